Source: an optimization exercise on an open RTL-to-GDS flow (aim: small area, a short achievable clock period and few clock cycles per item). Production flows keep margins and buffers that such runs may drop.
Where RTL was checked, it was by simulation tests only, not by an equivalence proof against the original.
Runs are listed by start time; runs that overlapped did not see each other's results, and the first one shown may already differ from the original design.
The series may have gaps, and a smaller design here may also do less where the tests do not look.
The RTL of runs 7, 8, 10 and 12 to 15 was laid out without a check of its function.

--- flow/run.sh ---
#!/bin/bash
# synth_recipe.tcl (not shown) runs the flow's synth.tcl, then flattens the netlist and writes it again
# the make line also repeats each setting of config.mk as NAME=value (left out here)
make -C /OpenROAD-flow-scripts/flow DESIGN_CONFIG=/design/flow/config.mk WORK_HOME=/design/flow/orfs CLKGATE_MAP_FILE= SYNTH_SCRIPT=/design/flow/synth_recipe.tcl finish
--- flow/config.mk ---
export PLATFORM = sky130hd
export DESIGN_NAME = rm_decoder
export DESIGN_NICKNAME = rm_decoder
export VERILOG_FILES = /design/flow/design.v
export SDC_FILE = /design/flow/constraint.sdc
export NUM_CORES = 4
export LEC_CHECK = 0
export CAP_MARGIN = 20
export CORE_MARGIN = 2
export CORE_UTILIZATION = 40
export SLEW_MARGIN = 20
--- flow/constraint.sdc ---
create_clock -name core_clock -period 7.0 [get_ports {clk}]
set_input_delay 1.4000 -clock core_clock [delete_from_list [all_inputs] [get_ports {clk}]]
set_output_delay 1.4000 -clock core_clock [all_outputs]
set_load 0.01 [all_outputs]
--- flow/design.v ---
module rm_decoder (
    input  wire       clk,
    input  wire       rst,
    input  wire       in_valid,
    input  wire [7:0] in_data,
    input  wire       in_eos,
    output wire       in_ready,
    output wire       out_valid,
    output wire [7:0] out_data,
    output wire       out_eos,
    input  wire       out_ready
);
    localparam [2:0] S_COUNT = 3'd0,   
                     S_VAL   = 3'd1,   
                     S_MASK  = 3'd2,   
                     S_LIT   = 3'd3,   
                     S_OUT   = 3'd4,   
                     S_SKIP  = 3'd5,   
                     S_END   = 3'd6;   
    reg [2:0]   state;
    reg [255:0] chunk;       
    reg [31:0]  pattern;     
    reg [7:0]   ecount;      
    reg [7:0]   val;         
    reg [23:0]  mhi;         
    reg [1:0]   mcnt;        
    reg [4:0]   idx;         
    wire lit_here = ~pattern[31 - idx];
    reg in_rdy;
    always @(*) begin
        case (state)
            S_COUNT, S_VAL, S_MASK, S_SKIP: in_rdy = 1'b1;
            S_LIT:                          in_rdy = lit_here;
            default:                        in_rdy = 1'b0;
        endcase
    end
    assign in_ready = in_rdy;
    assign out_valid = (state == S_OUT) || (state == S_END);
    assign out_data  = (state == S_OUT) ? chunk[255 - 8*idx -: 8] : 8'h00;
    assign out_eos   = (state == S_END);
    wire in_fire  = in_valid && in_rdy;
    wire out_fire = out_valid && out_ready;
    wire [31:0] mask_full = {mhi, in_data};
    integer i;
    always @(posedge clk) begin
        if (rst) begin
            state   <= S_COUNT;
            chunk   <= 256'd0;
            pattern <= 32'd0;
            ecount  <= 8'd0;
            val     <= 8'd0;
            mhi     <= 24'd0;
            mcnt    <= 2'd0;
            idx     <= 5'd0;
        end else begin
            case (state)
                S_COUNT: begin
                    if (in_fire) begin
                        pattern <= 32'd0;
                        idx     <= 5'd0;
                        ecount  <= in_data;
                        if (in_eos)
                            state <= S_END;
                        else if (in_data == 8'hFF)
                            state <= S_SKIP;
                        else if (in_data == 8'h00)
                            state <= S_LIT;
                        else
                            state <= S_VAL;
                    end
                end
                S_VAL: begin
                    if (in_fire) begin
                        if (in_eos) begin
                            state <= S_END;
                        end else begin
                            val   <= in_data;
                            mcnt  <= 2'd0;
                            state <= S_MASK;
                        end
                    end
                end
                S_MASK: begin
                    if (in_fire) begin
                        if (in_eos) begin
                            state <= S_END;
                        end else begin
                            mhi  <= {mhi[15:0], in_data};
                            mcnt <= mcnt + 2'd1;
                            if (mcnt == 2'd3) begin
                                for (i = 0; i < 32; i = i + 1)
                                    if (mask_full[31 - i])
                                        chunk[255 - 8*i -: 8] <= val;
                                pattern <= pattern | mask_full;
                                ecount  <= ecount - 8'd1;
                                state   <= (ecount == 8'd1) ? S_LIT : S_VAL;
                            end
                        end
                    end
                end
                S_LIT: begin
                    if (in_fire && in_eos) begin
                        state <= S_END;
                    end else if (in_fire || !lit_here) begin
                        if (in_fire)
                            chunk[255 - 8*idx -: 8] <= in_data;
                        idx <= idx + 5'd1;
                        if (idx == 5'd31)
                            state <= S_OUT;
                    end
                end
                S_OUT: begin
                    if (out_fire) begin
                        idx <= idx + 5'd1;
                        if (idx == 5'd31)
                            state <= S_COUNT;
                    end
                end
                S_SKIP: begin
                    if (in_fire && in_eos)
                        state <= S_END;
                end
                S_END: begin
                    if (out_fire)
                        state <= S_COUNT;
                end
                default: state <= S_COUNT;
            endcase
        end
    end
endmodule
==> metrics.cfg, run 1 <==
[layout]
drive_gt1_frac=0.224
syn_to_final_growth_pct=9.56
fin_nets=2112
diodes=0

[critical_path]
worstPathMaxFanout=46
worstPathRequired_ns=5.60
reg2reg_to=chunk[217]
critPathArrivalTime_ns=3.97
critPathKind=register to primary output
cp-end-kind=primary output
crit-reg2reg-launch=idx[1]
reg2reg_slack_ns=2.49
startpoint_type=register
reg2regPathDepth=9

[clocking]
clk_pin_slew_ns=0.06
cts_buffer_depth=3
clk_latency_ns=0.57
cts.sinks=338
numCtsBuffers=40
cts_resized=0
cts_tree=built
cts_setup_buffers=0
holdBufCountCts=0
cts_root_buf=clkbuf_16
ctsHtreeMaxLevel=2

[grt]
grt_max_degree=106
grt.overflow.total=0
grt_pass1_vias=17240
track_usage=0.266
grt_pass1_wl_mm=110
antenna_found_initial=0

[route]
vias=18162
drt_iter0_drc=1997
ant_nets=0
dr.pass1.iters=8
vias_per_cell=6.51
drc_errors=0
postRouteWirelength_mm=71.9
wire_per_inst_um=25.8

[synthesis]
syn_inst=2198
synth_area_um2=20500
yosysUniqueCellTypes=61
synth-seq-cells=338
synth_fp_nets=2219
async_flop_share=0
synth-main-ff-cell=dfxtp_1
ys_seq_area_frac=0.330
avgSynthCellArea_um2=9.32
ys_warn_count=1
synth-edff-count=0

[placement]
hpwlAfterDp_mm=44.6
gp_congestion=0.941
io_buffers=23

[timing]
skew_ns=0.0135
drv_slew=0
maxSlewHeadroom=0.214
max_freq_mhz=186
finalHoldViolCount=0
setup_tns_ns=0
min_period_ns=5.37
setup_viol=0
period_share=0.767
rsz0062_at_grt=no
worst_pin_slew_ns=1.17

[floorplan]
die_area_um2=53000
initial_core_util=0.406
die_w_um=230
num_rows=82
die_height_um=230
coreArea_um2=50400
ios=24

[job]
drv_cap=0

[min_path]
hold_class=register to register
holdCritStartpoint=val[7]
worstHoldPathCells=2
holdPathEnd=val[7]

[outcome]
status=timing/DRC/antenna clean

[worst max-delay path by stage]
stage                       from           to
final                     idx[0]  out_data[2]
after global routing      idx[0]  out_data[2]
after CTS                 idx[0]  out_data[2]
after detailed placement  idx[0]  out_data[2]
after global placement    idx[0]  out_data[5]
after floorplan           idx[0]  out_data[1]
[cell type report]
class / instances / area, um^2
fillers: 4741 / 27900
multi-input cells: 1638 / 12900
flip-flops and latches: 338 / 6780
clock buffers: 65 / 1270
well taps: 672 / 841
repair buffers: 63 / 534
clock inverters: 5 / 50.0
inverters: 10 / 37.5
[per-stage QoR]
stage                     hold WS (ns)  instances  setup slack [ns]  cell area (um^2)   util
after floorplan                  0.431       2198              3.16             20500      -
after global placement           0.447       2719              2.19             21100  0.418
after detailed placement         0.447       2720              2.19             21100  0.419
after CTS                        0.455       2790              1.58             22400  0.445
after global routing             0.474       2791              1.45             22400  0.445
final                            0.455       2791              1.63             22400  0.445
[routing by layer]
layer / track usage / wire length (um) / part of all wire / vias up
li1: - / - / - / 7934
met4: 0.143 / 3950 / 0.055 / 0
met3: 0.0386 / 5860 / 0.081 / 246
met1: 0.353 / 29600 / 0.41 / 9020
met5: 0 / 0 / 0 / -
met2: 0.419 / 32500 / 0.45 / 962
[critical path, stage by stage (launching register included)]
cell and delay, ns:
dfxtp_4 0.88, buf_4 0.43, mux4_2 0.55, mux4_2 0.52
mux2i_1 0.39, nor2_1 0.08, clkdlybuf4s50_1 0.51
[registers in the layout, summed over array words and instances (netlist names)]
register  cells
mcnt          2
val           8
ecount        8
state         3
mhi          24
idx           5
chunk       256
pattern      32
[kinds of logic after synthesis]
group,synth area share
adder cells (fa/ha/maj),0.00489
flip-flops,0.330
buffers and inverters,0.0449
AO/OA/AOI/OAI,0.179
multiplexers,0.273
XOR/XNOR,0.00299
AND/OR/NAND/NOR,0.164
[cell usage after synthesis (25+ instances only)]
cell type	count	area, um^2
a32oi_1	56	490
mux4_2	80	1800
a21oi_1	200	1000
a21oi_2	25	219
mux2i_1	113	1130
nor2b_1	230	1440
nor2_1	189	709
nand2_1	130	488
clkbuf_1	170	638
nand3_1	41	205
o21ai_0	60	300
a221oi_1	116	1020
dfxtp_1	338	6770
mux2_2	214	2410
[placed cells by master, fill, tap and decap left out, types with 9 or more instances in the layout]
master           instances
and2_1                  13
a221o_1                 12
mux2i_1                113
a22oi_1                 14
nand3_1                 41
mux2_2                 214
dfxtp_1                334
a32o_1                  10
nor2b_1                230
a21oi_1                199
clkbuf_1                10
nor2_1                 186
clkbuf_16               42
mux2_1                  12
a21oi_2                 25
nor3_1                  16
clkbuf_8                14
inv_1                    9
a221oi_1               116
nor3_2                   9
o21ai_0                 60
clkdlybuf4s50_1         14
buf_4                   38
nand2_1                129
mux4_2                  80
a32oi_1                 56
Testbench counts, summed over its fixed seeds: cycles 63,536, bytes 27,072.
Power of run 1 is not shown: the default activity estimate is doubtful for this run.
==> run 2, diff against run 1 <==
==> flow/design.v (replaced) <==
module rm_decoder (
    input  wire       clk,
    input  wire       rst,
    input  wire       in_valid,
    input  wire [7:0] in_data,
    input  wire       in_eos,
    output wire       in_ready,
    output wire       out_valid,
    output wire [7:0] out_data,
    output wire       out_eos,
    input  wire       out_ready
);
    reg       h_v, h_eos;        
    reg [7:0] h_d;
    reg       s_v, s_eos;        
    reg [7:0] s_d;
    wire      pop;
    wire      push = in_valid & ~s_v;
    assign in_ready = ~s_v;
    always @(posedge clk) begin
        if (rst) begin
            h_v <= 1'b0;
            s_v <= 1'b0;
        end else begin
            if (pop | ~h_v) begin
                h_v <= s_v | push;
                s_v <= 1'b0;
            end else if (push) begin
                s_v <= 1'b1;
            end
        end
    end
    always @(posedge clk) begin
        if (pop | ~h_v) begin
            h_d   <= s_v ? s_d   : in_data;
            h_eos <= s_v ? s_eos : in_eos;
        end
        if (~s_v) begin
            s_d   <= in_data;
            s_eos <= in_eos;
        end
    end
    localparam [2:0] K_COUNT = 3'd0,
                     K_VAL   = 3'd1,
                     K_MASK  = 3'd2,
                     K_LIT   = 3'd3,
                     K_SKIP  = 3'd4;
    reg [2:0]  st;
    reg [1:0]  mcnt;         
    reg [7:0]  ecount;       
    reg [7:0]  val;          
    reg [31:0] filled;       
    reg [7:0]  buf_q [0:31];
    reg        rd;           
    reg [4:0]  idx;          
    reg        eos_pend;     
    reg        o_v, o_eos;
    reg [7:0]  o_d;
    wire [31:0] freed;
    genvar g;
    generate
        for (g = 0; g < 32; g = g + 1) begin : g_fr
            assign freed[g] = ~rd | (idx > g);
        end
    endgenerate
    wire [31:0] nxt_lit = ~filled & (filled + 32'd1);
    wire        lit_ok  = |(~filled & freed);
    wire        mask_ok = ~rd | (idx[4:3] > mcnt);
    wire        all_filled = &filled;
    wire is_eos = h_eos;
    reg  cons;
    always @(*) begin
        cons = 1'b0;
        if (h_v) begin
            if (is_eos)
                cons = ~eos_pend;
            else case (st)
                K_COUNT, K_VAL, K_SKIP: cons = 1'b1;
                K_MASK:                 cons = mask_ok;
                K_LIT:                  cons = lit_ok & ~all_filled;
                default:                cons = 1'b0;
            endcase
        end
    end
    assign pop = cons;
    wire        chunk_done = (st == K_LIT) & all_filled & ~eos_pend & ~rd;
    wire        wr_mask = cons & ~is_eos & (st == K_MASK);
    wire        wr_lit  = cons & ~is_eos & (st == K_LIT);
    wire [7:0]  wd      = (st == K_LIT) ? h_d : val;
    reg [31:0] we;
    integer i;
    always @(*) begin
        for (i = 0; i < 32; i = i + 1)
            we[i] = (wr_mask & (mcnt == i[4:3]) & h_d[7 - i[2:0]]) | (wr_lit & nxt_lit[i]);
    end
    always @(posedge clk) begin
        for (i = 0; i < 32; i = i + 1)
            if (we[i]) buf_q[i] <= wd;
    end
    always @(posedge clk) begin
        if (cons & ~is_eos & st == K_VAL) val <= h_d;
    end
    always @(posedge clk) begin
        if (rst) begin
            st <= K_COUNT;
            eos_pend <= 1'b0;
        end else begin
            if (cons & is_eos) begin
                st <= K_COUNT;
                eos_pend <= 1'b1;
            end else if (chunk_done) begin
                st <= K_COUNT;
            end else if (cons) begin
                case (st)
                    K_COUNT: begin
                        filled <= 32'd0;
                        ecount <= h_d;
                        mcnt   <= 2'd0;
                        if (h_d == 8'hFF)      st <= K_SKIP;
                        else if (h_d == 8'h00) st <= K_LIT;
                        else                   st <= K_VAL;
                    end
                    K_VAL: st <= K_MASK;
                    K_MASK: begin
                        mcnt <= mcnt + 2'd1;
                        if (mcnt == 2'd3) begin
                            ecount <= ecount - 8'd1;
                            st <= (ecount == 8'd1) ? K_LIT : K_VAL;
                        end
                    end
                    default: ;
                endcase
            end
            if (wr_mask | wr_lit) filled <= filled | we;
            if (o_adv & ~rd & eos_pend) eos_pend <= 1'b0;
        end
    end
    wire o_adv = ~o_v | out_ready;
    always @(posedge clk) begin
        if (rst) begin
            rd  <= 1'b0;
            idx <= 5'd0;
            o_v <= 1'b0;
            o_eos <= 1'b0;
        end else begin
            if (chunk_done) rd <= 1'b1;
            if (o_adv) begin
                if (rd) begin
                    o_v   <= 1'b1;
                    o_eos <= 1'b0;
                    idx   <= idx + 5'd1;
                    if (idx == 5'd31) rd <= 1'b0;
                end else if (eos_pend) begin
                    o_v   <= 1'b1;
                    o_eos <= 1'b1;
                end else begin
                    o_v   <= 1'b0;
                end
            end
        end
    end
    always @(posedge clk) begin
        if (o_adv & rd) o_d <= buf_q[idx];
    end
    assign out_valid = o_v;
    assign out_data  = o_d;
    assign out_eos   = o_eos;
endmodule
==> metrics.cfg, run 2 <==
[outcome]
status=timing/DRC/antenna clean

[route]
postRouteWirelength_mm=41.1
vias_per_cell=6.17
wire_per_inst_um=25.7
vias=9879
ant_nets=0
drt_iter0_drc=1546
drc_errors=0
dr.pass1.iters=6

[timing]
period_share=0.716
min_period_ns=5.01
setup_viol=0
rsz0062_at_grt=no
fin_ws_ns=1.99
skew_ns=0.0309
maxSlewHeadroom=0.268
finalHoldViolCount=0
worst_pin_slew_ns=1.09
drv_slew=0
setup_tns_ns=0
max_freq_mhz=199

[critical_path]
critPathArrivalTime_ns=5.24
path_cells=ha_1 > inv_1 > nor2_1 > ha_1 > o21ai_0 > a2111oi_0 > o221ai_1 > a2111oi_2 > nand3_2 > buf_4 > o21ai_4 > a211oi_4 > buf_4
worstPathRequired_ns=7.22
cp-end-kind=register
critPathKind=register to register
reg2reg_slack_ns=1.99
worstPathMaxFanout=33
crit_path_top_delay_cell=o21ai_4
critical-path-max-stage-delay_ns=0.81
startpoint_type=register

[synthesis]
syn_inst=1054
ys_seq_area_frac=0.698
synth-edff-count=323
yosys.area.top_type_share=0.666
synthTopCellsByArea=edfxtp_1 67%, a22oi_1 4.0%, dfxtp_1 3.2%, a21oi_1 2.2%, nand2_1 2.0%
synth_area_um2=14600
synth_common_cells=323 x edfxtp_1, 78 x nand2_1, 77 x a22oi_1, 65 x a21oi_1
synth_top_cell_by_area=edfxtp_1
ys_warn_count=2
synth-seq-cells=346
synth_fp_nets=1081
synth-main-ff-cell=edfxtp_1
yosysUniqueCellTypes=71
synth.most_common_cell=edfxtp_1
avgSynthCellArea_um2=13.8
async_flop_share=0

[layout]
layout_common_cells=323 x edfxtp_1, 78 x nand2_1, 77 x a22oi_1
diodes=0
largest_register_ffs=256
multi_input_area_um2=4060
final_area_um2=16700
syn_to_final_growth_pct=14.9
seq_area_um2=10200
fin_nets=1138
regMostFlops=buf_q
top_regs=buf_q: 256 flops, filled: 32 flops
drive_gt1_frac=0.118
nFillCells=3171
final_common_cell=edfxtp_1

[clocking]
numCtsBuffers=37
cts_resized=0
cts_root_buf=clkbuf_16
cts_setup_buffers=0
cts.sinks=346
holdBufCountCts=0
clk_latency_ns=0.55
clk_pin_slew_ns=0.06
ctsHtreeMaxLevel=2
cts_buffer_depth=3
cts_tree=built

[job]
drv_cap=0

[grt]
grt_pass1_wl_mm=61.1
grt_max_degree=34
track_usage=0.215
grt.overflow.total=0
antenna_found_initial=1
grt_pass1_vias=9303

[floorplan]
num_rows=69
initial_core_util=0.407
die_height_um=195
die_w_um=195
coreArea_um2=35700
ios=24
die_area_um2=37900

[placement]
dpl_worst_slack_ns=2.09
gp_congestion=0.986
hpwlAfterDp_mm=26.9
io_buffers=23
dpl-instance-area_um2=15500

[min_path]
hold_class=register to register

[run 2: changes by cell type after synthesis, sizes merged, moves of 80 or more]
cell	delta
mux4	-80
clkbuf	-138
edfxtp	+323
nor2b	-226
a21oi	-162
a221oi	-109
mux2i	-114
dfxtp	-315
mux2	-216
nor2	-141
[run 2: layout make-up]
class                           count  area share
Clock buffer                       45      0.0603
Clock inverter                     23      0.0129
Inverter                           37     0.00830
Multi-Input combinational cell    621       0.243
Sequential cell                   346       0.608
Tap cell                          461      0.0345
Timing Repair Buffer               68      0.0340
[run 2: final timing paths]
check / to / startpoint / cells past startpoint
max: filled[26] / idx[0] / 13
min: s_eos / s_eos / 1
max reg2reg: filled[26] / idx[0] / 13
min reg2reg: s_eos / s_eos / 1
[run 2: per-stage QoR]
stage	cells	hold slack, ns	utilization
6_report	1601	0.467	0.468
5_1_grt	1601	0.485	0.468
4_1_cts	1601	0.474	0.468
3_5_place_dp	1533	0.458	0.434
3_3_place_gp	1533	0.458	0.434
2_1_floorplan	1054	0.424	-
[run 2: critical path, delay by kind of cell, from the launching register on]
| kind | cells | cell delay (ns) |
|---|---|---|
| buffers and inverters | 3 | 0.67 |
| DFF | 1 | 0.65 |
| and+or+nand+nor | 2 | 0.27 |
| adders and majority gates | 2 | 0.84 |
| AOI/OAI and AO/OA | 6 | 2.25 |
[run 2: routing by layer]
metal / global-route usage / up-vias / share of wire
li1: - / 4349 / -
met1: 0.315 / 4918 / 0.43
met2: 0.327 / 527 / 0.45
met3: 0.0342 / 85 / 0.083
met4: 0.0724 / 0 / 0.033
met5: 0 / - / 0
[run 2: cell families (layout without fill, tap and decap cells)]
logic type	Yosys count	in the layout	share of synthesized area
flops	346	346	0.698
fa+ha+maj	14	14	0.0120
xor+xnor	9	9	0.00542
compound gates	288	288	0.138
buf+inv	87	173	0.0260
simple gates	293	293	0.107
mux	17	17	0.0132
Testbench counts for the RTL of run 2, summed over its fixed seeds: cycles 36,611, bytes 27,072.
Power of run 2 is not shown: the default activity estimate is doubtful for this run.
==> run 3, diff against run 2 <==
--- a/flow/config.mk
+++ b/flow/config.mk
@@ -9,3 +9,4 @@
 export CORE_MARGIN = 2
 export CORE_UTILIZATION = 40
+export SETUP_SLACK_MARGIN = 4.0
 export SLEW_MARGIN = 20
==> metrics.cfg, run 3 <==
[layout]
largest_register_ffs=256
drive_gt1_frac=0.202
final_common_cell=edfxtp_1
diodes=0
top_regs=buf_q: 256 flops, filled: 32 flops
layout_common_cells=323 x edfxtp_1, 77 x a22oi_1, 74 x nand2_1
syn_to_final_growth_pct=22.6
regMostFlops=buf_q
fin_nets=1178

[min_path]
hold_class=register to register

[timing]
period_share=0.451
max_freq_mhz=317
setup_viol=0
maxSlewHeadroom=0.333
skew_ns=0.0150
min_period_ns=3.15
rsz0062_at_grt=yes
finalHoldViolCount=0
hold-worst-slack_ns=0.475
drv_slew=0
worst_pin_slew_ns=0.997
setup_tns_ns=0

[outcome]
status=timing/DRC/antenna clean

[route]
vias_per_cell=6.18
vias=10145
drt_iter0_drc=1463
drc_errors=0
ant_nets=0
dr.pass1.iters=7
wire_per_inst_um=25.9
postRouteWirelength_mm=42.6

[clocking]
clk_pin_slew_ns=0.06
clk_latency_ns=0.53
cts.sinks=346
cts_root_buf=clkbuf_16
ctsHtreeMaxLevel=2
cts_buffer_depth=3
cts_tree=built
numCtsBuffers=38

[grt]
track_usage=0.221
grt_pass1_wl_mm=62.6
grt_pass1_vias=9657
grt_max_degree=33
antenna_found_initial=0
grt.overflow.total=0

[synthesis]
synth_common_cells=323 x edfxtp_1, 78 x nand2_1, 77 x a22oi_1, 65 x a21oi_1
ys_seq_area_frac=0.698
synth-seq-cells=346
synthTopCellsByArea=edfxtp_1 67%, a22oi_1 4.0%, dfxtp_1 3.2%, a21oi_1 2.2%, nand2_1 2.0%
avgSynthCellArea_um2=13.8
synth_top_cell_by_area=edfxtp_1
synth-main-ff-cell=edfxtp_1
synth.most_common_cell=edfxtp_1
yosysUniqueCellTypes=71
ys_warn_count=2
yosys.area.top_type_share=0.666
synth-edff-count=323
syn_inst=1054
synth_fp_nets=1081
synth_area_um2=14600
async_flop_share=0

[critical_path]
worstPathRequired_ns=7.27
startpoint_type=register
worstPathMaxFanout=22
critPathArrivalTime_ns=3.43
cp-end-kind=register
critPathKind=register to register

[job]
drv_cap=0

[floorplan]
die_area_um2=37900
die_w_um=195
die_height_um=195
coreArea_um2=35700
num_rows=69
ios=24
initial_core_util=0.407

[placement]
gp_congestion=0.943
hpwlAfterDp_mm=26.7
io_buffers=23

-- run 3: path summary, 6_finish.rpt --
check | startpoint | end | slack [ns] | cells past startpoint
worst max-delay path | idx[0] | filled[10] | 3.85 | 11
worst min-delay path | s_d[1] | s_d[1] | 0.48 | 1
worst max register to register | idx[0] | filled[10] | 3.85 | 11
worst min register to register | s_d[1] | s_d[1] | 0.48 | 1
-- run 3: metal layers --
| metal | vias up | GRT usage | wire length (um) |
|---|---|---|---|
| met5 | - | 0 | 0 |
| met4 | 0 | 0.0659 | 1220 |
| met3 | 90 | 0.0382 | 4080 |
| met2 | 568 | 0.346 | 19400 |
| met1 | 5056 | 0.316 | 17900 |
| li1 | 4431 | - | - |
-- run 3: per-stage QoR --
step                      instance area, um^2  setup slack [ns]   util  cells
after floorplan                         14700              3.93      -   1054
after global placement                  15400              2.27  0.431   1513
after detailed placement                15400              2.20  0.431   1513
after CTS                               17400              3.92  0.486   1615
after global routing                    17900              3.74  0.499   1642
final                                   17900              3.85  0.499   1642
-- run 3: final cells by class --
| type | count | area, um^2 |
|---|---|---|
| clock buffer | 45 | 998 |
| clock inverter | 25 | 194 |
| fill | 3063 | 17900 |
| inverter | 37 | 149 |
| multi-input combinational | 622 | 4570 |
| sequential | 346 | 10200 |
| tap | 461 | 577 |
| timing repair buffer | 106 | 1190 |
-- run 3: cell families (layout without fill, tap and decap cells) --
group                      Yosys count  after routing  synth area share
DFF                                346            346             0.698
and+or+nand+nor                    293            293             0.107
AOI/OAI and AO/OA                  288            289             0.138
buffers and inverters               87            213            0.0260
muxes                               17             17            0.0132
adders and majority gates           14             14            0.0120
xor gates and xnor gates             9              9           0.00542
-- run 3: worst max-delay path: stages, from the launching register on --
cell and delay (ns):
dfxtp_4 0.35, buf_4 0.16, buf_4 0.17, a211oi_1 0.38
o211ai_1 0.14, a32o_1 0.23, a2111oi_2 0.44, nand3_2 0.27
buf_12 0.22, o21ai_4 0.21, a211oi_4 0.13, buf_12 0.18
-- run 3: what timing repair did --
item | 4_1_cts | 5_1_grt
gates resized for setup | 79 | 56
setup buffers | 28 | 25
cloned | 4 | 2
endpoints found under the setup margin | 350 | 335
pin swaps | 18 | 24
hold buffers | 0 | 0
Power of run 3 is not shown: the default activity estimate is doubtful for this run.
==> run 4, diff against run 3 <==
==> flow/design.v (replaced) <==
module rm_decoder (
    input  wire       clk,
    input  wire       rst,
    input  wire       in_valid,
    input  wire [7:0] in_data,
    input  wire       in_eos,
    output wire       in_ready,
    output wire       out_valid,
    output wire [7:0] out_data,
    output wire       out_eos,
    input  wire       out_ready
);
    reg       h_v, h_eos;        
    reg [7:0] h_d;
    reg       s_v, s_eos;        
    reg [7:0] s_d;
    reg       rdy;               
    wire      pop;
    wire      push = in_valid & rdy;
    assign in_ready = rdy;
    always @(posedge clk) begin
        if (rst) begin
            h_v <= 1'b0;
            s_v <= 1'b0;
            rdy <= 1'b1;
        end else begin
            if (pop | ~h_v) begin
                h_v <= s_v | push;
                s_v <= 1'b0;
                rdy <= 1'b1;
            end else if (push) begin
                s_v <= 1'b1;
                rdy <= 1'b0;
            end
        end
    end
    always @(posedge clk) begin
        if (pop | ~h_v) begin
            h_d   <= s_v ? s_d   : in_data;
            h_eos <= s_v ? s_eos : in_eos;
        end
        if (rdy) begin
            s_d   <= in_data;
            s_eos <= in_eos;
        end
    end
    reg        st_cnt, st_val, st_mask, st_lit, st_skip;    
    reg [1:0]  mcnt;         
    reg [7:0]  ecount;       
    reg [7:0]  val;          
    reg [4:0]  lc;           
    reg [31:0] filled;       
    reg [7:0]  buf_q [0:31];
    reg        rd;           
    reg [4:0]  idx;          
    reg        eos_pend;     
    reg        o_v, o_eos;
    reg [7:0]  o_d;
    wire       o_adv = ~o_v | out_ready;
    wire [31:0] below;       
    genvar g;
    assign below[0] = 1'b1;
    generate
        for (g = 1; g < 32; g = g + 1) begin : g_pre
            assign below[g] = &filled[g-1:0];
        end
    endgenerate
    wire [31:0] nxt_lit = ~filled & below;
    wire        all_filled = &filled;
    wire mask_ok = ~rd | (idx[4:3] > mcnt);
    reg  lit_ok_r;
    wire lit_ok  = ~rd | lit_ok_r;
    wire c_eos  = h_v & h_eos & ~eos_pend;
    wire h_dat  = h_v & ~h_eos;
    wire c_cnt  = h_dat & st_cnt;
    wire c_val  = h_dat & st_val;
    wire c_mask = h_dat & st_mask & mask_ok;
    wire c_lit  = h_dat & st_lit & lit_ok & ~all_filled;
    wire c_skip = h_dat & st_skip;
    assign pop  = c_eos | c_cnt | c_val | c_mask | c_lit | c_skip;
    wire one_left   = &(filled | nxt_lit);
    wire chunk_done = st_lit & ~eos_pend & (all_filled | (c_lit & one_left));
    wire [7:0] wd = st_lit ? h_d : val;
    reg [31:0] we;
    integer i;
    always @(*) begin
        for (i = 0; i < 32; i = i + 1)
            we[i] = (c_mask & (mcnt == i[4:3]) & h_d[7 - i[2:0]]) | (c_lit & nxt_lit[i]);
    end
    always @(posedge clk) begin
        for (i = 0; i < 32; i = i + 1)
            if (we[i]) buf_q[i] <= wd;
    end
    always @(posedge clk) begin
        if (c_val) val <= h_d;
        if (c_cnt) begin
            filled <= 32'd0;
            ecount <= h_d;
            mcnt   <= 2'd0;
            lc     <= 5'd0;
        end else begin
            if (c_mask | c_lit) filled <= filled | we;
            if (c_mask) mcnt <= mcnt + 2'd1;
            if (c_mask & (mcnt == 2'd3)) ecount <= ecount - 8'd1;
            if (c_lit) lc <= lc + 5'd1;
        end
        lit_ok_r <= c_cnt ? (idx > 5'd1) : ({1'b0, lc} + 6'd1 < {1'b0, idx});
    end
    wire cnt_ff = (h_d == 8'hFF);
    wire cnt_00 = (h_d == 8'h00);
    wire last_e = (ecount == 8'd1);
    always @(posedge clk) begin
        if (rst) begin
            st_cnt <= 1'b1; st_val <= 1'b0; st_mask <= 1'b0; st_lit <= 1'b0; st_skip <= 1'b0;
        end else if (c_eos | chunk_done) begin
            st_cnt <= 1'b1; st_val <= 1'b0; st_mask <= 1'b0; st_lit <= 1'b0; st_skip <= 1'b0;
        end else begin
            if (c_cnt) begin
                st_cnt  <= 1'b0;
                st_skip <= cnt_ff;
                st_lit  <= cnt_00;
                st_val  <= ~cnt_ff & ~cnt_00;
            end
            if (c_val) begin
                st_val  <= 1'b0;
                st_mask <= 1'b1;
            end
            if (c_mask & (mcnt == 2'd3)) begin
                st_mask <= 1'b0;
                st_lit  <= last_e;
                st_val  <= ~last_e;
            end
        end
    end
    always @(posedge clk) begin
        if (rst) begin
            rd  <= 1'b0;
            idx <= 5'd0;
            o_v <= 1'b0;
            o_eos <= 1'b0;
            eos_pend <= 1'b0;
        end else begin
            if (chunk_done) rd <= 1'b1;
            if (c_eos) eos_pend <= 1'b1;
            if (o_adv) begin
                if (rd) begin
                    o_v   <= 1'b1;
                    o_eos <= 1'b0;
                    idx   <= idx + 5'd1;
                    if (idx == 5'd31) rd <= 1'b0;
                end else if (eos_pend) begin
                    o_v   <= 1'b1;
                    o_eos <= 1'b1;
                    eos_pend <= 1'b0;
                end else begin
                    o_v   <= 1'b0;
                end
            end
        end
    end
    always @(posedge clk) begin
        if (o_adv & rd) o_d <= buf_q[idx];
    end
    assign out_valid = o_v;
    assign out_data  = o_d;
    assign out_eos   = o_eos;
endmodule
--- a/flow/config.mk
+++ b/flow/config.mk
@@ -9,4 +9,4 @@
 export CORE_MARGIN = 2
 export CORE_UTILIZATION = 40
-export SETUP_SLACK_MARGIN = 4.0
+export SETUP_SLACK_MARGIN = 4.3
 export SLEW_MARGIN = 20
==> metrics.cfg, run 4 <==
[timing]
period_share=0.412
skew_ns=0.0263
setup_viol=0
maxSlewHeadroom=0.280
setup_tns_ns=0
drv_slew=0
max_freq_mhz=347
finalHoldViolCount=0
rsz0062_at_grt=yes
hold-worst-slack_ns=0.504
worst_pin_slew_ns=1.08
min_period_ns=2.88
fin_ws_ns=4.12

[route]
wire_per_inst_um=26.2
ant_nets=0
vias_per_cell=6.02
drc_errors=0
drt_iter0_drc=1100
dr.pass1.iters=6
vias=9754
postRouteWirelength_mm=42.5

[grt]
grt_pass1_vias=9178
grt.overflow.total=0
track_usage=0.221
grt_pass1_wl_mm=61.6
grt_max_degree=35
antenna_found_initial=1

[critical_path]
critPathArrivalTime_ns=3.19
critPathKind=register to register
worstPathRequired_ns=7.30
path_cells=clkinvlp_4 > ha_4 > nor4bb_4 > buf_6 > a22o_1 > a221oi_2 > nand4_1 > a2111oi_4 > nand2_1 > mux2_4
critical-path-max-stage-delay_ns=0.38
cp-end-kind=register
worstPathMaxFanout=8
crit_path_top_delay_cell=dfxtp_4
startpoint_type=register

[synthesis]
ys_seq_area_frac=0.688
synth_area_um2=14700
synth.most_common_cell=edfxtp_1
syn_inst=1063
synth_fp_nets=1095
yosysUniqueCellTypes=66
synth-main-ff-cell=edfxtp_1
synth-seq-cells=355
synth-edff-count=298
ys_warn_count=2
yosys.area.top_type_share=0.610
synth_common_cells=298 x edfxtp_1, 83 x nand2_1, 69 x a21oi_1, 57 x dfxtp_1, 45 x clkbuf_1
synthTopCellsByArea=edfxtp_1 61%, dfxtp_1 7.8%, a21oi_1 2.4%, a22o_1 2.3%, nand2_1 2.1%
synth_top_cell_by_area=edfxtp_1
avgSynthCellArea_um2=13.8
async_flop_share=0

[floorplan]
ios=24
die_w_um=196
num_rows=70
die_area_um2=38200
die_height_um=196
coreArea_um2=36300
initial_core_util=0.404

[clocking]
cts.sinks=355
numCtsBuffers=39
clk_latency_ns=0.55
cts_buffer_depth=3
ctsHtreeMaxLevel=2
cts_root_buf=clkbuf_16
cts_tree=built
clk_pin_slew_ns=0.06

[layout]
syn_to_final_growth_pct=21.8
drive_gt1_frac=0.239
final_common_cell=edfxtp_1
regMostFlops=buf_q
layout_common_cells=298 x edfxtp_1, 81 x nand2_1, 67 x a21oi_1
fin_nets=1155
diodes=0
layoutNonFillerInstCount=1621
top_regs=buf_q: 256 flops, filled: 32 flops
largest_register_ffs=256

[placement]
hpwlAfterDp_mm=26.8
numPlacedInstances=1497
dpl_worst_slack_ns=3.38
gp_congestion=0.887
io_buffers=23

[outcome]
status=timing/DRC/antenna clean

[min_path]
hold_class=register to register

[job]
drv_cap=0

-- run 4: changes by cell type in the layout (fill, tap and decap cells not counted), sizes merged, moves of 13 or more --
cell / previous run / this run
buf: 82 / 67
dfxtp: 23 / 57
inv: 37 / 23
a22oi: 77 / 35
edfxtp: 323 / 298
a221oi: 7 / 28
nand4: 41 / 28
a22o: 6 / 38
-- run 4: final timing paths --
kind | start | endpoint | slack [ns] | depth (start not counted)
worst max-delay path | idx[1] | o_d[4] | 4.12 | 10
worst min-delay path | o_eos | o_eos | 0.50 | 2
worst max register to register | idx[1] | o_d[4] | 4.12 | 10
worst min register to register | o_eos | o_eos | 0.50 | 2
-- run 4: routing by layer --
metal | up-vias | share of wire | global-route usage | routed length (um)
met3 | 75 | 0.081 | 0.0383 | 3430
met5 | - | 0.00042 | 0 | 18
met4 | 2 | 0.031 | 0.0871 | 1330
met1 | 4913 | 0.42 | 0.302 | 17800
met2 | 444 | 0.47 | 0.352 | 20000
li1 | 4320 | - | - | -
-- run 4: layout make-up --
cell class                 count  area [um^2]
timing repair buffer          90          851
multi-input combinational    613         4920
clock buffer                  48         1010
clock inverter                23          278
inverter                      24          103
tap                          468          586
fill                        3041        18500
sequential                   355        10100
-- run 4: kinds of logic after synthesis --
family | after synthesis | synth area share
buf+inv | 96 | 0.0281
flops | 355 | 0.688
simple gates | 269 | 0.101
mux | 30 | 0.0234
xor+xnor | 18 | 0.0107
fa+ha+maj | 21 | 0.0176
compound gates | 274 | 0.132
-- run 4: timing repair --
item | in CTS | in global routing
gates cloned | 0 | 1
setup buffers | 31 | 21
pin swaps | 26 | 22
setup endpoints to repair | 328 | 257
resized for setup | 123 | 44
hold buffers | 0 | 0
-- run 4: metrics by stage --
step,instance area [um^2],utilization
floorplan,14900,-
global placement,15400,0.424
detailed placement,15400,0.424
CTS,17400,0.479
global route,17900,0.492
finish,17900,0.492
-- run 4: worst max-delay path: cells and delay by family, from the launching register on --
family	cells	cell delay, ns
AO/OA/AOI/OAI	3	0.85
adder cells (fa/ha/maj)	1	0.22
buffers and inverters	2	0.29
flip-flops	1	0.38
multiplexers	1	0.28
AND/OR/NAND/NOR	3	0.61
Testbench counts for the RTL of run 4, summed over its fixed seeds: cycles 36,148, bytes 27,072.
Power of run 4 is not shown: the default activity estimate is doubtful for this run.
==> run 5, diff against run 4 <==
--- a/flow/config.mk
+++ b/flow/config.mk
@@ -9,4 +9,4 @@
 export CORE_MARGIN = 2
 export CORE_UTILIZATION = 40
-export SETUP_SLACK_MARGIN = 4.3
+export SETUP_SLACK_MARGIN = 4.6
 export SLEW_MARGIN = 20
==> metrics.cfg, run 5 <==
[timing]
drv_slew=0
rsz0062_at_grt=yes
min_period_ns=2.81
worst_pin_slew_ns=1.19
finalHoldViolCount=0
setup_viol=0
fin_ws_ns=4.19
max_freq_mhz=356
period_share=0.401
setup_tns_ns=0
maxSlewHeadroom=0.204
skew_ns=0.0341

[layout]
layout_common_cells=298 x edfxtp_1, 103 x buf_4, 67 x a21oi_1
top_regs=buf_q: 256 flops, filled: 32 flops
postLayoutCoreUtil=0.528
diodes=0
syn_to_final_growth_pct=30.7
layoutNonFillerInstCount=1703
largest_register_ffs=256
final_common_cell=edfxtp_1
regMostFlops=buf_q
drive_gt1_frac=0.359
fin_nets=1242

[synthesis]
ys_seq_area_frac=0.688
synth_comb_area_leader=compound AO/OA/AOI/OAI gates
synth-edff-count=298
avgSynthCellArea_um2=13.8
async_flop_share=0
synth_mux_area_frac=0.0234
synth_fa_ha_area_frac=0.0176
synthTopCellsByArea=edfxtp_1 61%, dfxtp_1 7.8%, a21oi_1 2.4%, a22o_1 2.3%, nand2_1 2.1%
synth_compound_area_frac=0.132
yosys.area.top_type_share=0.610
synth_xor_area_frac=0.0107
syn_inst=1063
synth-main-ff-cell=edfxtp_1
synth_area_um2=14700
synth_top_cell_by_area=edfxtp_1
synth.most_common_cell=edfxtp_1
ys_warn_count=2
synth-simple-area-share=0.101
synth_fp_nets=1095
synth_common_cells=298 x edfxtp_1, 83 x nand2_1, 69 x a21oi_1, 57 x dfxtp_1, 45 x clkbuf_1
synth-seq-cells=355
yosysUniqueCellTypes=66

[clocking]
numCtsBuffers=37
clk_pin_slew_ns=0.06
cts_tree=built
holdBufCountCts=0
cts_buffer_depth=3
clk_latency_ns=0.54
cts.sinks=355
ctsHtreeMaxLevel=2
cts_root_buf=clkbuf_16

[route]
drt_iter0_drc=1273
dr.pass1.iters=10
postRouteWirelength_mm=46.8
drc_errors=0
ant_nets=0
vias_per_cell=6.21
vias=10576
wire_per_inst_um=27.5

[floorplan]
coreArea_um2=36300
die_area_um2=38200
ios=24
num_rows=70
die_w_um=196
initial_core_util=0.404
die_height_um=196

[critical_path]
timing.critical_path.mode_cell=buf_6
startpoint_type=register
critical-path-max-stage-delay_ns=0.42
worstPathMaxFanout=8
cp-end-kind=register
critical_path_buf_inv_count=2
crit_path_top_delay_cell=a2111oi_4
critPathKind=register to register
path_cells=buf_6 > ha_4 > nor4bb_4 > buf_6 > a22o_1 > a221oi_2 > nand4_1 > a2111oi_4 > nand2_1 > mux2_4
crit_family=compound AO/OA/AOI/OAI gates
worstPathRequired_ns=7.29
critPathArrivalTime_ns=3.09

[grt]
grt.overflow.total=0
met2_usage=0.386
grt_pass1_wl_mm=65.7
antenna_found_initial=0
grt_max_degree=34
track_usage=0.234
grt_util_met1=0.317
grt_util_met3=0.0373
grt_busiest_layer=met2
grt_pass1_vias=9821

[min_path]
hold_class=register to register

[job]
drv_cap=0

[placement]
hpwlAfterDp_mm=27.6
dpl_worst_slack_ns=3.56
io_buffers=23
numPlacedInstances=1492
gp_congestion=0.922

[outcome]
status=timing/DRC/antenna clean

-- run 5: cell types whose count changed in the layout (fill, tap and decap cells not counted), sizes merged --
cell           before  now
a32o                3    5
and2               14   17
buf                67  161
bufinv              5    3
clkbuf             48   50
clkdlybuf4s50      12   11
clkinv             13   10
clkinvlp            6    2
dlygate4sd2        11    1
inv                23   24
-- run 5: per-layer routing --
layer	part of all wire	wire [um]	up-vias
met5	0	0	-
met4	0.037	1730	0
met3	0.10	4690	131
met2	0.47	22000	641
met1	0.39	18300	5288
li1	-	-	4516
-- run 5: worst paths after layout --
path	slack (ns)	cells after the start	from	endpoint
worst min-delay path	0.51	1	filled[0]	filled[0]
worst max register to register	4.19	10	idx[0]	o_d[4]
worst min register to register	0.51	1	filled[0]	filled[0]
worst max-delay path	4.19	10	idx[0]	o_d[4]
-- run 5: final cells by class --
class                      instances  area (um^2)
timing repair buffer             174         1800
clock buffer                      49         1020
fill                            2892        17200
multi-input combinational        618         5300
tap                              468          586
inverter                          24          109
sequential                       355        10200
clock inverter                    15          175
-- run 5: repair_timing --
item	in CTS	in global routing
gates resized for setup	210	113
pin swaps	57	58
cloned	3	4
setup buffers	88	52
endpoints found under the setup margin	334	299
-- run 5: worst register-to-register path, stage by stage (launching register included) --
cell and delay (ns):
dfxtp_4 0.37, buf_6 0.13, ha_4 0.19, nor4bb_4 0.18, buf_6 0.16, a22o_1 0.22, a221oi_2 0.21, nand4_1 0.31
a2111oi_4 0.42, nand2_1 0.10, mux2_4 0.28
-- run 5: metrics by stage --
| stage | cell area (um^2) | hold WS (ns) |
|---|---|---|
| CTS | 18200 | 0.518 |
| detailed placement | 15500 | 0.511 |
| floorplan | 15000 | 0.424 |
| finish | 19200 | 0.513 |
| global placement | 15500 | 0.498 |
| global route | 19200 | 0.543 |
-- run 5: cell families after synthesis --
family                   count (synthesis)
adder cells (fa/ha/maj)                 21
XOR/XNOR                                18
AO/OA/AOI/OAI                          274
AND/OR/NAND/NOR                        269
flip-flops                             355
buffers and inverters                   96
multiplexers                            30
Power of run 5 is not shown: the default activity estimate is doubtful for this run.
==> run 6, diff against run 5 <==
--- a/flow/config.mk
+++ b/flow/config.mk
@@ -8,5 +8,6 @@
 export CAP_MARGIN = 20
 export CORE_MARGIN = 2
-export CORE_UTILIZATION = 40
+export CORE_UTILIZATION = 60
+export CTS_BUF_LIST = sky130_fd_sc_hd__clkbuf_4 sky130_fd_sc_hd__clkbuf_8
 export SETUP_SLACK_MARGIN = 4.6
 export SLEW_MARGIN = 20
==> metrics.cfg, run 6 <==
[min_path]
worstHoldPathCells=1
holdCritStartpoint=filled[28]
holdPathEnd=filled[28]
hold_class=register to register

[critical_path]
critical-path-max-stage-delay_ns=0.38
startpoint_type=register
reg2regPathDepth=8
reg2reg_slack_ns=4.21
critPathKind=register to register
reg2reg_to=o_d[5]
crit_path_top_delay_cell=dfxtp_4
critPathArrivalTime_ns=3.14
worstPathRequired_ns=7.35
worstPathMaxFanout=9
cp-end-kind=register
path_cells=ha_4 > and4b_2 > a22o_1 > a221oi_2 > nand4_1 > a2111oi_2 > nand2_1 > mux2_2
crit-reg2reg-launch=idx[0]

[synthesis]
yosys.area.top_type_share=0.610
ys_seq_area_frac=0.688
synth-edff-count=298
synth-seq-cells=355
synth_fp_nets=1095
avgSynthCellArea_um2=13.8
syn_inst=1063
synthTopCellsByArea=edfxtp_1 61%, dfxtp_1 7.8%, a21oi_1 2.4%, a22o_1 2.3%, nand2_1 2.1%
synth.most_common_cell=edfxtp_1
synth_area_um2=14700
yosysUniqueCellTypes=66
ys_warn_count=2
synth-main-ff-cell=edfxtp_1
synth_top_cell_by_area=edfxtp_1
synth_common_cells=298 x edfxtp_1, 83 x nand2_1, 69 x a21oi_1, 57 x dfxtp_1, 45 x clkbuf_1
async_flop_share=0

[job]
drv_cap=0

[placement]
gp_congestion=0.966
numPlacedInstances=1349
hpwlAfterDp_mm=26.6
io_buffers=23

[grt]
grt.overflow.total=0
grt_pass1_vias=9613
track_usage=0.331
grt_pass1_wl_mm=62.4
grt_max_degree=50
antenna_found_initial=0

[clocking]
ctsHtreeMaxLevel=2
clk_latency_ns=0.61
cts.sinks=355
cts_buffer_depth=3
clk_pin_slew_ns=0.07
cts_tree=built
cts_root_buf=clkbuf_8
numCtsBuffers=55
holdBufCountCts=0

[floorplan]
die_w_um=160
num_rows=57
initial_core_util=0.607
coreArea_um2=24200
ios=24
die_height_um=160
die_area_um2=25700

[route]
drt_iter0_drc=1240
ant_nets=0
vias_per_cell=6.70
drc_errors=0
vias=10385
postRouteWirelength_mm=43.5
dr.pass1.iters=5
wire_per_inst_um=28.0

[timing]
min_period_ns=2.79
rsz0062_at_grt=yes
period_share=0.399
max_freq_mhz=358
setup_viol=0
drv_slew=0
setup_tns_ns=0
finalHoldViolCount=0
maxSlewHeadroom=0.315
worst_pin_slew_ns=1.02
skew_ns=0.0377

[layout]
regMostFlops=buf_q
layoutNonFillerInstCount=1551
top_regs=buf_q: 256 flops, filled: 32 flops
final_common_cell=edfxtp_1
fin_nets=1213
largest_register_ffs=256
drive_gt1_frac=0.330
layout_common_cells=298 x edfxtp_1, 79 x nand2_1, 76 x buf_4
syn_to_final_growth_pct=24.1

[outcome]
status=timing/DRC/antenna clean

-- run 6: cell count changes in the layout (fill, tap and decap cells not counted), moves of 6 or more --
| cell | previous run | this run |
|---|---|---|
| nand2_1 | 61 | 79 |
| clkbuf_4 | 0 | 21 |
| nand2_2 | 9 | 2 |
| clkbuf_8 | 3 | 60 |
| buf_12 | 32 | 25 |
| buf_6 | 17 | 9 |
| nand2_4 | 12 | 2 |
| clkbuf_1 | 8 | 0 |
| buf_4 | 103 | 76 |
| clkinv_1 | 5 | 13 |
| nand3_1 | 16 | 22 |
| clkbuf_16 | 39 | 0 |
-- run 6: worst max path at each step --
stage	from	end	slack [ns]
4_1_cts	idx[0]	o_d[7]	4.25
5_1_grt	idx[1]	o_d[3]	4.14
3_5_place_dp	idx[1]	o_d[5]	3.66
3_3_place_gp	idx[1]	o_d[5]	3.66
2_1_floorplan	idx[0]	o_d[4]	4.23
6_report	idx[0]	o_d[5]	4.21
-- run 6: area by class of cell --
cell class                      instances  area, um^2
Antenna cell                            1        2.50
Clock buffer                           81         983
Clock inverter                         21         120
Fill cell                            1518        5970
Inverter                               24        97.6
Multi-Input combinational cell        614        5070
Sequential cell                       355       10200
Tap cell                              324         405
Timing Repair Buffer                  131        1350
-- run 6: routing by layer --
layer	wire length, um	global-route usage
met3	4740	0.0651
met1	15900	0.447
met4	1820	0.119
met5	0	0
met2	21000	0.543
-- run 6: per-stage QoR --
step | instance area, um^2 | hold slack [ns] | util | worst slack [ns]
floorplan | 15000 | 0.424 | - | 4.23
global placement | 15300 | 0.492 | 0.635 | 3.66
detailed placement | 15300 | 0.504 | 0.635 | 3.66
CTS | 17700 | 0.534 | 0.731 | 4.25
global route | 18200 | 0.541 | 0.753 | 4.14
finish | 18200 | 0.525 | 0.753 | 4.21
-- run 6: worst max-delay path: cells and delay by family, from the launching register on --
kind            cells  cell delay (ns)
flops               1             0.38
simple gates        3             0.76
fa+ha+maj           1             0.21
mux                 1             0.28
compound gates      3             0.92
-- run 6: kinds of logic (layout without fill, tap and decap cells) --
kind of cell	Yosys count	count (layout)	share of synthesized area
flops	355	355	0.688
mux	30	30	0.0234
compound gates	274	274	0.132
other cells	0	1	0
buf+inv	96	257	0.0281
simple gates	269	271	0.101
fa+ha+maj	21	21	0.0176
xor+xnor	18	18	0.0107
-- run 6: timing repair --
action                                  in CTS  in global routing
gates resized for setup                    198                 59
setup buffers                               60                 37
endpoints found under the setup margin     333                287
cloned                                       1                  1
pin swaps                                   44                 32
Power of run 6 is not shown: the default activity estimate is doubtful for this run.
==> run 7, diff against run 6 <==
--- a/flow/design.v
+++ b/flow/design.v
@@ -54,4 +54,6 @@
     reg        rd;           
     reg [4:0]  idx;          
+    reg [3:0]  sel_lo;       
+    reg [7:0]  sel_hi;       
     reg        eos_pend;     
     reg        o_v, o_eos;
@@ -137,4 +139,6 @@
             rd  <= 1'b0;
             idx <= 5'd0;
+            sel_lo <= 4'b0001;
+            sel_hi <= 8'b00000001;
             o_v <= 1'b0;
             o_eos <= 1'b0;
@@ -148,4 +152,6 @@
                     o_eos <= 1'b0;
                     idx   <= idx + 5'd1;
+                    sel_lo <= {sel_lo[2:0], sel_lo[3]};
+                    if (sel_lo[3]) sel_hi <= {sel_hi[6:0], sel_hi[7]};
                     if (idx == 5'd31) rd <= 1'b0;
                 end else if (eos_pend) begin
@@ -159,6 +165,12 @@
         end
     end
+    reg [7:0] rdata;
+    always @(*) begin
+        rdata = 8'd0;
+        for (i = 0; i < 32; i = i + 1)
+            rdata = rdata | ({8{sel_hi[i >> 2] & sel_lo[i & 3]}} & buf_q[i]);
+    end
     always @(posedge clk) begin
-        if (o_adv & rd) o_d <= buf_q[idx];
+        if (o_adv & rd) o_d <= rdata;
     end
     assign out_valid = o_v;
==> metrics.cfg, run 7 <==
[outcome]
status=timing/DRC/antenna clean

[synthesis]
synth-seq-cells=367
async_flop_share=0
ys_seq_area_frac=0.700
synth_common_cells=298 x edfxtp_1, 123 x nand2_1, 82 x a21oi_1, 76 x a22oi_1, 69 x dfxtp_1
synth-main-ff-cell=edfxtp_1
synth_fp_nets=1131
avgSynthCellArea_um2=13.4
ys_warn_count=2
syn_inst=1102
yosysUniqueCellTypes=65
synth-edff-count=298
synth_area_um2=14800
synthTopCellsByArea=edfxtp_1 61%, dfxtp_1 9.4%, a22oi_1 3.9%, nand2_1 3.1%, a21oi_1 2.8%
synth_top_cell_by_area=edfxtp_1
synth.most_common_cell=edfxtp_1
yosys.area.top_type_share=0.606

[timing]
skew_ns=0.0303
max_freq_mhz=381
worst_pin_slew_ns=0.779
rsz0062_at_grt=yes
drv_slew=0
finalHoldViolCount=0
setup_tns_ns=0
min_period_ns=2.63
maxSlewHeadroom=0.480
period_share=0.375
setup_viol=0

[clocking]
clk_pin_slew_ns=0.06
clk_latency_ns=0.59
cts_root_buf=clkbuf_8
ctsHtreeMaxLevel=2
cts_buffer_depth=3
cts_tree=built
cts.sinks=367
numCtsBuffers=56

[floorplan]
die_area_um2=25900
die_w_um=161
initial_core_util=0.609
die_height_um=161
coreArea_um2=24200
num_rows=57
ios=24

[route]
vias=10060
vias_per_cell=6.40
drc_errors=0
ant_nets=0
postRouteWirelength_mm=38.9
dr.pass1.iters=5
wire_per_inst_um=24.8
drt_iter0_drc=1009

[grt]
grt_pass1_vias=9911
grt_max_degree=47
track_usage=0.301
antenna_found_initial=0
grt_pass1_wl_mm=58.3
grt.overflow.total=0

[layout]
syn_to_final_growth_pct=19.5
multi_input_area_um2=4580
final_common_cell=edfxtp_1
drive_gt1_frac=0.260
seq_area_um2=10400
fin_nets=1235
top_regs=buf_q: 256 flops, filled: 32 flops
diodes=0
largest_register_ffs=256
regMostFlops=buf_q
nFillCells=1663
layout_common_cells=298 x edfxtp_1, 113 x nand2_1, 80 x a21oi_1

[critical_path]
crit_path_top_delay_cell=edfxtp_1
worstPathMaxFanout=1
critPathArrivalTime_ns=1.23
crit_family=flip-flops
path_cells=buf_2
critical-path-max-stage-delay_ns=0.47
crit_cells=1
critical_path_buf_inv_count=1
critPathKind=register to primary output
reg2regPathDepth=11
cp-end-kind=primary output
startpoint_type=register
worstPathRequired_ns=5.60

[min_path]
worstHoldPathCells=2
hold_class=register to register

[placement]
io_buffers=23
hpwlAfterDp_mm=22.8
gp_congestion=0.936

[job]
drv_cap=0

==> run 7: cell types whose count changed in the layout (fill, tap and decap cells not counted), sizes merged, moves of 7 or more <==
cell,previous run,this run
nand3,25,36
nand2,83,123
buf,119,102
clkinv,18,9
mux2,25,17
and4b,9,0
nand4,28,18
clkbuf,81,89
a21oi,70,82
dfxtp,57,69
a22oi,35,76
o21ai,42,50
inv,25,18
a221oi,28,6
==> run 7: worst paths after layout <==
path                                     to  startpoint  slack (ns)
worst max-delay path            out_data[4]      o_d[4]        4.37
worst min-delay path              sel_hi[3]   sel_hi[2]        0.48
worst max register to register      st_skip   filled[4]        4.46
worst min register to register    sel_hi[3]   sel_hi[2]        0.48
==> run 7: layout make-up <==
cell class / instances / area share
flip-flops and latches: 367 / 0.591
multi-input cells: 648 / 0.260
repair buffers: 114 / 0.0615
clock buffers: 89 / 0.0578
well taps: 324 / 0.0230
inverters: 19 / 0.00440
clock inverters: 10 / 0.00270
==> run 7: routing by layer <==
metal,vias to the layer above,track usage,share of wire
li1,4513,-,-
met1,4934,0.405,0.40
met2,503,0.489,0.48
met3,110,0.0475,0.083
met4,0,0.139,0.046
met5,-,0,0
==> run 7: logic make-up (layout without fill, tap and decap cells) <==
kind of cell    Yosys count  count (layout)  share of synthesized area
compound gates          314             314                      0.146
xor+xnor                 18              18                     0.0107
fa+ha+maj                19              19                     0.0156
buf+inv                  89             232                     0.0231
flops                   367             367                      0.700
mux                      18              18                     0.0137
simple gates            277             279                     0.0908
==> run 7: metrics by stage <==
step                      std cells   util  hold WS (ns)  area [um^2]  worst slack [ns]
final                          1571  0.727         0.480        17600              4.37
after global routing           1571  0.727         0.522        17600              4.35
after CTS                      1543  0.708         0.484        17200              4.36
after detailed placement       1398  0.635         0.474        15400              3.42
after global placement         1398  0.635         0.466        15400              3.48
after floorplan                1102      -         0.424        14900              4.47
==> run 7: timing repair <==
action                     in CTS  in global routing
setup endpoints to repair     356                297
cloned                          1                  1
resized for setup             148                 47
setup buffers                  45                 27
hold buffers                    0                  0
pin swaps                      29                 30
Power of run 7 is not shown: the default activity estimate is doubtful for this run.
==> run 8, diff against run 7 <==
--- a/flow/config.mk
+++ b/flow/config.mk
@@ -8,5 +8,5 @@
 export CAP_MARGIN = 20
 export CORE_MARGIN = 2
-export CORE_UTILIZATION = 60
+export CORE_UTILIZATION = 75
 export CTS_BUF_LIST = sky130_fd_sc_hd__clkbuf_4 sky130_fd_sc_hd__clkbuf_8
 export SETUP_SLACK_MARGIN = 4.6
==> metrics.cfg, run 8 <==
[timing]
drv_slew=0
max_freq_mhz=365
rsz0062_at_grt=yes
period_share=0.391
finalHoldViolCount=0
skew_ns=0.0267
min_period_ns=2.74
setup_tns_ns=0
maxSlewHeadroom=0.397
worst_pin_slew_ns=0.904
setup_viol=0

[grt]
track_usage=0.399
grt_max_degree=47
grt_pass1_vias=10289
met2_usage=0.624
grt.overflow.total=0
grt_util_met3=0.107
grt_busiest_layer=met2
grt_util_met1=0.508
antenna_found_initial=0
grt_pass1_wl_mm=60.4

[synthesis]
ys_warn_count=2
synth_fa_ha_area_frac=0.0156
ys_seq_area_frac=0.700
synth_xor_area_frac=0.0107
synth_fp_nets=1131
synth_top_cell_by_area=edfxtp_1
yosys.area.top_type_share=0.606
synth_common_cells=298 x edfxtp_1, 123 x nand2_1, 82 x a21oi_1, 76 x a22oi_1, 69 x dfxtp_1
synth-edff-count=298
synth-seq-cells=367
synth.most_common_cell=edfxtp_1
async_flop_share=0
synth_compound_area_frac=0.146
yosysUniqueCellTypes=65
synth_comb_area_leader=compound AO/OA/AOI/OAI gates
syn_inst=1102
synthTopCellsByArea=edfxtp_1 61%, dfxtp_1 9.4%, a22oi_1 3.9%, nand2_1 3.1%, a21oi_1 2.8%
synth-simple-area-share=0.0908
synth_mux_area_frac=0.0137
avgSynthCellArea_um2=13.4
synth-main-ff-cell=edfxtp_1
synth_area_um2=14800

[placement]
io_buffers=23
hpwlAfterDp_mm=21.8
gp_congestion=0.935

[clocking]
holdBufCountCts=0
numCtsBuffers=54
cts.sinks=367
cts_tree=built
clk_pin_slew_ns=0.06
clk_latency_ns=0.61
cts_buffer_depth=3
cts_root_buf=clkbuf_8
ctsHtreeMaxLevel=2

[critical_path]
startpoint_type=register
critPathArrivalTime_ns=3.25
crit_path_top_delay_cell=or4b_4
worstPathRequired_ns=7.52
crit_family=simple AND/OR/NAND/NOR gates
critical-path-max-stage-delay_ns=0.56
critical_path_buf_inv_count=2
worstPathMaxFanout=3
cp-end-kind=register
path_cells=nand4_1 > buf_4 > buf_4 > nor2_1 > a32o_1 > o2111a_1 > nand4_1 > or4b_4 > or3_1 > o211ai_2
critPathKind=register to register

[floorplan]
num_rows=51
die_height_um=144
ios=24
die_w_um=144
initial_core_util=0.761
die_area_um2=20800
coreArea_um2=19400

[job]
drv_cap=0

[min_path]
hold_class=register to register

[route]
vias_per_cell=7.45
dr.pass1.iters=10
drt_iter0_drc=2131
postRouteWirelength_mm=45.0
vias=11278
wire_per_inst_um=29.7
drc_errors=0
ant_nets=0

[layout]
syn_to_final_growth_pct=19.5
diodes=0
top_regs=buf_q: 256 flops, filled: 32 flops
layout_common_cells=298 x edfxtp_1, 111 x nand2_1, 78 x a21oi_1
final_common_cell=edfxtp_1
regMostFlops=buf_q
fin_nets=1234
largest_register_ffs=256
postLayoutCoreUtil=0.909
drive_gt1_frac=0.263

[outcome]
status=timing/DRC/antenna clean

run 8: cell count changes in the layout (fill, tap and decap cells not counted), sizes merged:
cell | before | now
clkbuf | 89 | 83
clkinv | 9 | 15
inv | 18 | 19
o21ai | 50 | 51
run 8: what timing repair did:
action | 4_1_cts | 5_1_grt
endpoints found under the setup margin | 351 | 297
gates cloned | 0 | 3
pin swaps | 27 | 29
resized for setup | 155 | 58
setup buffers | 45 | 30
run 8: worst register-to-register path: cells and delay by family (launching register included):
kind	cells	cell delay (ns)
buffers and inverters	2	0.34
and+or+nand+nor	5	1.49
AOI/OAI and AO/OA	3	0.49
DFF	1	0.35
run 8: path summary, 6_finish.rpt:
kind               end  cells past startpoint  startpoint  slack, ns
min reg2reg  sel_hi[3]                      2   sel_hi[2]       0.48
max             st_cnt                     10  filled[12]       4.26
min          sel_hi[3]                      2   sel_hi[2]       0.48
max reg2reg     st_cnt                     10  filled[12]       4.26
run 8: area by class of cell:
class | instances | area, um^2
inverters | 19 | 77.6
clock buffers | 83 | 973
multi-input cells | 649 | 4640
flip-flops and latches | 367 | 10400
repair buffers | 114 | 1100
fillers | 716 | 1770
clock inverters | 17 | 82.6
well taps | 265 | 332
run 8: logic make-up (layout without fill, tap and decap cells):
group	count (synthesis)	after routing
adder cells (fa/ha/maj)	19	19
multiplexers	18	18
flip-flops	367	367
buffers and inverters	89	233
AO/OA/AOI/OAI	314	315
XOR/XNOR	18	18
AND/OR/NAND/NOR	277	279
run 8: metrics by stage:
stage	hold slack, ns	std cells	worst slack, ns	area (um^2)
global placement	0.460	1336	3.47	15300
detailed placement	0.461	1336	3.40	15300
global route	0.501	1514	4.24	17600
CTS	0.472	1481	4.47	17100
finish	0.485	1514	4.26	17600
floorplan	0.424	1102	4.47	14900
run 8: layer usage:
metal / vias up / wire (um) / share of wire
met4: 0 / 3920 / 0.087
met1: 5186 / 13900 / 0.31
met5: - / 0 / 0
met2: 1238 / 20000 / 0.44
met3: 347 / 7130 / 0.16
li1: 4507 / - / -
Power of run 8 is not shown: the default activity estimate is doubtful for this run.
==> run 9, diff against run 8 <==
--- a/flow/design.v
+++ b/flow/design.v
@@ -172,5 +172,8 @@
     end
     always @(posedge clk) begin
-        if (o_adv & rd) o_d <= rdata;
+        if (rst)
+            o_d <= 8'd0;
+        else if (o_adv & rd)
+            o_d <= rdata;
     end
     assign out_valid = o_v;
--- a/flow/config.mk
+++ b/flow/config.mk
@@ -8,5 +8,5 @@
 export CAP_MARGIN = 20
 export CORE_MARGIN = 2
-export CORE_UTILIZATION = 75
+export CORE_UTILIZATION = 60
 export CTS_BUF_LIST = sky130_fd_sc_hd__clkbuf_4 sky130_fd_sc_hd__clkbuf_8
 export SETUP_SLACK_MARGIN = 4.6
==> metrics.cfg, run 9 <==
[outcome]
status=timing/DRC/antenna clean

[synthesis]
yosys.area.top_type_share=0.586
synth_top_cell_by_area=edfxtp_1
syn_inst=1137
synth-seq-cells=367
synth_area_um2=14900
synthTopCellsByArea=edfxtp_1 59%, dfxtp_1 10%, a22oi_1 3.4%, nand2_1 3.0%, a22o_1 2.6%
ys_warn_count=2
avgSynthCellArea_um2=13.1
synth_fp_nets=1166
synth-edff-count=290
ys_seq_area_frac=0.690
async_flop_share=0
yosysUniqueCellTypes=56
synth-main-ff-cell=edfxtp_1
synth_common_cells=290 x edfxtp_1, 120 x nand2_1, 77 x dfxtp_1, 71 x a21oi_1, 68 x a22oi_1
synth.most_common_cell=edfxtp_1

[clocking]
numCtsBuffers=57
clk_pin_slew_ns=0.06
cts_root_buf=clkbuf_8
cts_buffer_depth=3
holdBufCountCts=0
cts.sinks=367
clk_latency_ns=0.59
ctsHtreeMaxLevel=2
cts_tree=built

[grt]
grt_pass1_vias=9846
grt.overflow.total=0
grt_max_degree=37
grt_pass1_wl_mm=60.0
antenna_found_initial=0
track_usage=0.312

[timing]
max_freq_mhz=407
worst_pin_slew_ns=0.779
skew_ns=0.0270
setup_viol=0
setup_tns_ns=0
maxSlewHeadroom=0.481
period_share=0.351
rsz0062_at_grt=yes
min_period_ns=2.46
drv_slew=0
finalHoldViolCount=0

[floorplan]
die_w_um=161
initial_core_util=0.611
die_height_um=161
num_rows=57
die_area_um2=26000
ios=24
coreArea_um2=24300

[placement]
hpwlAfterDp_mm=24.3
gp_congestion=0.927
io_buffers=23

[layout]
top_regs=buf_q: 256 flops, filled: 32 flops
syn_to_final_growth_pct=18.6
final_common_cell=edfxtp_1
nFillCells=1661
diodes=0
fin_nets=1252
layout_common_cells=290 x edfxtp_1, 118 x nand2_1, 68 x a21oi_1, 68 x a22oi_1, 59 x clkbuf_8
seq_area_um2=10300
largest_register_ffs=256
drive_gt1_frac=0.245
multi_input_area_um2=4640
regMostFlops=buf_q

[route]
drt_iter0_drc=1471
vias=10419
postRouteWirelength_mm=41.4
wire_per_inst_um=26.0
vias_per_cell=6.54
ant_nets=0
drc_errors=0
dr.pass1.iters=8

[critical_path]
critical_path_buf_inv_count=1
critPathKind=register to primary output
crit_family=flip-flops
worstPathMaxFanout=2
cp-end-kind=primary output
critical-path-max-stage-delay_ns=0.36
worstPathRequired_ns=5.60
critPathArrivalTime_ns=1.06
path_cells=buf_6
startpoint_type=register
reg2reg_slack_ns=4.57
crit_path_top_delay_cell=dfxtp_4

[min_path]
hold_class=register to register

[job]
drv_cap=0

## run 9: layout make-up
type	count	share of cell area
tap	324	0.0230
sequential	367	0.586
clock inverter	28	0.00866
inverter	21	0.00447
clock buffer	78	0.0541
timing repair buffer	104	0.0603
multi-input combinational	672	0.263
## run 9: cells by family after synthesis
logic type | synth area share
buffers and inverters | 0.0261
multiplexers | 0.0129
AND/OR/NAND/NOR | 0.0990
adder cells (fa/ha/maj) | 0.0155
AO/OA/AOI/OAI | 0.147
flip-flops | 0.690
XOR/XNOR | 0.0100
## run 9: worst paths after layout
check / start / endpoint / depth (start not counted)
worst max-delay path: o_d[4] / out_data[4] / 1
worst min-delay path: st_skip / st_skip / 2
worst max register to register: filled[5] / st_lit / 8
worst min register to register: st_skip / st_skip / 2
## run 9: stage by stage
step | util | hold slack (ns) | area (um^2) | worst slack (ns) | std cells
after floorplan | - | 0.424 | 14900 | 4.58 | 1137
after global placement | 0.638 | 0.455 | 15500 | 3.92 | 1438
after detailed placement | 0.638 | 0.448 | 15500 | 3.86 | 1438
after CTS | 0.702 | 0.459 | 17100 | 4.36 | 1566
after global routing | 0.725 | 0.498 | 17600 | 4.50 | 1594
final | 0.725 | 0.481 | 17600 | 4.54 | 1594
## run 9: tightest hold or removal path, delay by kind of cell, from the launching register on
kind               cells  cell delay, ns
and+or+nand+nor        1            0.07
DFF                    1            0.31
AOI/OAI and AO/OA      1            0.05
## run 9: what timing repair did
item,4_1_cts,5_1_grt
pin swaps,10,17
cloned,0,7
resized for setup,117,101
endpoints found under the setup margin,311,295
setup buffers,22,21
## run 9: routing by layer
metal / global-route usage / up-vias / wire [um]
met1: 0.432 / 5081 / 16200
met4: 0.123 / 0 / 1530
li1: - / 4617 / -
met3: 0.0598 / 97 / 4150
met2: 0.496 / 624 / 19500
met5: 0 / - / 0
Testbench counts for the RTL of run 9, summed over its fixed seeds: cycles 36,148, bytes 27,072.
Power of run 9 is not shown: the default activity estimate is doubtful for this run.
==> run 10, diff against run 9 <==
--- a/flow/design.v
+++ b/flow/design.v
@@ -49,5 +49,6 @@
     reg [7:0]  ecount;       
     reg [7:0]  val;          
-    reg [4:0]  lc;           
+    reg        pend;         
+    reg [7:0]  pv, pm;       
     reg [31:0] filled;       
     reg [7:0]  buf_q [0:31];
@@ -62,4 +63,5 @@
     wire [31:0] below;       
     genvar g;
+    integer i;
     assign below[0] = 1'b1;
     generate
@@ -70,8 +72,17 @@
     wire [31:0] nxt_lit = ~filled & below;
     wire        all_filled = &filled;
-    wire mask_ok = ~rd | (idx[4:3] > mcnt);
+    wire drain   = pend & ~rd;
+    wire mask_ok = ~drain & ((mcnt == 2'd3) ? ~pend : (~rd | (idx[4:3] > mcnt)));
     reg  lit_ok_r;
-    wire lit_ok  = ~rd | lit_ok_r;
-    wire c_eos  = h_v & h_eos & ~eos_pend;
+    wire lit_ok  = ~drain & (~rd | lit_ok_r);
+    wire [31:0] free2 = ~(filled | nxt_lit);     
+    reg  [7:0]  free2_g, rdone_g;
+    always @(*) begin
+        for (i = 0; i < 8; i = i + 1) begin
+            free2_g[i] = |free2[4*i +: 4];
+            rdone_g[i] = |(sel_hi >> (i + 1));       
+        end
+    end
+    wire c_eos  = h_v & h_eos & ~eos_pend & ~(st_lit & all_filled);   
     wire h_dat  = h_v & ~h_eos;
     wire c_cnt  = h_dat & st_cnt;
@@ -81,12 +92,26 @@
     wire c_skip = h_dat & st_skip;
     assign pop  = c_eos | c_cnt | c_val | c_mask | c_lit | c_skip;
-    wire one_left   = &(filled | nxt_lit);
-    wire chunk_done = st_lit & ~eos_pend & (all_filled | (c_lit & one_left));
-    wire [7:0] wd = st_lit ? h_d : val;
+    wire one_left   = ~|free2;
+    wire chunk_done = st_lit & ~eos_pend & ~rd & (all_filled | (c_lit & one_left));
+    wire to_pend = c_mask & (mcnt == 2'd3) & rd;
+    wire [31:0] m3_pos;      
+    wire [31:0] pm_pos;      
+    generate
+        for (g = 0; g < 32; g = g + 1) begin : g_m3
+            if (g < 24) begin : lo
+                assign m3_pos[g] = 1'b0;
+                assign pm_pos[g] = 1'b0;
+            end else begin : hi
+                assign m3_pos[g] = h_d[31 - g];
+                assign pm_pos[g] = pm[31 - g];
+            end
+        end
+    endgenerate
+    wire [7:0] wd = drain ? pv : st_lit ? h_d : val;
     reg [31:0] we;
-    integer i;
     always @(*) begin
         for (i = 0; i < 32; i = i + 1)
-            we[i] = (c_mask & (mcnt == i[4:3]) & h_d[7 - i[2:0]]) | (c_lit & nxt_lit[i]);
+            we[i] = (c_mask & ~to_pend & (mcnt == i[4:3]) & h_d[7 - i[2:0]]) | (c_lit & nxt_lit[i])
+                  | (drain & pm_pos[i]);
     end
     always @(posedge clk) begin
@@ -100,12 +125,22 @@
             ecount <= h_d;
             mcnt   <= 2'd0;
-            lc     <= 5'd0;
-        end else begin
-            if (c_mask | c_lit) filled <= filled | we;
+        end else begin
+            if (c_mask | c_lit) filled <= filled | we | ({32{to_pend}} & m3_pos);
             if (c_mask) mcnt <= mcnt + 2'd1;
             if (c_mask & (mcnt == 2'd3)) ecount <= ecount - 8'd1;
-            if (c_lit) lc <= lc + 5'd1;
-        end
-        lit_ok_r <= c_cnt ? (idx > 5'd1) : ({1'b0, lc} + 6'd1 < {1'b0, idx});
+        end
+        lit_ok_r <= ~c_cnt & ~c_mask & |(free2_g & rdone_g);
+        if (to_pend) begin
+            pv <= val;
+            pm <= h_d;
+        end
+    end
+    always @(posedge clk) begin
+        if (rst | c_eos)
+            pend <= 1'b0;
+        else if (to_pend)
+            pend <= 1'b1;
+        else if (drain)
+            pend <= 1'b0;
     end
     wire cnt_ff = (h_d == 8'hFF);
==> metrics.cfg, run 10 <==
[synthesis]
synth_common_cells=306 x edfxtp_1, 111 x nand2_1, 78 x a21oi_1, 73 x dfxtp_1, 68 x clkbuf_1
synth-main-ff-cell=edfxtp_1
synth_top_cell_by_area=edfxtp_1
synth.most_common_cell=edfxtp_1
ys_warn_count=2
synth-seq-cells=379
avgSynthCellArea_um2=13.0
ys_seq_area_frac=0.691
synth_fp_nets=1209
synth_area_um2=15400
synth-edff-count=306
async_flop_share=0
yosys.area.top_type_share=0.596
synthTopCellsByArea=edfxtp_1 60%, dfxtp_1 9.5%, a22oi_1 3.0%, nand2_1 2.7%, a21oi_1 2.5%
yosysUniqueCellTypes=66
syn_inst=1186

[timing]
drv_slew=0
skew_ns=0.0354
finalHoldViolCount=0
max_freq_mhz=404
rsz0062_at_grt=yes
setup_viol=0
period_share=0.354
worst_pin_slew_ns=1.01
maxSlewHeadroom=0.327
min_period_ns=2.48
setup_tns_ns=0
fin_ws_ns=4.52

[placement]
hpwlAfterDp_mm=25.5
gp_congestion=0.936
io_buffers=23
dpl_worst_slack_ns=3.34

[clocking]
cts_buffer_depth=3
ctsHtreeMaxLevel=2
cts.sinks=379
clk_latency_ns=0.62
clk_pin_slew_ns=0.06
numCtsBuffers=59
cts_root_buf=clkbuf_8
cts_tree=built

[grt]
antenna_found_initial=1
track_usage=0.336
grt_pass1_vias=10764
grt_pass1_wl_mm=65.9
grt_max_degree=36
grt.overflow.total=0

[layout]
regMostFlops=buf_q
diodes=0
seq_area_um2=10700
drive_gt1_frac=0.272
postLayoutCoreUtil=0.756
largest_register_ffs=256
layout_common_cells=306 x edfxtp_1, 106 x nand2_1, 95 x buf_4
nFillCells=1591
multi_input_area_um2=4970
syn_to_final_growth_pct=23.5
final_common_cell=edfxtp_1
top_regs=buf_q: 256 flops, filled: 32 flops
fin_nets=1345

[critical_path]
path_cells=buf_6
startpoint_type=register
cp-end-kind=primary output
reg2regPathDepth=6
worstPathRequired_ns=5.60
critical-path-max-stage-delay_ns=0.35
crit-reg2reg-launch=filled[2]
critPathKind=register to primary output
crit_cells=1
worstPathMaxFanout=2
crit_family=flip-flops
critPathArrivalTime_ns=1.08
reg2reg_to=buf_q[14][6]
reg2reg_slack_ns=4.59
critical_path_buf_inv_count=1
crit_path_top_delay_cell=dfxtp_2

[floorplan]
coreArea_um2=25200
die_area_um2=27000
initial_core_util=0.612
die_w_um=164
ios=24
die_height_um=164
num_rows=58

[route]
drc_errors=0
wl_met3_mm=4.98
ant_nets=0
wire_per_inst_um=27.3
dr.max_layer_used=met5
wl_met1_mm=17.2
wl_met2_mm=22.0
dr.pass1.iters=6
postRouteWirelength_mm=46.5
drt_iter0_drc=1439
vias=11467
vias_per_cell=6.73

[min_path]
holdPathEnd=pv[2]
hold_class=register to register
holdCritStartpoint=val[2]
worstHoldPathCells=0

[job]
drv_cap=0

[outcome]
status=timing/DRC/antenna clean

## run 10: changes by cell type after synthesis, sizes merged, moves of 7 or more
cell and change:
nand2 -9, mux2 -8, a22oi -7, a21oi +7
a22o -18, nor3 +8, inv +7, edfxtp +16
mux2i +8, nor2 +7, nand3 +9
## run 10: per-stage QoR
step                      hold slack (ns)  cells  cell area (um^2)
after global placement              0.431   1489             16200
after detailed placement            0.433   1489             16200
after CTS                           0.446   1649             18400
final                               0.447   1703             19000
after floorplan                     0.426   1186             15600
after global routing                0.464   1703             19000
## run 10: logic make-up after synthesis
family,after synthesis,synth area share
AOI/OAI and AO/OA,339,0.154
xor gates and xnor gates,10,0.00568
adders and majority gates,12,0.00942
buffers and inverters,109,0.0267
DFF,379,0.691
muxes,17,0.0118
and+or+nand+nor,320,0.102
## run 10: layout make-up
| cell class | instances | area share |
|---|---|---|
| inverters | 29 | 0.00638 |
| multi-input cells | 704 | 0.261 |
| clock inverters | 24 | 0.00783 |
| flip-flops and latches | 379 | 0.564 |
| repair buffers | 149 | 0.0821 |
| clock buffers | 88 | 0.0561 |
| well taps | 330 | 0.0217 |
## run 10: worst max-delay path by stage
| stage | slack, ns | start | end |
|---|---|---|---|
| global route | 4.49 | filled[8] | rd |
| global placement | 3.42 | out_ready | o_d[7] |
| CTS | 4.51 | o_d[3] | out_data[3] |
| finish | 4.52 | o_d[3] | out_data[3] |
| floorplan | 4.16 | rd | buf_q[0][5] |
| detailed placement | 3.34 | out_ready | o_d[7] |
## run 10: routing by layer
metal	track usage	vias to the layer above
met2	0.543	774
li1	-	4940
met5	0	-
met3	0.0662	157
met1	0.442	5594
met4	0.154	2
## run 10: timing repair
item,CTS,global route
hold buffers,0,0
hold endpoints to repair,0,0
setup buffers,43,50
gates resized for setup,175,30
pin swaps,28,24
endpoints found under the setup margin,335,245
cloned,5,4
Power of run 10 is not shown: the default activity estimate is doubtful for this run.
==> run 11, diff against run 10 <==
==> flow/design.v: back to that of run 9 <==
--- a/flow/config.mk
+++ b/flow/config.mk
@@ -9,5 +9,7 @@
 export CORE_MARGIN = 2
 export CORE_UTILIZATION = 60
-export CTS_BUF_LIST = sky130_fd_sc_hd__clkbuf_4 sky130_fd_sc_hd__clkbuf_8
+export CTS_BUF_LIST = sky130_fd_sc_hd__clkbuf_8
+export CTS_CLUSTER_DIAMETER = 60
+export CTS_CLUSTER_SIZE = 16
 export SETUP_SLACK_MARGIN = 4.6
 export SLEW_MARGIN = 20
==> metrics.cfg, run 11 <==
[layout]
final_common_cell=edfxtp_1
multi_input_area_um2=4580
layout_common_cells=290 x edfxtp_1, 118 x nand2_1, 68 x a21oi_1, 68 x a22oi_1, 65 x buf_4
top_regs=buf_q: 256 flops, filled: 32 flops
regMostFlops=buf_q
largest_register_ffs=256
syn_to_final_growth_pct=13.9
layoutNonFillerInstCount=1534
fin_nets=1217
seq_area_um2=10300
nFillCells=1712
drive_gt1_frac=0.197

[route]
drt_iter0_drc=1218
vias=10169
postRouteWirelength_mm=40.4
ant_nets=0
dr.pass1.iters=8
wire_per_inst_um=26.3
drc_errors=0
vias_per_cell=6.63

[clocking]
cts_root_buf=clkbuf_8
numCtsBuffers=28
cts_tree=built
clk_latency_ns=0.59
holdBufCountCts=0
cts_buffer_depth=3
ctsHtreeMaxLevel=1
clk_pin_slew_ns=0.11
cts.sinks=367

[placement]
gp_congestion=0.927
io_buffers=23
hpwlAfterDp_mm=24.3
numPlacedInstances=1438

[synthesis]
synth.most_common_cell=edfxtp_1
yosysUniqueCellTypes=56
synth-edff-count=290
synthTopCellsByArea=edfxtp_1 59%, dfxtp_1 10%, a22oi_1 3.4%, nand2_1 3.0%, a22o_1 2.6%
synth_common_cells=290 x edfxtp_1, 120 x nand2_1, 77 x dfxtp_1, 71 x a21oi_1, 68 x a22oi_1
synth-seq-cells=367
async_flop_share=0
synth_fp_nets=1166
synth_area_um2=14900
yosys.area.top_type_share=0.586
ys_seq_area_frac=0.690
synth-main-ff-cell=edfxtp_1
ys_warn_count=2
avgSynthCellArea_um2=13.1
syn_inst=1137
synth_top_cell_by_area=edfxtp_1

[critical_path]
startpoint_type=register
critPathKind=register to primary output
critical_path_buf_inv_count=1
critPathArrivalTime_ns=1.09
path_cells=buf_6
worstPathRequired_ns=5.60
critical-path-max-stage-delay_ns=0.38
crit_family=flip-flops
cp-end-kind=primary output
worstPathMaxFanout=2
crit_path_top_delay_cell=dfxtp_2

[grt]
grt_pass1_vias=9554
grt.overflow.total=0
grt_max_degree=37
track_usage=0.306
antenna_found_initial=1
grt_pass1_wl_mm=59.2

[timing]
finalHoldViolCount=0
min_period_ns=2.49
maxSlewHeadroom=0.484
skew_ns=0.0210
worst_pin_slew_ns=0.774
setup_viol=0
max_freq_mhz=402
period_share=0.355
rsz0062_at_grt=yes
drv_slew=0
setup_tns_ns=0

[floorplan]
ios=24
die_area_um2=26000
initial_core_util=0.611
die_height_um=161
die_w_um=161
coreArea_um2=24300
num_rows=57

[job]
drv_cap=0

[outcome]
status=timing/DRC/antenna clean

[min_path]
hold_class=register to register

[run 11: cell types whose count changed in the layout (fill, tap and decap cells not counted), sizes merged, moves of 11 or more]
cell,before,now
clkbuf,88,32
inv,27,38
clkinv,22,1
buf,135,87
a22o,26,44
edfxtp,306,290
[run 11: what timing repair did]
item / 4_1_cts / 5_1_grt
pin swaps: 10 / 22
gates cloned: 0 / 2
setup buffers: 21 / 21
setup endpoints to repair: 311 / 280
gates resized for setup: 119 / 62
[run 11: cells by family (layout without fill, tap and decap cells)]
logic type	after synthesis	after routing	share of synthesized area
buf+inv	101	172	0.0261
compound gates	311	311	0.147
other cells	0	1	0
xor+xnor	17	17	0.0100
mux	17	17	0.0129
flops	367	367	0.690
fa+ha+maj	19	19	0.0155
simple gates	305	306	0.0990
[run 11: final timing paths]
check	slack, ns	start	cells past startpoint	to
hold reg to reg	0.48	st_skip	2	st_skip
hold / removal	0.48	st_skip	2	st_skip
setup / recovery	4.51	o_d[4]	1	out_data[4]
setup reg to reg	4.58	filled[9]	9	st_lit
[run 11: area by class of cell]
class,count,area share
Clock buffer,31,0.0252
Tap cell,324,0.0239
Antenna cell,1,0.000148
Clock inverter,20,0.00687
Timing Repair Buffer,100,0.0572
Inverter,21,0.00466
Sequential cell,367,0.611
Multi-Input combinational cell,670,0.271
[run 11: per-layer routing]
layer | part of all wire | global-route usage
met1 | 0.40 | 0.433
met2 | 0.48 | 0.503
met3 | 0.087 | 0.0390
met4 | 0.029 | 0.0925
met5 | 0 | 0
[run 11: metrics by stage]
step	instance area [um^2]	setup slack [ns]	utilization	hold WS, ns
final	16900	4.51	0.696	0.476
after global routing	16900	4.45	0.696	0.494
after CTS	16500	4.35	0.678	0.465
after detailed placement	15500	3.86	0.638	0.448
after global placement	15500	3.92	0.638	0.455
after floorplan	14900	4.58	-	0.424
Testbench counts for the RTL of run 11, summed over its fixed seeds: cycles 36,148, bytes 27,072.
Power of run 11 is not shown: the default activity estimate is doubtful for this run.
==> run 12, diff against run 11 <==
--- a/flow/design.v
+++ b/flow/design.v
@@ -53,7 +53,11 @@
     reg [7:0]  buf_q [0:31];
     reg        rd;           
-    reg [4:0]  idx;          
     reg [3:0]  sel_lo;       
     reg [7:0]  sel_hi;       
+    wire [4:0] idx = {sel_hi[7] | sel_hi[6] | sel_hi[5] | sel_hi[4],
+                      sel_hi[7] | sel_hi[6] | sel_hi[3] | sel_hi[2],
+                      sel_hi[7] | sel_hi[5] | sel_hi[3] | sel_hi[1],
+                      sel_lo[3] | sel_lo[2],
+                      sel_lo[3] | sel_lo[1]};
     reg        eos_pend;     
     reg        o_v, o_eos;
@@ -138,5 +142,4 @@
         if (rst) begin
             rd  <= 1'b0;
-            idx <= 5'd0;
             sel_lo <= 4'b0001;
             sel_hi <= 8'b00000001;
@@ -151,8 +154,7 @@
                     o_v   <= 1'b1;
                     o_eos <= 1'b0;
-                    idx   <= idx + 5'd1;
                     sel_lo <= {sel_lo[2:0], sel_lo[3]};
                     if (sel_lo[3]) sel_hi <= {sel_hi[6:0], sel_hi[7]};
-                    if (idx == 5'd31) rd <= 1'b0;
+                    if (sel_hi[7] & sel_lo[3]) rd <= 1'b0;
                 end else if (eos_pend) begin
                     o_v   <= 1'b1;
--- a/flow/config.mk
+++ b/flow/config.mk
@@ -6,5 +6,5 @@
 export NUM_CORES = 4
 export LEC_CHECK = 0
-export CAP_MARGIN = 20
+export CAP_MARGIN = 0
 export CORE_MARGIN = 2
 export CORE_UTILIZATION = 60
@@ -13,3 +13,4 @@
 export CTS_CLUSTER_SIZE = 16
 export SETUP_SLACK_MARGIN = 4.6
-export SLEW_MARGIN = 20
+export SLEW_MARGIN = 0
+export TNS_END_PERCENT = 5
==> metrics.cfg, run 12 <==
[outcome]
status=timing/DRC/antenna clean

[route]
drc_errors=0
ant_nets=0
wl_met1_mm=16.8
wire_per_inst_um=28.5
dr.max_layer_used=met4
dr.pass1.iters=8
postRouteWirelength_mm=43.3
wl_met2_mm=20.0
vias_per_cell=6.75
drt_iter0_drc=1541
vias=10280
wl_met3_mm=4.96

[timing]
worst_pin_slew_ns=1.10
hold-worst-slack_ns=0.497
setup_viol=0
setup_tns_ns=0
max_freq_mhz=383
skew_ns=0.0253
drv_slew=0
rsz0062_at_grt=yes
finalHoldViolCount=0
maxSlewHeadroom=0.265
period_share=0.373
min_period_ns=2.61

[clocking]
numCtsBuffers=28
cts_buffer_depth=3
cts_tree=built
cts.sinks=362
clk_pin_slew_ns=0.10
ctsHtreeMaxLevel=1
cts_root_buf=clkbuf_8
holdBufCountCts=0
clk_latency_ns=0.60

[grt]
grt.overflow.total=0
grt_pass1_wl_mm=62.4
track_usage=0.333
grt_max_degree=38
antenna_found_initial=0
grt_pass1_vias=9325

[synthesis]
synth-edff-count=290
syn_inst=1092
synth_top_cell_by_area=edfxtp_1
synth_common_cells=290 x edfxtp_1, 121 x nand2_1, 76 x a21oi_1, 72 x dfxtp_1, 65 x clkbuf_1
synth-seq-cells=362
ys_warn_count=2
synth.most_common_cell=edfxtp_1
synthTopCellsByArea=edfxtp_1 60%, dfxtp_1 10%, a22oi_1 3.2%, nand2_1 3.1%, a21oi_1 2.6%
ys_seq_area_frac=0.701
yosys.area.top_type_share=0.602
synth-main-ff-cell=edfxtp_1
async_flop_share=0
avgSynthCellArea_um2=13.3
synth_area_um2=14500
synth_fp_nets=1118
yosysUniqueCellTypes=56

[layout]
layout_common_cells=290 x edfxtp_1, 110 x nand2_1, 74 x a21oi_1
postLayoutCoreUtil=0.734
nFillCells=1533
syn_to_final_growth_pct=19.7
regMostFlops=buf_q
largest_register_ffs=256
final_common_cell=edfxtp_1
diodes=0
drive_gt1_frac=0.244
fin_nets=1208
top_regs=buf_q: 256 flops, filled: 32 flops

[critical_path]
worstPathRequired_ns=7.48
startpoint_type=input port
critPathArrivalTime_ns=3.09
cp-end-kind=register
worstPathMaxFanout=9
critPathKind=input port to register

[floorplan]
die_height_um=159
die_w_um=159
num_rows=56
die_area_um2=25400
ios=24
initial_core_util=0.613
coreArea_um2=23600

[placement]
gp_congestion=0.878
io_buffers=23
hpwlAfterDp_mm=23.8

[min_path]
hold_class=register to register

[job]
drv_cap=0

run 12: kinds of logic after synthesis:
logic type,synth area share
AOI/OAI and AO/OA,0.144
xor gates and xnor gates,0.00787
adders and majority gates,0.0147
buffers and inverters,0.0255
DFF,0.701
muxes,0.0139
and+or+nand+nor,0.0931
run 12: worst max-delay path, cell delays in order:
cell	delay (ns)
clkdlybuf4s50_1	0.47
nand2b_1	0.17
nand2_2	0.19
a31oi_1	0.21
o2111ai_1	0.19
a221oi_2	0.31
a211oi_1	0.14
run 12: layer usage:
metal | vias up | GRT usage
met5 | - | 0
met4 | 0 | 0.0926
met3 | 111 | 0.0386
met2 | 653 | 0.518
met1 | 5101 | 0.505
li1 | 4415 | -
run 12: layout make-up:
cell class | count | area (um^2) | area share
sequential | 362 | 10300 | 0.592
tap | 319 | 399 | 0.0230
inverter | 21 | 78.8 | 0.00455
multi-input combinational | 639 | 4660 | 0.269
timing repair buffer | 130 | 1370 | 0.0789
clock buffer | 30 | 413 | 0.0238
clock inverter | 22 | 156 | 0.00903
run 12: timing repair:
item                                    4_1_cts  5_1_grt
setup buffers                                64       25
hold endpoints to repair                      0        0
resized for setup                           165       48
cloned                                        9        0
pin swaps                                    27       14
endpoints found under the setup margin      348      329
run 12: through the flow:
stage / setup slack [ns] / instance area, um^2 / cells
2_1_floorplan: 4.31 / 14800 / 1092
3_3_place_gp: 3.57 / 15200 / 1373
3_5_place_dp: 3.55 / 15200 / 1373
4_1_cts: 4.43 / 17000 / 1498
5_1_grt: 4.32 / 17300 / 1523
6_report: 4.39 / 17300 / 1523
run 12: final timing paths:
check,from,end,slack (ns),depth (start not counted)
setup / recovery,out_ready,o_d[6],4.39,7
hold / removal,lc[1],lc[1],0.50,2
setup reg to reg,sel_hi[4],buf_q[21][3],4.40,12
hold reg to reg,lc[1],lc[1],0.50,2
Power of run 12 is not shown: the default activity estimate is doubtful for this run.
==> run 13, diff against run 12 <==
--- a/flow/config.mk
+++ b/flow/config.mk
@@ -6,5 +6,5 @@
 export NUM_CORES = 4
 export LEC_CHECK = 0
-export CAP_MARGIN = 0
+export CAP_MARGIN = 20
 export CORE_MARGIN = 2
 export CORE_UTILIZATION = 60
@@ -13,4 +13,4 @@
 export CTS_CLUSTER_SIZE = 16
 export SETUP_SLACK_MARGIN = 4.6
-export SLEW_MARGIN = 0
+export SLEW_MARGIN = 20
 export TNS_END_PERCENT = 5
==> metrics.cfg, run 13 <==
[critical_path]
critPathArrivalTime_ns=3.09
worstPathRequired_ns=7.48
critPathLaunch=out_ready
worstPathMaxFanout=9
cp-end-kind=register
startpoint_type=input port
critPathKind=input port to register
crit-reg2reg-launch=sel_hi[4]

[min_path]
hold_class=register to register
holdCritStartpoint=lc[1]

[route]
drt_iter0_drc=1541
postRouteWirelength_mm=43.3
dr.pass1.iters=8
wire_per_inst_um=28.5
ant_nets=0
vias_per_cell=6.75
drc_errors=0
vias=10280

[placement]
gp_congestion=0.878
dpl_worst_slack_ns=3.55
io_buffers=23
numPlacedInstances=1373
hpwlAfterDp_mm=23.8

[floorplan]
die_area_um2=25400
die_height_um=159
ios=24
initial_core_util=0.613
num_rows=56
coreArea_um2=23600
die_w_um=159

[timing]
max_freq_mhz=383
finalHoldViolCount=0
setup_tns_ns=0
drv_slew=0
skew_ns=0.0253
maxSlewHeadroom=0.265
worst_pin_slew_ns=1.10
fin_ws_ns=4.39
setup_viol=0
rsz0062_at_grt=yes
min_period_ns=2.61
period_share=0.373

[synthesis]
synth_area_um2=14500
synth_mux_area_frac=0.0139
synth_common_cells=290 x edfxtp_1, 121 x nand2_1, 76 x a21oi_1, 72 x dfxtp_1, 65 x clkbuf_1
synth_xor_area_frac=0.00787
synth_compound_area_frac=0.144
yosys.area.top_type_share=0.602
yosysUniqueCellTypes=56
synth-simple-area-share=0.0931
synth-seq-cells=362
ys_warn_count=2
ys_seq_area_frac=0.701
avgSynthCellArea_um2=13.3
synth_top_cell_by_area=edfxtp_1
synth.most_common_cell=edfxtp_1
synth_fa_ha_area_frac=0.0147
synth-edff-count=290
synth_fp_nets=1118
synthTopCellsByArea=edfxtp_1 60%, dfxtp_1 10%, a22oi_1 3.2%, nand2_1 3.1%, a21oi_1 2.6%
synth-main-ff-cell=edfxtp_1
async_flop_share=0
syn_inst=1092
synth_comb_area_leader=compound AO/OA/AOI/OAI gates

[layout]
diodes=0
nFillCells=1533
postLayoutCoreUtil=0.734
top_regs=buf_q: 256 flops, filled: 32 flops
regMostFlops=buf_q
seq_area_um2=10300
fin_nets=1208
final_common_cell=edfxtp_1
syn_to_final_growth_pct=19.7
drive_gt1_frac=0.244
layout_common_cells=290 x edfxtp_1, 110 x nand2_1, 74 x a21oi_1
largest_register_ffs=256
layoutNonFillerInstCount=1523
multi_input_area_um2=4660

[grt]
track_usage=0.333
grt_max_degree=38
antenna_found_initial=0
grt.overflow.total=0
grt_pass1_wl_mm=62.4
grt_pass1_vias=9325

[outcome]
status=timing/DRC/antenna clean

[clocking]
clk_latency_ns=0.60
cts.sinks=362
cts_buffer_depth=3
cts_root_buf=clkbuf_8
numCtsBuffers=28
cts_tree=built
clk_pin_slew_ns=0.10
ctsHtreeMaxLevel=1

[job]
drv_cap=0

[run 13: cell counts after synthesis]
Identical to the previous run, type by type.
[run 13: cells by family (layout without fill, tap and decap cells)]
family | after synthesis | in the layout
buf+inv | 97 | 203
fa+ha+maj | 18 | 18
simple gates | 282 | 286
compound gates | 302 | 304
xor+xnor | 13 | 13
flops | 362 | 362
mux | 18 | 18
[run 13: layout make-up]
cell class	count	share of cell area
inverters	21	0.00455
multi-input cells	639	0.269
repair buffers	130	0.0789
clock buffers	30	0.0238
flip-flops and latches	362	0.592
well taps	319	0.0230
clock inverters	22	0.00903
[run 13: final timing paths]
check	end	slack (ns)	cells past startpoint
worst min-delay path	lc[1]	0.50	2
worst max-delay path	o_d[6]	4.39	7
worst max register to register	buf_q[21][3]	4.40	12
worst min register to register	lc[1]	0.50	2
[run 13: per-stage QoR]
step	cell area [um^2]	hold slack, ns
6_report	17300	0.497
5_1_grt	17300	0.518
4_1_cts	17000	0.483
3_5_place_dp	15200	0.469
3_3_place_gp	15200	0.479
2_1_floorplan	14800	0.424
[run 13: critical path: stages]
cell and delay [ns]:
clkdlybuf4s50_1 0.47, nand2b_1 0.17, nand2_2 0.19, a31oi_1 0.21, o2111ai_1 0.19, a221oi_2 0.31, a211oi_1 0.14
[run 13: layer usage]
layer / routed length [um] / global-route usage / vias up
met5: 0 / 0 / -
met3: 4960 / 0.0386 / 111
met1: 16800 / 0.505 / 5101
li1: - / - / 4415
met2: 20000 / 0.518 / 653
met4: 1580 / 0.0926 / 0
[run 13: what timing repair did]
action,in CTS,in global routing
pin swaps,27,14
resized for setup,165,48
cloned,9,0
hold buffers,0,0
setup buffers,64,25
endpoints found under the setup margin,348,329
Power of run 13 is not shown: the default activity estimate is doubtful for this run.
==> run 14, diff against run 13 <==
--- a/flow/config.mk
+++ b/flow/config.mk
@@ -14,3 +14,2 @@
 export SETUP_SLACK_MARGIN = 4.6
 export SLEW_MARGIN = 20
-export TNS_END_PERCENT = 5
==> metrics.cfg, run 14 <==
[floorplan]
ios=24
die_height_um=159
num_rows=56
initial_core_util=0.613
coreArea_um2=23600
die_w_um=159
die_area_um2=25400

[route]
dr.pass1.iters=6
drc_errors=0
postRouteWirelength_mm=46.1
drt_iter0_drc=1803
vias=10723
ant_nets=0
wire_per_inst_um=30.0
vias_per_cell=6.99

[timing]
maxSlewHeadroom=0.363
finalHoldViolCount=0
period_share=0.385
max_freq_mhz=371
hold-worst-slack_ns=0.484
drv_slew=0
setup_tns_ns=0
setup_viol=0
rsz0062_at_grt=yes
min_period_ns=2.70
worst_pin_slew_ns=0.955
skew_ns=0.0457

[critical_path]
critical-path-max-stage-delay_ns=0.37
reg2reg_to=buf_q[16][4]
critPathKind=register to register
timing.critical_path.mode_cell=buf_12
crit_cells=12
crit-reg2reg-launch=sel_hi[7]
worstPathRequired_ns=7.26
path_cells=buf_12 > nor4_4 > inv_2 > ha_4 > nor2b_4 > o21ai_2 > a21oi_4 > buf_12 > and2_4 > buf_6 > nand2_4 > o21ai_4
crit_family=simple AND/OR/NAND/NOR gates
startpoint_type=register
crit_path_top_delay_cell=dfxtp_4
worstPathMaxFanout=8
reg2reg_slack_ns=4.30
critPathArrivalTime_ns=2.96
critical_path_buf_inv_count=4
reg2regPathDepth=12
cp-end-kind=register

[placement]
gp_congestion=0.861
io_buffers=23
hpwlAfterDp_mm=24.3

[synthesis]
async_flop_share=0
synth_fp_nets=1118
synth-seq-cells=362
avgSynthCellArea_um2=13.3
synth.most_common_cell=edfxtp_1
synth_top_cell_by_area=edfxtp_1
ys_seq_area_frac=0.701
synth-main-ff-cell=edfxtp_1
synth_common_cells=290 x edfxtp_1, 121 x nand2_1, 76 x a21oi_1, 72 x dfxtp_1, 65 x clkbuf_1
yosysUniqueCellTypes=56
synthTopCellsByArea=edfxtp_1 60%, dfxtp_1 10%, a22oi_1 3.2%, nand2_1 3.1%, a21oi_1 2.6%
yosys.area.top_type_share=0.602
syn_inst=1092
ys_warn_count=2
synth-edff-count=290
synth_area_um2=14500

[layout]
top_regs=buf_q: 256 flops, filled: 32 flops
diodes=0
fin_nets=1218
layout_common_cells=290 x edfxtp_1, 86 x nand2_1, 70 x buf_4
regMostFlops=buf_q
final_common_cell=edfxtp_1
syn_to_final_growth_pct=22.9
drive_gt1_frac=0.296
largest_register_ffs=256

[min_path]
holdPathEnd=lc[1]
hold_class=register to register
worstHoldPathCells=2
holdCritStartpoint=lc[1]

[clocking]
clk_latency_ns=0.64
cts_root_buf=clkbuf_8
clk_pin_slew_ns=0.10
holdBufCountCts=0
numCtsBuffers=29
cts_buffer_depth=3
ctsHtreeMaxLevel=1
cts.sinks=362
cts_tree=built

[job]
drv_cap=0

[grt]
track_usage=0.351
antenna_found_initial=0
grt_max_degree=41
grt_pass1_wl_mm=65.4
grt_pass1_vias=9755
grt.overflow.total=0

[outcome]
status=timing/DRC/antenna clean

[run 14: area by class of cell]
cell class / instances / area [um^2]
Multi-Input combinational cell: 647 / 5120
Sequential cell: 362 / 10300
Fill cell: 1474 / 5810
Tap cell: 319 / 399
Inverter: 21 / 78.8
Timing Repair Buffer: 131 / 1400
Clock inverter: 22 / 124
Clock buffer: 31 / 427
[run 14: kinds of logic after synthesis]
logic type,count (synthesis),share of synthesized area
compound gates,302,0.144
xor+xnor,13,0.00787
fa+ha+maj,18,0.0147
buf+inv,97,0.0255
flops,362,0.701
mux,18,0.0139
simple gates,282,0.0931
[run 14: metal layers]
| layer | wire length [um] | GRT usage | up-vias | part of all wire |
|---|---|---|---|---|
| li1 | - | - | 4460 | - |
| met1 | 17300 | 0.523 | 5228 | 0.37 |
| met2 | 20900 | 0.533 | 895 | 0.45 |
| met3 | 5810 | 0.0524 | 140 | 0.13 |
| met4 | 2120 | 0.129 | 0 | 0.046 |
| met5 | 0 | 0 | - | 0 |
[run 14: worst max-delay path by stage]
stage	startpoint	endpoint
after floorplan	sel_hi[5]	buf_q[28][0]
after global placement	out_ready	o_d[1]
after detailed placement	out_ready	o_d[1]
after CTS	sel_hi[7]	buf_q[21][1]
after global routing	sel_hi[7]	buf_q[19][2]
final	sel_hi[7]	buf_q[16][4]
[run 14: tightest hold or removal path, cell delays in order (launching register included)]
cell and delay (ns):
dfxtp_1 0.34, nand2_1 0.06, a21oi_1 0.05
[run 14: metrics by stage]
stage | cells | util | instance area, um^2 | worst slack, ns
floorplan | 1092 | - | 15000 | 4.32
global route | 1533 | 0.754 | 17800 | 4.25
finish | 1533 | 0.754 | 17800 | 4.30
CTS | 1513 | 0.738 | 17400 | 4.40
detailed placement | 1374 | 0.650 | 15300 | 3.61
global placement | 1374 | 0.650 | 15300 | 3.64
[run 14: what timing repair did]
| item | CTS | global route |
|---|---|---|
| gates resized for setup | 230 | 57 |
| setup endpoints to repair | 342 | 323 |
| pin swaps | 34 | 35 |
| gates cloned | 16 | 1 |
| setup buffers | 70 | 19 |
Power of run 14 is not shown: the default activity estimate is doubtful for this run.
==> run 15, diff against run 14 <==
--- a/flow/design.v
+++ b/flow/design.v
@@ -49,15 +49,11 @@
     reg [7:0]  ecount;       
     reg [7:0]  val;          
-    reg [4:0]  lc;           
+    reg        pend;         
+    reg [7:0]  pv, pm;       
     reg [31:0] filled;       
     reg [7:0]  buf_q [0:31];
     reg        rd;           
-    reg [3:0]  sel_lo;       
-    reg [7:0]  sel_hi;       
-    wire [4:0] idx = {sel_hi[7] | sel_hi[6] | sel_hi[5] | sel_hi[4],
-                      sel_hi[7] | sel_hi[6] | sel_hi[3] | sel_hi[2],
-                      sel_hi[7] | sel_hi[5] | sel_hi[3] | sel_hi[1],
-                      sel_lo[3] | sel_lo[2],
-                      sel_lo[3] | sel_lo[1]};
+    reg [3:0]  sel_lo;
+    reg [7:0]  sel_hi;
     reg        eos_pend;     
     reg        o_v, o_eos;
@@ -66,4 +62,5 @@
     wire [31:0] below;       
     genvar g;
+    integer i;
     assign below[0] = 1'b1;
     generate
@@ -74,8 +71,17 @@
     wire [31:0] nxt_lit = ~filled & below;
     wire        all_filled = &filled;
-    wire mask_ok = ~rd | (idx[4:3] > mcnt);
+    wire drain   = pend & ~rd;
+    reg  [7:0]  free2_g, rdone_g;    
+    wire mask_ok = ~drain & ((mcnt == 2'd3) ? ~pend : (~rd | rdone_g[{mcnt, 1'b1}]));
     reg  lit_ok_r;
-    wire lit_ok  = ~rd | lit_ok_r;
-    wire c_eos  = h_v & h_eos & ~eos_pend;
+    wire lit_ok  = ~drain & (~rd | lit_ok_r);
+    wire [31:0] free2 = ~(filled | nxt_lit);     
+    always @(*) begin
+        for (i = 0; i < 8; i = i + 1) begin
+            free2_g[i] = |free2[4*i +: 4];
+            rdone_g[i] = |(sel_hi >> (i + 1));
+        end
+    end
+    wire c_eos  = h_v & h_eos & ~eos_pend & ~(st_lit & all_filled);   
     wire h_dat  = h_v & ~h_eos;
     wire c_cnt  = h_dat & st_cnt;
@@ -85,12 +91,26 @@
     wire c_skip = h_dat & st_skip;
     assign pop  = c_eos | c_cnt | c_val | c_mask | c_lit | c_skip;
-    wire one_left   = &(filled | nxt_lit);
-    wire chunk_done = st_lit & ~eos_pend & (all_filled | (c_lit & one_left));
-    wire [7:0] wd = st_lit ? h_d : val;
+    wire one_left   = ~|free2;
+    wire chunk_done = st_lit & ~eos_pend & ~rd & (all_filled | (c_lit & one_left));
+    wire to_pend = c_mask & (mcnt == 2'd3) & rd;
+    wire [31:0] m3_pos;      
+    wire [31:0] pm_pos;      
+    generate
+        for (g = 0; g < 32; g = g + 1) begin : g_m3
+            if (g < 24) begin : lo
+                assign m3_pos[g] = 1'b0;
+                assign pm_pos[g] = 1'b0;
+            end else begin : hi
+                assign m3_pos[g] = h_d[31 - g];
+                assign pm_pos[g] = pm[31 - g];
+            end
+        end
+    endgenerate
+    wire [7:0] wd = drain ? pv : st_lit ? h_d : val;
     reg [31:0] we;
-    integer i;
     always @(*) begin
         for (i = 0; i < 32; i = i + 1)
-            we[i] = (c_mask & (mcnt == i[4:3]) & h_d[7 - i[2:0]]) | (c_lit & nxt_lit[i]);
+            we[i] = (c_mask & ~to_pend & (mcnt == i[4:3]) & h_d[7 - i[2:0]]) | (c_lit & nxt_lit[i])
+                  | (drain & pm_pos[i]);
     end
     always @(posedge clk) begin
@@ -104,12 +124,22 @@
             ecount <= h_d;
             mcnt   <= 2'd0;
-            lc     <= 5'd0;
-        end else begin
-            if (c_mask | c_lit) filled <= filled | we;
+        end else begin
+            if (c_mask | c_lit) filled <= filled | we | ({32{to_pend}} & m3_pos);
             if (c_mask) mcnt <= mcnt + 2'd1;
             if (c_mask & (mcnt == 2'd3)) ecount <= ecount - 8'd1;
-            if (c_lit) lc <= lc + 5'd1;
-        end
-        lit_ok_r <= c_cnt ? (idx > 5'd1) : ({1'b0, lc} + 6'd1 < {1'b0, idx});
+        end
+        lit_ok_r <= ~c_cnt & ~c_mask & |(free2_g & rdone_g);
+        if (to_pend) begin
+            pv <= val;
+            pm <= h_d;
+        end
+    end
+    always @(posedge clk) begin
+        if (rst | c_eos)
+            pend <= 1'b0;
+        else if (to_pend)
+            pend <= 1'b1;
+        else if (drain)
+            pend <= 1'b0;
     end
     wire cnt_ff = (h_d == 8'hFF);
--- a/flow/config.mk
+++ b/flow/config.mk
@@ -14,2 +14,3 @@
 export SETUP_SLACK_MARGIN = 4.6
 export SLEW_MARGIN = 20
+export TNS_END_PERCENT = 5
==> metrics.cfg, run 15 <==
[floorplan]
die_area_um2=26400
coreArea_um2=25000
die_w_um=163
ios=24
die_height_um=163
initial_core_util=0.605
num_rows=58

[clocking]
cts_root_buf=clkbuf_8
ctsHtreeMaxLevel=1
numCtsBuffers=29
cts.sinks=374
holdBufCountCts=0
cts_buffer_depth=3
clk_pin_slew_ns=0.10
clk_latency_ns=0.62
cts_tree=built

[layout]
final_common_cell=edfxtp_1
layout_common_cells=306 x edfxtp_1, 101 x nand2_1, 85 x buf_4
multi_input_area_um2=4540
diodes=0
seq_area_um2=10700
regMostFlops=buf_q
fin_nets=1236
syn_to_final_growth_pct=15.8
largest_register_ffs=256
drive_gt1_frac=0.229
top_regs=buf_q: 256 flops, filled: 32 flops
nFillCells=1785

[placement]
hpwlAfterDp_mm=24.5
gp_congestion=0.888
io_buffers=23

[critical_path]
worstPathMaxFanout=2
crit_family=flip-flops
critPathArrivalTime_ns=1.10
worstPathRequired_ns=5.60
crit-reg2reg-launch=filled[11]
critPathLaunch=o_d[5]
crit_path_top_delay_cell=dfxtp_4
startpoint_type=register
critical-path-max-stage-delay_ns=0.37
cp-end-kind=primary output
critPathKind=register to primary output
path_cells=buf_6
critical_path_buf_inv_count=1

[timing]
finalHoldViolCount=0
skew_ns=0.0259
maxSlewHeadroom=0.369
min_period_ns=2.50
worst_pin_slew_ns=0.946
drv_slew=0
setup_tns_ns=0
max_freq_mhz=400
setup_viol=0
rsz0062_at_grt=yes
period_share=0.357

[synthesis]
ys_warn_count=2
synth_common_cells=306 x edfxtp_1, 108 x nand2_1, 70 x a21oi_1, 68 x a22oi_1, 68 x dfxtp_1
ys_seq_area_frac=0.699
synthTopCellsByArea=edfxtp_1 61%, dfxtp_1 9.0%, a22oi_1 3.4%, nand2_1 2.7%, a21oi_1 2.3%
synth-main-ff-cell=edfxtp_1
synth_area_um2=15100
yosys.area.top_type_share=0.609
async_flop_share=0
avgSynthCellArea_um2=13.3
synth_top_cell_by_area=edfxtp_1
synth_fp_nets=1158
synth-seq-cells=374
syn_inst=1139
synth.most_common_cell=edfxtp_1
synth-edff-count=306
yosysUniqueCellTypes=70

[route]
drc_errors=0
wire_per_inst_um=26.6
ant_nets=0
postRouteWirelength_mm=41.8
dr.pass1.iters=7
vias_per_cell=6.63
vias=10404
drt_iter0_drc=1421

[grt]
track_usage=0.311
grt_max_degree=42
grt_pass1_vias=9958
grt_util_met1=0.427
grt_pass1_wl_mm=60.8
grt.overflow.total=0
grt_util_met3=0.0280
grt_busiest_layer=met2
antenna_found_initial=0
met2_usage=0.530

[min_path]
hold_class=register to register
holdCritStartpoint=val[3]

[outcome]
status=timing/DRC/antenna clean

[job]
drv_cap=0

## run 15: cell types whose count changed in the layout (fill, tap and decap cells not counted), moves of 15 or more
cell,change
buf_4,+15
nand2_4,-15
nand2_1,+15
edfxtp_1,+16
o21ai_0,+29
buf_6,-21
o21ai_4,-26
mux2i_1,+15
## run 15: logic make-up (layout without fill, tap and decap cells)
logic type / after synthesis / after routing / synth area share
flip-flops: 374 / 374 / 0.699
AO/OA/AOI/OAI: 328 / 328 / 0.149
AND/OR/NAND/NOR: 293 / 294 / 0.0949
buffers and inverters: 103 / 203 / 0.0284
multiplexers: 25 / 25 / 0.0173
adder cells (fa/ha/maj): 9 / 9 / 0.00696
XOR/XNOR: 7 / 7 / 0.00406
## run 15: layer usage
| metal | routed length, um | share of wire |
|---|---|---|
| met3 | 3830 | 0.092 |
| met5 | 0 | 0 |
| met2 | 19900 | 0.48 |
| met4 | 1780 | 0.043 |
| met1 | 16300 | 0.39 |
## run 15: through the flow
| stage | std cells | worst slack, ns | util | area, um^2 | hold slack [ns] |
|---|---|---|---|---|---|
| after global routing | 1570 | 4.46 | 0.700 | 17500 | 0.463 |
| final | 1570 | 4.50 | 0.700 | 17500 | 0.456 |
| after floorplan | 1139 | 4.43 | - | 15200 | 0.426 |
| after global placement | 1450 | 3.53 | 0.631 | 15800 | 0.427 |
| after detailed placement | 1451 | 3.47 | 0.631 | 15800 | 0.432 |
| after CTS | 1525 | 4.48 | 0.674 | 16800 | 0.446 |
## run 15: cell type report
class | count | share of cell area
Tap cell | 330 | 0.0236
Clock buffer | 31 | 0.0244
Multi-Input combinational cell | 663 | 0.260
Clock inverter | 23 | 0.00659
Timing Repair Buffer | 127 | 0.0699
Inverter | 22 | 0.00494
Sequential cell | 374 | 0.611
## run 15: repair_timing
action / in CTS / in global routing
gates cloned: 0 / 5
pin swaps: 9 / 16
setup endpoints to repair: 339 / 308
setup buffers: 20 / 40
resized for setup: 139 / 76
## run 15: worst paths after layout
| check | endpoint | slack [ns] | cells past startpoint |
|---|---|---|---|
| worst max-delay path | out_data[5] | 4.50 | 1 |
| worst min-delay path | pv[3] | 0.46 | 0 |
| worst max register to register | buf_q[28][1] | 4.55 | 7 |
| worst min register to register | pv[3] | 0.46 | 0 |
Power of run 15 is not shown: the default activity estimate is doubtful for this run.
==> run 16, diff against run 15 <==
==> flow/design.v: back to that of run 9 <==
==> metrics.cfg, run 16 <==
[synthesis]
yosysUniqueCellTypes=56
synth-edff-count=290
synth.most_common_cell=edfxtp_1
avgSynthCellArea_um2=13.1
synthTopCellsByArea=edfxtp_1 59%, dfxtp_1 10%, a22oi_1 3.4%, nand2_1 3.0%, a22o_1 2.6%
async_flop_share=0
synth-seq-cells=367
ys_seq_area_frac=0.690
synth-main-ff-cell=edfxtp_1
syn_inst=1137
yosys.area.top_type_share=0.586
synth_area_um2=14900
synth_common_cells=290 x edfxtp_1, 120 x nand2_1, 77 x dfxtp_1, 71 x a21oi_1, 68 x a22oi_1
synth_top_cell_by_area=edfxtp_1
ys_warn_count=2
synth_fp_nets=1166

[route]
ant_nets=0
wl_met2_mm=19.2
postRouteWirelength_mm=39.5
wl_met1_mm=15.7
wire_per_inst_um=26.1
vias=9936
dr.pass1.iters=8
drt_iter0_drc=1334
wl_met3_mm=3.23
drc_errors=0
dr.max_layer_used=met4
vias_per_cell=6.55

[grt]
grt_pass1_vias=9306
grt_max_degree=38
track_usage=0.303
grt_pass1_wl_mm=58.7
antenna_found_initial=0
grt.overflow.total=0

[clocking]
clk_pin_slew_ns=0.10
holdBufCountCts=0
ctsHtreeMaxLevel=1
clk_latency_ns=0.62
cts_root_buf=clkbuf_8
cts_buffer_depth=3
cts.sinks=367
numCtsBuffers=30
cts_tree=built

[critical_path]
crit_family=flip-flops
startpoint_type=register
critPathArrivalTime_ns=1.09
critical-path-max-stage-delay_ns=0.37
cp-end-kind=primary output
critPathLaunch=o_d[6]
critPathKind=register to primary output
crit-reg2reg-launch=filled[6]
worstPathMaxFanout=2
crit_cells=1
reg2regPathDepth=7
worstPathRequired_ns=5.60
critical_path_buf_inv_count=1
crit_path_top_delay_cell=dfxtp_4
path_cells=buf_6

[layout]
top_regs=buf_q: 256 flops, filled: 32 flops
layout_common_cells=290 x edfxtp_1, 118 x nand2_1, 70 x a21oi_1
syn_to_final_growth_pct=11.1
nFillCells=1803
regMostFlops=buf_q
drive_gt1_frac=0.165
multi_input_area_um2=4420
diodes=0
seq_area_um2=10300
largest_register_ffs=256
fin_nets=1197
final_common_cell=edfxtp_1

[timing]
maxSlewHeadroom=0.452
worst_pin_slew_ns=0.822
drv_slew=0
finalHoldViolCount=0
period_share=0.356
min_period_ns=2.49
rsz0062_at_grt=yes
skew_ns=0.0328
setup_viol=0
max_freq_mhz=402
setup_tns_ns=0

[job]
drv_cap=0

[outcome]
status=timing/DRC/antenna clean

[min_path]
holdCritStartpoint=sel_lo[1]
hold_class=register to register
worstHoldPathCells=2

[floorplan]
initial_core_util=0.611
num_rows=57
die_height_um=161
die_w_um=161
ios=24
coreArea_um2=24300
die_area_um2=26000

[placement]
gp_congestion=0.929
io_buffers=23
hpwlAfterDp_mm=23.7

==> run 16: metal layers <==
layer  global-route usage  vias to the layer above
met5                    0                        -
li1                     -                     4467
met1                0.420                     4913
met3               0.0385                       89
met4               0.0970                        0
met2                0.507                      467
==> run 16: final timing paths <==
path	to	slack [ns]
max	out_data[6]	4.51
min	sel_lo[2]	0.46
max reg2reg	buf_q[30][5]	4.56
min reg2reg	sel_lo[2]	0.46
==> run 16: area by class of cell <==
| cell class | instances | share of cell area |
|---|---|---|
| Sequential cell | 367 | 0.624 |
| Multi-Input combinational cell | 670 | 0.268 |
| Timing Repair Buffer | 78 | 0.0408 |
| Clock buffer | 32 | 0.0267 |
| Tap cell | 324 | 0.0245 |
| Clock inverter | 24 | 0.0111 |
| Inverter | 21 | 0.00477 |
==> run 16: stage by stage <==
step / hold slack, ns / setup slack (ns) / instances / utilization / cell area (um^2)
after global placement: 0.439 / 3.93 / 1444 / 0.638 / 15500
after detailed placement: 0.451 / 3.82 / 1445 / 0.639 / 15500
after global routing: 0.479 / 4.43 / 1516 / 0.679 / 16500
final: 0.464 / 4.51 / 1516 / 0.679 / 16500
after floorplan: 0.424 / 4.45 / 1137 / - / 14900
after CTS: 0.468 / 4.27 / 1505 / 0.670 / 16300
==> run 16: timing repair <==
action	CTS	global route
endpoints found under the setup margin	305	311
setup buffers	4	10
gates resized for setup	50	72
cloned	0	1
pin swaps	3	10
==> run 16: cell families after synthesis <==
family,Yosys count,share of synthesized area
DFF,367,0.690
buffers and inverters,101,0.0261
muxes,17,0.0129
AOI/OAI and AO/OA,311,0.147
and+or+nand+nor,305,0.0990
xor gates and xnor gates,17,0.0100
adders and majority gates,19,0.0155
Testbench counts for the RTL of run 16, summed over its fixed seeds: cycles 36,148, bytes 27,072.
Power of run 16 is not shown: the default activity estimate is doubtful for this run.
==> run 17, diff against run 16 <==
--- a/flow/config.mk
+++ b/flow/config.mk
@@ -14,3 +14,3 @@
 export SETUP_SLACK_MARGIN = 4.6
 export SLEW_MARGIN = 20
-export TNS_END_PERCENT = 5
+export TNS_END_PERCENT = 0
==> metrics.cfg, run 17 <==
[layout]
syn_to_final_growth_pct=11.2
regMostFlops=buf_q
largest_register_ffs=256
top_regs=buf_q: 256 flops, filled: 32 flops
drive_gt1_frac=0.165
final_area_um2=16500
fin_nets=1195
layout_common_cells=290 x edfxtp_1, 118 x nand2_1, 70 x a21oi_1
final_common_cell=edfxtp_1
diodes=0

[route]
vias=10018
ant_nets=0
wire_per_inst_um=26.4
postRouteWirelength_mm=40.0
vias_per_cell=6.62
drc_errors=0
dr.pass1.iters=8
drt_iter0_drc=1426

[synthesis]
synth.most_common_cell=edfxtp_1
avgSynthCellArea_um2=13.1
synth-seq-cells=367
ys_warn_count=2
synth_common_cells=290 x edfxtp_1, 120 x nand2_1, 77 x dfxtp_1, 71 x a21oi_1, 68 x a22oi_1
synth-main-ff-cell=edfxtp_1
syn_inst=1137
yosysUniqueCellTypes=56
synthTopCellsByArea=edfxtp_1 59%, dfxtp_1 10%, a22oi_1 3.4%, nand2_1 3.0%, a22o_1 2.6%
yosys.area.top_type_share=0.586
synth-edff-count=290
async_flop_share=0
synth_top_cell_by_area=edfxtp_1
synth_fp_nets=1166
synth_area_um2=14900
ys_seq_area_frac=0.690

[clocking]
cts.sinks=367
cts_buffer_depth=3
clk_pin_slew_ns=0.10
clk_latency_ns=0.62
cts_root_buf=clkbuf_8
ctsHtreeMaxLevel=1
cts_tree=built
numCtsBuffers=30
holdBufCountCts=0

[floorplan]
die_area_um2=26000
initial_core_util=0.611
die_w_um=161
coreArea_um2=24300
num_rows=57
ios=24
die_height_um=161

[timing]
setup_viol=0
max_freq_mhz=400
rsz0062_at_grt=yes
finalHoldViolCount=0
min_period_ns=2.50
worst_pin_slew_ns=1.02
period_share=0.357
skew_ns=0.0165
drv_slew=0
setup_tns_ns=0
maxSlewHeadroom=0.321

[critical_path]
worstPathMaxFanout=2
critPathKind=register to primary output
critPathArrivalTime_ns=1.10
startpoint_type=register
crit_family=flip-flops
cp-end-kind=primary output
path_cells=buf_6
crit_path_top_delay_cell=dfxtp_2
worstPathRequired_ns=5.60
critical_path_buf_inv_count=1
critical-path-max-stage-delay_ns=0.38

[min_path]
hold_class=register to register

[placement]
io_buffers=23
gp_congestion=0.910
hpwlAfterDp_mm=23.6
dpl-instance-area_um2=15500

[grt]
grt.overflow.total=0
grt_max_degree=51
grt_pass1_wl_mm=58.6
track_usage=0.304
antenna_found_initial=0
grt_pass1_vias=9468

[job]
drv_cap=0

[outcome]
status=timing/DRC/antenna clean

-- run 17: changes by cell type in the layout (fill, tap and decap cells not counted), sizes merged --
cell,previous run,this run
inv,38,32
clkbuf,41,46
clkinv,3,5
and2,11,10
buf,57,56
clkinvlp,2,1
-- run 17: cell type report --
class / instances / area, um^2
clock buffers: 37 / 509
fillers: 1757 / 7790
well taps: 324 / 405
repair buffers: 77 / 638
clock inverters: 19 / 151
inverters: 21 / 78.8
multi-input cells: 669 / 4440
flip-flops and latches: 367 / 10300
-- run 17: worst paths after layout --
check / start / to / slack (ns) / depth (start not counted)
setup / recovery: o_d[1] / out_data[1] / 4.50 / 1
hold / removal: st_skip / st_skip / 0.48 / 2
setup reg to reg: filled[6] / st_lit / 4.55 / 8
hold reg to reg: st_skip / st_skip / 0.48 / 2
-- run 17: metal layers --
layer | routed length (um) | global-route usage | vias to the layer above | share of wire
li1 | - | - | 4471 | -
met1 | 15700 | 0.409 | 4976 | 0.39
met2 | 19400 | 0.500 | 482 | 0.48
met3 | 3220 | 0.0390 | 89 | 0.080
met4 | 1720 | 0.136 | 0 | 0.043
met5 | 0 | 0 | - | 0
-- run 17: metrics by stage --
step           setup slack, ns  hold slack [ns]  std cells   util
2_1_floorplan             4.45            0.424       1137      -
3_3_place_gp              3.90            0.463       1444  0.637
3_5_place_dp              3.78            0.463       1444  0.637
4_1_cts                   4.26            0.479       1504  0.667
5_1_grt                   4.43            0.533       1514  0.680
6_report                  4.50            0.480       1514  0.680
-- run 17: kinds of logic (layout without fill, tap and decap cells) --
family	Yosys count	after routing	share of synthesized area
compound gates	311	311	0.147
xor+xnor	17	17	0.0100
fa+ha+maj	19	19	0.0155
buf+inv	101	154	0.0261
flops	367	367	0.690
mux	17	17	0.0129
simple gates	305	305	0.0990
-- run 17: what timing repair did --
item	4_1_cts	5_1_grt
gates resized for setup	26	111
pin swaps	2	4
setup buffers	4	9
endpoints found under the setup margin	306	334
gates cloned	0	1
Power of run 17 is not shown: the default activity estimate is doubtful for this run.
==> run 18, diff against run 17 <==
--- a/flow/design.v
+++ b/flow/design.v
@@ -49,11 +49,11 @@
     reg [7:0]  ecount;       
     reg [7:0]  val;          
-    reg [4:0]  lc;           
+    reg        pend;         
+    reg [7:0]  pv;           
     reg [31:0] filled;       
     reg [7:0]  buf_q [0:31];
     reg        rd;           
-    reg [4:0]  idx;          
-    reg [3:0]  sel_lo;       
-    reg [7:0]  sel_hi;       
+    reg [3:0]  sel_lo;
+    reg [7:0]  sel_hi;
     reg        eos_pend;     
     reg        o_v, o_eos;
@@ -62,4 +62,5 @@
     wire [31:0] below;       
     genvar g;
+    integer i;
     assign below[0] = 1'b1;
     generate
@@ -70,8 +71,17 @@
     wire [31:0] nxt_lit = ~filled & below;
     wire        all_filled = &filled;
-    wire mask_ok = ~rd | (idx[4:3] > mcnt);
+    wire drain   = pend & ~rd;
+    reg  [7:0]  free2_g, rdone_g;    
+    wire mask_ok = ~drain & ((mcnt == 2'd3) ? ~pend : (~rd | rdone_g[{mcnt, 1'b1}]));
     reg  lit_ok_r;
-    wire lit_ok  = ~rd | lit_ok_r;
-    wire c_eos  = h_v & h_eos & ~eos_pend;
+    wire lit_ok  = ~drain & (~rd | lit_ok_r);
+    wire [31:0] free2 = ~(filled | nxt_lit);     
+    always @(*) begin
+        for (i = 0; i < 8; i = i + 1) begin
+            free2_g[i] = |free2[4*i +: 4];
+            rdone_g[i] = |(sel_hi >> (i + 1));
+        end
+    end
+    wire c_eos  = h_v & h_eos & ~eos_pend & ~(st_lit & all_filled);   
     wire h_dat  = h_v & ~h_eos;
     wire c_cnt  = h_dat & st_cnt;
@@ -81,12 +91,26 @@
     wire c_skip = h_dat & st_skip;
     assign pop  = c_eos | c_cnt | c_val | c_mask | c_lit | c_skip;
-    wire one_left   = &(filled | nxt_lit);
-    wire chunk_done = st_lit & ~eos_pend & (all_filled | (c_lit & one_left));
-    wire [7:0] wd = st_lit ? h_d : val;
+    wire one_left   = ~|free2;
+    wire chunk_done = st_lit & ~eos_pend & ~rd & (all_filled | (c_lit & one_left));
+    wire to_pend = c_mask & (mcnt == 2'd3) & rd;
+    wire [31:0] m3_pos;      
+    wire [31:0] pm_pos;      
+    generate
+        for (g = 0; g < 32; g = g + 1) begin : g_m3
+            if (g < 24) begin : lo
+                assign m3_pos[g] = 1'b0;
+                assign pm_pos[g] = 1'b0;
+            end else begin : hi
+                assign m3_pos[g] = h_d[31 - g];
+                assign pm_pos[g] = filled[g];
+            end
+        end
+    endgenerate
+    wire [7:0] wd = drain ? pv : st_lit ? h_d : val;
     reg [31:0] we;
-    integer i;
     always @(*) begin
         for (i = 0; i < 32; i = i + 1)
-            we[i] = (c_mask & (mcnt == i[4:3]) & h_d[7 - i[2:0]]) | (c_lit & nxt_lit[i]);
+            we[i] = (c_mask & ~to_pend & (mcnt == i[4:3]) & h_d[7 - i[2:0]]) | (c_lit & nxt_lit[i])
+                  | (drain & pm_pos[i]);
     end
     always @(posedge clk) begin
@@ -100,12 +124,21 @@
             ecount <= h_d;
             mcnt   <= 2'd0;
-            lc     <= 5'd0;
-        end else begin
-            if (c_mask | c_lit) filled <= filled | we;
+        end else begin
+            if (c_mask | c_lit) filled <= filled | we | ({32{to_pend}} & m3_pos);
             if (c_mask) mcnt <= mcnt + 2'd1;
             if (c_mask & (mcnt == 2'd3)) ecount <= ecount - 8'd1;
-            if (c_lit) lc <= lc + 5'd1;
-        end
-        lit_ok_r <= c_cnt ? (idx > 5'd1) : ({1'b0, lc} + 6'd1 < {1'b0, idx});
+        end
+        lit_ok_r <= ~c_cnt & ~c_mask & (|(free2_g[5:0] & rdone_g[5:0]) | (~pend & free2_g[6] & rdone_g[6]));
+        if (to_pend) begin
+            pv <= val;
+        end
+    end
+    always @(posedge clk) begin
+        if (rst | c_eos)
+            pend <= 1'b0;
+        else if (to_pend)
+            pend <= 1'b1;
+        else if (drain)
+            pend <= 1'b0;
     end
     wire cnt_ff = (h_d == 8'hFF);
@@ -138,5 +171,4 @@
         if (rst) begin
             rd  <= 1'b0;
-            idx <= 5'd0;
             sel_lo <= 4'b0001;
             sel_hi <= 8'b00000001;
@@ -151,8 +183,7 @@
                     o_v   <= 1'b1;
                     o_eos <= 1'b0;
-                    idx   <= idx + 5'd1;
                     sel_lo <= {sel_lo[2:0], sel_lo[3]};
                     if (sel_lo[3]) sel_hi <= {sel_hi[6:0], sel_hi[7]};
-                    if (idx == 5'd31) rd <= 1'b0;
+                    if (sel_hi[7] & sel_lo[3]) rd <= 1'b0;
                 end else if (eos_pend) begin
                     o_v   <= 1'b1;
--- a/flow/config.mk
+++ b/flow/config.mk
@@ -12,5 +12,5 @@
 export CTS_CLUSTER_DIAMETER = 60
 export CTS_CLUSTER_SIZE = 16
-export SETUP_SLACK_MARGIN = 4.6
+export SETUP_SLACK_MARGIN = 4.5
 export SLEW_MARGIN = 20
-export TNS_END_PERCENT = 0
+export TNS_END_PERCENT = 5
==> metrics.cfg, run 18 <==
[synthesis]
synth-edff-count=298
synth.most_common_cell=edfxtp_1
yosys.area.top_type_share=0.607
synth-main-ff-cell=edfxtp_1
ys_seq_area_frac=0.699
syn_inst=1118
synth_top_cell_by_area=edfxtp_1
avgSynthCellArea_um2=13.2
synth_common_cells=298 x edfxtp_1, 107 x nand2_1, 96 x a21oi_1, 68 x dfxtp_1, 61 x a22oi_1
ys_warn_count=2
synth_fp_nets=1137
yosysUniqueCellTypes=63
synth_area_um2=14700
async_flop_share=0
synth-seq-cells=366
synthTopCellsByArea=edfxtp_1 61%, dfxtp_1 9.2%, a21oi_1 3.3%, a22oi_1 3.1%, nand2_1 2.7%

[floorplan]
die_w_um=161
num_rows=57
die_area_um2=25900
die_height_um=161
ios=24
initial_core_util=0.608
coreArea_um2=24200

[placement]
gp_congestion=0.877
io_buffers=23
hpwlAfterDp_mm=24.6

[clocking]
cts_buffer_depth=3
holdBufCountCts=0
cts_root_buf=clkbuf_8
numCtsBuffers=29
clk_latency_ns=0.60
ctsHtreeMaxLevel=1
cts_tree=built
clk_pin_slew_ns=0.10
cts.sinks=366

[critical_path]
critical_path_buf_inv_count=1
worstPathRequired_ns=5.60
reg2regPathDepth=8
critical-path-max-stage-delay_ns=0.39
critPathArrivalTime_ns=1.29
cp-end-kind=primary output
critPathKind=register to primary output
worstPathMaxFanout=2
crit_family=flip-flops
crit_cells=1
crit_path_top_delay_cell=dfxtp_1
startpoint_type=register
path_cells=dlygate4sd2_1

[layout]
fin_nets=1168
layout_common_cells=298 x edfxtp_1, 105 x nand2_1, 95 x a21oi_1
syn_to_final_growth_pct=11.1
final_common_cell=edfxtp_1
diodes=0
largest_register_ffs=256
top_regs=buf_q: 256 flops, filled: 32 flops
regMostFlops=buf_q
drive_gt1_frac=0.139

[route]
postRouteWirelength_mm=40.0
dr.pass1.iters=6
ant_nets=0
drt_iter0_drc=1275
vias=9904
wire_per_inst_um=26.8
drc_errors=0
vias_per_cell=6.63

[timing]
min_period_ns=2.69
skew_ns=0.0159
maxSlewHeadroom=0.270
period_share=0.384
drv_slew=0
finalHoldViolCount=0
worst_pin_slew_ns=1.09
setup_tns_ns=0
rsz0062_at_grt=yes
max_freq_mhz=372
setup_viol=0

[job]
drv_cap=0

[grt]
grt.overflow.total=0
antenna_found_initial=0
track_usage=0.312
grt_max_degree=54
grt_pass1_vias=9539
grt_pass1_wl_mm=59.9

[min_path]
hold_class=register to register
worstHoldPathCells=0

[outcome]
status=timing/DRC/antenna clean

run 18: kinds of logic after synthesis:
kind of cell | share of synthesized area
DFF | 0.699
AOI/OAI and AO/OA | 0.153
and+or+nand+nor | 0.0978
buffers and inverters | 0.0253
muxes | 0.0131
adders and majority gates | 0.00713
xor gates and xnor gates | 0.00416
run 18: layout make-up:
class / instances / area (um^2)
Clock buffer: 30 / 413
Clock inverter: 21 / 206
Fill cell: 1802 / 7860
Inverter: 17 / 63.8
Multi-Input combinational cell: 658 / 4270
Sequential cell: 366 / 10300
Tap cell: 324 / 405
Timing Repair Buffer: 77 / 699
run 18: what timing repair did:
action | in CTS | in global routing
pin swaps | 3 | 5
endpoints found under the setup margin | 297 | 313
setup buffers | 3 | 8
gates resized for setup | 44 | 37
run 18: layer usage:
layer | GRT usage | vias up | routed length [um] | share of wire
li1 | - | 4437 | - | -
met1 | 0.435 | 4859 | 15900 | 0.40
met2 | 0.495 | 504 | 18700 | 0.47
met3 | 0.0511 | 104 | 3580 | 0.090
met4 | 0.130 | 0 | 1820 | 0.046
met5 | 0 | - | 0 | 0
run 18: through the flow:
| step | std cells | utilization | area [um^2] | hold slack [ns] | worst slack, ns |
|---|---|---|---|---|---|
| after global routing | 1493 | 0.676 | 16400 | 0.461 | 4.27 |
| after CTS | 1485 | 0.668 | 16200 | 0.447 | 4.21 |
| after global placement | 1431 | 0.637 | 15400 | 0.426 | 3.48 |
| after detailed placement | 1431 | 0.637 | 15400 | 0.431 | 3.50 |
| final | 1493 | 0.676 | 16400 | 0.443 | 4.31 |
| after floorplan | 1118 | - | 14800 | 0.424 | 4.33 |
run 18: worst register-to-register path: stages, from the launching register on:
cell      delay, ns
dfxtp_2        0.39
and4_4         0.29
nand3_4        0.18
buf_4          0.21
nor4_4         0.38
o211ai_1       0.17
a211o_1        0.33
or4_4          0.46
a31oi_2        0.13
run 18: final timing paths:
check             startpoint     endpoint  slack [ns]
hold / removal        val[6]        pv[6]        0.44
setup reg to reg   filled[3]           rd        4.40
hold reg to reg       val[6]        pv[6]        0.44
setup / recovery      o_d[3]  out_data[3]        4.31
Testbench counts for the RTL of run 18, summed over its fixed seeds: cycles 33,821, bytes 27,072.
Power of run 18 is not shown: the default activity estimate is doubtful for this run.
==> run 19, diff against run 18 <==
--- a/flow/config.mk
+++ b/flow/config.mk
@@ -12,5 +12,5 @@
 export CTS_CLUSTER_DIAMETER = 60
 export CTS_CLUSTER_SIZE = 16
-export SETUP_SLACK_MARGIN = 4.5
+export SETUP_SLACK_MARGIN = 4.6
 export SLEW_MARGIN = 20
 export TNS_END_PERCENT = 5
==> metrics.cfg, run 19 <==
[synthesis]
synth_mux_area_frac=0.0131
synth.most_common_cell=edfxtp_1
synthTopCellsByArea=edfxtp_1 61%, dfxtp_1 9.2%, a21oi_1 3.3%, a22oi_1 3.1%, nand2_1 2.7%
synth-seq-cells=366
synth_comb_area_leader=compound AO/OA/AOI/OAI gates
synth_compound_area_frac=0.153
avgSynthCellArea_um2=13.2
syn_inst=1118
yosys.area.top_type_share=0.607
ys_seq_area_frac=0.699
synth_fp_nets=1137
async_flop_share=0
synth_top_cell_by_area=edfxtp_1
synth-edff-count=298
ys_warn_count=2
synth-simple-area-share=0.0978
yosysUniqueCellTypes=63
synth_xor_area_frac=0.00416
synth-main-ff-cell=edfxtp_1
synth_area_um2=14700
synth_common_cells=298 x edfxtp_1, 107 x nand2_1, 96 x a21oi_1, 68 x dfxtp_1, 61 x a22oi_1
synth_fa_ha_area_frac=0.00713

[route]
drc_errors=0
drt_iter0_drc=1522
dr.pass1.iters=7
vias=10468
wire_per_inst_um=27.8
vias_per_cell=6.75
ant_nets=0
postRouteWirelength_mm=43.2

[timing]
max_freq_mhz=402
worst_pin_slew_ns=1.08
fin_ws_ns=4.51
min_period_ns=2.49
drv_slew=0
maxSlewHeadroom=0.279
period_share=0.355
finalHoldViolCount=0
setup_viol=0
skew_ns=0.0251
setup_tns_ns=0
hold-worst-slack_ns=0.453
rsz0062_at_grt=yes

[critical_path]
crit_family=flip-flops
reg2regPathDepth=10
worstPathRequired_ns=5.60
critPathKind=register to primary output
critical-path-max-stage-delay_ns=0.37
crit-reg2reg-launch=filled[11]
path_cells=buf_6
crit_path_top_delay_cell=dfxtp_2
critPathArrivalTime_ns=1.09
startpoint_type=register
critical_path_buf_inv_count=1
reg2reg_to=buf_q[18][3]
cp-end-kind=primary output
worstPathMaxFanout=2
reg2reg_slack_ns=4.51

[placement]
dpl_worst_slack_ns=3.40
gp_congestion=0.914
hpwlAfterDp_mm=24.4
io_buffers=23
dpl-instance-area_um2=15500

[layout]
multi_input_area_um2=4500
syn_to_final_growth_pct=16.7
final_area_um2=17200
nFillCells=1694
diodes=0
seq_area_um2=10400
layout_common_cells=298 x edfxtp_1, 102 x nand2_1, 94 x a21oi_1
fin_nets=1223
largest_register_ffs=256
top_regs=buf_q: 256 flops, filled: 32 flops
final_common_cell=edfxtp_1
drive_gt1_frac=0.235
regMostFlops=buf_q

[clocking]
numCtsBuffers=29
holdBufCountCts=0
cts_buffer_depth=3
cts.sinks=366
ctsHtreeMaxLevel=1
cts_root_buf=clkbuf_8
clk_latency_ns=0.61
cts_tree=built
clk_pin_slew_ns=0.11

[grt]
grt.overflow.total=0
antenna_found_initial=0
grt_pass1_vias=9537
track_usage=0.317
grt_max_degree=46
grt_pass1_wl_mm=60.8

[floorplan]
die_w_um=161
die_height_um=161
die_area_um2=25900
ios=24
initial_core_util=0.608
coreArea_um2=24200
num_rows=57

[job]
drv_cap=0

[min_path]
worstHoldPathCells=0
holdCritStartpoint=val[7]
holdPathEnd=pv[7]
hold_class=register to register

[outcome]
status=timing/DRC/antenna clean

## run 19: through the flow
step	instances	util
6_report	1550	0.710
5_1_grt	1550	0.710
4_1_cts	1500	0.678
3_5_place_dp	1431	0.637
3_3_place_gp	1431	0.637
2_1_floorplan	1118	-
## run 19: layer usage
| layer | track usage | share of wire |
|---|---|---|
| met1 | 0.450 | 0.38 |
| met2 | 0.522 | 0.47 |
| met3 | 0.0374 | 0.099 |
| met4 | 0.0978 | 0.048 |
| met5 | 0 | 0 |
## run 19: cell type report
cell class	instances	share of cell area
inverter	17	0.00371
sequential	366	0.605
clock inverter	23	0.00982
timing repair buffer	126	0.0726
tap	324	0.0236
multi-input combinational	664	0.261
clock buffer	30	0.0240
## run 19: kinds of logic (layout without fill, tap and decap cells)
family,Yosys count,in the layout
compound gates,333,333
xor+xnor,7,7
fa+ha+maj,9,9
buf+inv,94,196
flops,366,366
mux,18,18
simple gates,291,297
## run 19: repair_timing
action                                  CTS  global route
gates cloned                              3             8
endpoints found under the setup margin  324           297
pin swaps                                11            26
resized for setup                       126           103
setup buffers                            13            42
## run 19: worst max path at each step
stage / cells after the start / endpoint / startpoint / slack, ns
3_3_place_gp: 5 / sel_hi[0] / out_ready / 3.40
3_5_place_dp: 5 / sel_hi[0] / out_ready / 3.40
6_report: 1 / out_data[0] / o_d[0] / 4.51
4_1_cts: 1 / out_data[3] / o_d[3] / 4.49
2_1_floorplan: 3 / buf_q[0][1] / st_lit / 4.35
5_1_grt: 10 / buf_q[7][5] / pend / 4.46
Power of run 19 is not shown: the default activity estimate is doubtful for this run.
==> run 20, diff against run 19 <==
--- a/flow/config.mk
+++ b/flow/config.mk
@@ -12,5 +12,5 @@
 export CTS_CLUSTER_DIAMETER = 60
 export CTS_CLUSTER_SIZE = 16
-export SETUP_SLACK_MARGIN = 4.6
+export SETUP_SLACK_MARGIN = 4.7
 export SLEW_MARGIN = 20
 export TNS_END_PERCENT = 5
==> metrics.cfg, run 20 <==
[clocking]
cts_tree=built
cts.sinks=366
ctsHtreeMaxLevel=1
clk_latency_ns=0.60
cts_buffer_depth=3
numCtsBuffers=29
clk_pin_slew_ns=0.10
cts_root_buf=clkbuf_8

[timing]
hold-worst-slack_ns=0.459
setup_viol=0
skew_ns=0.0169
max_freq_mhz=398
min_period_ns=2.51
worst_pin_slew_ns=1.05
drv_slew=0
rsz0062_at_grt=yes
period_share=0.359
finalHoldViolCount=0
maxSlewHeadroom=0.297
setup_tns_ns=0

[synthesis]
synth-edff-count=298
synthTopCellsByArea=edfxtp_1 61%, dfxtp_1 9.2%, a21oi_1 3.3%, a22oi_1 3.1%, nand2_1 2.7%
avgSynthCellArea_um2=13.2
synth_xor_area_frac=0.00416
synth.most_common_cell=edfxtp_1
synth_area_um2=14700
synth_common_cells=298 x edfxtp_1, 107 x nand2_1, 96 x a21oi_1, 68 x dfxtp_1, 61 x a22oi_1
synth-simple-area-share=0.0978
async_flop_share=0
ys_warn_count=2
synth-seq-cells=366
synth_fp_nets=1137
yosys.area.top_type_share=0.607
synth_compound_area_frac=0.153
syn_inst=1118
synth_comb_area_leader=compound AO/OA/AOI/OAI gates
synth_mux_area_frac=0.0131
yosysUniqueCellTypes=63
ys_seq_area_frac=0.699
synth_fa_ha_area_frac=0.00713
synth_top_cell_by_area=edfxtp_1
synth-main-ff-cell=edfxtp_1

[grt]
grt.overflow.total=0
track_usage=0.321
grt_max_degree=35
grt_pass1_vias=9674
grt_pass1_wl_mm=61.2
antenna_found_initial=0

[route]
vias=10423
dr.pass1.iters=5
drc_errors=0
drt_iter0_drc=1552
vias_per_cell=6.77
postRouteWirelength_mm=42.9
ant_nets=0
wire_per_inst_um=27.9

[floorplan]
ios=24
die_height_um=161
die_w_um=161
num_rows=57
die_area_um2=25900
initial_core_util=0.608
coreArea_um2=24200

[outcome]
status=timing/DRC/antenna clean

[critical_path]
startpoint_type=register
worstPathRequired_ns=7.52
critPathArrivalTime_ns=3.03
worstPathMaxFanout=7
cp-end-kind=register
critPathKind=register to register

[layout]
largest_register_ffs=256
nFillCells=1727
layoutNonFillerInstCount=1540
fin_nets=1213
postLayoutCoreUtil=0.708
regMostFlops=buf_q
drive_gt1_frac=0.223
final_common_cell=edfxtp_1
syn_to_final_growth_pct=16.4
top_regs=buf_q: 256 flops, filled: 32 flops
diodes=0
layout_common_cells=298 x edfxtp_1, 103 x nand2_1, 95 x a21oi_1

[min_path]
hold_class=register to register

[placement]
io_buffers=23
hpwlAfterDp_mm=24.8
gp_congestion=0.914
numPlacedInstances=1428

[job]
drv_cap=0

-- run 20: cell counts after synthesis --
No cell type changed its count.
-- run 20: kinds of logic (layout without fill, tap and decap cells) --
family                   Yosys count  count (layout)
flip-flops                       366             366
buffers and inverters             94             188
adder cells (fa/ha/maj)            9               9
multiplexers                      18              18
XOR/XNOR                           7               7
AO/OA/AOI/OAI                    333             334
AND/OR/NAND/NOR                  291             294
-- run 20: worst paths after layout --
path                                 from  endpoint  slack, ns  cells after the start
worst max register to register  filled[0]        rd       4.49                      8
worst min-delay path               val[2]     pv[2]       0.46                      0
worst max-delay path            filled[0]        rd       4.49                      8
worst min register to register     val[2]     pv[2]       0.46                      0
-- run 20: area by class of cell --
class	instances	area (um^2)	share of cell area
tap	324	405	0.0236
multi-input combinational	662	4490	0.262
timing repair buffer	118	1190	0.0694
clock inverter	22	181	0.0106
sequential	366	10400	0.606
clock buffer	31	427	0.0248
inverter	17	67.6	0.00394
-- run 20: worst max-delay path, cell delays in order, from the launching register on --
cell and delay (ns):
dfxtp_4 0.39, and4_4 0.27, buf_4 0.12, nand4_1 0.10, a31oi_1 0.40, o31ai_1 0.26
a211o_1 0.31, or4_4 0.46, a31oi_4 0.14
-- run 20: through the flow --
| step | worst slack [ns] | instance area (um^2) |
|---|---|---|
| floorplan | 4.35 | 14800 |
| global placement | 3.42 | 15400 |
| detailed placement | 3.43 | 15400 |
| CTS | 4.50 | 16700 |
| global route | 4.44 | 17200 |
| finish | 4.49 | 17200 |
-- run 20: timing repair --
item | 4_1_cts | 5_1_grt
setup endpoints to repair | 331 | 312
setup buffers | 28 | 23
cloned | 4 | 4
pin swaps | 17 | 14
resized for setup | 147 | 63
hold buffers | 0 | 0
-- run 20: per-layer routing --
metal  vias up  wire length [um]  global-route usage
li1       4552                 -                   -
met5         -                 0                   0
met3       119              4590              0.0599
met2       669             19900               0.501
met1      5083             16300               0.443
met4         0              2080               0.152
Power of run 20 is not shown: the default activity estimate is doubtful for this run.
==> run 21, diff against run 20 <==
--- a/flow/design.v
+++ b/flow/design.v
@@ -60,4 +60,6 @@
     reg [7:0]  o_d;
     wire       o_adv = ~o_v | out_ready;
+    wire       rd_last = rd & sel_hi[7] & sel_lo[3];    
+    wire       rd_end  = rd_last & o_adv;               
     wire [31:0] below;       
     genvar g;
@@ -71,9 +73,10 @@
     wire [31:0] nxt_lit = ~filled & below;
     wire        all_filled = &filled;
-    wire drain   = pend & ~rd;
+    wire drain_blk = pend & (~rd | rd_last);
+    wire drain     = pend & (~rd | rd_end);
     reg  [7:0]  free2_g, rdone_g;    
-    wire mask_ok = ~drain & ((mcnt == 2'd3) ? ~pend : (~rd | rdone_g[{mcnt, 1'b1}]));
+    wire mask_ok = ~drain_blk & ((mcnt == 2'd3) ? ~pend : (~rd | rdone_g[{mcnt, 1'b1}]));
     reg  lit_ok_r;
-    wire lit_ok  = ~drain & (~rd | lit_ok_r);
+    wire lit_ok  = ~drain_blk & (~rd | lit_ok_r);
     wire [31:0] free2 = ~(filled | nxt_lit);     
     always @(*) begin
@@ -92,5 +95,5 @@
     assign pop  = c_eos | c_cnt | c_val | c_mask | c_lit | c_skip;
     wire one_left   = ~|free2;
-    wire chunk_done = st_lit & ~eos_pend & ~rd & (all_filled | (c_lit & one_left));
+    wire chunk_done = st_lit & ~eos_pend & (~rd | rd_end) & (all_filled | (c_lit & one_left));
     wire to_pend = c_mask & (mcnt == 2'd3) & rd;
     wire [31:0] m3_pos;      
@@ -107,5 +110,5 @@
         end
     endgenerate
-    wire [7:0] wd = drain ? pv : st_lit ? h_d : val;
+    wire [7:0] wd = drain_blk ? pv : st_lit ? h_d : val;
     reg [31:0] we;
     always @(*) begin
@@ -177,5 +180,4 @@
             eos_pend <= 1'b0;
         end else begin
-            if (chunk_done) rd <= 1'b1;
             if (c_eos) eos_pend <= 1'b1;
             if (o_adv) begin
@@ -194,4 +196,5 @@
                 end
             end
+            if (chunk_done) rd <= 1'b1;      
         end
     end
--- a/flow/config.mk
+++ b/flow/config.mk
@@ -12,5 +12,5 @@
 export CTS_CLUSTER_DIAMETER = 60
 export CTS_CLUSTER_SIZE = 16
-export SETUP_SLACK_MARGIN = 4.7
+export SETUP_SLACK_MARGIN = 4.6
 export SLEW_MARGIN = 20
 export TNS_END_PERCENT = 5
==> metrics.cfg, run 21 <==
[outcome]
status=timing/DRC/antenna clean

[clocking]
cts_tree=built
cts_buffer_depth=3
clk_pin_slew_ns=0.10
holdBufCountCts=0
ctsHtreeMaxLevel=1
clk_latency_ns=0.61
cts_root_buf=clkbuf_8
cts.sinks=366
numCtsBuffers=30

[timing]
setup_tns_ns=0
worst_pin_slew_ns=1.01
drv_slew=0
finalHoldViolCount=0
maxSlewHeadroom=0.318
max_freq_mhz=398
rsz0062_at_grt=yes
period_share=0.359
setup_viol=0
skew_ns=0.0249
min_period_ns=2.51

[synthesis]
synth-seq-cells=366
synth_area_um2=14800
yosysUniqueCellTypes=67
syn_inst=1121
avgSynthCellArea_um2=13.2
yosys.area.top_type_share=0.603
ys_warn_count=2
synth_fp_nets=1140
synth-edff-count=298
synth.most_common_cell=edfxtp_1
ys_seq_area_frac=0.695
synth_top_cell_by_area=edfxtp_1
synthTopCellsByArea=edfxtp_1 60%, dfxtp_1 9.2%, a21oi_1 3.4%, a22oi_1 3.1%, nand2_1 2.4%
synth-main-ff-cell=edfxtp_1
async_flop_share=0
synth_common_cells=298 x edfxtp_1, 101 x a21oi_1, 95 x nand2_1, 68 x dfxtp_1, 61 x a22oi_1

[route]
drc_errors=0
drt_iter0_drc=1369
vias=10462
ant_nets=0
postRouteWirelength_mm=43.4
wire_per_inst_um=28.3
dr.pass1.iters=7
vias_per_cell=6.82

[critical_path]
worstPathRequired_ns=5.60
crit_family=flip-flops
critPathKind=register to primary output
critical_path_buf_inv_count=1
path_cells=buf_2
critical-path-max-stage-delay_ns=0.38
critPathArrivalTime_ns=1.11
cp-end-kind=primary output
worstPathMaxFanout=3
startpoint_type=register
crit_path_top_delay_cell=dfxtp_2

[floorplan]
initial_core_util=0.610
num_rows=57
die_area_um2=26000
die_height_um=161
coreArea_um2=24300
die_w_um=161
ios=24

[layout]
top_regs=buf_q: 256 flops, filled: 32 flops
diodes=0
layout_common_cells=298 x edfxtp_1, 92 x nand2_1, 91 x a21oi_1
postLayoutCoreUtil=0.711
largest_register_ffs=256
syn_to_final_growth_pct=16.5
multi_input_area_um2=4770
drive_gt1_frac=0.234
regMostFlops=buf_q
seq_area_um2=10400
final_common_cell=edfxtp_1
fin_nets=1205
nFillCells=1697

[placement]
gp_congestion=0.879
hpwlAfterDp_mm=25.5
io_buffers=23

[grt]
antenna_found_initial=0
track_usage=0.325
grt_max_degree=49
grt.overflow.total=0
grt_pass1_wl_mm=61.9
grt_pass1_vias=9845

[min_path]
hold_class=register to register

[job]
drv_cap=0

-- run 21: worst paths after layout --
path	start	endpoint	slack, ns	depth (start not counted)
hold reg to reg	val[5]	pv[5]	0.46	0
hold / removal	val[5]	pv[5]	0.46	0
setup reg to reg	mcnt[1]	buf_q[30][1]	4.53	6
setup / recovery	o_v	out_valid	4.49	1
-- run 21: through the flow --
step	hold WS (ns)	std cells	cell area, um^2	setup slack, ns
after global routing	0.465	1534	17300	4.44
after global placement	0.433	1414	15400	3.47
after floorplan	0.426	1121	14900	4.45
final	0.457	1534	17300	4.49
after detailed placement	0.435	1414	15400	3.37
after CTS	0.459	1495	16600	4.49
-- run 21: area by class of cell --
| cell class | instances | share of cell area |
|---|---|---|
| flip-flops and latches | 366 | 0.602 |
| multi-input cells | 660 | 0.276 |
| clock buffers | 33 | 0.0263 |
| repair buffers | 112 | 0.0620 |
| clock inverters | 23 | 0.00709 |
| well taps | 324 | 0.0234 |
| inverters | 16 | 0.00369 |
-- run 21: repair_timing --
action / CTS / global route
endpoints found under the setup margin: 340 / 315
pin swaps: 17 / 18
hold endpoints to repair: 0 / 0
setup buffers: 25 / 34
gates cloned: 0 / 5
gates resized for setup: 157 / 70
-- run 21: logic make-up (layout without fill, tap and decap cells) --
family                     after synthesis  in the layout  synth area share
muxes                                   18             18            0.0129
adders and majority gates               10             10           0.00776
xor gates and xnor gates                 7              7           0.00413
and+or+nand+nor                        296            296             0.101
buffers and inverters                   96            184            0.0254
DFF                                    366            366             0.695
AOI/OAI and AO/OA                      328            329             0.154
-- run 21: routing by layer --
metal	track usage	share of wire	up-vias
met5	0	0	-
met4	0.153	0.053	0
met3	0.0639	0.11	147
met2	0.504	0.46	647
met1	0.448	0.38	5124
li1	-	-	4544
Testbench counts for the RTL of run 21, summed over its fixed seeds: cycles 33,195, bytes 27,072.
Power of run 21 is not shown: the default activity estimate is doubtful for this run.
==> run 22, diff against run 21 <==
--- a/flow/config.mk
+++ b/flow/config.mk
@@ -8,5 +8,5 @@
 export CAP_MARGIN = 20
 export CORE_MARGIN = 2
-export CORE_UTILIZATION = 60
+export CORE_UTILIZATION = 50
 export CTS_BUF_LIST = sky130_fd_sc_hd__clkbuf_8
 export CTS_CLUSTER_DIAMETER = 60
==> metrics.cfg, run 22 <==
[outcome]
status=timing/DRC/antenna clean

[synthesis]
ys_warn_count=2
synth-seq-cells=366
synth_area_um2=14800
yosys.area.top_type_share=0.603
syn_inst=1121
yosysUniqueCellTypes=67
synth_common_cells=298 x edfxtp_1, 101 x a21oi_1, 95 x nand2_1, 68 x dfxtp_1, 61 x a22oi_1
synth_fp_nets=1140
ys_seq_area_frac=0.695
synth.most_common_cell=edfxtp_1
synth_top_cell_by_area=edfxtp_1
synth-edff-count=298
async_flop_share=0
synth-main-ff-cell=edfxtp_1
avgSynthCellArea_um2=13.2
synthTopCellsByArea=edfxtp_1 60%, dfxtp_1 9.2%, a21oi_1 3.4%, a22oi_1 3.1%, nand2_1 2.4%

[floorplan]
coreArea_um2=29400
num_rows=63
die_height_um=176
die_w_um=176
initial_core_util=0.505
die_area_um2=31100
ios=24

[clocking]
numCtsBuffers=28
cts_tree=built
cts_buffer_depth=3
cts.sinks=366
clk_pin_slew_ns=0.10
clk_latency_ns=0.60
cts_root_buf=clkbuf_8
ctsHtreeMaxLevel=1

[layout]
syn_to_final_growth_pct=16.4
multi_input_area_um2=4730
layout_common_cells=298 x edfxtp_1, 92 x nand2_1, 91 x a21oi_1
nFillCells=2303
regMostFlops=buf_q
largest_register_ffs=256
top_regs=buf_q: 256 flops, filled: 32 flops
final_common_cell=edfxtp_1
fin_nets=1191
drive_gt1_frac=0.214
seq_area_um2=10400
diodes=0

[timing]
finalHoldViolCount=0
min_period_ns=2.58
max_freq_mhz=387
setup_tns_ns=0
setup_viol=0
drv_slew=0
worst_pin_slew_ns=0.994
period_share=0.369
maxSlewHeadroom=0.337
skew_ns=0.0207
rsz0062_at_grt=yes

[grt]
grt_pass1_wl_mm=65.1
grt_max_degree=49
grt_pass1_vias=9678
track_usage=0.286
antenna_found_initial=1
grt.overflow.total=0

[route]
drc_errors=0
postRouteWirelength_mm=44.4
vias=10361
dr.pass1.iters=6
vias_per_cell=6.54
wire_per_inst_um=28.0
ant_nets=0
drt_iter0_drc=1383

[critical_path]
reg2reg_to=buf_q[24][6]
worstPathRequired_ns=7.24
critPathArrivalTime_ns=2.82
reg2regPathDepth=7
worstPathMaxFanout=8
reg2reg_slack_ns=4.42
crit-reg2reg-launch=sel_lo[3]
critPathKind=register to register
cp-end-kind=register
path_cells=buf_12 > and2_4 > o21ai_4 > o2111a_2 > a21boi_4 > nand4_1 > o21ai_2
crit_path_top_delay_cell=o21ai_2
critical-path-max-stage-delay_ns=0.47
startpoint_type=register

[placement]
hpwlAfterDp_mm=27.0
io_buffers=23
gp_congestion=0.878

[min_path]
worstHoldPathCells=0
holdCritStartpoint=val[7]
holdPathEnd=pv[7]
hold_class=register to register

[job]
drv_cap=0

-- run 22: cell counts after synthesis --
No cell type changed its count.
-- run 22: final cells by class --
type                       instances  area share
clock inverter                    22      0.0100
timing repair buffer              99      0.0589
multi-input combinational        661       0.274
tap                              390      0.0282
clock buffer                      30      0.0239
sequential                       366       0.601
inverter                          16     0.00369
-- run 22: kinds of logic (layout without fill, tap and decap cells) --
family / Yosys count / count (layout) / share of synthesized area
flops: 366 / 366 / 0.695
mux: 18 / 18 / 0.0129
buf+inv: 96 / 167 / 0.0254
simple gates: 296 / 297 / 0.101
xor+xnor: 7 / 7 / 0.00413
compound gates: 328 / 329 / 0.154
fa+ha+maj: 10 / 10 / 0.00776
-- run 22: per-layer routing --
metal,vias to the layer above,GRT usage,share of wire
met1,5187,0.405,0.40
met5,-,0,0.00032
met4,2,0.0861,0.040
met3,113,0.0489,0.095
li1,4506,-,-
met2,553,0.459,0.46
-- run 22: worst max-delay path, delay by kind of cell (launching register included) --
family	cells	cell delay [ns]
compound gates	4	1.31
buf+inv	1	0.13
flops	1	0.37
simple gates	2	0.40
-- run 22: how the worst max path moves through the flow --
stage | startpoint | end
floorplan | sel_hi[7] | buf_q[2][0]
global placement | sel_lo[3] | buf_q[7][0]
detailed placement | sel_lo[3] | buf_q[7][0]
CTS | sel_lo[3] | buf_q[23][5]
global route | sel_lo[3] | buf_q[15][6]
finish | sel_lo[3] | buf_q[24][6]
-- run 22: metrics by stage --
| step | util | area (um^2) | instances | hold slack, ns | setup slack (ns) |
|---|---|---|---|---|---|
| after floorplan | - | 14900 | 1121 | 0.426 | 4.45 |
| after global placement | 0.528 | 15500 | 1479 | 0.427 | 2.84 |
| after detailed placement | 0.528 | 15500 | 1479 | 0.431 | 2.73 |
| after CTS | 0.578 | 17000 | 1567 | 0.440 | 4.46 |
| after global routing | 0.588 | 17300 | 1584 | 0.461 | 4.38 |
| final | 0.588 | 17300 | 1584 | 0.439 | 4.42 |
-- run 22: repair_timing --
item / CTS / global route
hold buffers: 0 / 0
cloned: 3 / 1
setup buffers: 33 / 16
hold endpoints to repair: 0 / 0
pin swaps: 24 / 11
setup endpoints to repair: 569 / 345
resized for setup: 163 / 48
Power of run 22 is not shown: the default activity estimate is doubtful for this run.
==> run 23, diff against run 22 <==
--- a/flow/config.mk
+++ b/flow/config.mk
@@ -8,5 +8,5 @@
 export CAP_MARGIN = 20
 export CORE_MARGIN = 2
-export CORE_UTILIZATION = 50
+export CORE_UTILIZATION = 65
 export CTS_BUF_LIST = sky130_fd_sc_hd__clkbuf_8
 export CTS_CLUSTER_DIAMETER = 60
==> metrics.cfg, run 23 <==
[outcome]
status=timing/DRC/antenna clean

[synthesis]
synth_top_cell_by_area=edfxtp_1
async_flop_share=0
synth-seq-cells=366
avgSynthCellArea_um2=13.2
yosysUniqueCellTypes=67
synth.most_common_cell=edfxtp_1
synth_area_um2=14800
synth_fp_nets=1140
synthTopCellsByArea=edfxtp_1 60%, dfxtp_1 9.2%, a21oi_1 3.4%, a22oi_1 3.1%, nand2_1 2.4%
ys_seq_area_frac=0.695
synth_common_cells=298 x edfxtp_1, 101 x a21oi_1, 95 x nand2_1, 68 x dfxtp_1, 61 x a22oi_1
synth-main-ff-cell=edfxtp_1
synth-edff-count=298
syn_inst=1121
yosys.area.top_type_share=0.603
ys_warn_count=2

[grt]
grt_pass1_wl_mm=63.1
grt_max_degree=49
track_usage=0.357
grt_busiest_layer=met2
met2_usage=0.564
antenna_found_initial=0
grt_pass1_vias=10008
grt_util_met1=0.488
grt_util_met3=0.0696
grt.overflow.total=0

[placement]
hpwlAfterDp_mm=26.0
io_buffers=23
gp_congestion=0.975

[timing]
skew_ns=0.0218
setup_tns_ns=0
rsz0062_at_grt=yes
min_period_ns=2.54
period_share=0.363
finalHoldViolCount=0
maxSlewHeadroom=0.452
setup_viol=0
drv_slew=0
max_freq_mhz=394
worst_pin_slew_ns=0.823

[layout]
syn_to_final_growth_pct=17.3
top_regs=buf_q: 256 flops, filled: 32 flops
regMostFlops=buf_q
drive_gt1_frac=0.239
final_common_cell=edfxtp_1
largest_register_ffs=256
layout_common_cells=298 x edfxtp_1, 91 x nand2_1, 91 x a21oi_1
fin_nets=1211

[floorplan]
initial_core_util=0.659
num_rows=55
coreArea_um2=22500
ios=24
die_w_um=155
die_height_um=155
die_area_um2=24000

[route]
dr.pass1.iters=7
drt_iter0_drc=1650
vias_per_cell=7.13
vias=10712
drc_errors=0
postRouteWirelength_mm=43.8
ant_nets=0
wire_per_inst_um=29.2

[clocking]
clk_pin_slew_ns=0.11
cts_buffer_depth=3
cts_tree=built
numCtsBuffers=30
ctsHtreeMaxLevel=1
cts_root_buf=clkbuf_8
clk_latency_ns=0.61
cts.sinks=366

[critical_path]
worstPathMaxFanout=8
worstPathRequired_ns=7.33
cp-end-kind=register
reg2regPathDepth=9
critPathKind=register to register
startpoint_type=register
crit-reg2reg-launch=sel_lo[3]
reg2reg_slack_ns=4.46
reg2reg_to=buf_q[23][4]
critPathArrivalTime_ns=2.87
critPathLaunch=sel_lo[3]

[job]
drv_cap=0

[min_path]
holdPathEnd=pv[6]
holdCritStartpoint=val[6]
worstHoldPathCells=0
hold_class=register to register

[run 23: per-stage QoR]
step / instances / setup WS (ns) / hold slack, ns / util / instance area (um^2)
6_report: 1502 / 4.46 / 0.463 / 0.773 / 17400
2_1_floorplan: 1121 / 4.45 / 0.426 / - / 14900
3_3_place_gp: 1375 / 2.87 / 0.429 / 0.684 / 15400
3_5_place_dp: 1375 / 2.81 / 0.438 / 0.684 / 15400
5_1_grt: 1501 / 4.41 / 0.470 / 0.773 / 17400
4_1_cts: 1474 / 4.51 / 0.465 / 0.755 / 17000
[run 23: layout make-up]
type	count	area, um^2
Fill cell	1380	5100
Clock buffer	33	454
Antenna cell	1	2.50
Clock inverter	23	176
Tap cell	285	357
Sequential cell	366	10400
Inverter	16	63.8
Multi-Input combinational cell	663	4810
Timing Repair Buffer	115	1140
[run 23: critical path: stages, from the launching register on]
cell and delay (ns):
dfxtp_4 0.37, buf_12 0.14, and2_4 0.14, o21ai_4 0.15, o2111a_2 0.26, a21boi_4 0.36
and3_4 0.26, nand4_1 0.19, o21ai_4 0.24, buf_6 0.15
[run 23: repair_timing]
item                       CTS  global route
setup buffers               40            23
hold buffers                 0             0
hold endpoints to repair     0             0
gates cloned                 3             4
setup endpoints to repair  571           374
pin swaps                   26            20
resized for setup          186            54
[run 23: worst max path at each step]
stage | end | slack (ns)
after detailed placement | buf_q[7][6] | 2.81
final | buf_q[23][4] | 4.46
after floorplan | buf_q[2][0] | 4.45
after global placement | buf_q[25][5] | 2.87
after global routing | buf_q[27][1] | 4.41
after CTS | in_ready | 4.51
[run 23: routing by layer]
metal / wire, um / vias to the layer above
li1: - / 4551
met5: 0 / -
met1: 15800 / 5147
met2: 20000 / 845
met4: 2630 / 0
met3: 5420 / 169
[run 23: logic make-up after synthesis]
logic type	share of synthesized area
DFF	0.695
AOI/OAI and AO/OA	0.154
and+or+nand+nor	0.101
buffers and inverters	0.0254
muxes	0.0129
adders and majority gates	0.00776
xor gates and xnor gates	0.00413
Power of run 23 is not shown: the default activity estimate is doubtful for this run.
==> run 24, diff against run 23 <==
--- a/flow/config.mk
+++ b/flow/config.mk
@@ -8,8 +8,8 @@
 export CAP_MARGIN = 20
 export CORE_MARGIN = 2
-export CORE_UTILIZATION = 65
-export CTS_BUF_LIST = sky130_fd_sc_hd__clkbuf_8
-export CTS_CLUSTER_DIAMETER = 60
-export CTS_CLUSTER_SIZE = 16
+export CORE_UTILIZATION = 60
+export CTS_BUF_LIST = sky130_fd_sc_hd__clkbuf_16
+export CTS_CLUSTER_DIAMETER = 80
+export CTS_CLUSTER_SIZE = 24
 export SETUP_SLACK_MARGIN = 4.6
 export SLEW_MARGIN = 20
==> metrics.cfg, run 24 <==
[timing]
maxSlewHeadroom=0.321
drv_slew=0
period_share=0.355
setup_tns_ns=0
min_period_ns=2.49
max_freq_mhz=402
skew_ns=0.0308
setup_viol=0
finalHoldViolCount=0
rsz0062_at_grt=yes
worst_pin_slew_ns=1.01

[floorplan]
initial_core_util=0.610
coreArea_um2=24300
die_area_um2=26000
die_height_um=161
ios=24
num_rows=57
die_w_um=161

[layout]
nFillCells=1686
largest_register_ffs=256
layoutNonFillerInstCount=1499
layout_common_cells=298 x edfxtp_1, 92 x nand2_1, 91 x a21oi_1
drive_gt1_frac=0.206
diodes=0
top_regs=buf_q: 256 flops, filled: 32 flops
final_common_cell=edfxtp_1
fin_nets=1183
syn_to_final_growth_pct=15.3
regMostFlops=buf_q

[synthesis]
synth-seq-cells=366
synth_top_cell_by_area=edfxtp_1
synthTopCellsByArea=edfxtp_1 60%, dfxtp_1 9.2%, a21oi_1 3.4%, a22oi_1 3.1%, nand2_1 2.4%
ys_seq_area_frac=0.695
synth_common_cells=298 x edfxtp_1, 101 x a21oi_1, 95 x nand2_1, 68 x dfxtp_1, 61 x a22oi_1
async_flop_share=0
synth_area_um2=14800
yosysUniqueCellTypes=67
synth-edff-count=298
avgSynthCellArea_um2=13.2
yosys.area.top_type_share=0.603
synth_fp_nets=1140
syn_inst=1121
ys_warn_count=2
synth.most_common_cell=edfxtp_1
synth-main-ff-cell=edfxtp_1

[route]
wl_met1_mm=16.2
wire_per_inst_um=28.5
wl_met2_mm=20.2
postRouteWirelength_mm=42.7
ant_nets=0
dr.max_layer_used=met4
drc_errors=0
wl_met3_mm=4.45
dr.pass1.iters=6
vias=10376
drt_iter0_drc=1581
vias_per_cell=6.92

[critical_path]
critPathKind=register to register
cp-end-kind=register
worstPathRequired_ns=7.16
critPathLaunch=h_eos
crit-reg2reg-launch=h_eos
critPathArrivalTime_ns=2.65
worstPathMaxFanout=8
startpoint_type=register

[clocking]
cts_root_buf=clkbuf_16
holdBufCountCts=0
numCtsBuffers=19
cts_tree=built
ctsHtreeMaxLevel=1
clk_latency_ns=0.53
cts_buffer_depth=3
cts.sinks=366
clk_pin_slew_ns=0.09

[grt]
track_usage=0.324
antenna_found_initial=0
grt_max_degree=49
grt_pass1_vias=9751
grt_pass1_wl_mm=62.3
grt.overflow.total=0

[placement]
io_buffers=23
hpwlAfterDp_mm=25.5
gp_congestion=0.879
numPlacedInstances=1414

[min_path]
hold_class=register to register
holdCritStartpoint=val[6]

[job]
drv_cap=0

[outcome]
status=timing/DRC/antenna clean

[run 24: cell counts after synthesis]
No cell type changed its count.
[run 24: worst max-delay path: stages, from the launching register on]
cell and delay (ns):
edfxtp_1 0.50, nor2b_4 0.20, o2111a_2 0.26, a21boi_4 0.24
buf_6 0.17, and3_4 0.22, nand2_1 0.09, o21ai_2 0.43
[run 24: per-layer routing]
metal / track usage / vias up
li1: - / 4491
met1: 0.458 / 5150
met4: 0.117 / 0
met2: 0.521 / 618
met5: 0 / -
met3: 0.0465 / 117
[run 24: per-stage QoR]
stage / worst slack [ns] / hold WS [ns] / area [um^2] / utilization
4_1_cts: 4.44 / 0.456 / 16700 / 0.687
2_1_floorplan: 4.45 / 0.426 / 14900 / -
6_report: 4.51 / 0.458 / 17100 / 0.703
5_1_grt: 4.48 / 0.463 / 17100 / 0.703
3_3_place_gp: 3.47 / 0.433 / 15400 / 0.635
3_5_place_dp: 3.37 / 0.435 / 15400 / 0.635
[run 24: final timing paths]
kind,endpoint,slack [ns],cells after the start
max,buf_q[21][1],4.51,7
min,pv[6],0.46,0
max reg2reg,buf_q[21][1],4.51,7
min reg2reg,pv[6],0.46,0
[run 24: final cells by class]
cell class                 count  area (um^2)  area share
tap                          324          405      0.0237
inverter                      16         63.8     0.00373
clock buffer                  19          475      0.0278
clock inverter                13         85.1     0.00497
multi-input combinational    660         4750       0.277
timing repair buffer         101          940      0.0549
sequential                   366        10400       0.607
[run 24: repair_timing]
action	in CTS	in global routing
resized for setup	126	77
pin swaps	23	15
endpoints found under the hold margin	0	0
setup buffers	25	24
setup endpoints to repair	341	304
cloned	0	4
[run 24: cells by family (layout without fill, tap and decap cells)]
kind of cell               count (synthesis)  count (layout)  share of synthesized area
AOI/OAI and AO/OA                        328             329                      0.154
buffers and inverters                     96             149                     0.0254
and+or+nand+nor                          296             296                      0.101
DFF                                      366             366                      0.695
xor gates and xnor gates                   7               7                    0.00413
adders and majority gates                 10              10                    0.00776
muxes                                     18              18                     0.0129
Power of run 24 is not shown: the default activity estimate is doubtful for this run.
==> run 25, diff against run 24 <==
--- a/flow/config.mk
+++ b/flow/config.mk
@@ -9,5 +9,5 @@
 export CORE_MARGIN = 2
 export CORE_UTILIZATION = 60
-export CTS_BUF_LIST = sky130_fd_sc_hd__clkbuf_16
+export CTS_BUF_LIST = sky130_fd_sc_hd__clkbuf_8 sky130_fd_sc_hd__clkbuf_16
 export CTS_CLUSTER_DIAMETER = 80
 export CTS_CLUSTER_SIZE = 24
==> metrics.cfg, run 25 <==
[outcome]
status=timing/DRC/antenna clean

[synthesis]
syn_inst=1121
synth_top_cell_by_area=edfxtp_1
avgSynthCellArea_um2=13.2
yosys.area.top_type_share=0.603
synthTopCellsByArea=edfxtp_1 60%, dfxtp_1 9.2%, a21oi_1 3.4%, a22oi_1 3.1%, nand2_1 2.4%
synth-seq-cells=366
ys_warn_count=2
synth-edff-count=298
yosysUniqueCellTypes=67
async_flop_share=0
synth-main-ff-cell=edfxtp_1
ys_seq_area_frac=0.695
synth_area_um2=14800
synth_common_cells=298 x edfxtp_1, 101 x a21oi_1, 95 x nand2_1, 68 x dfxtp_1, 61 x a22oi_1
synth_fp_nets=1140
synth.most_common_cell=edfxtp_1

[critical_path]
critPathKind=register to register
critPathArrivalTime_ns=2.73
critical-path-max-stage-delay_ns=0.35
timing.critical_path.mode_cell=nor2_4
path_cells=buf_12 > nor4_4 > nor2_1 > a2111oi_2 > buf_4 > nor2_4 > buf_6 > nor2_4 > o2111ai_4
worstPathMaxFanout=32
startpoint_type=register
crit_path_top_delay_cell=nor4_4
worstPathRequired_ns=7.22
cp-end-kind=register

[route]
vias_per_cell=6.97
wire_per_inst_um=29.2
drc_errors=0
dr.pass1.iters=5
postRouteWirelength_mm=44.2
ant_nets=0
vias=10553
drt_iter0_drc=1515

[grt]
grt.overflow.total=0
grt_max_degree=49
grt_pass1_wl_mm=62.4
track_usage=0.324
grt_pass1_vias=9756
antenna_found_initial=0

[layout]
syn_to_final_growth_pct=16.6
final_common_cell=edfxtp_1
largest_register_ffs=256
diodes=0
layoutNonFillerInstCount=1515
regMostFlops=buf_q
layout_common_cells=298 x edfxtp_1, 90 x nand2_1, 90 x a21oi_1
nFillCells=1660
postLayoutCoreUtil=0.711
fin_nets=1199
top_regs=buf_q: 256 flops, filled: 32 flops
drive_gt1_frac=0.221

[floorplan]
ios=24
initial_core_util=0.610
die_height_um=161
coreArea_um2=24300
die_w_um=161
num_rows=57
die_area_um2=26000

[clocking]
numCtsBuffers=19
ctsHtreeMaxLevel=1
cts_root_buf=clkbuf_16
cts_buffer_depth=3
clk_pin_slew_ns=0.09
cts_tree=built
cts.sinks=366
clk_latency_ns=0.54

[placement]
gp_congestion=0.879
hpwlAfterDp_mm=25.5
io_buffers=23
numPlacedInstances=1414

[timing]
min_period_ns=2.50
maxSlewHeadroom=0.304
worst_pin_slew_ns=1.04
max_freq_mhz=399
period_share=0.358
skew_ns=0.0305
setup_viol=0
setup_tns_ns=0
rsz0062_at_grt=yes
finalHoldViolCount=0
drv_slew=0

[min_path]
hold_class=register to register

[job]
drv_cap=0

## run 25: cell counts after synthesis
No cell type changed its count.
## run 25: metal layers
metal | GRT usage | share of wire | vias to the layer above | routed length (um)
met1 | 0.456 | 0.38 | 5267 | 16800
met5 | 0 | 0 | - | 0
li1 | - | - | 4527 | -
met4 | 0.118 | 0.039 | 0 | 1740
met2 | 0.524 | 0.47 | 655 | 21000
met3 | 0.0467 | 0.11 | 104 | 4710
## run 25: final cells by class
class	instances	area [um^2]	share of cell area
sequential	366	10400	0.601
multi-input combinational	663	4780	0.276
timing repair buffer	114	1090	0.0631
clock buffer	20	489	0.0283
tap	324	405	0.0234
clock inverter	12	81.3	0.00470
inverter	16	63.8	0.00369
## run 25: timing repair
| action | in CTS | in global routing |
|---|---|---|
| cloned | 0 | 9 |
| hold buffers | 0 | 0 |
| endpoints found under the setup margin | 341 | 304 |
| setup buffers | 25 | 35 |
| pin swaps | 23 | 18 |
| gates resized for setup | 125 | 89 |
| endpoints found under the hold margin | 0 | 0 |
## run 25: worst paths after layout
path | to | cells after the start | slack (ns) | from
min reg2reg | pv[6] | 0 | 0.46 | val[6]
max | h_d[2] | 9 | 4.50 | sel_hi[4]
max reg2reg | h_d[2] | 9 | 4.50 | sel_hi[4]
min | pv[6] | 0 | 0.46 | val[6]
## run 25: cells by family (layout without fill, tap and decap cells)
| family | count (synthesis) | in the layout | synth area share |
|---|---|---|---|
| DFF | 366 | 366 | 0.695 |
| AOI/OAI and AO/OA | 328 | 329 | 0.154 |
| and+or+nand+nor | 296 | 299 | 0.101 |
| buffers and inverters | 96 | 162 | 0.0254 |
| muxes | 18 | 18 | 0.0129 |
| adders and majority gates | 10 | 10 | 0.00776 |
| xor gates and xnor gates | 7 | 7 | 0.00413 |
## run 25: critical path, delay by kind of cell, from the launching register on
kind                   cells  cell delay, ns
buffers and inverters      3            0.50
DFF                        1            0.34
and+or+nand+nor            4            0.72
AOI/OAI and AO/OA          2            0.58
## run 25: through the flow
stage	hold slack [ns]	worst slack (ns)	cell area (um^2)
6_report	0.458	4.50	17300
3_3_place_gp	0.433	3.47	15400
2_1_floorplan	0.426	4.45	14900
5_1_grt	0.463	4.44	17300
3_5_place_dp	0.435	3.37	15400
4_1_cts	0.456	4.44	16700
Power of run 25 is not shown: the default activity estimate is doubtful for this run.

-- afterwards: timing with drivers on the ports --
In the flow no input, the clock included, has a driving cell. The finished layouts below were timed again as built, in two steps. Step 1 (the two cells are an assumption about what drives the block):
set clk [get_ports {clk}]
set_driving_cell -lib_cell sky130_fd_sc_hd__clkbuf_16 $clk
set_driving_cell -lib_cell sky130_fd_sc_hd__buf_2 [delete_from_list [all_inputs] $clk]
Step 2 moves the port delays by t, midway between the first and last clock arrival at a register: inputs arrive t later, outputs are due t later. That takes back most of the time a late clock gives input paths. a / b / c = ideal / step 1 / step 2; a / b = the first two.
run | t, ns | setup WS [ns] | worst hold slack (ns) | clock arrival spread, ns | worst register clock-pin slew, ns
run 1 | 0.620 | 1.628 / 1.571 / 2.191 | 0.455 / 0.455 / 0.455 | 0.014 / 0.014 | 0.06 / 0.06
run 2 | 0.581 | 1.987 / 1.987 / 1.987 | 0.467 / 0.467 / 0.467 | 0.031 / 0.031 | 0.06 / 0.06
run 3 | 0.577 | 3.845 / 3.845 / 3.736 | 0.475 / 0.475 / 0.475 | 0.015 / 0.015 | 0.06 / 0.06
run 4 | 0.591 | 4.117 / 4.117 / 3.908 | 0.504 / 0.504 / 0.504 | 0.027 / 0.027 | 0.06 / 0.06
run 5 | 0.573 | 4.193 / 4.193 / 4.183 | 0.513 / 0.513 / 0.513 | 0.034 / 0.034 | 0.07 / 0.07
run 6 | 0.638 | 4.205 / 4.205 / 4.100 | 0.525 / 0.525 / 0.525 | 0.038 / 0.038 | 0.07 / 0.07
run 7 | 0.618 | 4.375 / 4.332 / 4.076 | 0.480 / 0.480 / 0.480 | 0.030 / 0.030 | 0.07 / 0.07
run 8 | 0.632 | 4.262 / 4.262 / 4.032 | 0.485 / 0.485 / 0.485 | 0.027 / 0.026 | 0.08 / 0.08
run 9 | 0.621 | 4.543 / 4.499 / 4.033 | 0.481 / 0.481 / 0.481 | 0.027 / 0.027 | 0.07 / 0.07
run 10 | 0.655 | 4.522 / 4.474 / 4.105 | 0.447 / 0.447 / 0.447 | 0.039 / 0.039 | 0.07 / 0.07
run 11 | 0.628 | 4.514 / 4.466 / 4.054 | 0.476 / 0.476 / 0.476 | 0.021 / 0.022 | 0.11 / 0.11
run 12 | 0.633 | 4.386 / 4.399 / 3.769 | 0.497 / 0.497 / 0.497 | 0.025 / 0.026 | 0.10 / 0.10
run 13 | 0.633 | 4.386 / 4.399 / 3.769 | 0.497 / 0.497 / 0.497 | 0.025 / 0.026 | 0.10 / 0.10
run 14 | 0.668 | 4.302 / 4.302 / 3.920 | 0.484 / 0.484 / 0.484 | 0.046 / 0.046 | 0.11 / 0.11
run 15 | 0.656 | 4.500 / 4.452 / 3.887 | 0.456 / 0.456 / 0.456 | 0.025 / 0.026 | 0.11 / 0.11
run 16 | 0.649 | 4.510 / 4.466 / 3.909 | 0.464 / 0.464 / 0.464 | 0.033 / 0.033 | 0.11 / 0.11
run 17 | 0.653 | 4.498 / 4.454 / 3.907 | 0.480 / 0.480 / 0.480 | 0.017 / 0.017 | 0.11 / 0.11
run 18 | 0.639 | 4.309 / 4.265 / 3.796 | 0.443 / 0.443 / 0.443 | 0.016 / 0.016 | 0.10 / 0.10
run 19 | 0.639 | 4.514 / 4.470 / 3.909 | 0.453 / 0.453 / 0.453 | 0.026 / 0.025 | 0.11 / 0.11
run 20 | 0.635 | 4.486 / 4.473 / 3.912 | 0.459 / 0.459 / 0.459 | 0.018 / 0.017 | 0.11 / 0.11
run 21 | 0.644 | 4.485 / 4.438 / 4.027 | 0.457 / 0.457 / 0.457 | 0.025 / 0.026 | 0.11 / 0.11
run 22 | 0.637 | 4.416 / 4.416 / 3.923 | 0.439 / 0.439 / 0.439 | 0.020 / 0.021 | 0.11 / 0.11
run 23 | 0.645 | 4.460 / 4.460 / 4.023 | 0.463 / 0.463 / 0.463 | 0.022 / 0.022 | 0.11 / 0.11
run 24 | 0.568 | 4.512 / 4.505 / 4.051 | 0.458 / 0.458 / 0.458 | 0.030 / 0.030 | 0.10 / 0.10
run 25 | 0.573 | 4.496 / 4.496 / 4.050 | 0.458 / 0.458 / 0.458 | 0.031 / 0.030 | 0.10 / 0.10
After both steps setup and hold are still met in every run listed.
